What follows belongs to an exercise in optimizing a design on an open flow for small area; a production flow would make more cautious choices. At most, simulation tests tie the RTL to the original design; equivalence was not proved. The runs stand in the order in which they began. Some may have run side by side, so a run need not build on the results above it, and the first need not be the original design. Not every run is shown, and edits may drop behaviour that the tests do not exercise. Only the layout flow was run in runs 3 and 4; the RTL was not checked for function there. Power and IR drop assume default switching activity.

==> design/flow/design.v <==
module zz_extract (
    input  wire        clk,
    input  wire        rst,
    input  wire        reg_valid,
    input  wire        reg_we,
    input  wire [7:0]  reg_addr,
    input  wire [31:0] reg_wdata,
    output reg  [31:0] reg_rdata,
    output wire        coef_req,
    output wire [15:0] coef_row,
    output wire [15:0] coef_col,
    input  wire [15:0] coef_rdata,
    output reg         pay_we,
    output reg  [31:0] pay_addr,
    output reg  [7:0]  pay_wdata
);
    localparam [1:0] PH_IDLE = 2'd0, PH_BUSY = 2'd1, PH_DONE = 2'd2;
    localparam [1:0] F_HDR = 2'd0, F_PAY = 2'd1, F_DRAIN = 2'd2;
    localparam [7:0] A_CTRL = 8'h00, A_STATUS = 8'h04, A_GRID_H = 8'h08,
                     A_GRID_W = 8'h0C, A_LEN = 8'h10, A_OUT_LEN = 8'h14,
                     A_BIT_COUNT = 8'h18;
    reg [1:0]  phase;
    reg        wait_data;    
    reg [15:0] grid_h, grid_w;
    reg [16:0] by, bx;
    reg [5:0]  k;
    reg [1:0]  fph;
    reg [5:0]  hdrcnt;
    reg [31:0] len;
    reg [34:0] rem;
    reg [7:0]  shreg;
    reg [2:0]  nb;
    reg [31:0] bit_count;
    reg [31:0] outcnt;
    reg [31:0] out_len;
    reg [3:0]  errcode;
    reg        underrun;
    function [5:0] zigzag;
        input [5:0] idx;
        case (idx)
            6'd0:  zigzag = {3'd0, 3'd0};  6'd1:  zigzag = {3'd0, 3'd1};
            6'd2:  zigzag = {3'd1, 3'd0};  6'd3:  zigzag = {3'd2, 3'd0};
            6'd4:  zigzag = {3'd1, 3'd1};  6'd5:  zigzag = {3'd0, 3'd2};
            6'd6:  zigzag = {3'd0, 3'd3};  6'd7:  zigzag = {3'd1, 3'd2};
            6'd8:  zigzag = {3'd2, 3'd1};  6'd9:  zigzag = {3'd3, 3'd0};
            6'd10: zigzag = {3'd4, 3'd0};  6'd11: zigzag = {3'd3, 3'd1};
            6'd12: zigzag = {3'd2, 3'd2};  6'd13: zigzag = {3'd1, 3'd3};
            6'd14: zigzag = {3'd0, 3'd4};  6'd15: zigzag = {3'd0, 3'd5};
            6'd16: zigzag = {3'd1, 3'd4};  6'd17: zigzag = {3'd2, 3'd3};
            6'd18: zigzag = {3'd3, 3'd2};  6'd19: zigzag = {3'd4, 3'd1};
            6'd20: zigzag = {3'd5, 3'd0};  6'd21: zigzag = {3'd6, 3'd0};
            6'd22: zigzag = {3'd5, 3'd1};  6'd23: zigzag = {3'd4, 3'd2};
            6'd24: zigzag = {3'd3, 3'd3};  6'd25: zigzag = {3'd2, 3'd4};
            6'd26: zigzag = {3'd1, 3'd5};  6'd27: zigzag = {3'd0, 3'd6};
            6'd28: zigzag = {3'd0, 3'd7};  6'd29: zigzag = {3'd1, 3'd6};
            6'd30: zigzag = {3'd2, 3'd5};  6'd31: zigzag = {3'd3, 3'd4};
            6'd32: zigzag = {3'd4, 3'd3};  6'd33: zigzag = {3'd5, 3'd2};
            6'd34: zigzag = {3'd6, 3'd1};  6'd35: zigzag = {3'd7, 3'd0};
            6'd36: zigzag = {3'd7, 3'd1};  6'd37: zigzag = {3'd6, 3'd2};
            6'd38: zigzag = {3'd5, 3'd3};  6'd39: zigzag = {3'd4, 3'd4};
            6'd40: zigzag = {3'd3, 3'd5};  6'd41: zigzag = {3'd2, 3'd6};
            6'd42: zigzag = {3'd1, 3'd7};  6'd43: zigzag = {3'd2, 3'd7};
            6'd44: zigzag = {3'd3, 3'd6};  6'd45: zigzag = {3'd4, 3'd5};
            6'd46: zigzag = {3'd5, 3'd4};  6'd47: zigzag = {3'd6, 3'd3};
            6'd48: zigzag = {3'd7, 3'd2};  6'd49: zigzag = {3'd7, 3'd3};
            6'd50: zigzag = {3'd6, 3'd4};  6'd51: zigzag = {3'd5, 3'd5};
            6'd52: zigzag = {3'd4, 3'd6};  6'd53: zigzag = {3'd3, 3'd7};
            6'd54: zigzag = {3'd4, 3'd7};  6'd55: zigzag = {3'd5, 3'd6};
            6'd56: zigzag = {3'd6, 3'd5};  6'd57: zigzag = {3'd7, 3'd4};
            6'd58: zigzag = {3'd7, 3'd5};  6'd59: zigzag = {3'd6, 3'd6};
            6'd60: zigzag = {3'd5, 3'd7};  6'd61: zigzag = {3'd6, 3'd7};
            6'd62: zigzag = {3'd7, 3'd6};  default: zigzag = {3'd7, 3'd7};
        endcase
    endfunction
    wire [5:0]  zz   = zigzag(k);
    wire [16:0] row  = by + {14'd0, zz[5:3]};
    wire [16:0] col  = bx + {14'd0, zz[2:0]};
    wire        exh  = (grid_w == 16'd0) || (by >= {1'b0, grid_h});
    wire        pres = (row < {1'b0, grid_h}) && (col < {1'b0, grid_w});
    wire busy = (phase == PH_BUSY);
    wire step_visit  = busy && !wait_data;
    wire do_finish   = step_visit && exh;
    wire do_absent   = step_visit && !exh && !pres;
    wire do_data     = busy && wait_data;
    assign coef_req = step_visit && !exh && pres;
    assign coef_row = row[15:0];
    assign coef_col = col[15:0];
    wire signed [16:0] v    = {coef_rdata[15], coef_rdata};
    wire        [16:0] mag  = v[16] ? -v : v;
    wire               usable = (mag > 17'd1);
    wire               bitv   = mag[0];
    wire do_emit = do_data && usable;
    wire advance = do_absent || do_data;
    wire host_wr = reg_valid && reg_we;
    wire host_rd = reg_valid && !reg_we;
    wire cmd_start = host_wr && (reg_addr == A_CTRL) && !busy && reg_wdata[0];
    wire cmd_clear = host_wr && (reg_addr == A_CTRL) && !busy && !reg_wdata[0]
                     && reg_wdata[1];
    wire op_init   = cmd_start || cmd_clear;
    wire [31:0] status = {20'd0, errcode, 3'd0, (hdrcnt == 6'd32), underrun,
                          (errcode != 4'd0), (phase == PH_DONE), busy};
    wire [31:0] len_shift = {len[30:0], bitv};
    wire [7:0]  sh_next   = {shreg[6:0], bitv};
    always @(posedge clk) begin
        pay_we <= 1'b0;
        if (rst) begin
            phase     <= PH_IDLE;
            wait_data <= 1'b0;
            grid_h    <= 16'd0;
            grid_w    <= 16'd0;
            by        <= 17'd0;
            bx        <= 17'd0;
            k         <= 6'd1;
            fph       <= F_HDR;
            hdrcnt    <= 6'd0;
            len       <= 32'd0;
            rem       <= 35'd0;
            shreg     <= 8'd0;
            nb        <= 3'd0;
            bit_count <= 32'd0;
            outcnt    <= 32'd0;
            out_len   <= 32'd0;
            errcode   <= 4'd0;
            underrun  <= 1'b0;
            reg_rdata <= 32'd0;
            pay_addr  <= 32'd0;
            pay_wdata <= 8'd0;
        end else begin
            if (host_rd) begin
                case (reg_addr)
                    A_STATUS:    reg_rdata <= status;
                    A_GRID_H:    reg_rdata <= {16'd0, grid_h};
                    A_GRID_W:    reg_rdata <= {16'd0, grid_w};
                    A_LEN:       reg_rdata <= len;
                    A_OUT_LEN:   reg_rdata <= out_len;
                    A_BIT_COUNT: reg_rdata <= bit_count;
                    default:     reg_rdata <= 32'd0;
                endcase
            end
            if (host_wr && !busy) begin
                if (reg_addr == A_GRID_H) grid_h <= reg_wdata[15:0];
                if (reg_addr == A_GRID_W) grid_w <= reg_wdata[15:0];
            end
            if (op_init) begin
                phase     <= cmd_start ? PH_BUSY : PH_IDLE;
                wait_data <= 1'b0;
                by        <= 17'd0;
                bx        <= 17'd0;
                k         <= 6'd1;
                fph       <= F_HDR;
                hdrcnt    <= 6'd0;
                len       <= 32'd0;
                rem       <= 35'd0;
                shreg     <= 8'd0;
                nb        <= 3'd0;
                bit_count <= 32'd0;
                outcnt    <= 32'd0;
                out_len   <= 32'd0;
                errcode   <= 4'd0;
                underrun  <= 1'b0;
            end
            if (coef_req)
                wait_data <= 1'b1;
            if (do_data)
                wait_data <= 1'b0;
            if (advance) begin
                if (k != 6'd63) begin
                    k <= k + 6'd1;
                end else begin
                    k <= 6'd1;
                    if (bx + 17'd8 < {1'b0, grid_w}) begin
                        bx <= bx + 17'd8;
                    end else begin
                        bx <= 17'd0;
                        by <= by + 17'd8;
                    end
                end
            end
            if (do_emit) begin
                bit_count <= bit_count + 32'd1;
                case (fph)
                    F_HDR: begin
                        len    <= len_shift;
                        hdrcnt <= hdrcnt + 6'd1;
                        if (hdrcnt == 6'd31) begin
                            rem <= {len_shift, 3'b000};
                            fph <= (len_shift == 32'd0) ? F_DRAIN : F_PAY;
                        end
                    end
                    F_PAY: begin
                        rem <= rem - 35'd1;
                        if (nb == 3'd7) begin
                            pay_we    <= 1'b1;
                            pay_addr  <= outcnt;
                            pay_wdata <= sh_next;
                            outcnt    <= outcnt + 32'd1;
                            shreg     <= 8'd0;
                            nb        <= 3'd0;
                        end else begin
                            shreg <= sh_next;
                            nb    <= nb + 3'd1;
                        end
                        if (rem == 35'd1)
                            fph <= F_DRAIN;
                    end
                    default: ;  
                endcase
            end
            if (do_finish) begin
                phase <= PH_DONE;
                if (hdrcnt != 6'd32) begin
                    errcode <= 4'd1;            
                    out_len <= 32'd0;
                end else if (rem == 35'd0) begin
                    out_len <= outcnt;          
                end else begin
                    underrun <= 1'b1;           
                    if (nb != 3'd0) begin
                        pay_we    <= 1'b1;
                        pay_addr  <= outcnt;
                        pay_wdata <= shreg << (4'd8 - {1'b0, nb});
                        outcnt    <= outcnt + 32'd1;
                        out_len   <= outcnt + 32'd1;
                        shreg     <= 8'd0;
                        nb        <= 3'd0;
                    end else begin
                        out_len <= outcnt;
                    end
                end
            end
        end
    end
endmodule
==> design/flow/run.sh <==
#!/bin/bash
# synth_recipe.tcl (not shown) runs the flow's synth.tcl, then flattens the netlist and writes it again
# the make line also repeats each setting of config.mk as NAME=value (left out here)
make -C /OpenROAD-flow-scripts/flow DESIGN_CONFIG=/design/flow/config.mk WORK_HOME=/design/flow/orfs CLKGATE_MAP_FILE= SYNTH_SCRIPT=/design/flow/synth_recipe.tcl finish
==> design/flow/config.mk <==
export PLATFORM = sky130hd
export DESIGN_NAME = zz_extract
export DESIGN_NICKNAME = zz_extract
export VERILOG_FILES = /design/flow/design.v
export SDC_FILE = /design/flow/constraint.sdc
export NUM_CORES = 4
export LEC_CHECK = 0
export CAP_MARGIN = 20
export CORE_MARGIN = 2
export CORE_UTILIZATION = 40
export SLEW_MARGIN = 20
==> design/flow/constraint.sdc <==
create_clock -name core_clock -period 8.5 [get_ports {clk}]
set_input_delay 1.7000 -clock core_clock [delete_from_list [all_inputs] [get_ports {clk}]]
set_output_delay 1.7000 -clock core_clock [all_outputs]
set_load 0.01 [all_outputs]
==> metrics.csv, run 1 <==
stage;metric;value;unit
setup_path;CP peak stage delay;0.63;ns
yosys;cell types with the highest counts after synthesis;sky130_fd_sc_hd__nand2_1 (343), sky130_fd_sc_hd__dfxtp_1 (341), sky130_fd_sc_hd__nor2_1 (313);
cells_and_area;share of layout cells above drive strength 1;6.08;%
place;GP Congestion;0.921;
power;Logic pwr share;3.3;%
setup_path;required time at the worst-slack endpoint;6.80;ns
clock_network;count of clock tree sinks;341;
yosys;synthesized area divided by synthesized cell count;7.66;um2
timing;setup_tns;0;ns
die;count of standard-cell rows;80;
power;power density over the cells;156;nW/um2
setup_path;Critical-path top delay cell;sky130_fd_sc_hd__clkdlybuf4s50_1;
grt;residual overflow from global routing;0;
routing;antenna-violating nets left;0;
clock_network;clock-pin slew reported for the worst setup and hold paths after clock tree synthesis;0.06;ns
power;switch share;23.0;%
clock_network;htree depth;2;
die;Die Y;225;um
setup_path;most repeated library cell on the critical path;sky130_fd_sc_hd__nor3_2;
timing;hold violation total from the final report;0;
setup_path;maximum fanout along the worst path;7;
routing;overall via count from detail_route;18900;
worst_hold_path;Min-Delay Path Class;flip-flop to flip-flop;
clock_network;CTS tree;done;
yosys;top cell type by total area after synthesis;sky130_fd_sc_hd__dfxtp_1;
power;net load switching power;0.000815;W
power;portion of total power attributed to sequential cells;45.5;%
yosys;EDFF count, synth;0;
status;status;complete, no violations;
clock_network;PostCTS Resize Cnt;0;
yosys;most numerous cell in the Yosys netlist;sky130_fd_sc_hd__nand2_1;
timing;worst setup skew after layout;0.0214;ns
clock_network;buffers inserted by post-CTS timing repair;0;
cells_and_area;area growth from synthesis to final layout;16.7;%
yosys;count of distinct cell types in the synthesized netlist;93;
power;VDD IR-drop max;0.000140;V
cells_and_area;count of nets after finishing;2752;
timing;Final Slew Violations;0;
routing;Residual DRC;0;
die;Initial Utilization;40.6;%
routing;vias per inst;5.83;
clock_network;cts-stage hold buffer count;0;
grt;largest net degree at the start of global routing;99;
yosys;fraction of synthesized cell area taken by the top area cell type;35.0;%
die;core box area;47900;um2
grt;number of global-route vias before repair;17400;
yosys;Post-Synthesis Cell Area;19500;um2
cells_and_area;final non-filler cell area;22700;um2
place;Buffers on Ports;149;
power;static power due to leakage;8.22;nW
routing;routed wirelength normalized by instance count;19.7;um
setup_path;start-to-end type of the worst setup path;flip-flop to primary output;
power;total internal power;0.00273;W
place;cell area reported after detailed placement;21300;um2
yosys;Syn Inst Count;2543;
yosys;share of flip-flops with an asynchronous set or reset;0;%
timing;headroom to the max-slew limit;23.8;%
power;clock network fraction of total power;51.2;%
timing;Fmax achieved;142;MHz
die;count of boundary I/O pins;166;
die;Die ar.;50500;um2
timing;worst hold slack;0.453;ns
timing;final clock period utilization by the worst path;83.0;%
timing;transition time at the pin with the least slew margin;1.14;ns
place;Detail Placement HPWL;45200;um
timing;number of failing setup endpoints in the final timing report;0;
setup_path;Critical Path Source Type;flip-flop;
grt;overall track demand over capacity in global routing;24.5;%
die;die outline width;225;um
yosys;number of warnings issued by yosys;1;
clock_network;clock network latency to the later pin of the worst-skew pair;0.58;ns
timing;fin crit period;7.06;ns
clock_network;number of buffers created by CTS;41;
setup_path;CP endpoint kind;primary output;
grt;antenna violations before repair;1;
routing;Final Routed Wirelength;63800;um
job;number of maximum-capacitance constraint violations;0;
timing;setup repair after global routing missed its margin;no;
setup_path;data arrival time at the worst-slack endpoint;5.36;ns
yosys;share of synthesized area occupied by flip-flops and latches;35.0;%
setup_path;register-to-register path setup slack;2.26;ns
routing;first-iteration detailed-routing DRC count;1655;
clock_network;clock buffer depth;3;
clock_network;CTS root buffer;sky130_fd_sc_hd__clkbuf_16;
routing;number of detailed-routing iterations run before antenna repair;5;
yosys;top_reg_cell synth;sky130_fd_sc_hd__dfxtp_1;
setup_path;list of cells traversed by the critical path;nand3_2 > nor3_2 > and2_1 > and3_1 > nand2_1 > nor2_1 > xor2_1 > ha_1 > a21oi_1 > nor2b_1 > a2111oi_0 > o2111ai_1 > nor3_2 > nor3b_1 > clkdlybuf4s50_1;
yosys;post-synthesis sequential element count;341;
yosys;top area cells in the synthesized netlist;sky130_fd_sc_hd__dfxtp_1 (35%), sky130_fd_sc_hd__nand2_1 (6.6%), sky130_fd_sc_hd__a21oi_1 (6.4%);
grt;global-route wire length before repair;98800;um
==> state kept, by name, indices dropped and copies added, names as in the netlist, 3 cells and up <==
signal,flops
bit_count,32
bx,17
by,17
errcode,4
grid_h,16
grid_w,16
hdrcnt,6
k,6
len,32
nb,3
out_len,32
outcnt,32
pay_addr,32
pay_wdata,8
reg_rdata,32
rem,35
shreg,8
zz,6
==> placed cells by master, fill, tap and decap left out, types with 7 or more instances in the layout <==
cell,netlist,routed
sky130_fd_sc_hd__dfxtp_1,341,341
sky130_fd_sc_hd__a211oi_1,26,26
sky130_fd_sc_hd__o21ai_0,102,101
sky130_fd_sc_hd__clkbuf_16,0,42
sky130_fd_sc_hd__a22oi_1,80,80
sky130_fd_sc_hd__o31ai_1,11,11
sky130_fd_sc_hd__xnor2_1,50,50
sky130_fd_sc_hd__a31oi_1,59,58
sky130_fd_sc_hd__a21o_1,18,18
sky130_fd_sc_hd__nand2_1,343,343
sky130_fd_sc_hd__clkbuf_1,120,9
sky130_fd_sc_hd__nand4_1,34,34
sky130_fd_sc_hd__nand3b_1,10,10
sky130_fd_sc_hd__o211ai_1,14,14
sky130_fd_sc_hd__clkbuf_8,0,10
sky130_fd_sc_hd__nor2b_1,12,11
sky130_fd_sc_hd__and3_1,38,38
sky130_fd_sc_hd__inv_1,71,71
sky130_fd_sc_hd__nand3_1,99,99
sky130_fd_sc_hd__buf_4,6,30
sky130_fd_sc_hd__and2_1,14,14
sky130_fd_sc_hd__nor3_1,64,62
sky130_fd_sc_hd__or3_1,17,17
sky130_fd_sc_hd__o21a_1,10,10
sky130_fd_sc_hd__clkdlybuf4s50_1,0,147
sky130_fd_sc_hd__ha_1,92,92
sky130_fd_sc_hd__nand2b_1,17,16
sky130_fd_sc_hd__a221oi_1,10,10
sky130_fd_sc_hd__mux2_2,9,9
sky130_fd_sc_hd__nor4_1,27,25
sky130_fd_sc_hd__o22ai_1,11,11
sky130_fd_sc_hd__o21ai_1,8,8
sky130_fd_sc_hd__a21oi_1,248,248
sky130_fd_sc_hd__or2_2,7,7
sky130_fd_sc_hd__mux2i_1,65,65
sky130_fd_sc_hd__xor2_1,35,35
sky130_fd_sc_hd__nor2_1,313,312
==> cell type report <==
type | instances | area, um2
tap | 615 | 769
clock buffer | 60 | 1210
timing repair buffer | 179 | 1720
inverter | 74 | 278
clock inverter | 15 | 189
fill | 4654 | 25200
sequential | 341 | 6830
multi-input combinational | 1961 | 11700
antenna | 2 | 5.00
==> path summary, 6_finish.rpt <==
kind,start,endpoint,cells after the start
hold reg to reg,pay_addr[30],pay_addr[30],2
setup reg to reg,bx[5],zz[1],22
hold / removal,pay_addr[30],pay_addr[30],2
setup / recovery,bx[5],coef_req,15
==> per-stage QoR <==
step / cells / utilization, % / setup slack (ns) / power, W
final: 3247 / 47.4 / 1.44 / 0.00355
after detailed placement: 3170 / 44.5 / 2.07 / 0.00177
after global routing: 3246 / 47.4 / 1.11 / 0.00366
after floorplan: 2543 / - / 3.49 / 0.00171
after CTS: 3245 / 47.4 / 1.45 / 0.00359
after global placement: 3170 / 44.5 / 2.15 / 0.00177
==> power groups by stage <==
stage | combinational, W | sequential, W | clock (W)
after floorplan | 0.0000626 | 0.00165 | 0
after global placement | 0.000117 | 0.00165 | 0
after detailed placement | 0.000117 | 0.00165 | 0
after CTS | 0.000118 | 0.00161 | 0.00186
after global routing | 0.000126 | 0.00162 | 0.00192
final | 0.000118 | 0.00161 | 0.00182
==> critical path: cells and delay by family (launching register included) <==
kind                       cells  cell delay, ns
DFF                            1            0.48
xor gates and xnor gates       1            0.34
and+or+nand+nor                9            2.21
adders and majority gates      1            0.32
AOI/OAI and AO/OA              3            0.82
buffers and inverters          1            0.63
==> cell families (layout without fill, tap and decap cells) <==
logic type | Yosys count | in the layout | share of synthesized area (%)
AND/OR/NAND/NOR | 1042 | 1042 | 24.8
flip-flops | 341 | 341 | 35.0
other | 0 | 2 | 0
buffers and inverters | 241 | 328 | 4.98
adder cells (fa/ha/maj) | 94 | 94 | 6.11
multiplexers | 75 | 75 | 3.92
AO/OA/AOI/OAI | 665 | 665 | 21.4
XOR/XNOR | 85 | 85 | 3.82
==> routing by layer <==
metal	wire [um]	GRT usage [%]	vias to the layer above
met1	29100	34.4	9033
met5	0	0	-
met4	1520	7.05	0
li1	-	-	9171
met2	28600	39.4	638
met3	4580	3.24	87
==> run 2: changes to the inputs <==
==> design/flow/design.v (replaced) <==
module zz_extract (
    input  wire        clk,
    input  wire        rst,
    input  wire        reg_valid,
    input  wire        reg_we,
    input  wire [7:0]  reg_addr,
    input  wire [31:0] reg_wdata,
    output reg  [31:0] reg_rdata,
    output wire        coef_req,
    output wire [15:0] coef_row,
    output wire [15:0] coef_col,
    input  wire [15:0] coef_rdata,
    output wire        pay_we,
    output wire [31:0] pay_addr,
    output reg  [7:0]  pay_wdata
);
    reg [1:0]  ph;
    wire busy = ph[0];
    wire scan = ph == 2'b01;
    wire done = ph == 2'b10;
    reg [15:0] grid_h, grid_w;
    reg [12:0] by, bx;           
    reg [2:0]  r, c;             
    reg        vq;               
    reg        hok;              
    reg [28:0] cb;
    reg [2:0]  j;
    reg [31:0] len;
    reg [7:1]  acc;              
    reg [2:0]  sel;              
    wire eqy      = (by == grid_h[15:3]);
    wire eqx      = (bx == grid_w[15:3]);
    wire rowok    = !eqy || (r < grid_h[2:0]);
    wire colok    = !eqx || (c < grid_w[2:0]);
    wire rowempty = eqy && (grid_h[2:0] == 3'd0);
    wire colempty = eqx && (grid_w[2:0] == 3'd0);
    wire blk_end  = (r == 3'd7 && c == 3'd7) || rowempty || colempty;
    wire finish   = rowempty ||
                    (blk_end && eqx && (eqy || (colempty && bx == 13'd0)));
    assign coef_req = scan && rowok && colok;
    assign coef_row = {by, r};
    assign coef_col = {bx, c};
    reg [2:0] r_n, c_n;
    always @(*) begin
        r_n = r;
        c_n = c;
        if (!(r[0] ^ c[0])) begin
            if (c == 3'd7)      r_n = r + 3'd1;
            else if (r == 3'd0) c_n = c + 3'd1;
            else begin          r_n = r - 3'd1; c_n = c + 3'd1; end
        end else begin
            if (r == 3'd7)      c_n = c + 3'd1;
            else if (c == 3'd0) r_n = r + 3'd1;
            else begin          r_n = r + 3'd1; c_n = c - 3'd1; end
        end
    end
    wire usable = !((coef_rdata[15:1] == 15'd0) || (&coef_rdata));
    wire bitv   = coef_rdata[0];
    wire take   = vq && usable;
    wire lt     = ({3'd0, cb} < len);
    wire a0 = busy || (sel != 3'd6 && j != 3'd0);
    wire a2 = !busy && sel == 3'd6 && hok;
    wire [28:0] sum = cb + {26'd0, a2, 1'b0, a0};
    assign pay_we   = take && hok && lt;
    assign pay_addr = {3'd0, cb};
    integer i;
    always @(*) begin
        pay_wdata[0] = 1'b0;
        for (i = 1; i < 8; i = i + 1)
            pay_wdata[i] = (j > 3'd7 - i) ? acc[i] : 1'b0;
        for (i = 0; i < 8; i = i + 1)
            if (j == 3'd7 - i) pay_wdata[i] = bitv;
    end
    wire host_wr   = reg_valid && reg_we && !busy;
    wire wr_ctrl   = host_wr && reg_addr == 8'h00;
    wire cmd_start = wr_ctrl && reg_wdata[0];
    wire op_init   = wr_ctrl && (reg_wdata[0] || reg_wdata[1]);
    wire underrun = hok && lt;
    wire [31:0] status = {23'd0, done && !hok, 3'd0, hok, !busy && underrun,
                          done && !hok, done, busy};
    always @(*) begin
        case (sel)
            3'd1:    reg_rdata = status;
            3'd2:    reg_rdata = {16'd0, grid_h};
            3'd3:    reg_rdata = {16'd0, grid_w};
            3'd4:    reg_rdata = len;
            3'd5:    reg_rdata = hok ? (lt ? {3'd0, sum} : len) : 32'd0;
            3'd6:    reg_rdata = {sum, j};
            default: reg_rdata = 32'd0;
        endcase
    end
    always @(posedge clk) begin
        sel <= (reg_addr[7:5] == 3'd0 && reg_addr[1:0] == 2'd0) ?
               reg_addr[4:2] : 3'd0;
        acc[7 - j] <= bitv;
        vq <= coef_req && !rst;
        if (rst) begin
            ph     <= 2'b00;
            grid_h <= 16'd0;
            grid_w <= 16'd0;
        end else begin
            if (host_wr && reg_addr == 8'h08) grid_h <= reg_wdata[15:0];
            if (host_wr && reg_addr == 8'h0C) grid_w <= reg_wdata[15:0];
            if (op_init)
                ph <= cmd_start ? 2'b01 : 2'b00;
            else if (ph == 2'b11)
                ph <= 2'b10;
            else if (scan && finish)
                ph <= 2'b11;
        end
        if (cmd_start) begin
            by <= 13'd0;
            bx <= 13'd0;
            r  <= 3'd0;
            c  <= 3'd1;
        end else if (scan) begin
            if (blk_end) begin
                r <= 3'd0;
                c <= 3'd1;
                if (eqx) begin
                    bx <= 13'd0;
                    by <= by + 13'd1;
                end else begin
                    bx <= bx + 13'd1;
                end
            end else begin
                r <= r_n;
                c <= c_n;
            end
        end
        if (rst || op_init) begin
            hok <= 1'b0;
            cb  <= 29'd0;
            j   <= 3'd0;
            len <= 32'd0;
        end else if (take) begin
            if (!hok) len <= {len[30:0], bitv};
            if (!hok && cb[1:0] == 2'b11 && j == 3'd7) begin
                hok <= 1'b1;
                cb  <= 29'd0;
                j   <= 3'd0;
            end else begin
                j <= j + 3'd1;
                if (j == 3'd7) cb <= sum;
            end
        end
    end
endmodule
==> metrics.csv, run 2 <==
stage;metric;value;unit
clock_network;buffers inserted by post-CTS timing repair;0;
timing;fin crit period;6.57;ns
place;placed cell count;1461;
die;Die Y;153;um
timing;number of failing setup endpoints in the final timing report;0;
cells_and_area;final non-filler cell total;1493;
clock_network;cts-stage hold buffer count;0;
setup_path;Critical Path Source Type;flip-flop;
yosys;post-synthesis sequential element count;142;
cells_and_area;area growth from synthesis to final layout;25.6;%
setup_path;maximum fanout along the worst path;19;
place;Detail Placement HPWL;19600;um
routing;Final Routed Wirelength;26500;um
die;core box area;21800;um2
cells_and_area;post-layout util;51.1;%
yosys;number of warnings issued by yosys;1;
clock_network;count of clock tree sinks;142;
routing;routed wirelength normalized by instance count;17.7;um
yosys;fraction of synthesized cell area taken by the top area cell type;32.1;%
cells_and_area;count of nets after finishing;1319;
die;die outline width;153;um
job;number of maximum-capacitance constraint violations;0;
timing;Fmax achieved;152;MHz
routing;vias per inst;5.58;
cells_and_area;register with the most flip-flops;len;
grt;global-route wire length before repair;43200;um
grt;number of global-route vias before repair;8015;
setup_path;start-to-end type of the worst setup path;flip-flop to primary output;
yosys;share of flip-flops with an asynchronous set or reset;0;%
cells_and_area;number of fill cells;2152;
cells_and_area;final non-filler cell area;11100;um2
setup_path;worst reg2reg path depth;12;
power;static power due to leakage;4.20;nW
yosys;share of synthesized area occupied by flip-flops and latches;32.1;%
timing;hold violation total from the final report;0;
yosys;top cell type by total area after synthesis;sky130_fd_sc_hd__dfxtp_1;
yosys;count of distinct cell types in the synthesized netlist;71;
setup_path;required time at the worst-slack endpoint;6.80;ns
yosys;Syn Inst Count;1084;
timing;headroom to the max-slew limit;22.7;%
cells_and_area;share of layout cells above drive strength 1;6.02;%
grt;overall track demand over capacity in global routing;22.7;%
routing;overall via count from detail_route;8335;
clock_network;number of buffers created by CTS;17;
yosys;cell types with the highest counts after synthesis;sky130_fd_sc_hd__dfxtp_1 (142), sky130_fd_sc_hd__nand2_1 (116), sky130_fd_sc_hd__nor2_1 (110);
timing;setup repair after global routing missed its margin;no;
routing;first-iteration detailed-routing DRC count;520;
yosys;synthesized area divided by synthesized cell count;8.17;um2
clock_network;clock network latency to the later pin of the worst-skew pair;0.43;ns
routing;number of detailed-routing iterations run before antenna repair;5;
yosys;top_reg_cell synth;sky130_fd_sc_hd__dfxtp_1;
worst_hold_path;number of cells on the worst hold path;1;
die;Initial Utilization;40.7;%
place;GP Congestion;0.863;
setup_path;Critical-path top delay cell;sky130_fd_sc_hd__dfxtp_1;
power;power density over the cells;142;nW/um2
place;Buffers on Ports;146;
routing;antenna-violating nets left;0;
worst_hold_path;Min-Delay Path Class;flip-flop to flip-flop;
setup_path;most repeated library cell on the critical path;sky130_fd_sc_hd__ha_1;
timing;final clock period utilization by the worst path;77.4;%
status;status;complete, no violations;
clock_network;htree depth;4;
routing;Residual DRC;0;
cells_and_area;max reg flops;32;
cells_and_area;Top Registers;len: 32 flops, cb: 29 flops;
timing;Final Slew Violations;0;
cells_and_area;number of diodes added for antenna fixing;0;
cells_and_area;commonest non-fill, non-tap cell in the layout;sky130_fd_sc_hd__clkdlybuf4s50_1;
die;count of boundary I/O pins;166;
clock_network;PostCTS Resize Cnt;0;
setup_path;CP peak stage delay;0.77;ns
die;Die ar.;23300;um2
grt;residual overflow from global routing;0;
cells_and_area;commonest cells after routing, fill and taps aside;sky130_fd_sc_hd__clkdlybuf4s50_1 (146), sky130_fd_sc_hd__dfxtp_1 (142), sky130_fd_sc_hd__nand2_1 (116);
place;cell area reported after detailed placement;10500;um2
yosys;EDFF count, synth;0;
setup_path;CP endpoint kind;primary output;
timing;setup_tns;0;ns
clock_network;clock-pin slew reported for the worst setup and hold paths after clock tree synthesis;0.07;ns
yosys;top area cells in the synthesized netlist;sky130_fd_sc_hd__dfxtp_1 (32%), sky130_fd_sc_hd__ha_1 (8.3%), sky130_fd_sc_hd__a21oi_1 (5.3%);
clock_network;CTS root buffer;sky130_fd_sc_hd__clkbuf_16;
yosys;most numerous cell in the Yosys netlist;sky130_fd_sc_hd__dfxtp_1;
grt;largest net degree at the start of global routing;67;
yosys;Post-Synthesis Cell Area;8850;um2
timing;transition time at the pin with the least slew margin;1.16;ns
die;count of standard-cell rows;54;
clock_network;clock buffer depth;2;
setup_path;data arrival time at the worst-slack endpoint;4.87;ns
power;VDD IR-drop max;0.000102;V
grt;antenna violations before repair;0;
timing;worst setup skew after layout;0.0122;ns
clock_network;CTS tree;done;
timing;worst hold slack;0.482;ns
setup_path;list of cells traversed by the critical path;nor2b_1 > nand2_1 > a21o_1 > ha_1 > ha_1 > a21oi_1 > nor4_4 > or4b_1 > xor2_1 > nor4_1 > a221o_1 > clkdlybuf4s50_1;
[run 2: final cells by class]
class,instances,area [um2],area share (%)
multi-input combinational,830,5570,50.1
inverter,55,206,1.86
timing repair buffer,154,1520,13.7
clock inverter,13,189,1.70
sequential,142,2840,25.6
tap,280,350,3.15
clock buffer,19,443,3.98
[run 2: critical path, delay by kind of cell, from the launching register on]
family / cells / cell delay (ns)
AOI/OAI and AO/OA: 3 / 0.53
xor gates and xnor gates: 1 / 0.24
adders and majority gates: 2 / 0.38
buffers and inverters: 1 / 0.53
DFF: 1 / 0.77
and+or+nand+nor: 5 / 2.00
[run 2: metal layers]
metal	global-route usage, %	share of wire, %	vias up
met3	4.32	4.6	29
met1	31.4	48	3970
met4	5.86	1.7	0
li1	-	-	4131
met5	0	0	-
met2	36.3	46	205
[run 2: kinds of logic after synthesis]
logic type	Yosys count	share of synthesized area, %
AND/OR/NAND/NOR	400	22.6
AO/OA/AOI/OAI	252	19.1
flip-flops	142	32.1
buffers and inverters	114	5.28
XOR/XNOR	62	6.30
adder cells (fa/ha/maj)	59	8.34
multiplexers	54	6.25
other	1	0.0424
[run 2: path summary, 6_finish.rpt]
kind / slack [ns] / startpoint / endpoint
setup reg to reg: 4.57 / sel[0] / cb[28]
setup / recovery: 1.93 / sel[0] / reg_rdata[24]
hold reg to reg: 0.48 / acc[3] / acc[3]
hold / removal: 0.48 / acc[3] / acc[3]
[run 2: where the power goes]
group          switching (W)  internal (W)
clock network       0.000311      0.000500
logic              0.0000418     0.0000439
registers         0.00000759      0.000671
[run 2: through the flow]
stage	total power, W	setup WS [ns]
after detailed placement	0.000779	2.37
after global placement	0.000778	2.43
after floorplan	0.000736	3.76
after global routing	0.00162	1.60
after CTS	0.00158	1.89
final	0.00158	1.93
==> run 3: changes to the inputs <==
--- a/design/flow/design.v
+++ b/design/flow/design.v
@@ -6,5 +6,5 @@
     input  wire [7:0]  reg_addr,
     input  wire [31:0] reg_wdata,
-    output reg  [31:0] reg_rdata,
+    output wire [31:0] reg_rdata,
     output wire        coef_req,
     output wire [15:0] coef_row,
@@ -24,9 +24,10 @@
     reg        vq;               
     reg        hok;              
+    reg        drain;            
     reg [28:0] cb;
     reg [2:0]  j;
     reg [31:0] len;
     reg [7:1]  acc;              
-    reg [2:0]  sel;              
+    reg [5:0]  sel;              
     wire eqy      = (by == grid_h[15:3]);
     wire eqx      = (bx == grid_w[15:3]);
@@ -55,12 +56,39 @@
         end
     end
+    wire [12:0] bxi, byi;
+    wire [13:0] bxc, byc;
+    assign bxc[0] = 1'b1;
+    assign byc[0] = 1'b1;
+    genvar g;
+    generate
+        for (g = 0; g < 13; g = g + 1) begin : g_binc
+            assign bxi[g]   = bx[g] ^ bxc[g];
+            assign bxc[g+1] = bx[g] & bxc[g];
+            assign byi[g]   = by[g] ^ byc[g];
+            assign byc[g+1] = by[g] & byc[g];
+        end
+    endgenerate
     wire usable = !((coef_rdata[15:1] == 15'd0) || (&coef_rdata));
     wire bitv   = coef_rdata[0];
     wire take   = vq && usable;
-    wire lt     = ({3'd0, cb} < len);
-    wire a0 = busy || (sel != 3'd6 && j != 3'd0);
-    wire a2 = !busy && sel == 3'd6 && hok;
-    wire [28:0] sum = cb + {26'd0, a2, 1'b0, a0};
-    assign pay_we   = take && hok && lt;
+    wire eqlen  = ({3'd0, cb} == len);
+    wire full   = drain || eqlen;           
+    wire a0 = busy || (sel[4] && j != 3'd0);
+    wire a2 = !busy && sel[5] && hok;
+    wire [28:0] sum;
+    wire [29:0] cy;
+    assign sum[0] = cb[0] ^ a0;
+    assign cy[1]  = cb[0] & a0;
+    assign sum[1] = cb[1] ^ cy[1];
+    assign cy[2]  = cb[1] & cy[1];
+    assign sum[2] = cb[2] ^ cy[2] ^ a2;
+    assign cy[3]  = (cb[2] & cy[2]) | (cb[2] & a2) | (cy[2] & a2);
+    generate
+        for (g = 3; g < 29; g = g + 1) begin : g_sum
+            assign sum[g]  = cb[g] ^ cy[g];
+            assign cy[g+1] = cb[g] & cy[g];
+        end
+    endgenerate
+    assign pay_we   = take && hok && !full;
     assign pay_addr = {3'd0, cb};
     integer i;
@@ -76,21 +104,22 @@
     wire cmd_start = wr_ctrl && reg_wdata[0];
     wire op_init   = wr_ctrl && (reg_wdata[0] || reg_wdata[1]);
-    wire underrun = hok && lt;
-    wire [31:0] status = {23'd0, done && !hok, 3'd0, hok, !busy && underrun,
-                          done && !hok, done, busy};
-    always @(*) begin
-        case (sel)
-            3'd1:    reg_rdata = status;
-            3'd2:    reg_rdata = {16'd0, grid_h};
-            3'd3:    reg_rdata = {16'd0, grid_w};
-            3'd4:    reg_rdata = len;
-            3'd5:    reg_rdata = hok ? (lt ? {3'd0, sum} : len) : 32'd0;
-            3'd6:    reg_rdata = {sum, j};
-            default: reg_rdata = 32'd0;
-        endcase
-    end
+    wire a_ok   = reg_addr[7:5] == 3'd0 && reg_addr[1:0] == 2'd0;
+    wire a_olen = a_ok && reg_addr[4:2] == 3'd5;
+    wire under  = hok && !full;
+    wire [8:0] status = {done && !hok, 3'd0, hok, !busy && under,
+                         done && !hok, done, busy};
+    assign reg_rdata = ({32{sel[0]}} & {23'd0, status})
+                     | ({32{sel[1]}} & {16'd0, grid_h})
+                     | ({32{sel[2]}} & {16'd0, grid_w})
+                     | ({32{sel[3]}} & len)
+                     | ({32{sel[4]}} & {3'd0, sum})
+                     | ({32{sel[5]}} & {sum, j});
     always @(posedge clk) begin
-        sel <= (reg_addr[7:5] == 3'd0 && reg_addr[1:0] == 2'd0) ?
-               reg_addr[4:2] : 3'd0;
+        sel[0] <= a_ok && reg_addr[4:2] == 3'd1;
+        sel[1] <= a_ok && reg_addr[4:2] == 3'd2;
+        sel[2] <= a_ok && reg_addr[4:2] == 3'd3;
+        sel[3] <= a_ok && reg_addr[4:2] == 3'd4 || a_olen && hok && full;
+        sel[4] <= a_olen && under;
+        sel[5] <= a_ok && reg_addr[4:2] == 3'd6;
         acc[7 - j] <= bitv;
         vq <= coef_req && !rst;
@@ -120,7 +149,7 @@
                 if (eqx) begin
                     bx <= 13'd0;
-                    by <= by + 13'd1;
+                    by <= byi;
                 end else begin
-                    bx <= bx + 13'd1;
+                    bx <= bxi;
                 end
             end else begin
@@ -130,17 +159,21 @@
         end
         if (rst || op_init) begin
-            hok <= 1'b0;
-            cb  <= 29'd0;
-            j   <= 3'd0;
-            len <= 32'd0;
-        end else if (take) begin
-            if (!hok) len <= {len[30:0], bitv};
-            if (!hok && cb[1:0] == 2'b11 && j == 3'd7) begin
-                hok <= 1'b1;
-                cb  <= 29'd0;
-                j   <= 3'd0;
-            end else begin
-                j <= j + 3'd1;
-                if (j == 3'd7) cb <= sum;
+            hok   <= 1'b0;
+            drain <= 1'b0;
+            cb    <= 29'd0;
+            j     <= 3'd0;
+            len   <= 32'd0;
+        end else begin
+            if (hok && eqlen) drain <= 1'b1;
+            if (take) begin
+                if (!hok) len <= {len[30:0], bitv};
+                if (!hok && cb[1:0] == 2'b11 && j == 3'd7) begin
+                    hok <= 1'b1;
+                    cb  <= 29'd0;
+                    j   <= 3'd0;
+                end else begin
+                    j <= j + 3'd1;
+                    if (j == 3'd7) cb <= sum;
+                end
             end
         end
==> metrics.csv, run 3 <==
stage;metric;value;unit
clock_network;number of buffers created by CTS;17;
setup_path;endpoint of the most critical register-to-register path;cb[28];
yosys;EDFF count, synth;0;
yosys;cell types with the highest counts after synthesis;sky130_fd_sc_hd__dfxtp_1 (146), sky130_fd_sc_hd__nand2_1 (84), sky130_fd_sc_hd__nor2_1 (77);
setup_path;most repeated library cell on the critical path;sky130_fd_sc_hd__ha_2;
routing;antenna-violating nets left;0;
grt;routing usage on met1;30.0;%
grt;number of global-route vias before repair;7133;
grt;largest net degree at the start of global routing;66;
setup_path;CP peak stage delay;0.32;ns
yosys;simple-gate share of the synthesized area;18.6;%
worst_hold_path;number of cells on the worst hold path;2;
routing;routed wirelength normalized by instance count;17.6;um
grt;global routing usage on met3;4.19;%
place;post-placement worst setup slack;-0.221;ns
setup_path;register-to-register path setup slack;2.42;ns
grt;fraction of met2 tracks used by global routing;36.5;%
cells_and_area;number of diodes added for antenna fixing;0;
place;GP Congestion;0.834;
routing;first-iteration detailed-routing DRC count;599;
grt;overall track demand over capacity in global routing;22.3;%
power;Final Power;0.00158;W
clock_network;htree depth;4;
clock_network;clock buffer depth;2;
timing;final worst-path setup slack;0.304;ns
power;VDD IR-drop max;0.000139;V
yosys;count of distinct cell types in the synthesized netlist;57;
grt;antenna violations before repair;0;
timing;final clock period utilization by the worst path;96.4;%
yosys;adder-cell area share of the yosys netlist;11.9;%
worst_hold_path;Min-Delay Path Class;flip-flop to flip-flop;
clock_network;count of clock tree sinks;146;
cells_and_area;number of fill cells;1935;
yosys;Post-Synthesis Cell Area;8160;um2
routing;Residual DRC;0;
cells_and_area;commonest non-fill, non-tap cell in the layout;sky130_fd_sc_hd__dfxtp_1;
setup_path;worst reg2reg path depth;39;
yosys;synthesized-area fraction occupied by ao, oa, aoi and oai cells;15.2;%
setup_path;Reg2Reg Launch Point;j[0];
setup_path;CP endpoint kind;primary output;
yosys;number of warnings issued by yosys;1;
cells_and_area;commonest cells after routing, fill and taps aside;sky130_fd_sc_hd__dfxtp_1 (143), sky130_fd_sc_hd__clkdlybuf4s50_1 (140), sky130_fd_sc_hd__nand2_1 (83);
yosys;multiplexer share of the synthesized area;6.81;%
place;Detail Placement HPWL;17400;um
clock_network;CTS root buffer;sky130_fd_sc_hd__clkbuf_16;
die;core box area;20100;um2
cells_and_area;count of nets after finishing;1204;
setup_path;data arrival time at the worst-slack endpoint;6.50;ns
yosys;top_reg_cell synth;sky130_fd_sc_hd__dfxtp_1;
yosys;Syn Inst Count;934;
grt;residual overflow from global routing;0;
status;status;complete, no violations;
cells_and_area;max reg flops;32;
timing;hold violation total from the final report;0;
yosys;combinational family with the most area after synthesis;simple AND/OR/NAND/NOR gates;
grt;Top Usage Layer GRT;met2;
cells_and_area;area growth from synthesis to final layout;30.2;%
routing;vias per inst;5.46;
worst_hold_path;end point of the most critical hold path;acc[6];
yosys;post-synthesis sequential element count;146;
timing;Fmax achieved;122;MHz
yosys;share of synthesized area occupied by flip-flops and latches;35.8;%
timing;fin crit period;8.20;ns
cells_and_area;share of layout cells above drive strength 1;10.1;%
die;Die Y;147;um
setup_path;Critical Path Source Type;flip-flop;
yosys;most numerous cell in the Yosys netlist;sky130_fd_sc_hd__dfxtp_1;
setup_path;start-to-end type of the worst setup path;flip-flop to primary output;
routing;Final Routed Wirelength;23700;um
yosys;share of flip-flops with an asynchronous set or reset;0;%
routing;overall via count from detail_route;7372;
place;Buffers on Ports;146;
clock_network;clock-pin slew reported for the worst setup and hold paths after clock tree synthesis;0.06;ns
clock_network;CTS tree;done;
die;die outline width;147;um
cells_and_area;register with the most flip-flops;len;
routing;number of detailed-routing iterations run before antenna repair;6;
die;count of standard-cell rows;52;
yosys;synthesized area divided by synthesized cell count;8.73;um2
job;number of maximum-capacitance constraint violations;0;
power;power density over the cells;149;nW/um2
timing;worst setup skew after layout;0.00983;ns
timing;headroom to the max-slew limit;30.0;%
yosys;top area cells in the synthesized netlist;sky130_fd_sc_hd__dfxtp_1 (36%), sky130_fd_sc_hd__ha_1 (12%), sky130_fd_sc_hd__mux2i_1 (6.3%);
grt;global-route wire length before repair;38500;um
timing;number of failing setup endpoints in the final timing report;0;
die;Initial Utilization;40.6;%
die;count of boundary I/O pins;166;
power;static power due to leakage;4.19;nW
yosys;top cell type by total area after synthesis;sky130_fd_sc_hd__dfxtp_1;
setup_path;Critical-path top delay cell;sky130_fd_sc_hd__dfxtp_2;
timing;transition time at the pin with the least slew margin;1.05;ns
setup_path;required time at the worst-slack endpoint;6.80;ns
timing;Final Slew Violations;0;
yosys;fraction of synthesized cell area taken by the top area cell type;35.8;%
yosys;XOR/XNOR Fraction of Synth Area;6.44;%
worst_hold_path;Worst Min Path Start;acc[6];
cells_and_area;Top Registers;len: 32 flops, cb: 29 flops;
clock_network;clock network latency to the later pin of the worst-skew pair;0.43;ns
setup_path;maximum fanout along the worst path;2;
die;Die ar.;21600;um2
==> run 3: changes by cell type in the layout (fill, tap and decap cells not counted), moves of 20 or more <==
| cell | before | now |
|---|---|---|
| sky130_fd_sc_hd__nand2_1 | 116 | 83 |
| sky130_fd_sc_hd__a21oi_1 | 93 | 65 |
| sky130_fd_sc_hd__ha_2 | 0 | 20 |
| sky130_fd_sc_hd__nor2_1 | 110 | 77 |
| sky130_fd_sc_hd__a222oi_1 | 0 | 27 |
| sky130_fd_sc_hd__nand3_1 | 29 | 74 |
| sky130_fd_sc_hd__a221o_1 | 24 | 0 |
==> run 3: where the power goes <==
group	switching, W	internal [W]	total [W]
Sequential	0.0000214	0.000698	0.000720
Clock	0.000290	0.000432	0.000722
Combinational	0.0000643	0.0000739	0.000138
Total	0.000376	0.00120	0.00158
==> run 3: cells by family (layout without fill, tap and decap cells) <==
group | after synthesis | count (layout)
adders and majority gates | 77 | 77
xor gates and xnor gates | 60 | 60
other | 1 | 3
AOI/OAI and AO/OA | 183 | 183
muxes | 55 | 55
DFF | 146 | 146
buffers and inverters | 100 | 244
and+or+nand+nor | 312 | 312
==> run 3: worst max-delay path by stage <==
stage / start / to / slack [ns] / depth (start not counted)
global placement: j[0] / reg_rdata[28] / -0.14 / 38
floorplan: j[1] / reg_rdata[28] / 0.34 / 37
detailed placement: j[1] / reg_rdata[28] / -0.22 / 38
finish: j[0] / reg_rdata[28] / 0.30 / 38
global route: j[0] / reg_rdata[27] / -0.01 / 37
CTS: j[1] / reg_rdata[28] / 0.005 / 38
==> run 3: area by class of cell <==
cell class / count / area (um2) / share of cell area (%)
multi-input combinational: 690 / 4980 / 46.9
clock buffer: 23 / 488 / 4.59
clock inverter: 9 / 80.1 / 0.754
inverter: 39 / 146 / 1.38
sequential: 146 / 2930 / 27.6
tap: 270 / 338 / 3.18
timing repair buffer: 173 / 1660 / 15.6
==> run 3: routing by layer <==
layer,part of all wire [%],vias up
li1,-,3628
met1,46,3480
met2,48,229
met3,4.9,35
met4,1.6,0
met5,0,-
==> run 3: what timing repair did <==
| item | CTS | global route |
|---|---|---|
| hold buffers | 0 | 0 |
| setup buffers | 3 | 1 |
| endpoints found under the setup margin | 8 | 8 |
| pin swaps | 5 | 5 |
| gates resized for setup | 32 | 22 |
==> run 3: worst max-delay path: cells and delay by family, from the launching register on <==
family	cells	cell delay [ns]
buf+inv	5	0.37
fa+ha+maj	29	4.66
simple gates	1	0.05
flops	1	0.32
compound gates	2	0.48
xor+xnor	1	0.14
==> run 3: metrics by stage <==
step	hold WS, ns	instance area (um2)	instances	util, %	setup TNS, ns
CTS	0.469	10500	1349	52.3	0
detailed placement	0.455	9880	1314	49.1	-0.433
floorplan	0.417	8160	936	-	0
finish	0.466	10600	1350	52.8	0
global route	0.498	10600	1350	52.8	-0.0145
global placement	0.438	9880	1314	49.1	-0.213
==> run 4: changes to the inputs <==
--- a/design/flow/design.v
+++ b/design/flow/design.v
@@ -77,5 +77,5 @@
     wire a2 = !busy && sel[5] && hok;
     wire [28:0] sum;
-    wire [29:0] cy;
+    wire [3:0]  cy;
     assign sum[0] = cb[0] ^ a0;
     assign cy[1]  = cb[0] & a0;
@@ -84,8 +84,18 @@
     assign sum[2] = cb[2] ^ cy[2] ^ a2;
     assign cy[3]  = (cb[2] & cy[2]) | (cb[2] & a2) | (cy[2] & a2);
+    wire [7:0] gc;                       
+    assign gc[0] = cy[3];
     generate
+        for (g = 0; g < 7; g = g + 1) begin : g_grp
+            if (g < 6) begin : g_skip
+                assign gc[g+1] = gc[g] & (&cb[4*g+6:4*g+3]);
+            end
+        end
         for (g = 3; g < 29; g = g + 1) begin : g_sum
-            assign sum[g]  = cb[g] ^ cy[g];
-            assign cy[g+1] = cb[g] & cy[g];
+            if ((g - 3) % 4 == 0) begin : g_first
+                assign sum[g] = cb[g] ^ gc[(g - 3) / 4];
+            end else begin : g_rest
+                assign sum[g] = cb[g] ^ (gc[(g - 3) / 4] & (&cb[g-1:g-1-((g-3)%4)]));
+            end
         end
     endgenerate
==> design/flow/flow/run.sh (new file) <==
#!/bin/bash
# Layout flow: the standard ORFS flow (standard synthesis unchanged),
# with two placement/CTS choices made through ORFS's own variables:
#  - port buffers use the smallest buffer cell (buf_1) instead of the
#    default clkdlybuf4s50_1; every input and output port is still buffered;
#  - clock tree built from clkbuf_4 cells, without dummy load cells.
# The full output of the flow goes to flow_standard.log in the work folder;
# ORFS keeps per-step logs under orfs/logs.
set -euo pipefail
export BUFFER_PORTS_ARGS="-buffer_cell sky130_fd_sc_hd__buf_1"
export CTS_ARGS="-sink_clustering_enable -repair_clock_nets -buf_list {sky130_fd_sc_hd__clkbuf_4 sky130_fd_sc_hd__clkbuf_8} -dont_use_dummy_load"
bash standard.sh > flow_standard.log 2>&1
==> design/flow/standard.sh (new file) <==
#!/bin/bash
# synth_recipe.tcl (not shown) runs the flow's synth.tcl, then flattens the netlist and writes it again
# the make line also repeats each setting of config.mk as NAME=value (left out here)
make -C /OpenROAD-flow-scripts/flow DESIGN_CONFIG=/design/flow/config.mk WORK_HOME=/design/flow/orfs CLKGATE_MAP_FILE= SYNTH_SCRIPT=/design/flow/synth_recipe.tcl "${@:-finish}"
--- a/design/flow/config.mk
+++ b/design/flow/config.mk
@@ -9,3 +9,4 @@
 export CORE_MARGIN = 2
 export CORE_UTILIZATION = 40
+export CTS_BUF_LIST = sky130_fd_sc_hd__clkbuf_4
 export SLEW_MARGIN = 20
removed: design/flow/run.sh
==> metrics.csv, run 4 <==
stage;metric;value;unit
status;status;complete, no violations;
power;Logic pwr share;5.9;%
timing;final clock period utilization by the worst path;71.4;%
cells_and_area;area growth from synthesis to final layout;11.0;%
setup_path;start-to-end type of the worst setup path;flip-flop to primary output;
cells_and_area;number of diodes added for antenna fixing;0;
grt;number of global-route vias before repair;7262;
yosys;count of distinct cell types in the synthesized netlist;69;
timing;Fmax achieved;165;MHz
yosys;fraction of synthesized cell area taken by the top area cell type;34.4;%
clock_network;number of buffers created by CTS;17;
yosys;share of synthesized area occupied by flip-flops and latches;34.4;%
place;Detail Placement HPWL;18300;um
setup_path;CP endpoint kind;primary output;
cells_and_area;Top Registers;len: 32 flops, cb: 29 flops;
power;portion of total power attributed to sequential cells;59.1;%
power;VDD IR-drop max;0.0000776;V
yosys;Syn Inst Count;991;
die;count of boundary I/O pins;166;
grt;largest net degree at the start of global routing;69;
place;GP Congestion;0.870;
setup_path;data arrival time at the worst-slack endpoint;4.37;ns
die;Die Y;150;um
timing;worst setup skew after layout;0.0190;ns
setup_path;required time at the worst-slack endpoint;6.80;ns
die;die outline width;150;um
job;number of maximum-capacitance constraint violations;0;
power;static power due to leakage;3.92;nW
routing;Residual DRC;0;
routing;first-iteration detailed-routing DRC count;513;
power;net load switching power;0.000287;W
cells_and_area;multi-input gate area in the final layout;5180;um2
clock_network;clock network latency to the later pin of the worst-skew pair;0.45;ns
cells_and_area;share of layout cells above drive strength 1;4.17;%
place;Buffers on Ports;146;
grt;overall track demand over capacity in global routing;21.9;%
clock_network;clock buffer depth;2;
cells_and_area;commonest cells after routing, fill and taps aside;sky130_fd_sc_hd__buf_1 (146), sky130_fd_sc_hd__dfxtp_1 (145), sky130_fd_sc_hd__nand2_1 (116);
setup_path;worst reg2reg path depth;13;
cells_and_area;register with the most flip-flops;len;
clock_network;CTS root buffer;sky130_fd_sc_hd__clkbuf_8;
clock_network;buffers inserted by post-CTS timing repair;0;
power;power density over the cells;125;nW/um2
power;total internal power;0.000894;W
yosys;cell types with the highest counts after synthesis;sky130_fd_sc_hd__dfxtp_1 (146), sky130_fd_sc_hd__nand2_1 (116), sky130_fd_sc_hd__nor2_1 (90);
die;count of standard-cell rows;53;
yosys;top cell type by total area after synthesis;sky130_fd_sc_hd__dfxtp_1;
routing;vias per inst;5.53;
yosys;top area cells in the synthesized netlist;sky130_fd_sc_hd__dfxtp_1 (34%), sky130_fd_sc_hd__ha_1 (7.5%), sky130_fd_sc_hd__mux2i_1 (7.2%);
cells_and_area;count of nets after finishing;1216;
cells_and_area;FF+latch area;2920;um2
routing;routed wirelength normalized by instance count;17.7;um
timing;fin crit period;6.07;ns
yosys;post-synthesis sequential element count;146;
routing;antenna-violating nets left;0;
worst_hold_path;Min-Delay Path Class;flip-flop to flip-flop;
cells_and_area;final non-filler cell area;9450;um2
yosys;share of flip-flops with an asynchronous set or reset;0;%
cells_and_area;commonest non-fill, non-tap cell in the layout;sky130_fd_sc_hd__buf_1;
power;switch share;24.3;%
routing;number of detailed-routing iterations run before antenna repair;8;
timing;setup repair after global routing missed its margin;no;
setup_path;launching element of the worst setup path;j[0];
timing;headroom to the max-slew limit;31.6;%
die;Die ar.;22500;um2
grt;antenna violations before repair;1;
yosys;Post-Synthesis Cell Area;8510;um2
setup_path;maximum fanout along the worst path;13;
clock_network;htree depth;4;
power;clock network fraction of total power;35.1;%
clock_network;clock-pin slew reported for the worst setup and hold paths after clock tree synthesis;0.08;ns
clock_network;cts-stage hold buffer count;0;
routing;Final Routed Wirelength;24400;um
grt;residual overflow from global routing;0;
place;cell area reported after detailed placement;9210;um2
setup_path;endpoint of the most critical register-to-register path;cb[27];
die;core box area;21000;um2
cells_and_area;number of fill cells;2198;
timing;number of failing setup endpoints in the final timing report;0;
yosys;number of warnings issued by yosys;1;
setup_path;end point of the critical path;reg_rdata[25];
yosys;most numerous cell in the Yosys netlist;sky130_fd_sc_hd__dfxtp_1;
clock_network;CTS tree;done;
yosys;synthesized area divided by synthesized cell count;8.59;um2
timing;transition time at the pin with the least slew margin;1.02;ns
grt;global-route wire length before repair;38800;um
yosys;EDFF count, synth;0;
yosys;top_reg_cell synth;sky130_fd_sc_hd__dfxtp_1;
setup_path;register-to-register path setup slack;4.61;ns
timing;setup_tns;0;ns
timing;hold violation total from the final report;0;
routing;overall via count from detail_route;7608;
setup_path;Reg2Reg Launch Point;j[0];
clock_network;count of clock tree sinks;146;
die;Initial Utilization;40.6;%
cells_and_area;max reg flops;32;
setup_path;Critical Path Source Type;flip-flop;
timing;Final Slew Violations;0;
clock_network;PostCTS Resize Cnt;0;
run 4: per-layer routing:
| metal | track usage (%) | share of wire, % | vias up | wire length (um) |
|---|---|---|---|---|
| met5 | 0 | 0.053 | - | 13 |
| met4 | 5.57 | 1.5 | 2 | 355 |
| met3 | 5.03 | 5.3 | 28 | 1290 |
| met2 | 36.1 | 47 | 191 | 11400 |
| met1 | 28.9 | 46 | 3641 | 11300 |
| li1 | - | - | 3746 | - |
run 4: area by class of cell:
cell class | instances | area share [%]
multi-input cells | 750 | 54.8
flip-flops and latches | 146 | 30.9
repair buffers | 156 | 6.81
well taps | 275 | 3.64
clock buffers | 17 | 2.48
inverters | 33 | 1.31
run 4: logic make-up (layout without fill, tap and decap cells):
group,count (synthesis),after routing,synth area share [%]
and+or+nand+nor,358,358,21.1
AOI/OAI and AO/OA,187,187,15.3
muxes,65,65,7.71
xor gates and xnor gates,85,85,8.75
other,1,3,0.0441
buffers and inverters,97,206,5.09
DFF,146,146,34.4
adders and majority gates,52,52,7.74
run 4: worst min-delay path by stage:
stage | from | cells past startpoint | endpoint
after floorplan | acc[2] | 1 | acc[2]
after global placement | acc[7] | 1 | acc[7]
after detailed placement | acc[2] | 1 | acc[2]
after CTS | acc[6] | 1 | acc[6]
after global routing | acc[6] | 1 | acc[6]
final | acc[6] | 1 | acc[6]
run 4: power groups by stage:
stage / sequential, W / combinational, W / clock [W]
floorplan: 0.000714 / 0.0000452 / 0
global placement: 0.000713 / 0.0000682 / 0
detailed placement: 0.000713 / 0.0000696 / 0
CTS: 0.000698 / 0.0000699 / 0.000425
global route: 0.000698 / 0.0000791 / 0.000450
finish: 0.000698 / 0.0000691 / 0.000414
run 4: metrics by stage:
stage	setup WS, ns	power, W	util (%)	hold slack (ns)	instances
floorplan	3.57	0.000759	-	0.436	993
global placement	2.91	0.000781	43.8	0.455	1359
detailed placement	2.94	0.000783	44.0	0.458	1360
CTS	2.42	0.00119	45.1	0.474	1377
global route	2.07	0.00123	45.1	0.495	1377
finish	2.43	0.00118	45.1	0.473	1377
run 4: critical path, cell delays in order, from the launching register on:
cell and delay [ns]:
sky130_fd_sc_hd__dfxtp_1 0.61, sky130_fd_sc_hd__inv_1 0.19, sky130_fd_sc_hd__ha_1 0.28, sky130_fd_sc_hd__nand2_1 0.11, sky130_fd_sc_hd__a21o_1 0.13, sky130_fd_sc_hd__ha_1 0.13, sky130_fd_sc_hd__ha_1 0.17, sky130_fd_sc_hd__fa_1 0.30
sky130_fd_sc_hd__and4_4 0.32, sky130_fd_sc_hd__nand3_4 0.17, sky130_fd_sc_hd__nor4_4 0.66, sky130_fd_sc_hd__nand2_1 0.17, sky130_fd_sc_hd__xnor2_1 0.17, sky130_fd_sc_hd__a221o_1 0.37, sky130_fd_sc_hd__buf_1 0.13
==> run 5: changes to the inputs <==
--- a/design/flow/design.v
+++ b/design/flow/design.v
@@ -84,17 +84,13 @@
     assign sum[2] = cb[2] ^ cy[2] ^ a2;
     assign cy[3]  = (cb[2] & cy[2]) | (cb[2] & a2) | (cy[2] & a2);
-    wire [7:0] gc;                       
-    assign gc[0] = cy[3];
+    wire [29:3] cr;
+    assign cr[3] = cy[3];
     generate
-        for (g = 0; g < 7; g = g + 1) begin : g_grp
-            if (g < 6) begin : g_skip
-                assign gc[g+1] = gc[g] & (&cb[4*g+6:4*g+3]);
-            end
-        end
         for (g = 3; g < 29; g = g + 1) begin : g_sum
-            if ((g - 3) % 4 == 0) begin : g_first
-                assign sum[g] = cb[g] ^ gc[(g - 3) / 4];
-            end else begin : g_rest
-                assign sum[g] = cb[g] ^ (gc[(g - 3) / 4] & (&cb[g-1:g-1-((g-3)%4)]));
+            assign sum[g] = cb[g] ^ cr[g];
+            if (g == 15) begin : g_skip
+                assign cr[16] = cy[3] & (&cb[15:3]);
+            end else begin : g_rip
+                assign cr[g+1] = cb[g] & cr[g];
             end
         end
@@ -148,22 +144,20 @@
                 ph <= 2'b11;
         end
-        if (cmd_start) begin
+        if (!scan || blk_end) begin
+            r <= 3'd0;
+            c <= 3'd1;
+        end else begin
+            r <= r_n;
+            c <= c_n;
+        end
+        if (!scan) begin
             by <= 13'd0;
             bx <= 13'd0;
-            r  <= 3'd0;
-            c  <= 3'd1;
-        end else if (scan) begin
-            if (blk_end) begin
-                r <= 3'd0;
-                c <= 3'd1;
-                if (eqx) begin
-                    bx <= 13'd0;
-                    by <= byi;
-                end else begin
-                    bx <= bxi;
-                end
+        end else if (blk_end) begin
+            if (eqx) begin
+                bx <= 13'd0;
+                by <= byi;
             end else begin
-                r <= r_n;
-                c <= c_n;
+                bx <= bxi;
             end
         end
--- a/design/flow/flow/run.sh
+++ b/design/flow/flow/run.sh
@@ -9,4 +9,4 @@
 set -euo pipefail
 export BUFFER_PORTS_ARGS="-buffer_cell sky130_fd_sc_hd__buf_1"
-export CTS_ARGS="-sink_clustering_enable -repair_clock_nets -buf_list {sky130_fd_sc_hd__clkbuf_4 sky130_fd_sc_hd__clkbuf_8} -dont_use_dummy_load"
+export CTS_ARGS="-sink_clustering_enable -repair_clock_nets -buf_list sky130_fd_sc_hd__clkbuf_4 -sink_buffer_max_cap_derate 0.6 -dont_use_dummy_load"
 bash standard.sh > flow_standard.log 2>&1
==> metrics.csv, run 5 <==
stage;metric;value;unit
cells_and_area;share of layout cells above drive strength 1;3.88;%
setup_path;CP peak stage delay;0.65;ns
clock_network;cts-stage hold buffer count;0;
yosys;EDFF count, synth;0;
timing;hold violation total from the final report;0;
job;number of maximum-capacitance constraint violations;0;
die;Initial Utilization;40.6;%
status;status;complete, no violations;
grt;global-route wire length before repair;37300;um
clock_network;clock-pin slew reported for the worst setup and hold paths after clock tree synthesis;0.11;ns
timing;transition time at the pin with the least slew margin;0.954;ns
worst_hold_path;Min-Delay Path Class;flip-flop to flip-flop;
clock_network;clock network latency to the later pin of the worst-skew pair;0.54;ns
setup_path;launching element of the worst setup path;j[0];
cells_and_area;commonest non-fill, non-tap cell in the layout;sky130_fd_sc_hd__buf_1;
routing;overall via count from detail_route;7289;
die;count of standard-cell rows;52;
routing;first-iteration detailed-routing DRC count;569;
routing;Residual DRC;0;
timing;setup repair after global routing missed its margin;no;
cells_and_area;area growth from synthesis to final layout;9.51;%
yosys;top cell type by total area after synthesis;sky130_fd_sc_hd__dfxtp_1;
setup_path;Reg2Reg Launch Point;j[0];
setup_path;required time at the worst-slack endpoint;6.80;ns
yosys;number of warnings issued by yosys;1;
clock_network;number of buffers created by CTS;17;
setup_path;worst reg2reg path depth;26;
die;Die Y;147;um
setup_path;register-to-register path setup slack;3.62;ns
yosys;cell types with the highest counts after synthesis;sky130_fd_sc_hd__dfxtp_1 (146), sky130_fd_sc_hd__nand2_1 (97), sky130_fd_sc_hd__nor2_1 (83);
cells_and_area;number of diodes added for antenna fixing;0;
cells_and_area;register with the most flip-flops;len;
clock_network;buffers inserted by post-CTS timing repair;0;
yosys;fraction of synthesized cell area taken by the top area cell type;35.7;%
yosys;post-synthesis sequential element count;146;
yosys;Syn Inst Count;945;
clock_network;clock buffer depth;2;
cells_and_area;count of nets after finishing;1194;
grt;overall track demand over capacity in global routing;21.4;%
clock_network;count of clock tree sinks;146;
cells_and_area;Top Registers;len: 32 flops, cb: 29 flops;
routing;vias per inst;5.49;
yosys;top_reg_cell synth;sky130_fd_sc_hd__dfxtp_1;
routing;routed wirelength normalized by instance count;17.4;um
die;core box area;20200;um2
timing;number of failing setup endpoints in the final timing report;0;
timing;fin crit period;7.22;ns
grt;number of global-route vias before repair;6877;
place;GP Congestion;0.839;
timing;Fmax achieved;139;MHz
timing;setup_tns;0;ns
timing;final clock period utilization by the worst path;84.9;%
place;Detail Placement HPWL;16800;um
setup_path;Critical Path Source Type;flip-flop;
grt;residual overflow from global routing;0;
grt;largest net degree at the start of global routing;67;
cells_and_area;commonest cells after routing, fill and taps aside;sky130_fd_sc_hd__buf_1 (146), sky130_fd_sc_hd__dfxtp_1 (145), sky130_fd_sc_hd__nand2_1 (96);
setup_path;kind of cell with the highest combined delay on the critical path;adder cells;
timing;worst setup skew after layout;0.0394;ns
routing;Final Routed Wirelength;23100;um
die;Die ar.;21600;um2
die;count of boundary I/O pins;166;
setup_path;Critical-path top delay cell;sky130_fd_sc_hd__dfxtp_1;
clock_network;PostCTS Resize Cnt;0;
yosys;Post-Synthesis Cell Area;8180;um2
routing;antenna-violating nets left;0;
cells_and_area;max reg flops;32;
timing;Final Slew Violations;0;
timing;headroom to the max-slew limit;36.4;%
worst_hold_path;Worst Min Path Start;acc[7];
routing;number of detailed-routing iterations run before antenna repair;9;
worst_hold_path;number of cells on the worst hold path;1;
setup_path;CP endpoint kind;primary output;
setup_path;maximum fanout along the worst path;14;
setup_path;CP bufs+invs;5;
yosys;synthesized area divided by synthesized cell count;8.66;um2
setup_path;endpoint of the most critical register-to-register path;cb[28];
clock_network;htree depth;4;
yosys;share of flip-flops with an asynchronous set or reset;0;%
place;Buffers on Ports;146;
yosys;most numerous cell in the Yosys netlist;sky130_fd_sc_hd__dfxtp_1;
clock_network;CTS root buffer;sky130_fd_sc_hd__clkbuf_4;
yosys;share of synthesized area occupied by flip-flops and latches;35.7;%
setup_path;data arrival time at the worst-slack endpoint;5.52;ns
setup_path;most repeated library cell on the critical path;sky130_fd_sc_hd__ha_1;
worst_hold_path;end point of the most critical hold path;acc[7];
timing;worst hold slack;0.484;ns
grt;antenna violations before repair;0;
yosys;count of distinct cell types in the synthesized netlist;57;
yosys;top area cells in the synthesized netlist;sky130_fd_sc_hd__dfxtp_1 (36%), sky130_fd_sc_hd__ha_1 (11%), sky130_fd_sc_hd__mux2i_1 (6.2%);
die;die outline width;147;um
clock_network;CTS tree;done;
setup_path;start-to-end type of the worst setup path;flip-flop to primary output;
==> run 5: cell type report <==
type                    count  area [um2]
clock buffers              17         128
fillers                  2122       11200
inverters                  37         139
multi-input cells         703        4820
flip-flops and latches    146        2920
well taps                 270         338
repair buffers            154         612
==> run 5: worst max-delay path by stage <==
stage	end	depth (start not counted)
2_1_floorplan	reg_rdata[27]	26
3_3_place_gp	reg_rdata[27]	26
3_5_place_dp	reg_rdata[27]	26
4_1_cts	reg_rdata[27]	26
5_1_grt	reg_rdata[28]	27
6_report	reg_rdata[27]	26
==> run 5: logic make-up (layout without fill, tap and decap cells) <==
family	after synthesis	count (layout)	synth area share, %
xor+xnor	59	59	6.32
other cells	1	3	0.0458
flops	146	146	35.7
simple gates	325	325	19.0
mux	55	55	6.79
buf+inv	98	208	5.66
compound gates	186	186	14.9
fa+ha+maj	75	75	11.6
==> run 5: stage by stage <==
| stage | setup WS (ns) | cell area (um2) | cells | util [%] |
|---|---|---|---|---|
| after floorplan | 2.42 | 8190 | 947 | - |
| after global placement | 1.87 | 8810 | 1308 | 43.7 |
| after detailed placement | 1.85 | 8810 | 1308 | 43.7 |
| after CTS | 1.23 | 8930 | 1325 | 44.3 |
| after global routing | 0.766 | 8960 | 1327 | 44.4 |
| final | 1.28 | 8960 | 1327 | 44.4 |
==> run 5: metal layers <==
metal / vias up / global-route usage (%) / part of all wire [%]
li1: 3595 / - / -
met1: 3421 / 29.8 / 46
met2: 241 / 34.0 / 46
met3: 32 / 4.60 / 6.3
met4: 0 / 5.43 / 2.0
met5: - / 0 / 0
Power of run 5 is not shown: the default activity estimate is doubtful for this run.
==> run 6: changes to the inputs <==
--- a/design/flow/flow/run.sh
+++ b/design/flow/flow/run.sh
@@ -9,4 +9,4 @@
 set -euo pipefail
 export BUFFER_PORTS_ARGS="-buffer_cell sky130_fd_sc_hd__buf_1"
-export CTS_ARGS="-sink_clustering_enable -repair_clock_nets -buf_list sky130_fd_sc_hd__clkbuf_4 -sink_buffer_max_cap_derate 0.6 -dont_use_dummy_load"
+export CTS_ARGS="-sink_clustering_enable -repair_clock_nets -buf_list sky130_fd_sc_hd__clkbuf_8 -sink_clustering_size 24 -sink_clustering_max_diameter 80 -dont_use_dummy_load"
 bash standard.sh > flow_standard.log 2>&1
--- a/design/flow/config.mk
+++ b/design/flow/config.mk
@@ -9,4 +9,4 @@
 export CORE_MARGIN = 2
 export CORE_UTILIZATION = 40
-export CTS_BUF_LIST = sky130_fd_sc_hd__clkbuf_4
+export CTS_BUF_LIST = sky130_fd_sc_hd__clkbuf_8
 export SLEW_MARGIN = 20
==> metrics.csv, run 6 <==
stage;metric;value;unit
status;status;complete, no violations;
routing;DR WL met3;1500;um
setup_path;CP peak stage delay;0.63;ns
yosys;post-synthesis sequential element count;146;
die;count of standard-cell rows;52;
yosys;count of distinct cell types in the synthesized netlist;57;
grt;overall track demand over capacity in global routing;21.5;%
yosys;top_reg_cell synth;sky130_fd_sc_hd__dfxtp_1;
grt;number of global-route vias before repair;6906;
yosys;number of warnings issued by yosys;1;
setup_path;CP endpoint kind;primary output;
yosys;synthesized area divided by synthesized cell count;8.66;um2
clock_network;CTS root buffer;sky130_fd_sc_hd__clkbuf_8;
setup_path;data arrival time at the worst-slack endpoint;5.43;ns
yosys;top cell type by total area after synthesis;sky130_fd_sc_hd__dfxtp_1;
grt;antenna violations before repair;0;
routing;overall via count from detail_route;7264;
cells_and_area;max reg flops;32;
die;Initial Utilization;40.6;%
timing;headroom to the max-slew limit;36.2;%
yosys;top area cells in the synthesized netlist;sky130_fd_sc_hd__dfxtp_1 (36%), sky130_fd_sc_hd__ha_1 (11%), sky130_fd_sc_hd__mux2i_1 (6.2%);
clock_network;clock buffer depth;2;
timing;number of failing setup endpoints in the final timing report;0;
timing;hold violation total from the final report;0;
worst_hold_path;Min-Delay Path Class;flip-flop to flip-flop;
die;count of boundary I/O pins;166;
clock_network;buffers inserted by post-CTS timing repair;0;
grt;residual overflow from global routing;0;
setup_path;Critical Path Source Type;flip-flop;
routing;antenna-violating nets left;0;
timing;transition time at the pin with the least slew margin;0.958;ns
timing;setup repair after global routing missed its margin;no;
yosys;fraction of synthesized cell area taken by the top area cell type;35.7;%
yosys;share of synthesized area occupied by flip-flops and latches;35.7;%
setup_path;maximum fanout along the worst path;14;
timing;setup_tns;0;ns
place;post-placement worst setup slack;1.85;ns
clock_network;count of clock tree sinks;146;
cells_and_area;share of layout cells above drive strength 1;3.88;%
cells_and_area;commonest cells after routing, fill and taps aside;sky130_fd_sc_hd__buf_1 (146), sky130_fd_sc_hd__dfxtp_1 (145), sky130_fd_sc_hd__nand2_1 (96);
die;Die Y;147;um
routing;met2 WL;10700;um
setup_path;most repeated library cell on the critical path;sky130_fd_sc_hd__ha_1;
clock_network;PostCTS Resize Cnt;0;
clock_network;number of buffers created by CTS;17;
die;Die ar.;21600;um2
grt;largest net degree at the start of global routing;67;
yosys;EDFF count, synth;0;
place;Detail Placement HPWL;16800;um
yosys;Post-Synthesis Cell Area;8180;um2
yosys;most numerous cell in the Yosys netlist;sky130_fd_sc_hd__dfxtp_1;
cells_and_area;Top Registers;len: 32 flops, cb: 29 flops;
clock_network;cts-stage hold buffer count;0;
timing;fin crit period;7.13;ns
yosys;cell types with the highest counts after synthesis;sky130_fd_sc_hd__dfxtp_1 (146), sky130_fd_sc_hd__nand2_1 (97), sky130_fd_sc_hd__nor2_1 (83);
setup_path;start-to-end type of the worst setup path;flip-flop to primary output;
routing;wire length the detailed router placed on met1;10600;um
cells_and_area;number of diodes added for antenna fixing;0;
routing;Final Routed Wirelength;23200;um
routing;number of detailed-routing iterations run before antenna repair;8;
routing;Residual DRC;0;
place;GP Congestion;0.839;
die;core box area;20200;um2
clock_network;clock-pin slew reported for the worst setup and hold paths after clock tree synthesis;0.07;ns
routing;vias per inst;5.47;
routing;routed wirelength normalized by instance count;17.5;um
cells_and_area;commonest non-fill, non-tap cell in the layout;sky130_fd_sc_hd__buf_1;
die;die outline width;147;um
cells_and_area;area growth from synthesis to final layout;10.8;%
setup_path;required time at the worst-slack endpoint;6.80;ns
clock_network;CTS tree;done;
place;Buffers on Ports;146;
yosys;Syn Inst Count;945;
timing;Final Slew Violations;0;
timing;final clock period utilization by the worst path;83.8;%
setup_path;Critical-path top delay cell;sky130_fd_sc_hd__dfxtp_1;
timing;Fmax achieved;140;MHz
clock_network;htree depth;4;
routing;highest signal layer in the routed design;met4;
yosys;share of flip-flops with an asynchronous set or reset;0;%
cells_and_area;count of nets after finishing;1194;
clock_network;clock network latency to the later pin of the worst-skew pair;0.45;ns
routing;first-iteration detailed-routing DRC count;555;
timing;worst setup skew after layout;0.0262;ns
grt;global-route wire length before repair;37400;um
timing;final worst-path setup slack;1.37;ns
job;number of maximum-capacitance constraint violations;0;
cells_and_area;register with the most flip-flops;len;
[run 6: layout make-up]
cell class / count / area [um2]
fill: 2113 / 11100
sequential: 146 / 2920
timing repair buffer: 154 / 612
tap: 270 / 338
inverter: 37 / 139
clock buffer: 17 / 234
multi-input combinational: 703 / 4820
[run 6: cell families after synthesis]
family | count (synthesis) | synth area share, %
simple gates | 325 | 19.0
xor+xnor | 59 | 6.32
buf+inv | 98 | 5.66
other cells | 1 | 0.0458
compound gates | 186 | 14.9
mux | 55 | 6.79
fa+ha+maj | 75 | 11.6
flops | 146 | 35.7
[run 6: worst paths after layout]
| check | from | to | slack [ns] | depth (start not counted) |
|---|---|---|---|---|
| setup / recovery | j[0] | reg_rdata[27] | 1.37 | 26 |
| hold / removal | acc[7] | acc[7] | 0.48 | 1 |
| setup reg to reg | j[0] | cb[28] | 3.64 | 26 |
| hold reg to reg | acc[7] | acc[7] | 0.48 | 1 |
[run 6: routing by layer]
| metal | up-vias | global-route usage (%) |
|---|---|---|
| li1 | 3591 | - |
| met5 | - | 0 |
| met2 | 254 | 34.4 |
| met1 | 3393 | 29.9 |
| met3 | 26 | 4.19 |
| met4 | 0 | 5.72 |
[run 6: critical path, delay by kind of cell (launching register included)]
family          cells  cell delay [ns]
fa+ha+maj          16             2.81
compound gates      2             0.45
simple gates        3             0.54
flops               1             0.63
buf+inv             5             0.53
[run 6: through the flow]
step / hold WS (ns) / instance area [um2] / cells / util (%)
6_report: 0.476 / 9060 / 1327 / 44.9
5_1_grt: 0.505 / 9060 / 1327 / 44.9
4_1_cts: 0.479 / 9040 / 1325 / 44.8
3_5_place_dp: 0.456 / 8810 / 1308 / 43.7
3_3_place_gp: 0.464 / 8810 / 1308 / 43.7
2_1_floorplan: 0.436 / 8190 / 947 / -
Power of run 6 is not shown: the default activity estimate is doubtful for this run.
==> run 7: changes to the inputs <==
--- a/design/flow/design.v
+++ b/design/flow/design.v
@@ -102,5 +102,5 @@
         pay_wdata[0] = 1'b0;
         for (i = 1; i < 8; i = i + 1)
-            pay_wdata[i] = (j > 3'd7 - i) ? acc[i] : 1'b0;
+            pay_wdata[i] = acc[i];
         for (i = 0; i < 8; i = i + 1)
             if (j == 3'd7 - i) pay_wdata[i] = bitv;
@@ -128,5 +128,8 @@
         sel[4] <= a_olen && under;
         sel[5] <= a_ok && reg_addr[4:2] == 3'd6;
-        acc[7 - j] <= bitv;
+        if (take && (j == 3'd7 || !hok))
+            acc <= 7'd0;
+        else
+            acc[7 - j] <= bitv;
         vq <= coef_req && !rst;
         if (rst) begin
--- a/design/flow/flow/run.sh
+++ b/design/flow/flow/run.sh
@@ -9,4 +9,4 @@
 set -euo pipefail
 export BUFFER_PORTS_ARGS="-buffer_cell sky130_fd_sc_hd__buf_1"
-export CTS_ARGS="-sink_clustering_enable -repair_clock_nets -buf_list sky130_fd_sc_hd__clkbuf_8 -sink_clustering_size 24 -sink_clustering_max_diameter 80 -dont_use_dummy_load"
+export CTS_ARGS="-sink_clustering_enable -repair_clock_nets -buf_list sky130_fd_sc_hd__clkbuf_4 -sink_buffer_max_cap_derate 0.6 -sink_clustering_max_diameter 40 -dont_use_dummy_load"
 bash standard.sh > flow_standard.log 2>&1
--- a/design/flow/config.mk
+++ b/design/flow/config.mk
@@ -9,4 +9,4 @@
 export CORE_MARGIN = 2
 export CORE_UTILIZATION = 40
-export CTS_BUF_LIST = sky130_fd_sc_hd__clkbuf_8
+export CTS_BUF_LIST = sky130_fd_sc_hd__clkbuf_4
 export SLEW_MARGIN = 20
==> metrics.csv, run 7 <==
stage;metric;value;unit
routing;overall via count from detail_route;6953;
clock_network;CTS root buffer;sky130_fd_sc_hd__clkbuf_4;
clock_network;clock-pin slew reported for the worst setup and hold paths after clock tree synthesis;0.11;ns
routing;number of detailed-routing iterations run before antenna repair;6;
die;Initial Utilization;41.2;%
cells_and_area;count of nets after finishing;1145;
clock_network;htree depth;4;
routing;antenna-violating nets left;0;
yosys;most numerous cell in the Yosys netlist;sky130_fd_sc_hd__dfxtp_1;
timing;final worst-path setup slack;1.23;ns
die;Die ar.;21300;um2
worst_hold_path;Min-Delay Path Class;flip-flop to flip-flop;
timing;setup repair after global routing missed its margin;no;
cells_and_area;area growth from synthesis to final layout;10.1;%
setup_path;data arrival time at the worst-slack endpoint;5.57;ns
place;GP Congestion;0.816;
setup_path;most repeated library cell on the critical path;sky130_fd_sc_hd__ha_1;
yosys;synthesized-area fraction occupied by ao, oa, aoi and oai cells;13.5;%
grt;routing usage on met1;28.9;%
yosys;Syn Inst Count;898;
yosys;cell types with the highest counts after synthesis;sky130_fd_sc_hd__dfxtp_1 (146), sky130_fd_sc_hd__nor2_1 (95), sky130_fd_sc_hd__mux2i_1 (74);
routing;Residual DRC;0;
timing;transition time at the pin with the least slew margin;1.08;ns
place;Detail Placement HPWL;16500;um
grt;antenna violations before repair;2;
routing;routed wirelength normalized by instance count;17.6;um
setup_path;maximum fanout along the worst path;11;
grt;global routing usage on met3;5.36;%
grt;global-route wire length before repair;36300;um
setup_path;Critical Path Source Type;flip-flop;
power;switch share;23.1;%
grt;overall track demand over capacity in global routing;21.1;%
clock_network;clock network latency to the later pin of the worst-skew pair;0.56;ns
clock_network;buffers inserted by post-CTS timing repair;0;
grt;fraction of met2 tracks used by global routing;33.9;%
power;net load switching power;0.000236;W
setup_path;required time at the worst-slack endpoint;6.80;ns
routing;vias per inst;5.44;
yosys;share of flip-flops with an asynchronous set or reset;0;%
clock_network;number of buffers created by CTS;17;
yosys;EDFF count, synth;0;
power;clock network fraction of total power;29.9;%
timing;number of failing setup endpoints in the final timing report;0;
die;die outline width;146;um
setup_path;Critical-path top delay cell;sky130_fd_sc_hd__dfxtp_1;
yosys;synthesized area divided by synthesized cell count;8.98;um2
cells_and_area;register with the most flip-flops;len;
cells_and_area;max reg flops;32;
setup_path;CP endpoint kind;primary output;
cells_and_area;share of layout cells above drive strength 1;3.96;%
timing;hold violation total from the final report;0;
status;status;complete, no violations;
power;VDD IR-drop max;0.0000723;V
yosys;count of distinct cell types in the synthesized netlist;52;
place;post-placement worst setup slack;1.80;ns
die;count of boundary I/O pins;166;
grt;residual overflow from global routing;0;
yosys;top_reg_cell synth;sky130_fd_sc_hd__dfxtp_1;
setup_path;CP peak stage delay;0.58;ns
clock_network;CTS tree;done;
clock_network;count of clock tree sinks;146;
place;cell area reported after detailed placement;8730;um2
power;static power due to leakage;3.66;nW
yosys;multiplexer share of the synthesized area;9.89;%
timing;worst setup skew after layout;0.0331;ns
die;core box area;19600;um2
cells_and_area;commonest cells after routing, fill and taps aside;sky130_fd_sc_hd__dfxtp_1 (146), sky130_fd_sc_hd__buf_1 (146), sky130_fd_sc_hd__nor2_1 (95);
timing;Final Slew Violations;0;
cells_and_area;final non-filler cell area;8870;um2
cells_and_area;Top Registers;len: 32 flops, cb: 29 flops;
timing;Fmax achieved;137;MHz
yosys;number of warnings issued by yosys;1;
timing;headroom to the max-slew limit;28.1;%
yosys;fraction of synthesized cell area taken by the top area cell type;36.3;%
grt;largest net degree at the start of global routing;68;
yosys;XOR/XNOR Fraction of Synth Area;6.63;%
yosys;simple-gate share of the synthesized area;17.2;%
timing;setup_tns;0;ns
yosys;post-synthesis sequential element count;146;
power;total internal power;0.000787;W
yosys;share of synthesized area occupied by flip-flops and latches;36.3;%
grt;number of global-route vias before repair;6675;
timing;final clock period utilization by the worst path;85.6;%
job;number of maximum-capacitance constraint violations;0;
routing;first-iteration detailed-routing DRC count;602;
place;Buffers on Ports;146;
yosys;top area cells in the synthesized netlist;sky130_fd_sc_hd__dfxtp_1 (36%), sky130_fd_sc_hd__ha_1 (11%), sky130_fd_sc_hd__mux2i_1 (9.2%);
clock_network;cts-stage hold buffer count;0;
power;power density over the cells;115;nW/um2
yosys;Post-Synthesis Cell Area;8060;um2
die;count of standard-cell rows;51;
cells_and_area;number of fill cells;1992;
yosys;combinational family with the most area after synthesis;simple AND/OR/NAND/NOR gates;
cells_and_area;post-layout util;45.3;%
die;Die Y;146;um
power;Logic pwr share;3.0;%
yosys;adder-cell area share of the yosys netlist;11.3;%
clock_network;PostCTS Resize Cnt;0;
power;portion of total power attributed to sequential cells;67.1;%
setup_path;start-to-end type of the worst setup path;flip-flop to primary output;
yosys;top cell type by total area after synthesis;sky130_fd_sc_hd__dfxtp_1;
timing;fin crit period;7.27;ns
grt;Top Usage Layer GRT;met2;
clock_network;clock buffer depth;2;
routing;Final Routed Wirelength;22500;um
-- run 7: cell count changes in the layout (fill, tap and decap cells not counted), sizes merged, moves of 5 or more --
cell and change:
a21oi -26, a22o +6, inv -5, mux2i +23, nand2 -44, nand3 -7, nor2 +12, nor3 +7
o21ai -8, xnor2 +10, xor2 -8
-- run 7: worst max-delay path, delay by kind of cell (launching register included) --
family                     cells  cell delay (ns)
and+or+nand+nor                3             0.57
DFF                            1             0.58
adders and majority gates     16             2.79
xor gates and xnor gates       1             0.10
AOI/OAI and AO/OA              2             0.46
buffers and inverters          5             0.51
-- run 7: routing by layer --
metal,vias to the layer above,wire (um),part of all wire [%]
li1,3469,-,-
met1,3275,10500,46
met2,195,10400,46
met3,14,1520,6.8
met4,0,157,0.70
met5,-,0,0
-- run 7: metrics by stage --
| step | total power [W] | hold WS [ns] | cells |
|---|---|---|---|
| after floorplan | 0.000719 | 0.460 | 900 |
| after CTS | 0.00103 | 0.499 | 1276 |
| final | 0.00102 | 0.501 | 1278 |
| after global placement | 0.000732 | 0.478 | 1259 |
| after detailed placement | 0.000733 | 0.486 | 1259 |
| after global routing | 0.00107 | 0.536 | 1277 |
-- run 7: cells by family after synthesis --
| family | Yosys count |
|---|---|
| compound gates | 158 |
| flops | 146 |
| fa+ha+maj | 72 |
| simple gates | 288 |
| buf+inv | 93 |
| xor+xnor | 61 |
| mux | 79 |
| other cells | 1 |
-- run 7: cell type report --
cell class	instances	area, um2	area share, %
multi-input combinational	661	4750	53.5
sequential	146	2920	32.9
timing repair buffer	155	616	6.94
tap	265	332	3.74
clock buffer	17	128	1.44
inverter	32	120	1.35
antenna	2	5.00	0.0564
-- run 7: power by group through the flow --
stage | logic [W] | clock network [W] | registers (W)
after floorplan | 0.0000172 | 0 | 0.000702
after global placement | 0.0000306 | 0 | 0.000702
after detailed placement | 0.0000309 | 0 | 0.000702
after CTS | 0.0000310 | 0.000314 | 0.000686
after global routing | 0.0000343 | 0.000345 | 0.000687
final | 0.0000308 | 0.000306 | 0.000686
-- run 7: worst paths after layout --
kind	start	end	slack (ns)	cells after the start
setup / recovery	j[0]	reg_rdata[28]	1.23	27
hold / removal	drain	drain	0.50	2
setup reg to reg	j[0]	cb[28]	3.69	26
hold reg to reg	drain	drain	0.50	2
==> run 8: changes to the inputs <==
--- a/design/flow/flow/run.sh
+++ b/design/flow/flow/run.sh
@@ -9,4 +9,4 @@
 set -euo pipefail
 export BUFFER_PORTS_ARGS="-buffer_cell sky130_fd_sc_hd__buf_1"
-export CTS_ARGS="-sink_clustering_enable -repair_clock_nets -buf_list sky130_fd_sc_hd__clkbuf_4 -sink_buffer_max_cap_derate 0.6 -sink_clustering_max_diameter 40 -dont_use_dummy_load"
+export CTS_ARGS="-sink_clustering_enable -repair_clock_nets -buf_list sky130_fd_sc_hd__clkbuf_4 -sink_buffer_max_cap_derate 0.6 -root_buf sky130_fd_sc_hd__clkbuf_8 -dont_use_dummy_load"
 bash standard.sh > flow_standard.log 2>&1
==> metrics.csv, run 8 <==
stage;metric;value;unit
status;status;complete, no violations;
power;VDD IR-drop max;0.0000775;V
timing;transition time at the pin with the least slew margin;1.08;ns
cells_and_area;number of fill cells;1990;
routing;routed wirelength normalized by instance count;17.6;um
worst_hold_path;end point of the most critical hold path;drain;
routing;Final Routed Wirelength;22500;um
worst_hold_path;Worst Min Path Start;drain;
grt;overall track demand over capacity in global routing;21.1;%
die;core box area;19600;um2
clock_network;clock network latency to the later pin of the worst-skew pair;0.44;ns
yosys;post-synthesis sequential element count;146;
yosys;number of warnings issued by yosys;1;
setup_path;register-to-register path setup slack;3.69;ns
power;portion of total power attributed to sequential cells;66.7;%
setup_path;required time at the worst-slack endpoint;6.80;ns
place;GP Congestion;0.816;
yosys;count of distinct cell types in the synthesized netlist;52;
place;Detail Placement HPWL;16500;um
die;count of standard-cell rows;51;
grt;antenna violations before repair;1;
routing;antenna-violating nets left;0;
timing;Fmax achieved;140;MHz
cells_and_area;register with the most flip-flops;len;
setup_path;worst reg2reg path depth;26;
setup_path;endpoint of the most critical register-to-register path;cb[28];
cells_and_area;share of layout cells above drive strength 1;3.96;%
clock_network;count of clock tree sinks;146;
worst_hold_path;Min-Delay Path Class;flip-flop to flip-flop;
cells_and_area;commonest cells after routing, fill and taps aside;sky130_fd_sc_hd__dfxtp_1 (146), sky130_fd_sc_hd__buf_1 (146), sky130_fd_sc_hd__nor2_1 (95);
power;clock network fraction of total power;30.3;%
clock_network;number of buffers created by CTS;17;
cells_and_area;count of nets after finishing;1145;
timing;worst hold slack;0.501;ns
clock_network;clock buffer depth;2;
timing;setup repair after global routing missed its margin;no;
die;count of boundary I/O pins;166;
cells_and_area;max reg flops;32;
place;post-placement worst setup slack;1.80;ns
routing;vias per inst;5.48;
yosys;synthesized area divided by synthesized cell count;8.98;um2
setup_path;CP endpoint kind;primary output;
die;die outline width;146;um
timing;hold violation total from the final report;0;
yosys;most numerous cell in the Yosys netlist;sky130_fd_sc_hd__dfxtp_1;
place;cell area reported after detailed placement;8730;um2
place;Buffers on Ports;146;
yosys;fraction of synthesized cell area taken by the top area cell type;36.3;%
yosys;share of synthesized area occupied by flip-flops and latches;36.3;%
timing;setup_tns;0;ns
die;Initial Utilization;41.2;%
yosys;Post-Synthesis Cell Area;8060;um2
yosys;cell types with the highest counts after synthesis;sky130_fd_sc_hd__dfxtp_1 (146), sky130_fd_sc_hd__nor2_1 (95), sky130_fd_sc_hd__mux2i_1 (74);
worst_hold_path;number of cells on the worst hold path;2;
power;net load switching power;0.000235;W
routing;first-iteration detailed-routing DRC count;567;
clock_network;clock-pin slew reported for the worst setup and hold paths after clock tree synthesis;0.10;ns
power;static power due to leakage;3.66;nW
yosys;share of flip-flops with an asynchronous set or reset;0;%
clock_network;CTS tree;done;
timing;headroom to the max-slew limit;28.0;%
clock_network;PostCTS Resize Cnt;0;
yosys;top_reg_cell synth;sky130_fd_sc_hd__dfxtp_1;
clock_network;cts-stage hold buffer count;0;
setup_path;Critical Path Source Type;flip-flop;
setup_path;start-to-end type of the worst setup path;flip-flop to primary output;
cells_and_area;Top Registers;len: 32 flops, cb: 29 flops;
grt;residual overflow from global routing;0;
job;number of maximum-capacitance constraint violations;0;
cells_and_area;final non-filler cell area;8880;um2
timing;number of failing setup endpoints in the final timing report;0;
die;Die ar.;21300;um2
grt;global-route wire length before repair;36300;um
die;Die Y;146;um
cells_and_area;area growth from synthesis to final layout;10.1;%
timing;final clock period utilization by the worst path;84.2;%
routing;overall via count from detail_route;6995;
setup_path;data arrival time at the worst-slack endpoint;5.46;ns
timing;worst setup skew after layout;0.0352;ns
power;switch share;22.8;%
timing;Final Slew Violations;0;
cells_and_area;post-layout util;45.3;%
yosys;Syn Inst Count;898;
power;Logic pwr share;3.0;%
yosys;EDFF count, synth;0;
clock_network;htree depth;4;
power;total internal power;0.000793;W
power;power density over the cells;116;nW/um2
setup_path;Reg2Reg Launch Point;j[0];
routing;number of detailed-routing iterations run before antenna repair;7;
routing;Residual DRC;0;
timing;fin crit period;7.16;ns
timing;final worst-path setup slack;1.34;ns
yosys;top cell type by total area after synthesis;sky130_fd_sc_hd__dfxtp_1;
yosys;top area cells in the synthesized netlist;sky130_fd_sc_hd__dfxtp_1 (36%), sky130_fd_sc_hd__ha_1 (11%), sky130_fd_sc_hd__mux2i_1 (9.2%);
grt;number of global-route vias before repair;6659;
clock_network;buffers inserted by post-CTS timing repair;0;
setup_path;maximum fanout along the worst path;11;
clock_network;CTS root buffer;sky130_fd_sc_hd__clkbuf_8;
grt;largest net degree at the start of global routing;68;
## run 8: cell counts after synthesis
Identical to the previous run, type by type.
## run 8: kinds of logic after synthesis
logic type / share of synthesized area [%]
muxes: 9.89
AOI/OAI and AO/OA: 13.5
DFF: 36.3
and+or+nand+nor: 17.2
buffers and inverters: 5.14
adders and majority gates: 11.3
xor gates and xnor gates: 6.63
other: 0.0465
## run 8: how the worst max path moves through the flow
stage / to / cells past startpoint / from / slack [ns]
2_1_floorplan: reg_rdata[28] / 27 / j[0] / 2.43
3_3_place_gp: reg_rdata[28] / 27 / j[0] / 1.89
3_5_place_dp: reg_rdata[28] / 27 / j[0] / 1.80
4_1_cts: reg_rdata[28] / 27 / j[1] / 1.31
5_1_grt: reg_rdata[28] / 27 / j[0] / 0.97
6_report: reg_rdata[28] / 27 / j[0] / 1.34
## run 8: stage by stage
| stage | cells | total power (W) |
|---|---|---|
| floorplan | 900 | 0.000719 |
| global placement | 1259 | 0.000732 |
| detailed placement | 1259 | 0.000733 |
| CTS | 1276 | 0.00104 |
| global route | 1276 | 0.00107 |
| finish | 1277 | 0.00103 |
## run 8: power by group through the flow
stage                     combinational (W)  sequential [W]  clock, W
after floorplan                   0.0000172        0.000702         0
after global placement            0.0000306        0.000702         0
after detailed placement          0.0000309        0.000702         0
after CTS                         0.0000310        0.000686  0.000320
after global routing              0.0000343        0.000687  0.000350
final                             0.0000308        0.000686  0.000311
## run 8: final cells by class
type                       instances  area [um2]  area share [%]
multi-input combinational        661        4750            53.5
sequential                       146        2920            32.9
timing repair buffer             155         616            6.93
tap                              265         332            3.73
clock buffer                      17         134            1.51
inverter                          32         120            1.35
antenna                            1        2.50          0.0282
## run 8: critical path, cell delays in order, from the launching register on
cell and delay (ns):
sky130_fd_sc_hd__dfxtp_1 0.58, sky130_fd_sc_hd__inv_1 0.16, sky130_fd_sc_hd__ha_1 0.24, sky130_fd_sc_hd__nand2_1 0.10, sky130_fd_sc_hd__a21o_1 0.12, sky130_fd_sc_hd__ha_1 0.14, sky130_fd_sc_hd__ha_1 0.14, sky130_fd_sc_hd__inv_1 0.05
sky130_fd_sc_hd__fa_1 0.37, sky130_fd_sc_hd__inv_1 0.10, sky130_fd_sc_hd__nand4_1 0.10, sky130_fd_sc_hd__nor4_1 0.37, sky130_fd_sc_hd__ha_1 0.23, sky130_fd_sc_hd__ha_1 0.14, sky130_fd_sc_hd__ha_1 0.13, sky130_fd_sc_hd__ha_1 0.13
sky130_fd_sc_hd__ha_1 0.15, sky130_fd_sc_hd__ha_1 0.15, sky130_fd_sc_hd__ha_1 0.15, sky130_fd_sc_hd__ha_1 0.15, sky130_fd_sc_hd__ha_1 0.15, sky130_fd_sc_hd__ha_1 0.16, sky130_fd_sc_hd__ha_1 0.15, sky130_fd_sc_hd__ha_1 0.21
sky130_fd_sc_hd__xor2_1 0.10, sky130_fd_sc_hd__a222oi_1 0.34, sky130_fd_sc_hd__inv_1 0.07, sky130_fd_sc_hd__buf_1 0.13
## run 8: metal layers
| layer | global-route usage, % | wire (um) | share of wire (%) |
|---|---|---|---|
| met1 | 28.9 | 10500 | 47 |
| met4 | 4.71 | 142 | 0.63 |
| met3 | 4.98 | 1440 | 6.4 |
| met2 | 33.9 | 10400 | 46 |
| met5 | 0 | 0 | 0 |
==> run 9: changes to the inputs <==
--- a/design/flow/flow/run.sh
+++ b/design/flow/flow/run.sh
@@ -9,4 +9,4 @@
 set -euo pipefail
 export BUFFER_PORTS_ARGS="-buffer_cell sky130_fd_sc_hd__buf_1"
-export CTS_ARGS="-sink_clustering_enable -repair_clock_nets -buf_list sky130_fd_sc_hd__clkbuf_4 -sink_buffer_max_cap_derate 0.6 -root_buf sky130_fd_sc_hd__clkbuf_8 -dont_use_dummy_load"
+export CTS_ARGS="-sink_clustering_enable -repair_clock_nets -buf_list sky130_fd_sc_hd__clkbuf_4 -sink_buffer_max_cap_derate 0.4 -dont_use_dummy_load"
 bash standard.sh > flow_standard.log 2>&1
==> metrics.csv, run 9 <==
stage;metric;value;unit
timing;Fmax achieved;137;MHz
grt;antenna violations before repair;2;
setup_path;start-to-end type of the worst setup path;flip-flop to primary output;
cells_and_area;area growth from synthesis to final layout;10.1;%
clock_network;clock buffer depth;2;
die;Die Y;146;um
timing;setup repair after global routing missed its margin;no;
place;Buffers on Ports;146;
routing;routed wirelength normalized by instance count;17.6;um
yosys;post-synthesis sequential element count;146;
setup_path;CP endpoint kind;primary output;
setup_path;required time at the worst-slack endpoint;6.80;ns
cells_and_area;max reg flops;32;
yosys;Post-Synthesis Cell Area;8060;um2
cells_and_area;count of nets after finishing;1145;
clock_network;number of buffers created by CTS;17;
routing;number of detailed-routing iterations run before antenna repair;6;
yosys;fraction of synthesized cell area taken by the top area cell type;36.3;%
die;die outline width;146;um
yosys;top cell type by total area after synthesis;sky130_fd_sc_hd__dfxtp_1;
clock_network;CTS tree;done;
yosys;EDFF count, synth;0;
setup_path;maximum fanout along the worst path;11;
place;GP Congestion;0.816;
timing;transition time at the pin with the least slew margin;1.08;ns
cells_and_area;number of fill cells;1992;
timing;worst setup skew after layout;0.0331;ns
timing;fin crit period;7.27;ns
routing;first-iteration detailed-routing DRC count;602;
grt;largest net degree at the start of global routing;68;
clock_network;buffers inserted by post-CTS timing repair;0;
yosys;most numerous cell in the Yosys netlist;sky130_fd_sc_hd__dfxtp_1;
place;placed cell count;1259;
cells_and_area;Top Registers;len: 32 flops, cb: 29 flops;
cells_and_area;commonest cells after routing, fill and taps aside;sky130_fd_sc_hd__dfxtp_1 (146), sky130_fd_sc_hd__buf_1 (146), sky130_fd_sc_hd__nor2_1 (95);
setup_path;data arrival time at the worst-slack endpoint;5.57;ns
yosys;number of warnings issued by yosys;1;
yosys;share of flip-flops with an asynchronous set or reset;0;%
cells_and_area;register with the most flip-flops;len;
power;VDD IR-drop max;0.0000723;V
power;static power due to leakage;3.66;nW
grt;overall track demand over capacity in global routing;21.1;%
die;core box area;19600;um2
die;count of boundary I/O pins;166;
die;Initial Utilization;41.2;%
grt;residual overflow from global routing;0;
clock_network;PostCTS Resize Cnt;0;
worst_hold_path;Min-Delay Path Class;flip-flop to flip-flop;
yosys;top_reg_cell synth;sky130_fd_sc_hd__dfxtp_1;
routing;antenna-violating nets left;0;
power;power density over the cells;115;nW/um2
clock_network;clock network latency to the later pin of the worst-skew pair;0.56;ns
grt;global-route wire length before repair;36300;um
job;number of maximum-capacitance constraint violations;0;
grt;number of global-route vias before repair;6675;
yosys;count of distinct cell types in the synthesized netlist;52;
timing;headroom to the max-slew limit;28.1;%
clock_network;htree depth;4;
yosys;synthesized area divided by synthesized cell count;8.98;um2
clock_network;CTS root buffer;sky130_fd_sc_hd__clkbuf_4;
routing;Residual DRC;0;
routing;overall via count from detail_route;6953;
yosys;top area cells in the synthesized netlist;sky130_fd_sc_hd__dfxtp_1 (36%), sky130_fd_sc_hd__ha_1 (11%), sky130_fd_sc_hd__mux2i_1 (9.2%);
place;Detail Placement HPWL;16500;um
yosys;cell types with the highest counts after synthesis;sky130_fd_sc_hd__dfxtp_1 (146), sky130_fd_sc_hd__nor2_1 (95), sky130_fd_sc_hd__mux2i_1 (74);
timing;number of failing setup endpoints in the final timing report;0;
cells_and_area;post-layout util;45.3;%
routing;vias per inst;5.44;
yosys;share of synthesized area occupied by flip-flops and latches;36.3;%
timing;final clock period utilization by the worst path;85.6;%
clock_network;clock-pin slew reported for the worst setup and hold paths after clock tree synthesis;0.11;ns
die;count of standard-cell rows;51;
timing;setup_tns;0;ns
yosys;Syn Inst Count;898;
die;Die ar.;21300;um2
cells_and_area;share of layout cells above drive strength 1;3.96;%
clock_network;count of clock tree sinks;146;
status;status;complete, no violations;
timing;hold violation total from the final report;0;
routing;Final Routed Wirelength;22500;um
clock_network;cts-stage hold buffer count;0;
setup_path;Critical Path Source Type;flip-flop;
timing;Final Slew Violations;0;
cells_and_area;final non-filler cell total;1278;
==> run 9: worst paths after layout <==
kind | from | to | slack [ns] | cells after the start
setup / recovery | j[0] | reg_rdata[28] | 1.23 | 27
hold / removal | drain | drain | 0.50 | 2
setup reg to reg | j[0] | cb[28] | 3.69 | 26
hold reg to reg | drain | drain | 0.50 | 2
==> run 9: kinds of logic after synthesis <==
logic type / synth area share (%)
xor+xnor: 6.63
simple gates: 17.2
compound gates: 13.5
other cells: 0.0465
buf+inv: 5.14
mux: 9.89
fa+ha+maj: 11.3
flops: 36.3
==> run 9: worst max-delay path, cell delays in order, from the launching register on <==
cell and delay (ns):
sky130_fd_sc_hd__dfxtp_1 0.58, sky130_fd_sc_hd__inv_1 0.16, sky130_fd_sc_hd__ha_1 0.24, sky130_fd_sc_hd__nand2_1 0.10
sky130_fd_sc_hd__a21o_1 0.12, sky130_fd_sc_hd__ha_1 0.14, sky130_fd_sc_hd__ha_1 0.14, sky130_fd_sc_hd__inv_1 0.05
sky130_fd_sc_hd__fa_1 0.37, sky130_fd_sc_hd__inv_1 0.10, sky130_fd_sc_hd__nand4_1 0.10, sky130_fd_sc_hd__nor4_1 0.37
sky130_fd_sc_hd__ha_1 0.23, sky130_fd_sc_hd__ha_1 0.14, sky130_fd_sc_hd__ha_1 0.14, sky130_fd_sc_hd__ha_1 0.13
sky130_fd_sc_hd__ha_1 0.15, sky130_fd_sc_hd__ha_1 0.14, sky130_fd_sc_hd__ha_1 0.15, sky130_fd_sc_hd__ha_1 0.15
sky130_fd_sc_hd__ha_1 0.15, sky130_fd_sc_hd__ha_1 0.16, sky130_fd_sc_hd__ha_1 0.15, sky130_fd_sc_hd__ha_1 0.21
sky130_fd_sc_hd__xor2_1 0.10, sky130_fd_sc_hd__a222oi_1 0.34, sky130_fd_sc_hd__inv_1 0.07, sky130_fd_sc_hd__buf_1 0.13
==> run 9: layout make-up <==
| cell class | instances | area, um2 | area share, % |
|---|---|---|---|
| diodes | 2 | 5.00 | 0.0564 |
| clock buffers | 17 | 128 | 1.44 |
| inverters | 32 | 120 | 1.35 |
| multi-input cells | 661 | 4750 | 53.5 |
| flip-flops and latches | 146 | 2920 | 32.9 |
| well taps | 265 | 332 | 3.74 |
| repair buffers | 155 | 616 | 6.94 |
==> run 9: power breakdown <==
| part | switching [W] | leakage (nW) | internal [W] | total (W) |
|---|---|---|---|---|
| registers | 0.000000934 | 1.18 | 0.000685 | 0.000686 |
| logic | 0.0000207 | 2.40 | 0.0000100 | 0.0000308 |
| clock network | 0.000214 | 0.0782 | 0.0000913 | 0.000306 |
==> run 9: layer usage <==
layer  up-vias  wire (um)  part of all wire, %  track usage, %
li1       3469          -                    -               -
met1      3275      10500                   46            28.9
met2       195      10400                   46            33.9
met3        14       1520                  6.8            5.36
met4         0        157                 0.70            4.32
met5         -          0                    0               0
==> run 9: through the flow <==
| stage | power, W | hold WS [ns] | instance area (um2) | setup slack [ns] |
|---|---|---|---|---|
| finish | 0.00102 | 0.501 | 8870 | 1.23 |
| global route | 0.00107 | 0.536 | 8870 | 0.830 |
| CTS | 0.00103 | 0.499 | 8860 | 1.19 |
| detailed placement | 0.000733 | 0.486 | 8730 | 1.80 |
| global placement | 0.000732 | 0.478 | 8730 | 1.89 |
| floorplan | 0.000719 | 0.460 | 8070 | 2.43 |
==> run 10: changes to the inputs <==
--- a/design/flow/flow/run.sh
+++ b/design/flow/flow/run.sh
@@ -9,4 +9,4 @@
 set -euo pipefail
 export BUFFER_PORTS_ARGS="-buffer_cell sky130_fd_sc_hd__buf_1"
-export CTS_ARGS="-sink_clustering_enable -repair_clock_nets -buf_list sky130_fd_sc_hd__clkbuf_4 -sink_buffer_max_cap_derate 0.4 -dont_use_dummy_load"
+export CTS_ARGS="-sink_clustering_enable -repair_clock_nets -buf_list sky130_fd_sc_hd__clkbuf_4 -sink_buffer_max_cap_derate 0.3 -dont_use_dummy_load"
 bash standard.sh > flow_standard.log 2>&1
==> metrics.csv, run 10 <==
stage;metric;value;unit
cells_and_area;FF+latch area;2920;um2
yosys;most numerous cell in the Yosys netlist;sky130_fd_sc_hd__dfxtp_1;
yosys;EDFF count, synth;0;
die;core box area;19600;um2
cells_and_area;max reg flops;32;
yosys;cell types with the highest counts after synthesis;sky130_fd_sc_hd__dfxtp_1 (146), sky130_fd_sc_hd__nor2_1 (95), sky130_fd_sc_hd__mux2i_1 (74);
timing;hold violation total from the final report;0;
cells_and_area;commonest cells after routing, fill and taps aside;sky130_fd_sc_hd__dfxtp_1 (146), sky130_fd_sc_hd__buf_1 (146), sky130_fd_sc_hd__nor2_1 (95);
clock_network;clock network latency to the later pin of the worst-skew pair;0.56;ns
grt;number of global-route vias before repair;6675;
clock_network;number of buffers created by CTS;17;
cells_and_area;number of fill cells;1992;
setup_path;CP endpoint kind;primary output;
setup_path;worst reg2reg path depth;26;
setup_path;most repeated library cell on the critical path;sky130_fd_sc_hd__ha_1;
place;Detail Placement HPWL;16500;um
cells_and_area;area growth from synthesis to final layout;10.1;%
cells_and_area;register with the most flip-flops;len;
cells_and_area;post-layout util;45.3;%
timing;final clock period utilization by the worst path;85.6;%
yosys;synthesized area divided by synthesized cell count;8.98;um2
timing;worst setup skew after layout;0.0331;ns
routing;antenna-violating nets left;0;
grt;routing usage on met1;28.9;%
clock_network;buffers inserted by post-CTS timing repair;0;
yosys;top_reg_cell synth;sky130_fd_sc_hd__dfxtp_1;
timing;headroom to the max-slew limit;28.1;%
clock_network;CTS tree;done;
yosys;fraction of synthesized cell area taken by the top area cell type;36.3;%
job;number of maximum-capacitance constraint violations;0;
worst_hold_path;end point of the most critical hold path;drain;
yosys;top area cells in the synthesized netlist;sky130_fd_sc_hd__dfxtp_1 (36%), sky130_fd_sc_hd__ha_1 (11%), sky130_fd_sc_hd__mux2i_1 (9.2%);
clock_network;clock-pin slew reported for the worst setup and hold paths after clock tree synthesis;0.11;ns
clock_network;CTS root buffer;sky130_fd_sc_hd__clkbuf_4;
grt;global routing usage on met3;5.36;%
timing;final worst-path setup slack;1.23;ns
die;count of standard-cell rows;51;
yosys;number of warnings issued by yosys;1;
routing;routed wirelength normalized by instance count;17.6;um
setup_path;Critical-path top delay cell;sky130_fd_sc_hd__dfxtp_1;
routing;overall via count from detail_route;6953;
setup_path;endpoint of the most critical register-to-register path;cb[28];
yosys;Post-Synthesis Cell Area;8060;um2
die;Die Y;146;um
cells_and_area;Top Registers;len: 32 flops, cb: 29 flops;
setup_path;required time at the worst-slack endpoint;6.80;ns
grt;largest net degree at the start of global routing;68;
place;Buffers on Ports;146;
cells_and_area;share of layout cells above drive strength 1;3.96;%
routing;number of detailed-routing iterations run before antenna repair;6;
timing;fin crit period;7.27;ns
grt;global-route wire length before repair;36300;um
clock_network;PostCTS Resize Cnt;0;
timing;setup repair after global routing missed its margin;no;
setup_path;start-to-end type of the worst setup path;flip-flop to primary output;
routing;first-iteration detailed-routing DRC count;602;
die;Initial Utilization;41.2;%
grt;Top Usage Layer GRT;met2;
routing;vias per inst;5.44;
cells_and_area;multi-input gate area in the final layout;4750;um2
power;power density over the cells;115;nW/um2
die;die outline width;146;um
timing;number of failing setup endpoints in the final timing report;0;
clock_network;cts-stage hold buffer count;0;
timing;setup_tns;0;ns
setup_path;CP peak stage delay;0.58;ns
worst_hold_path;Worst Min Path Start;drain;
grt;antenna violations before repair;2;
yosys;post-synthesis sequential element count;146;
power;Final Power;0.00102;W
worst_hold_path;number of cells on the worst hold path;2;
worst_hold_path;Min-Delay Path Class;flip-flop to flip-flop;
setup_path;data arrival time at the worst-slack endpoint;5.57;ns
clock_network;clock buffer depth;2;
routing;Residual DRC;0;
power;static power due to leakage;3.66;nW
place;post-placement worst setup slack;1.80;ns
die;Die ar.;21300;um2
routing;Final Routed Wirelength;22500;um
setup_path;register-to-register path setup slack;3.69;ns
grt;fraction of met2 tracks used by global routing;33.9;%
clock_network;htree depth;4;
grt;overall track demand over capacity in global routing;21.1;%
die;count of boundary I/O pins;166;
clock_network;count of clock tree sinks;146;
setup_path;Reg2Reg Launch Point;j[0];
setup_path;maximum fanout along the worst path;11;
timing;transition time at the pin with the least slew margin;1.08;ns
status;status;complete, no violations;
timing;worst hold slack;0.501;ns
grt;residual overflow from global routing;0;
yosys;count of distinct cell types in the synthesized netlist;52;
timing;Fmax achieved;137;MHz
yosys;Syn Inst Count;898;
cells_and_area;count of nets after finishing;1145;
timing;Final Slew Violations;0;
yosys;top cell type by total area after synthesis;sky130_fd_sc_hd__dfxtp_1;
setup_path;Critical Path Source Type;flip-flop;
yosys;share of synthesized area occupied by flip-flops and latches;36.3;%
yosys;share of flip-flops with an asynchronous set or reset;0;%
power;VDD IR-drop max;0.0000723;V
place;GP Congestion;0.816;
[run 10: cell families (layout without fill, tap and decap cells)]
group,Yosys count,after routing,synth area share [%]
other,1,5,0.0465
AO/OA/AOI/OAI,158,158,13.5
XOR/XNOR,61,61,6.63
multiplexers,79,79,9.89
buffers and inverters,93,204,5.14
adder cells (fa/ha/maj),72,72,11.3
flip-flops,146,146,36.3
AND/OR/NAND/NOR,288,288,17.2
[run 10: worst max-delay path by stage]
stage | start | end | slack, ns | cells past startpoint
after floorplan | j[0] | reg_rdata[28] | 2.43 | 27
after global placement | j[0] | reg_rdata[28] | 1.89 | 27
after detailed placement | j[0] | reg_rdata[28] | 1.80 | 27
after CTS | j[1] | reg_rdata[28] | 1.19 | 27
after global routing | j[0] | reg_rdata[28] | 0.83 | 27
final | j[0] | reg_rdata[28] | 1.23 | 27
[run 10: critical path: cells and delay by family, from the launching register on]
family	cells	cell delay (ns)
buffers and inverters	5	0.51
AO/OA/AOI/OAI	2	0.46
AND/OR/NAND/NOR	3	0.57
flip-flops	1	0.58
XOR/XNOR	1	0.10
adder cells (fa/ha/maj)	16	2.79
[run 10: per-layer routing]
| layer | part of all wire, % | vias up | wire length, um |
|---|---|---|---|
| met5 | 0 | - | 0 |
| met4 | 0.70 | 0 | 157 |
| met3 | 6.8 | 14 | 1520 |
| met2 | 46 | 195 | 10400 |
| met1 | 46 | 3275 | 10500 |
| li1 | - | 3469 | - |
[run 10: stage by stage]
step           instances  cell area (um2)
6_report            1278             8870
5_1_grt             1277             8870
2_1_floorplan        900             8070
3_3_place_gp        1259             8730
3_5_place_dp        1259             8730
4_1_cts             1276             8860
[run 10: cell type report]
class / instances / share of cell area (%)
Antenna cell: 2 / 0.0564
Clock buffer: 17 / 1.44
Inverter: 32 / 1.35
Multi-Input combinational cell: 661 / 53.5
Sequential cell: 146 / 32.9
Tap cell: 265 / 3.74
Timing Repair Buffer: 155 / 6.94
[run 10: report_power, final]
part | total (W) | switching (W) | internal [W]
sequential | 0.000686 | 0.000000934 | 0.000685
clock | 0.000306 | 0.000214 | 0.0000913
combinational | 0.0000308 | 0.0000207 | 0.0000100
total | 0.00102 | 0.000236 | 0.000787
==> run 11: changes to the inputs <==
--- a/design/flow/flow/run.sh
+++ b/design/flow/flow/run.sh
@@ -9,4 +9,4 @@
 set -euo pipefail
 export BUFFER_PORTS_ARGS="-buffer_cell sky130_fd_sc_hd__buf_1"
-export CTS_ARGS="-sink_clustering_enable -repair_clock_nets -buf_list sky130_fd_sc_hd__clkbuf_4 -sink_buffer_max_cap_derate 0.3 -dont_use_dummy_load"
+export CTS_ARGS="-sink_clustering_enable -repair_clock_nets -buf_list sky130_fd_sc_hd__clkbuf_4 -sink_clustering_levels 2 -dont_use_dummy_load"
 bash standard.sh > flow_standard.log 2>&1
==> metrics.csv, run 11 <==
stage;metric;value;unit
cells_and_area;share of layout cells above drive strength 1;3.96;%
grt;Top Usage Layer GRT;met2;
cells_and_area;number of fill cells;1992;
yosys;number of warnings issued by yosys;1;
die;Die Y;146;um
timing;Fmax achieved;137;MHz
cells_and_area;max reg flops;32;
yosys;synthesized area divided by synthesized cell count;8.98;um2
timing;headroom to the max-slew limit;28.1;%
timing;setup repair after global routing missed its margin;no;
setup_path;maximum fanout along the worst path;11;
yosys;top_reg_cell synth;sky130_fd_sc_hd__dfxtp_1;
job;number of maximum-capacitance constraint violations;0;
worst_hold_path;Min-Delay Path Class;flip-flop to flip-flop;
routing;antenna-violating nets left;0;
timing;Final Slew Violations;0;
setup_path;register-to-register path setup slack;3.69;ns
timing;worst setup skew after layout;0.0331;ns
yosys;fraction of synthesized cell area taken by the top area cell type;36.3;%
routing;overall via count from detail_route;6953;
routing;routed wirelength normalized by instance count;17.6;um
clock_network;cts-stage hold buffer count;0;
yosys;count of distinct cell types in the synthesized netlist;52;
die;die outline width;146;um
yosys;post-synthesis sequential element count;146;
setup_path;start-to-end type of the worst setup path;flip-flop to primary output;
yosys;cell types with the highest counts after synthesis;sky130_fd_sc_hd__dfxtp_1 (146), sky130_fd_sc_hd__nor2_1 (95), sky130_fd_sc_hd__mux2i_1 (74);
routing;number of detailed-routing iterations run before antenna repair;6;
grt;global-route wire length before repair;36300;um
timing;setup_tns;0;ns
grt;routing usage on met1;28.9;%
cells_and_area;commonest cells after routing, fill and taps aside;sky130_fd_sc_hd__dfxtp_1 (146), sky130_fd_sc_hd__buf_1 (146), sky130_fd_sc_hd__nor2_1 (95);
power;net load switching power;0.000236;W
clock_network;CTS tree;done;
status;status;complete, no violations;
grt;residual overflow from global routing;0;
cells_and_area;post-layout util;45.3;%
cells_and_area;FF+latch area;2920;um2
yosys;share of flip-flops with an asynchronous set or reset;0;%
setup_path;data arrival time at the worst-slack endpoint;5.57;ns
cells_and_area;register with the most flip-flops;len;
clock_network;count of clock tree sinks;146;
die;count of boundary I/O pins;166;
yosys;Syn Inst Count;898;
timing;transition time at the pin with the least slew margin;1.08;ns
timing;number of failing setup endpoints in the final timing report;0;
cells_and_area;Top Registers;len: 32 flops, cb: 29 flops;
place;GP Congestion;0.816;
yosys;EDFF count, synth;0;
power;static power due to leakage;3.66;nW
yosys;share of synthesized area occupied by flip-flops and latches;36.3;%
place;Detail Placement HPWL;16500;um
clock_network;buffers inserted by post-CTS timing repair;0;
timing;hold violation total from the final report;0;
die;Initial Utilization;41.2;%
grt;largest net degree at the start of global routing;68;
grt;global routing usage on met3;5.36;%
clock_network;clock buffer depth;2;
clock_network;number of buffers created by CTS;17;
die;Die ar.;21300;um2
clock_network;clock-pin slew reported for the worst setup and hold paths after clock tree synthesis;0.11;ns
timing;final clock period utilization by the worst path;85.6;%
cells_and_area;multi-input gate area in the final layout;4750;um2
power;Logic pwr share;3.0;%
routing;first-iteration detailed-routing DRC count;602;
timing;worst hold slack;0.501;ns
die;core box area;19600;um2
power;portion of total power attributed to sequential cells;67.1;%
die;count of standard-cell rows;51;
timing;final worst-path setup slack;1.23;ns
power;Final Power;0.00102;W
yosys;top area cells in the synthesized netlist;sky130_fd_sc_hd__dfxtp_1 (36%), sky130_fd_sc_hd__ha_1 (11%), sky130_fd_sc_hd__mux2i_1 (9.2%);
grt;antenna violations before repair;2;
clock_network;htree depth;4;
timing;fin crit period;7.27;ns
clock_network;PostCTS Resize Cnt;0;
routing;vias per inst;5.44;
setup_path;most repeated library cell on the critical path;sky130_fd_sc_hd__ha_1;
yosys;top cell type by total area after synthesis;sky130_fd_sc_hd__dfxtp_1;
setup_path;CP endpoint kind;primary output;
cells_and_area;count of nets after finishing;1145;
power;switch share;23.1;%
grt;number of global-route vias before repair;6675;
power;total internal power;0.000787;W
routing;Final Routed Wirelength;22500;um
setup_path;CP peak stage delay;0.58;ns
clock_network;CTS root buffer;sky130_fd_sc_hd__clkbuf_4;
grt;fraction of met2 tracks used by global routing;33.9;%
yosys;most numerous cell in the Yosys netlist;sky130_fd_sc_hd__dfxtp_1;
power;VDD IR-drop max;0.0000723;V
place;Buffers on Ports;146;
grt;overall track demand over capacity in global routing;21.1;%
power;power density over the cells;115;nW/um2
cells_and_area;area growth from synthesis to final layout;10.1;%
clock_network;clock network latency to the later pin of the worst-skew pair;0.56;ns
routing;Residual DRC;0;
yosys;Post-Synthesis Cell Area;8060;um2
setup_path;required time at the worst-slack endpoint;6.80;ns
setup_path;Critical Path Source Type;flip-flop;
power;clock network fraction of total power;29.9;%
setup_path;Critical-path top delay cell;sky130_fd_sc_hd__dfxtp_1;
place;post-placement worst setup slack;1.80;ns
-- run 11: cell counts in the layout (fill, tap and decap cells not counted) --
No cell type changed its count.
-- run 11: power by group through the flow --
| stage | Sequential (W) | Clock, W | Combinational [W] |
|---|---|---|---|
| after floorplan | 0.000702 | 0 | 0.0000172 |
| after global placement | 0.000702 | 0 | 0.0000306 |
| after detailed placement | 0.000702 | 0 | 0.0000309 |
| after CTS | 0.000686 | 0.000314 | 0.0000310 |
| after global routing | 0.000687 | 0.000345 | 0.0000343 |
| final | 0.000686 | 0.000306 | 0.0000308 |
-- run 11: worst paths after layout --
check,start,endpoint,cells past startpoint
hold / removal,drain,drain,2
setup reg to reg,j[0],cb[28],26
hold reg to reg,drain,drain,2
setup / recovery,j[0],reg_rdata[28],27
-- run 11: critical path, delay by kind of cell, from the launching register on --
kind | cells | cell delay [ns]
adder cells (fa/ha/maj) | 16 | 2.79
flip-flops | 1 | 0.58
AND/OR/NAND/NOR | 3 | 0.57
buffers and inverters | 5 | 0.51
AO/OA/AOI/OAI | 2 | 0.46
XOR/XNOR | 1 | 0.10
-- run 11: per-stage QoR --
| step | cell area [um2] | std cells |
|---|---|---|
| 2_1_floorplan | 8070 | 900 |
| 5_1_grt | 8870 | 1277 |
| 6_report | 8870 | 1278 |
| 4_1_cts | 8860 | 1276 |
| 3_5_place_dp | 8730 | 1259 |
| 3_3_place_gp | 8730 | 1259 |
-- run 11: cell type report --
| class | count | share of cell area [%] |
|---|---|---|
| tap | 265 | 3.74 |
| clock buffer | 17 | 1.44 |
| inverter | 32 | 1.35 |
| antenna | 2 | 0.0564 |
| multi-input combinational | 661 | 53.5 |
| sequential | 146 | 32.9 |
| timing repair buffer | 155 | 6.94 |
-- run 11: metal layers --
| metal | vias up | part of all wire (%) |
|---|---|---|
| li1 | 3469 | - |
| met1 | 3275 | 46 |
| met2 | 195 | 46 |
| met3 | 14 | 6.8 |
| met4 | 0 | 0.70 |
| met5 | - | 0 |
-- run 11: cell families after synthesis --
logic type | after synthesis | share of synthesized area (%)
multiplexers | 79 | 9.89
other | 1 | 0.0465
buffers and inverters | 93 | 5.14
XOR/XNOR | 61 | 6.63
AO/OA/AOI/OAI | 158 | 13.5
flip-flops | 146 | 36.3
AND/OR/NAND/NOR | 288 | 17.2
adder cells (fa/ha/maj) | 72 | 11.3
==> run 12: changes to the inputs <==
--- a/design/flow/flow/run.sh
+++ b/design/flow/flow/run.sh
@@ -9,4 +9,4 @@
 set -euo pipefail
 export BUFFER_PORTS_ARGS="-buffer_cell sky130_fd_sc_hd__buf_1"
-export CTS_ARGS="-sink_clustering_enable -repair_clock_nets -buf_list sky130_fd_sc_hd__clkbuf_4 -sink_clustering_levels 2 -dont_use_dummy_load"
+export CTS_ARGS="-sink_clustering_enable -repair_clock_nets -buf_list sky130_fd_sc_hd__clkbuf_4 -sink_buffer_max_cap_derate 0.6 -dont_use_dummy_load"
 bash standard.sh > flow_standard.log 2>&1
==> metrics.csv, run 12 <==
stage;metric;value;unit
setup_path;launching element of the worst setup path;j[0];
cells_and_area;area growth from synthesis to final layout;10.1;%
setup_path;data arrival time at the worst-slack endpoint;5.57;ns
power;VDD IR-drop max;0.0000723;V
clock_network;clock-pin slew reported for the worst setup and hold paths after clock tree synthesis;0.11;ns
setup_path;Critical Path Source Type;flip-flop;
timing;transition time at the pin with the least slew margin;1.08;ns
setup_path;CP endpoint kind;primary output;
yosys;top_reg_cell synth;sky130_fd_sc_hd__dfxtp_1;
clock_network;clock network latency to the later pin of the worst-skew pair;0.56;ns
cells_and_area;number of fill cells;1992;
setup_path;maximum fanout along the worst path;11;
setup_path;CP peak stage delay;0.58;ns
yosys;fraction of synthesized cell area taken by the top area cell type;36.3;%
yosys;share of synthesized area occupied by flip-flops and latches;36.3;%
cells_and_area;register with the most flip-flops;len;
grt;largest net degree at the start of global routing;68;
yosys;most numerous cell in the Yosys netlist;sky130_fd_sc_hd__dfxtp_1;
power;power density over the cells;115;nW/um2
power;clock network fraction of total power;29.9;%
clock_network;CTS root buffer;sky130_fd_sc_hd__clkbuf_4;
timing;setup_tns;0;ns
clock_network;count of clock tree sinks;146;
die;Die ar.;21300;um2
power;Logic pwr share;3.0;%
yosys;number of warnings issued by yosys;1;
yosys;post-synthesis sequential element count;146;
timing;worst setup skew after layout;0.0331;ns
yosys;EDFF count, synth;0;
setup_path;most repeated library cell on the critical path;sky130_fd_sc_hd__ha_1;
setup_path;Reg2Reg Launch Point;j[0];
power;portion of total power attributed to sequential cells;67.1;%
setup_path;worst reg2reg path depth;26;
die;count of boundary I/O pins;166;
place;GP Congestion;0.816;
routing;Final Routed Wirelength;22500;um
cells_and_area;Top Registers;len: 32 flops, cb: 29 flops;
yosys;Syn Inst Count;898;
cells_and_area;count of nets after finishing;1145;
place;Detail Placement HPWL;16500;um
timing;final clock period utilization by the worst path;85.6;%
yosys;synthesized area divided by synthesized cell count;8.98;um2
cells_and_area;max reg flops;32;
clock_network;clock buffer depth;2;
setup_path;end point of the critical path;reg_rdata[28];
yosys;top cell type by total area after synthesis;sky130_fd_sc_hd__dfxtp_1;
die;core box area;19600;um2
job;number of maximum-capacitance constraint violations;0;
power;static power due to leakage;3.66;nW
clock_network;cts-stage hold buffer count;0;
timing;headroom to the max-slew limit;28.1;%
timing;setup repair after global routing missed its margin;no;
timing;hold violation total from the final report;0;
routing;overall via count from detail_route;6953;
yosys;Post-Synthesis Cell Area;8060;um2
status;status;complete, no violations;
die;Die Y;146;um
setup_path;endpoint of the most critical register-to-register path;cb[28];
setup_path;start-to-end type of the worst setup path;flip-flop to primary output;
worst_hold_path;Min-Delay Path Class;flip-flop to flip-flop;
yosys;cell types with the highest counts after synthesis;sky130_fd_sc_hd__dfxtp_1 (146), sky130_fd_sc_hd__nor2_1 (95), sky130_fd_sc_hd__mux2i_1 (74);
yosys;count of distinct cell types in the synthesized netlist;52;
timing;fin crit period;7.27;ns
setup_path;required time at the worst-slack endpoint;6.80;ns
cells_and_area;share of layout cells above drive strength 1;3.96;%
clock_network;htree depth;4;
routing;antenna-violating nets left;0;
die;die outline width;146;um
power;switch share;23.1;%
power;net load switching power;0.000236;W
routing;vias per inst;5.44;
grt;number of global-route vias before repair;6675;
yosys;share of flip-flops with an asynchronous set or reset;0;%
clock_network;CTS tree;done;
timing;Final Slew Violations;0;
routing;routed wirelength normalized by instance count;17.6;um
clock_network;buffers inserted by post-CTS timing repair;0;
grt;residual overflow from global routing;0;
routing;number of detailed-routing iterations run before antenna repair;6;
die;Initial Utilization;41.2;%
cells_and_area;commonest cells after routing, fill and taps aside;sky130_fd_sc_hd__dfxtp_1 (146), sky130_fd_sc_hd__buf_1 (146), sky130_fd_sc_hd__nor2_1 (95);
routing;Residual DRC;0;
grt;global-route wire length before repair;36300;um
power;total internal power;0.000787;W
place;Buffers on Ports;146;
timing;number of failing setup endpoints in the final timing report;0;
grt;antenna violations before repair;2;
clock_network;PostCTS Resize Cnt;0;
setup_path;Critical-path top delay cell;sky130_fd_sc_hd__dfxtp_1;
die;count of standard-cell rows;51;
setup_path;register-to-register path setup slack;3.69;ns
yosys;top area cells in the synthesized netlist;sky130_fd_sc_hd__dfxtp_1 (36%), sky130_fd_sc_hd__ha_1 (11%), sky130_fd_sc_hd__mux2i_1 (9.2%);
routing;first-iteration detailed-routing DRC count;602;
cells_and_area;post-layout util;45.3;%
timing;worst hold slack;0.501;ns
grt;overall track demand over capacity in global routing;21.1;%
clock_network;number of buffers created by CTS;17;
timing;Fmax achieved;137;MHz
run 12: cell counts after synthesis:
No cell type changed its count.
run 12: cell type report:
class	count	area, um2	share of cell area, %
Tap cell	265	332	3.74
Inverter	32	120	1.35
Multi-Input combinational cell	661	4750	53.5
Timing Repair Buffer	155	616	6.94
Clock buffer	17	128	1.44
Antenna cell	2	5.00	0.0564
Sequential cell	146	2920	32.9
run 12: through the flow:
step / instance area, um2 / setup slack [ns] / instances / power, W
after floorplan: 8070 / 2.43 / 900 / 0.000719
after global placement: 8730 / 1.89 / 1259 / 0.000732
after detailed placement: 8730 / 1.80 / 1259 / 0.000733
after CTS: 8860 / 1.19 / 1276 / 0.00103
after global routing: 8870 / 0.830 / 1277 / 0.00107
final: 8870 / 1.23 / 1278 / 0.00102
run 12: kinds of logic (layout without fill, tap and decap cells):
family                     count (synthesis)  after routing  synth area share [%]
and+or+nand+nor                          288            288                  17.2
AOI/OAI and AO/OA                        158            158                  13.5
DFF                                      146            146                  36.3
buffers and inverters                     93            204                  5.14
muxes                                     79             79                  9.89
adders and majority gates                 72             72                  11.3
xor gates and xnor gates                  61             61                  6.63
other                                      1              5                0.0465
run 12: layer usage:
metal  vias up  global-route usage, %  share of wire [%]
met5         -                      0                  0
met4         0                   4.32               0.70
met3        14                   5.36                6.8
met2       195                   33.9                 46
met1      3275                   28.9                 46
li1       3469                      -                  -
run 12: power by group through the flow:
stage          Combinational (W)  Clock (W)  Sequential, W
3_3_place_gp           0.0000306          0       0.000702
6_report               0.0000308   0.000306       0.000686
2_1_floorplan          0.0000172          0       0.000702
5_1_grt                0.0000343   0.000345       0.000687
3_5_place_dp           0.0000309          0       0.000702
4_1_cts                0.0000310   0.000314       0.000686
run 12: how the worst min path moves through the flow:
stage / end / depth (start not counted) / startpoint / slack (ns)
after floorplan: drain / 2 / drain / 0.46
after global placement: drain / 2 / drain / 0.48
after detailed placement: drain / 2 / drain / 0.49
after CTS: drain / 2 / drain / 0.50
after global routing: drain / 2 / drain / 0.54
final: drain / 2 / drain / 0.50
run 12: worst max-delay path, delay by kind of cell (launching register included):
kind	cells	cell delay, ns
fa+ha+maj	16	2.79
flops	1	0.58
simple gates	3	0.57
buf+inv	5	0.51
compound gates	2	0.46
xor+xnor	1	0.10
==> run 13: changes to the inputs <==
--- a/design/flow/flow/run.sh
+++ b/design/flow/flow/run.sh
@@ -9,4 +9,4 @@
 set -euo pipefail
 export BUFFER_PORTS_ARGS="-buffer_cell sky130_fd_sc_hd__buf_1"
-export CTS_ARGS="-sink_clustering_enable -repair_clock_nets -buf_list sky130_fd_sc_hd__clkbuf_4 -sink_buffer_max_cap_derate 0.6 -dont_use_dummy_load"
+export CTS_ARGS="-sink_clustering_enable -repair_clock_nets -buf_list {sky130_fd_sc_hd__clkbuf_4 sky130_fd_sc_hd__clkbuf_8} -sink_buffer_max_cap_derate 0.6 -dont_use_dummy_load"
 bash standard.sh > flow_standard.log 2>&1
==> metrics.csv, run 13 <==
stage;metric;value;unit
grt;largest net degree at the start of global routing;68;
timing;setup repair after global routing missed its margin;no;
die;die outline width;146;um
yosys;Post-Synthesis Cell Area;8060;um2
yosys;simple-gate share of the synthesized area;17.2;%
status;status;complete, no violations;
grt;antenna violations before repair;2;
clock_network;PostCTS Resize Cnt;0;
place;Buffers on Ports;146;
timing;Final Slew Violations;0;
timing;headroom to the max-slew limit;27.7;%
routing;overall via count from detail_route;7007;
die;count of standard-cell rows;51;
cells_and_area;max reg flops;32;
setup_path;start-to-end type of the worst setup path;flip-flop to primary output;
clock_network;CTS tree;done;
clock_network;number of buffers created by CTS;17;
setup_path;end point of the critical path;reg_rdata[28];
grt;number of global-route vias before repair;6632;
cells_and_area;register with the most flip-flops;len;
clock_network;clock buffer depth;2;
timing;worst setup skew after layout;0.0180;ns
grt;residual overflow from global routing;0;
grt;global-route wire length before repair;36200;um
cells_and_area;area growth from synthesis to final layout;11.3;%
setup_path;data arrival time at the worst-slack endpoint;5.61;ns
timing;final clock period utilization by the worst path;86.0;%
timing;number of failing setup endpoints in the final timing report;0;
yosys;top area cells in the synthesized netlist;sky130_fd_sc_hd__dfxtp_1 (36%), sky130_fd_sc_hd__ha_1 (11%), sky130_fd_sc_hd__mux2i_1 (9.2%);
cells_and_area;final non-filler cell area;8970;um2
setup_path;worst reg2reg path depth;26;
setup_path;endpoint of the most critical register-to-register path;cb[28];
setup_path;required time at the worst-slack endpoint;6.80;ns
yosys;cell types with the highest counts after synthesis;sky130_fd_sc_hd__dfxtp_1 (146), sky130_fd_sc_hd__nor2_1 (95), sky130_fd_sc_hd__mux2i_1 (74);
setup_path;Reg2Reg Launch Point;j[0];
clock_network;clock-pin slew reported for the worst setup and hold paths after clock tree synthesis;0.07;ns
timing;fin crit period;7.31;ns
setup_path;launching element of the worst setup path;j[0];
routing;Residual DRC;0;
routing;first-iteration detailed-routing DRC count;563;
setup_path;register-to-register path setup slack;3.69;ns
cells_and_area;number of fill cells;1980;
die;Die Y;146;um
worst_hold_path;Worst Min Path Start;drain;
cells_and_area;Top Registers;len: 32 flops, cb: 29 flops;
yosys;XOR/XNOR Fraction of Synth Area;6.63;%
timing;hold violation total from the final report;0;
timing;setup_tns;0;ns
yosys;fraction of synthesized cell area taken by the top area cell type;36.3;%
setup_path;maximum fanout along the worst path;11;
clock_network;htree depth;4;
yosys;share of synthesized area occupied by flip-flops and latches;36.3;%
clock_network;count of clock tree sinks;146;
power;static power due to leakage;3.70;nW
setup_path;CP endpoint kind;primary output;
clock_network;CTS root buffer;sky130_fd_sc_hd__clkbuf_4;
clock_network;cts-stage hold buffer count;0;
die;core box area;19600;um2
die;count of boundary I/O pins;166;
yosys;Syn Inst Count;898;
place;Detail Placement HPWL;16500;um
power;power density over the cells;124;nW/um2
die;Die ar.;21300;um2
yosys;most numerous cell in the Yosys netlist;sky130_fd_sc_hd__dfxtp_1;
yosys;number of warnings issued by yosys;1;
setup_path;Critical Path Source Type;flip-flop;
routing;Final Routed Wirelength;22500;um
yosys;post-synthesis sequential element count;146;
job;number of maximum-capacitance constraint violations;0;
timing;transition time at the pin with the least slew margin;1.08;ns
grt;overall track demand over capacity in global routing;21.1;%
yosys;combinational family with the most area after synthesis;simple AND/OR/NAND/NOR gates;
yosys;share of flip-flops with an asynchronous set or reset;0;%
yosys;adder-cell area share of the yosys netlist;11.3;%
timing;Fmax achieved;137;MHz
yosys;multiplexer share of the synthesized area;9.89;%
routing;number of detailed-routing iterations run before antenna repair;8;
yosys;top_reg_cell synth;sky130_fd_sc_hd__dfxtp_1;
routing;vias per inst;5.48;
yosys;count of distinct cell types in the synthesized netlist;52;
clock_network;clock network latency to the later pin of the worst-skew pair;0.58;ns
die;Initial Utilization;41.2;%
routing;routed wirelength normalized by instance count;17.6;um
yosys;EDFF count, synth;0;
cells_and_area;commonest cells after routing, fill and taps aside;sky130_fd_sc_hd__dfxtp_1 (146), sky130_fd_sc_hd__buf_1 (146), sky130_fd_sc_hd__nor2_1 (95);
cells_and_area;post-layout util;45.8;%
cells_and_area;count of nets after finishing;1145;
routing;antenna-violating nets left;0;
clock_network;buffers inserted by post-CTS timing repair;0;
cells_and_area;share of layout cells above drive strength 1;3.96;%
yosys;synthesized-area fraction occupied by ao, oa, aoi and oai cells;13.5;%
yosys;synthesized area divided by synthesized cell count;8.98;um2
yosys;top cell type by total area after synthesis;sky130_fd_sc_hd__dfxtp_1;
place;GP Congestion;0.816;
place;cell area reported after detailed placement;8730;um2
power;VDD IR-drop max;0.0000964;V
worst_hold_path;Min-Delay Path Class;flip-flop to flip-flop;
run 13: cell types whose count changed in the layout (fill, tap and decap cells not counted):
cell,delta
sky130_fd_sc_hd__clkbuf_4,-16
sky130_fd_sc_hd__clkbuf_8,+16
run 13: worst max-delay path, stage by stage, from the launching register on:
cell,delay [ns]
sky130_fd_sc_hd__dfxtp_1,0.57
sky130_fd_sc_hd__inv_1,0.16
sky130_fd_sc_hd__ha_1,0.24
sky130_fd_sc_hd__nand2_1,0.10
sky130_fd_sc_hd__a21o_1,0.12
sky130_fd_sc_hd__ha_1,0.14
sky130_fd_sc_hd__ha_1,0.14
sky130_fd_sc_hd__inv_1,0.05
sky130_fd_sc_hd__fa_1,0.37
sky130_fd_sc_hd__inv_1,0.10
sky130_fd_sc_hd__nand4_1,0.10
sky130_fd_sc_hd__nor4_1,0.37
sky130_fd_sc_hd__ha_1,0.23
sky130_fd_sc_hd__ha_1,0.14
sky130_fd_sc_hd__ha_1,0.14
sky130_fd_sc_hd__ha_1,0.13
sky130_fd_sc_hd__ha_1,0.15
sky130_fd_sc_hd__ha_1,0.15
sky130_fd_sc_hd__ha_1,0.14
sky130_fd_sc_hd__ha_1,0.15
sky130_fd_sc_hd__ha_1,0.15
sky130_fd_sc_hd__ha_1,0.16
sky130_fd_sc_hd__ha_1,0.14
sky130_fd_sc_hd__ha_1,0.21
sky130_fd_sc_hd__xor2_1,0.10
sky130_fd_sc_hd__a222oi_1,0.35
sky130_fd_sc_hd__inv_1,0.08
sky130_fd_sc_hd__buf_1,0.13
run 13: cells by family after synthesis:
logic type / after synthesis
and+or+nand+nor: 288
AOI/OAI and AO/OA: 158
DFF: 146
buffers and inverters: 93
muxes: 79
adders and majority gates: 72
xor gates and xnor gates: 61
other: 1
run 13: per-layer routing:
layer	GRT usage, %	vias to the layer above	share of wire [%]
met4	4.32	0	0.51
met1	29.0	3305	46
li1	-	3466	-
met3	4.83	7	6.9
met5	0	-	0
met2	33.9	229	46
run 13: layout make-up:
class	instances	area (um2)	share of cell area [%]
Tap cell	265	332	3.69
Clock buffer	17	228	2.54
Multi-Input combinational cell	661	4750	52.9
Antenna cell	2	5.00	0.0558
Sequential cell	146	2920	32.6
Timing Repair Buffer	155	616	6.86
Inverter	32	120	1.34
run 13: how the worst min path moves through the flow:
stage / slack (ns) / cells past startpoint / endpoint
6_report: 0.50 / 2 / drain
2_1_floorplan: 0.46 / 2 / drain
3_3_place_gp: 0.48 / 2 / drain
4_1_cts: 0.50 / 2 / drain
3_5_place_dp: 0.49 / 2 / drain
5_1_grt: 0.53 / 2 / drain
run 13: where the power goes:
| part | switching (W) | total (W) | internal, W |
|---|---|---|---|
| Combinational | 0.0000206 | 0.0000307 | 0.0000100 |
| Sequential | 0.000000937 | 0.000686 | 0.000685 |
| Clock | 0.000223 | 0.000392 | 0.000170 |
| Total | 0.000244 | 0.00111 | 0.000865 |
run 13: metrics by stage:
stage | total power, W | hold slack, ns | worst slack (ns) | std cells
after floorplan | 0.000719 | 0.460 | 2.43 | 900
after global placement | 0.000732 | 0.478 | 1.89 | 1259
after detailed placement | 0.000733 | 0.486 | 1.80 | 1259
after CTS | 0.00112 | 0.495 | 1.16 | 1276
after global routing | 0.00116 | 0.532 | 0.819 | 1277
final | 0.00111 | 0.497 | 1.19 | 1278
==> run 14: changes to the inputs <==
--- a/design/flow/flow/run.sh
+++ b/design/flow/flow/run.sh
@@ -9,4 +9,4 @@
 set -euo pipefail
 export BUFFER_PORTS_ARGS="-buffer_cell sky130_fd_sc_hd__buf_1"
-export CTS_ARGS="-sink_clustering_enable -repair_clock_nets -buf_list {sky130_fd_sc_hd__clkbuf_4 sky130_fd_sc_hd__clkbuf_8} -sink_buffer_max_cap_derate 0.6 -dont_use_dummy_load"
+export CTS_ARGS="-sink_clustering_enable -repair_clock_nets -buf_list sky130_fd_sc_hd__clkbuf_4 -sink_buffer_max_cap_derate 0.6 -dont_use_dummy_load"
 bash standard.sh > flow_standard.log 2>&1
--- a/design/flow/config.mk
+++ b/design/flow/config.mk
@@ -10,3 +10,4 @@
 export CORE_UTILIZATION = 40
 export CTS_BUF_LIST = sky130_fd_sc_hd__clkbuf_4
+export PLACE_DENSITY = 0.85
 export SLEW_MARGIN = 20
==> metrics.csv, run 14 <==
stage;metric;value;unit
die;Die Y;146;um
setup_path;Critical-path top delay cell;sky130_fd_sc_hd__dfxtp_1;
place;post-placement worst setup slack;1.97;ns
yosys;XOR/XNOR Fraction of Synth Area;6.63;%
clock_network;clock network latency to the later pin of the worst-skew pair;0.56;ns
timing;headroom to the max-slew limit;28.8;%
routing;Residual DRC;0;
setup_path;start-to-end type of the worst setup path;flip-flop to primary output;
yosys;adder-cell area share of the yosys netlist;11.3;%
power;power density over the cells;116;nW/um2
yosys;share of synthesized area occupied by flip-flops and latches;36.3;%
cells_and_area;commonest non-fill, non-tap cell in the layout;sky130_fd_sc_hd__buf_1;
timing;final worst-path setup slack;1.34;ns
yosys;multiplexer share of the synthesized area;9.89;%
status;status;complete, no violations;
cells_and_area;area growth from synthesis to final layout;9.85;%
cells_and_area;register with the most flip-flops;len;
timing;Final Slew Violations;0;
grt;largest net degree at the start of global routing;68;
clock_network;number of buffers created by CTS;17;
clock_network;clock-pin slew reported for the worst setup and hold paths after clock tree synthesis;0.11;ns
clock_network;cts-stage hold buffer count;0;
yosys;top area cells in the synthesized netlist;sky130_fd_sc_hd__dfxtp_1 (36%), sky130_fd_sc_hd__ha_1 (11%), sky130_fd_sc_hd__mux2i_1 (9.2%);
setup_path;most repeated library cell on the critical path;sky130_fd_sc_hd__ha_1;
timing;worst hold slack;0.508;ns
timing;transition time at the pin with the least slew margin;1.07;ns
yosys;fraction of synthesized cell area taken by the top area cell type;36.3;%
clock_network;buffers inserted by post-CTS timing repair;0;
timing;number of failing setup endpoints in the final timing report;0;
grt;residual overflow from global routing;0;
yosys;simple-gate share of the synthesized area;17.2;%
routing;first-iteration detailed-routing DRC count;766;
routing;antenna-violating nets left;0;
grt;Top Usage Layer GRT;met2;
die;core box area;19600;um2
cells_and_area;count of nets after finishing;1143;
grt;number of global-route vias before repair;6831;
yosys;most numerous cell in the Yosys netlist;sky130_fd_sc_hd__dfxtp_1;
power;static power due to leakage;3.65;nW
setup_path;required time at the worst-slack endpoint;6.80;ns
timing;final clock period utilization by the worst path;84.3;%
place;Buffers on Ports;146;
yosys;Syn Inst Count;898;
clock_network;CTS root buffer;sky130_fd_sc_hd__clkbuf_4;
worst_hold_path;Min-Delay Path Class;flip-flop to flip-flop;
yosys;top cell type by total area after synthesis;sky130_fd_sc_hd__dfxtp_1;
die;count of standard-cell rows;51;
cells_and_area;number of diodes added for antenna fixing;0;
yosys;cell types with the highest counts after synthesis;sky130_fd_sc_hd__dfxtp_1 (146), sky130_fd_sc_hd__nor2_1 (95), sky130_fd_sc_hd__mux2i_1 (74);
yosys;synthesized-area fraction occupied by ao, oa, aoi and oai cells;13.5;%
grt;global routing usage on met3;4.83;%
die;count of boundary I/O pins;166;
clock_network;count of clock tree sinks;146;
yosys;number of warnings issued by yosys;1;
timing;setup_tns;0;ns
routing;number of detailed-routing iterations run before antenna repair;8;
cells_and_area;share of layout cells above drive strength 1;3.87;%
setup_path;maximum fanout along the worst path;11;
job;number of maximum-capacitance constraint violations;0;
die;Initial Utilization;41.2;%
grt;routing usage on met1;28.7;%
setup_path;data arrival time at the worst-slack endpoint;5.46;ns
place;Detail Placement HPWL;16800;um
clock_network;htree depth;4;
die;die outline width;146;um
cells_and_area;max reg flops;32;
setup_path;CP endpoint kind;primary output;
clock_network;clock buffer depth;2;
yosys;combinational family with the most area after synthesis;simple AND/OR/NAND/NOR gates;
routing;vias per inst;5.78;
cells_and_area;number of fill cells;1894;
cells_and_area;Top Registers;len: 32 flops, cb: 29 flops;
grt;global-route wire length before repair;36000;um
timing;setup repair after global routing missed its margin;no;
cells_and_area;commonest cells after routing, fill and taps aside;sky130_fd_sc_hd__buf_1 (146), sky130_fd_sc_hd__dfxtp_1 (145), sky130_fd_sc_hd__nor2_1 (95);
grt;overall track demand over capacity in global routing;20.8;%
place;GP Congestion;0.884;
timing;hold violation total from the final report;0;
yosys;Post-Synthesis Cell Area;8060;um2
yosys;count of distinct cell types in the synthesized netlist;52;
timing;fin crit period;7.16;ns
setup_path;CP peak stage delay;0.60;ns
yosys;share of flip-flops with an asynchronous set or reset;0;%
power;VDD IR-drop max;0.0000679;V
routing;overall via count from detail_route;7369;
yosys;synthesized area divided by synthesized cell count;8.98;um2
timing;worst setup skew after layout;0.0259;ns
timing;Fmax achieved;140;MHz
routing;routed wirelength normalized by instance count;17.5;um
yosys;post-synthesis sequential element count;146;
grt;fraction of met2 tracks used by global routing;33.2;%
die;Die ar.;21300;um2
clock_network;PostCTS Resize Cnt;0;
routing;Final Routed Wirelength;22300;um
grt;antenna violations before repair;0;
clock_network;CTS tree;done;
setup_path;Critical Path Source Type;flip-flop;
yosys;EDFF count, synth;0;
yosys;top_reg_cell synth;sky130_fd_sc_hd__dfxtp_1;
==> run 14: cell types whose count changed in the layout (fill, tap and decap cells not counted), sizes merged <==
cell | previous run | this run
diode | 2 | 0
buf | 155 | 153
==> run 14: worst max-delay path: cells and delay by family (launching register included) <==
family	cells	cell delay, ns
AO/OA/AOI/OAI	2	0.45
XOR/XNOR	1	0.10
adder cells (fa/ha/maj)	16	2.71
buffers and inverters	5	0.50
flip-flops	1	0.60
AND/OR/NAND/NOR	3	0.55
==> run 14: metrics by stage <==
step	std cells	instance area [um2]	total power (W)	util, %
after CTS	1274	8850	0.00102	45.2
after floorplan	900	8070	0.000719	-
final	1274	8860	0.00103	45.2
after detailed placement	1257	8720	0.000733	44.5
after global routing	1274	8860	0.00106	45.2
after global placement	1257	8720	0.000732	44.5
==> run 14: path summary, 6_finish.rpt <==
check | to | slack (ns) | start | depth (start not counted)
max | reg_rdata[28] | 1.34 | j[1] | 27
min | drain | 0.51 | drain | 2
max reg2reg | cb[28] | 3.78 | j[1] | 26
min reg2reg | drain | 0.51 | drain | 2
==> run 14: layout make-up <==
| type | count | area (um2) | share of cell area, % |
|---|---|---|---|
| Multi-Input combinational cell | 661 | 4750 | 53.7 |
| Clock buffer | 17 | 128 | 1.44 |
| Tap cell | 265 | 332 | 3.74 |
| Timing Repair Buffer | 153 | 601 | 6.78 |
| Inverter | 32 | 120 | 1.36 |
| Sequential cell | 146 | 2920 | 33.0 |
==> run 14: kinds of logic after synthesis <==
kind of cell / count (synthesis)
other: 1
flip-flops: 146
AND/OR/NAND/NOR: 288
XOR/XNOR: 61
adder cells (fa/ha/maj): 72
multiplexers: 79
buffers and inverters: 93
AO/OA/AOI/OAI: 158
==> run 14: per-layer routing <==
layer | wire length [um] | vias to the layer above
li1 | - | 3460
met1 | 9620 | 3482
met2 | 10100 | 402
met3 | 2320 | 25
met4 | 292 | 0
met5 | 0 | -
==> run 14: power by group <==
part / leakage, nW / internal [W] / switching, W / total, W
sequential: 1.18 / 0.000685 / 0.00000125 / 0.000687
combinational: 2.39 / 0.0000100 / 0.0000211 / 0.0000311
clock: 0.0782 / 0.0000913 / 0.000216 / 0.000307
total: 3.65 / 0.000787 / 0.000238 / 0.00103

[static timing again, ports no longer ideal]
Ports are ideal in the flow. The routed layouts listed here were re-timed in OpenROAD.
Step 1, drivers: a clkbuf_16 drives clk and a buf_2 each remaining input, both assumed.
Step 2 moves the port delays by t, midway between the first and last clock arrival at a register: inputs arrive t later, outputs are due t later. That takes back most of the time a late clock gives input paths.
Three values: ideal, step 1, step 2; two values: the first two.
run	t (ns)	setup WS [ns]	latest minus earliest clock arrival (ns)	worst slew at a driven data input, ns	cell pins on the clock port's net
run 1	0.626	1.443 / 1.383 / 2.009	0.022 / 0.022	0.12	1
run 2	0.471	1.925 / 1.881 / 2.352	0.013 / 0.014	0.04	1
run 3	0.465	0.304 / 0.263 / 0.727	0.010 / 0.009	0.05	1
run 4	0.481	2.427 / 2.386 / 2.868	0.019 / 0.019	0.07	1
run 5	0.558	1.284 / 1.247 / 1.805	0.039 / 0.039	0.06	1
run 6	0.477	1.373 / 1.333 / 1.810	0.026 / 0.026	0.07	1
run 7	0.577	1.227 / 1.190 / 1.766	0.033 / 0.033	0.06	1
run 8	0.464	1.341 / 1.300 / 1.764	0.035 / 0.035	0.06	1
run 9	0.577	1.227 / 1.190 / 1.766	0.033 / 0.033	0.06	1
run 10	0.577	1.227 / 1.190 / 1.766	0.033 / 0.033	0.06	1
run 11	0.577	1.227 / 1.190 / 1.766	0.033 / 0.033	0.06	1
run 12	0.577	1.227 / 1.190 / 1.766	0.033 / 0.033	0.06	1
run 13	0.613	1.188 / 1.150 / 1.763	0.020 / 0.020	0.06	1
run 14	0.573	1.339 / 1.304 / 1.877	0.034 / 0.034	0.05	1
After both steps every run listed still meets setup and hold.
